What follows belongs to an exercise in optimizing a design on an open flow for small area and few clock cycles; a production flow would make more cautious choices. RTL that was checked went through simulation tests only; none was proved equivalent to the original. Runs are listed by start time; runs that overlapped did not see each other's results, and the first one shown may already differ from the original design. Not every run is shown, and edits may drop behaviour that the tests do not exercise. Only the layout flow was run in runs 2, 4 to 6 and 9 to 12; the RTL was not checked for function there. No activity file was given, so power comes from the tool's default toggle rates.

[flow/run.sh]
#!/bin/bash
# synth_recipe.tcl (not shown) runs the flow's synth.tcl, then flattens the netlist and writes it again
# the make line also repeats each setting of config.mk as NAME=value (left out here)
make -C /OpenROAD-flow-scripts/flow DESIGN_CONFIG=/design/flow/config.mk WORK_HOME=/design/flow/orfs CLKGATE_MAP_FILE= SYNTH_SCRIPT=/design/flow/synth_recipe.tcl finish
[flow/config.mk]
export PLATFORM = sky130hd
export DESIGN_NAME = aisp_seq
export DESIGN_NICKNAME = aisp_seq
export VERILOG_FILES = /design/flow/design.v
export SDC_FILE = /design/flow/constraint.sdc
export NUM_CORES = 4
export LEC_CHECK = 0
export CAP_MARGIN = 20
export CORE_MARGIN = 2
export CORE_UTILIZATION = 30
export PLACE_DENSITY = 0.5
export SLEW_MARGIN = 20
[flow/constraint.sdc]
create_clock -name core_clock -period 8.0 [get_ports {clk}]
set_input_delay 1.6000 -clock core_clock [delete_from_list [all_inputs] [get_ports {clk}]]
set_output_delay 1.6000 -clock core_clock [all_outputs]
set_load 0.01 [all_outputs]
[flow/design.v]
module aisp_seq (
    input  wire        clk,
    input  wire        rst,
    input  wire        rx_valid,
    input  wire [7:0]  rx_data,
    output wire        rx_ready,
    output wire        tx_valid,
    output wire [7:0]  tx_data,
    input  wire        tx_ready,
    output wire        xfer_valid,
    output wire [31:0] xfer_data,
    input  wire        xfer_ready,
    input  wire        xfer_rvalid,
    input  wire [7:0]  xfer_rdata,
    output wire        settle_valid,
    input  wire        settle_ready,
    output wire        rst_on,
    output wire        spi_own,
    output wire        err,
    output wire        errind
);
    localparam [7:0] CRC_EOP     = 8'h20;
    localparam [7:0] STK_OK      = 8'h10;
    localparam [7:0] STK_FAILED  = 8'h11;
    localparam [7:0] STK_UNKNOWN = 8'h12;
    localparam [7:0] STK_INSYNC  = 8'h14;
    localparam [7:0] STK_NOSYNC  = 8'h15;
    localparam [7:0] TAG_FLASH   = 8'h46;
    localparam [7:0] TAG_EEPROM  = 8'h45;
    localparam [7:0] EE_READ_FILL = 8'hFF;
    localparam [7:0] OP_SIGN_ON   = 8'h30;
    localparam [7:0] OP_IDENTIFY  = 8'h31;
    localparam [7:0] OP_GET_PARAM = 8'h41;
    localparam [7:0] OP_SET_DEV   = 8'h42;
    localparam [7:0] OP_SET_EXT   = 8'h45;
    localparam [7:0] OP_ENTER     = 8'h50;
    localparam [7:0] OP_LEAVE     = 8'h51;
    localparam [7:0] OP_SET_ADDR  = 8'h55;
    localparam [7:0] OP_UNIVERSAL = 8'h56;
    localparam [7:0] OP_LOAD_FL   = 8'h60;
    localparam [7:0] OP_LOAD_DA   = 8'h61;
    localparam [7:0] OP_PROG_PAGE = 8'h64;
    localparam [7:0] OP_READ_PAGE = 8'h74;
    localparam [7:0] OP_READ_SIGN = 8'h75;
    localparam [5:0]
        S_OP        = 6'd0,    
        S_PARAM     = 6'd1,    
        S_EOP       = 6'd2,    
        S_EXEC      = 6'd3,    
        S_TX        = 6'd4,    
        S_XFER      = 6'd5,    
        S_XWAIT     = 6'd6,    
        S_SETTLE    = 6'd7,    
        S_PP_CHECK  = 6'd8,    
        S_PP_STAGE  = 6'd9,    
        S_IDENT     = 6'd10,   
        S_ENTER     = 6'd11,   
        S_UNIV_TX   = 6'd12,   
        S_SIG_NEXT  = 6'd13,   
        S_SIG_TX    = 6'd14,   
        S_WF_START  = 6'd15,   
        S_WF_CHECK  = 6'd16,   
        S_WF_NEWPG  = 6'd17,   
        S_WF_LO     = 6'd18,   
        S_WF_HI     = 6'd19,   
        S_WF_INC    = 6'd20,   
        S_WE_CHECK  = 6'd21,   
        S_WE_INC    = 6'd22,   
        S_RF_CHECK  = 6'd23,   
        S_RF_TXLO   = 6'd24,
        S_RF_HI     = 6'd25,
        S_RF_TXHI   = 6'd26,
        S_RE_CHECK  = 6'd27,   
        S_RE_TX     = 6'd28,
        S_UNK_EOP   = 6'd29,   
        S_DONE_OK   = 6'd30,   
        S_SIG_FIRST = 6'd31;
    reg [5:0]  state;
    reg [5:0]  ret_state;
    reg [7:0]  opcode;
    reg [4:0]  pcnt;           
    reg [4:0]  pidx;           
    reg [7:0]  p0, p1, p2, p3;
    reg [15:0] new_page_size, new_ee_size;
    reg        pmode_r;
    reg        err_r;
    reg        errind_r;
    reg [15:0] addr;
    reg [15:0] page_size;
    reg [15:0] ee_size;
    reg [15:0] len;
    reg [7:0]  tag;
    reg [15:0] page;
    reg [16:0] x;
    reg [15:0] ee_addr;
    reg [7:0]  buf_mem [0:255];
    reg [7:0]  tx_byte;
    reg [31:0] xfer_word;
    reg [7:0]  rdata;
    reg [7:0]  sig0, sig1;
    reg [1:0]  sig_i;
    reg [2:0]  id_i;
    wire [15:0] page_mask    = ~((page_size >> 1) - 16'd1);
    wire [15:0] addr_page    = addr & page_mask;
    wire [15:0] flash_bound  = (page_size > 16'd256) ? 16'd256 : page_size;
    wire [15:0] ee_bound     = (ee_size > 16'd256) ? 16'd256 : ee_size;
    wire [7:0]  buf_idx      = (state == S_WF_HI) ? x[7:0] + 8'd1 : x[7:0];
    wire [7:0]  buf_rd       = buf_mem[buf_idx];
    function [7:0] ident_char;
        input [2:0] i;
        case (i)
            3'd0: ident_char = "A";
            3'd1: ident_char = "V";
            3'd2: ident_char = "R";
            3'd3: ident_char = " ";
            3'd4: ident_char = "I";
            3'd5: ident_char = "S";
            default: ident_char = "P";
        endcase
    endfunction
    function [7:0] param_value;
        input [7:0] sel;
        case (sel)
            8'h80:   param_value = 8'h02;
            8'h81:   param_value = 8'h01;
            8'h82:   param_value = 8'h12;
            8'h93:   param_value = 8'h53;
            default: param_value = 8'h00;
        endcase
    endfunction
    assign rx_ready     = (state == S_OP) || (state == S_PARAM) ||
                          (state == S_EOP) || (state == S_PP_STAGE) ||
                          (state == S_UNK_EOP);
    assign tx_valid     = (state == S_TX);
    assign tx_data      = tx_byte;
    assign xfer_valid   = (state == S_XFER);
    assign xfer_data    = xfer_word;
    assign settle_valid = (state == S_SETTLE);
    assign rst_on       = pmode_r;
    assign spi_own      = pmode_r;
    assign err          = err_r;
    assign errind       = errind_r;
    wire rx_fire = rx_valid && rx_ready;
    always @(posedge clk) begin
        if (state == S_PP_STAGE && rx_fire)
            buf_mem[x[7:0]] <= rx_data;
    end
    always @(posedge clk) begin
        if (rst) begin
            state     <= S_OP;
            ret_state <= S_OP;
            pmode_r   <= 1'b0;
            err_r     <= 1'b0;
            errind_r  <= 1'b0;
        end else begin
            errind_r <= 1'b0;
            case (state)
            S_OP: if (rx_fire) begin
                opcode <= rx_data;
                pidx   <= 5'd0;
                case (rx_data)
                    OP_SIGN_ON, OP_IDENTIFY, OP_ENTER, OP_LEAVE, OP_READ_SIGN:
                        state <= S_EOP;
                    OP_GET_PARAM, OP_LOAD_DA: begin
                        pcnt <= 5'd1; state <= S_PARAM;
                    end
                    OP_SET_ADDR, OP_LOAD_FL: begin
                        pcnt <= 5'd2; state <= S_PARAM;
                    end
                    OP_PROG_PAGE, OP_READ_PAGE: begin
                        pcnt <= 5'd3; state <= S_PARAM;
                    end
                    OP_UNIVERSAL: begin
                        pcnt <= 5'd4; state <= S_PARAM;
                    end
                    OP_SET_EXT: begin
                        pcnt <= 5'd5; state <= S_PARAM;
                    end
                    OP_SET_DEV: begin
                        pcnt <= 5'd20; state <= S_PARAM;
                    end
                    CRC_EOP: begin
                        err_r <= 1'b1;
                        begin tx_byte <= STK_NOSYNC; ret_state <= S_OP; state <= S_TX; end
                    end
                    default:
                        state <= S_UNK_EOP;
                endcase
            end
            S_PARAM: if (rx_fire) begin
                case (pidx)
                    5'd0: p0 <= rx_data;
                    5'd1: p1 <= rx_data;
                    5'd2: p2 <= rx_data;
                    5'd3: p3 <= rx_data;
                    default: ;
                endcase
                case (pidx)
                    5'd12: new_page_size[15:8] <= rx_data;
                    5'd13: new_page_size[7:0]  <= rx_data;
                    5'd14: new_ee_size[15:8]   <= rx_data;
                    5'd15: new_ee_size[7:0]    <= rx_data;
                    default: ;
                endcase
                pidx <= pidx + 5'd1;
                pcnt <= pcnt - 5'd1;
                if (pcnt == 5'd1) begin
                    if (opcode == OP_LOAD_FL || opcode == OP_LOAD_DA)
                        begin tx_byte <= STK_INSYNC; ret_state <= S_DONE_OK; state <= S_TX; end
                    else if (opcode == OP_PROG_PAGE)
                        state <= S_PP_CHECK;
                    else
                        state <= S_EOP;
                end
            end
            S_EOP: if (rx_fire) begin
                if (rx_data != CRC_EOP) begin
                    err_r <= 1'b1;
                    begin tx_byte <= STK_NOSYNC; ret_state <= S_OP; state <= S_TX; end
                end else begin
                    begin tx_byte <= STK_INSYNC; ret_state <= S_EXEC; state <= S_TX; end
                end
            end
            S_UNK_EOP: if (rx_fire) begin
                if (rx_data != CRC_EOP) begin
                    err_r <= 1'b1;
                    begin tx_byte <= STK_NOSYNC; ret_state <= S_OP; state <= S_TX; end
                end else begin
                    begin tx_byte <= STK_INSYNC; ret_state <= S_EXEC; state <= S_TX; end
                end
            end
            S_TX: if (tx_ready) state <= ret_state;
            S_XFER: if (xfer_ready) state <= S_XWAIT;
            S_XWAIT: if (xfer_rvalid) begin
                rdata <= xfer_rdata;
                state <= ret_state;
            end
            S_SETTLE: if (settle_ready) state <= ret_state;
            S_DONE_OK: begin tx_byte <= STK_OK; ret_state <= S_OP; state <= S_TX; end
            S_EXEC: begin
                case (opcode)
                    OP_SIGN_ON: begin
                        err_r <= 1'b0;
                        begin tx_byte <= STK_OK; ret_state <= S_OP; state <= S_TX; end
                    end
                    OP_IDENTIFY: begin
                        id_i  <= 3'd0;
                        state <= S_IDENT;
                    end
                    OP_GET_PARAM:
                        begin tx_byte <= param_value(p0); ret_state <= S_DONE_OK; state <= S_TX; end
                    OP_SET_DEV: begin
                        page_size <= new_page_size;
                        ee_size   <= new_ee_size;
                        begin tx_byte <= STK_OK; ret_state <= S_OP; state <= S_TX; end
                    end
                    OP_SET_EXT:
                        begin tx_byte <= STK_OK; ret_state <= S_OP; state <= S_TX; end
                    OP_ENTER: begin
                        if (pmode_r) begin
                            errind_r <= 1'b1;
                            begin tx_byte <= STK_OK; ret_state <= S_OP; state <= S_TX; end
                        end else begin
                            pmode_r <= 1'b1;
                            state   <= S_ENTER;
                        end
                    end
                    OP_LEAVE: begin
                        err_r   <= 1'b0;
                        pmode_r <= 1'b0;
                        begin tx_byte <= STK_OK; ret_state <= S_OP; state <= S_TX; end
                    end
                    OP_SET_ADDR: begin
                        addr <= {p1, p0};
                        begin tx_byte <= STK_OK; ret_state <= S_OP; state <= S_TX; end
                    end
                    OP_UNIVERSAL:
                        begin xfer_word <= {p0, p1, p2, p3}; ret_state <= S_UNIV_TX; state <= S_XFER; end
                    OP_READ_SIGN: begin
                        sig_i <= 2'd0;
                        state <= S_SIG_FIRST;
                    end
                    OP_PROG_PAGE: begin
                        if (tag == TAG_FLASH)
                            state <= S_WF_START;
                        else begin
                            ee_addr <= {addr[14:0], 1'b0};
                            x       <= 17'd0;
                            state   <= S_WE_CHECK;
                        end
                    end
                    OP_READ_PAGE: begin
                        len     <= {p0, p1};
                        x       <= 17'd0;
                        ee_addr <= {addr[14:0], 1'b0};
                        if (p2 == TAG_FLASH)
                            state <= S_RF_CHECK;
                        else if (p2 == TAG_EEPROM)
                            state <= S_RE_CHECK;
                        else
                            begin tx_byte <= STK_FAILED; ret_state <= S_OP; state <= S_TX; end
                    end
                    default:   
                        begin tx_byte <= STK_UNKNOWN; ret_state <= S_OP; state <= S_TX; end
                endcase
            end
            S_IDENT: begin
                id_i <= id_i + 3'd1;
                if (id_i == 3'd6)
                    begin tx_byte <= ident_char(id_i); ret_state <= S_DONE_OK; state <= S_TX; end
                else
                    begin tx_byte <= ident_char(id_i); ret_state <= S_IDENT; state <= S_TX; end
            end
            S_ENTER:
                begin xfer_word <= 32'hAC53_0000; ret_state <= S_DONE_OK; state <= S_XFER; end
            S_UNIV_TX:
                begin tx_byte <= rdata; ret_state <= S_DONE_OK; state <= S_TX; end
            S_SIG_FIRST:
                begin xfer_word <= {8'h30, 8'h00, 8'h00, 8'h00}; ret_state <= S_SIG_NEXT; state <= S_XFER; end
            S_SIG_NEXT: begin
                if (sig_i == 2'd0) begin
                    sig0  <= rdata;
                    sig_i <= 2'd1;
                    begin xfer_word <= {8'h30, 8'h00, 8'h01, 8'h00}; ret_state <= S_SIG_NEXT; state <= S_XFER; end
                end else if (sig_i == 2'd1) begin
                    sig1  <= rdata;
                    sig_i <= 2'd2;
                    begin xfer_word <= {8'h30, 8'h00, 8'h02, 8'h00}; ret_state <= S_SIG_NEXT; state <= S_XFER; end
                end else begin
                    sig_i <= 2'd0;
                    begin tx_byte <= sig0; ret_state <= S_SIG_TX; state <= S_TX; end
                end
            end
            S_SIG_TX: begin
                sig_i <= sig_i + 2'd1;
                if (sig_i == 2'd0)
                    begin tx_byte <= sig1; ret_state <= S_SIG_TX; state <= S_TX; end
                else
                    begin tx_byte <= rdata; ret_state <= S_DONE_OK; state <= S_TX; end
            end
            S_PP_CHECK: begin
                len <= {p0, p1};
                tag <= p2;
                x   <= 17'd0;
                if (p2 == TAG_FLASH) begin
                    if ({p0, p1} > flash_bound) begin
                        err_r <= 1'b1;
                        begin tx_byte <= STK_FAILED; ret_state <= S_OP; state <= S_TX; end
                    end else if ({p0, p1} == 16'd0)
                        state <= S_EOP;
                    else
                        state <= S_PP_STAGE;
                end else if (p2 == TAG_EEPROM) begin
                    if ({p0, p1} > ee_bound) begin
                        err_r <= 1'b1;
                        begin tx_byte <= STK_FAILED; ret_state <= S_OP; state <= S_TX; end
                    end else if ({p0, p1} == 16'd0)
                        state <= S_EOP;
                    else
                        state <= S_PP_STAGE;
                end else begin
                    begin tx_byte <= STK_FAILED; ret_state <= S_OP; state <= S_TX; end
                end
            end
            S_PP_STAGE: if (rx_fire) begin
                x <= x + 17'd1;
                if (x + 17'd1 == {1'b0, len})
                    state <= S_EOP;
            end
            S_WF_START: begin
                page  <= addr_page;
                x     <= 17'd0;
                state <= S_WF_CHECK;
            end
            S_WF_CHECK: begin
                if (x >= {1'b0, len})
                    begin xfer_word <= {8'h4C, page, 8'h00}; ret_state <= S_DONE_OK; state <= S_XFER; end
                else if (addr_page != page)
                    begin xfer_word <= {8'h4C, page, 8'h00}; ret_state <= S_WF_NEWPG; state <= S_XFER; end
                else
                    state <= S_WF_LO;
            end
            S_WF_NEWPG: begin
                page  <= addr_page;
                state <= S_WF_LO;
            end
            S_WF_LO:
                begin xfer_word <= {8'h40, addr, buf_rd}; ret_state <= S_WF_HI; state <= S_XFER; end
            S_WF_HI:
                begin xfer_word <= {8'h48, addr, buf_rd}; ret_state <= S_WF_INC; state <= S_XFER; end
            S_WF_INC: begin
                addr  <= addr + 16'd1;
                x     <= x + 17'd2;
                state <= S_WF_CHECK;
            end
            S_WE_CHECK: begin
                if (x >= {1'b0, len})
                    begin tx_byte <= STK_OK; ret_state <= S_OP; state <= S_TX; end
                else
                    begin xfer_word <= {8'hC0, ee_addr, buf_rd}; ret_state <= S_WE_INC; state <= S_XFER; end
            end
            S_WE_INC: begin
                x         <= x + 17'd1;
                ee_addr   <= ee_addr + 16'd1;
                ret_state <= S_WE_CHECK;
                state     <= S_SETTLE;
            end
            S_RF_CHECK: begin
                if (x >= {1'b0, len})
                    begin tx_byte <= STK_OK; ret_state <= S_OP; state <= S_TX; end
                else
                    begin xfer_word <= {8'h20, addr, 8'h00}; ret_state <= S_RF_TXLO; state <= S_XFER; end
            end
            S_RF_TXLO:
                begin tx_byte <= rdata; ret_state <= S_RF_HI; state <= S_TX; end
            S_RF_HI:
                begin xfer_word <= {8'h28, addr, 8'h00}; ret_state <= S_RF_TXHI; state <= S_XFER; end
            S_RF_TXHI: begin
                addr <= addr + 16'd1;
                x    <= x + 17'd2;
                begin tx_byte <= rdata; ret_state <= S_RF_CHECK; state <= S_TX; end
            end
            S_RE_CHECK: begin
                if (x >= {1'b0, len})
                    begin tx_byte <= STK_OK; ret_state <= S_OP; state <= S_TX; end
                else
                    begin xfer_word <= {8'hA0, ee_addr, EE_READ_FILL}; ret_state <= S_RE_TX; state <= S_XFER; end
            end
            S_RE_TX: begin
                x       <= x + 17'd1;
                ee_addr <= ee_addr + 16'd1;
                begin tx_byte <= rdata; ret_state <= S_RE_CHECK; state <= S_TX; end
            end
            default:
                state <= S_OP;
            endcase
        end
    end
endmodule
==> flow_summary.yaml, run 1 <==
outcome:
  outcome: "complete, no violations"
timing:
  hold_viol: 0
  skew_ns: 0.06337
  holdWs_ns: 0.4107
  finalCritPeriodShare: 0.7938
  setup_violations: 0
  slew_viol_final: 0
  max_freq_mhz: 157.5
  tns_ns: 0
  rsz0062_at_grt: "false"
  max_slew_margin: 0.1514
  fin_ws_ns: 1.650
  period_needed_ns: 6.350
  worst_pin_slew_ns: 1.256
critical_path:
  slowest_stage: "o41ai_2"
  endpoint_kind: "register"
  arrival_ns: 7.03
  worstPathRequired_ns: 8.68
  critPathTopFamily: "compound AO/OA/AOI/OAI gates"
  path_buf_inv: 2
  crit_fanout: 96
  slowest_delay_ns: 1.01
  startpoint_type: "register"
  r2r-end: "xfer_word[1]"
  reg2reg_slack_ns: 1.65
  crit_chain: "inv_8 > ha_4 > nand3_4 > buf_12 > nor2_1 > nor4_1 > o21ai_0 > a41oi_1 > o41ai_2 > nand4_1 > a221o_1"
  regToRegStartpoint: "x[0]"
  critical_path_depth: 11
  reg2reg_depth: 11
  crit_type: "register to register"
logic_synthesis:
  synth-edff-count: 2320
  yosysTopAreaCell: "edfxtp_1"
  ys.flop_type: "edfxtp_1"
  ys_seq_area_frac: 0.6050
  yosys_warnings: 1
  synthDistinctLibCells: 84
  syn_inst: 8899
  synthArstFlopShare: 0
  yosys.area.top_type_share: 0.6028
  synthTopCellsByArea: "edfxtp_1, mux2i_1, mux4_2"
  synth.avg_cell_area_um2: 12.99
  syn_area_um2: 115600
  ys_ff_latch: 2333
drt:
  wl_per_cell_um: 28.37
  ant_nets: 0
  viasPerCell: 5.733
  drc_errors: 0
  vias: 80190
  first_pass_iters: 7
  routed_wl_um: 396800
  drt_iter0_markers: 8540
layout:
  finish.utilization: 0.3419
  drive_gt1_frac: 0.1038
  syn_to_final_growth_pct: 13.27
  final_common_cell: "edfxtp_1"
  multi_input_area_um2: 42810
  mostFrequentLayoutCells: "edfxtp_1, mux2i_1, nor2_1"
  nNetsFinal: 8821
  seq_area_um2: 69930
  final.fill_count: 36960
grt:
  grt_max_degree: 167
  first_global_vias: 78560
  grt.overflow.total: 0
  grt_util_all_layers: 0.1969
  grt_pass1_wl_um: 567000
  antenna_found_initial: 20
die:
  core_area_um2: 382900
  dieArea_um2: 390200
  die_h_um: 624.7
  die_x_um: 624.7
  rows: 227
  num_io_pins: 71
  initial_core_util: 0.3019
clock_tree:
  clock_path_buffers: 4
  cts_buffers: 277
  post-cts-setup-buffer-count: 0
  cts-hold-fix-buffers: 0
  cts_resized: 0
  clock-root-buffer: "clkbuf_16"
  clkTransAtPathRegs_ns: 0.06
  clock_latency_ns: 0.93
  cts_sinks: 2333
  cts.htree.levels: 5
  cts_tree: "done"
placement:
  io_buffers: 70
  detailed_place_hpwl_um: 239200
  place_ws_ns: 1.653
  place_congestion: 0.9113
job:
  maxCapViolations: 0
hold_path:
  hold_depth: 0
  min_to: "ee_size[8]"
  worstHoldPathType: "register to register"
  hold_path_startpoint: "new_ee_size[8]"
power_and_ir_drop:
  power.density_nw_per_um2: 248.5
  irDropWorstVdd_v: 0.0002049
  p_leak_nw: 42.30
-- where the power goes --
group          switching [mW]  internal [mW]
clock network            5.25           7.32
logic                    4.21           2.04
registers               0.119           13.6
total                    9.58           22.9
-- registers in the layout, indices dropped and copies added, names as in the netlist, 8 cells and up --
signal	flops
p2	8
new_ee_size	16
tx_byte	8
x	17
p1	8
ee_size	16
sig1	8
new_page_size	16
page_size	16
opcode	8
sig0	8
p3	8
ee_addr	16
xfer_word	32
page	16
addr	16
buf_mem	2048
tag	8
p0	8
len	16
rdata	8
-- kinds of logic after synthesis --
family / after synthesis / synth area share
AOI/OAI and AO/OA: 1419 / 0.08458
xor gates and xnor gates: 90 / 0.006820
adders and majority gates: 71 / 0.007665
buffers and inverters: 794 / 0.02756
DFF: 2333 / 0.6050
muxes: 1371 / 0.1458
other: 1 / 0.00003245
and+or+nand+nor: 2820 / 0.1225
-- cell usage after synthesis (all sizes together) (12+ instances only) --
cell type / number
a211oi: 421
a21oi: 157
a221o: 12
a222oi: 14
a31oi: 35
a41o: 14
a41oi: 38
and2: 34
and3: 23
buf: 220
clkbuf: 518
dfxtp: 13
edfxtp: 2320
ha: 70
inv: 55
mux2i: 1120
mux4: 250
nand2: 300
nand2b: 13
nand3: 43
nand4: 24
nor2: 891
nor2b: 435
nor3: 445
nor4: 440
o2111ai: 119
o21ai: 310
o22a: 15
o22ai: 129
o31ai: 16
o41ai: 33
or3: 125
xnor2: 50
xor2: 40
-- layout make-up --
type / count / area share
sequential: 2333 / 0.5342
tap: 5038 / 0.04815
antenna: 17 / 0.0003250
timing repair buffer: 275 / 0.02135
clock inverter: 148 / 0.01150
clock buffer: 336 / 0.05578
multi-input combinational: 5785 / 0.3271
inverter: 56 / 0.001663
-- worst reg2reg max path: cells and delay by family, from the launching register on --
kind                       cells  cell delay, ns
AOI/OAI and AO/OA              4            2.55
and+or+nand+nor                4            1.33
buffers and inverters          2            0.88
adders and majority gates      1            0.81
DFF                            1            0.56
-- per-stage QoR --
step                      area, um2  instances  total power [mW]
after detailed placement     122000      13490             20.11
after global routing         130900      13970             33.49
after CTS                    130800      13970             32.65
after floorplan              115600       8912             17.68
after global placement       121900      13490             20.03
final                        130900      13990             32.53
-- per-layer routing --
layer  share of wire  track usage
met1            0.42       0.2674
met5        0.000060            0
met4           0.039      0.07561
met3           0.080      0.03616
met2            0.46       0.3115
-- worst max-delay path by stage --
stage / start / end
after global routing: x[0] / xfer_word[2]
after global placement: x[0] / xfer_word[1]
after detailed placement: x[0] / xfer_word[2]
after CTS: x[0] / xfer_word[2]
final: x[0] / xfer_word[1]
after floorplan: x[0] / xfer_word[0]
Testbench counts, summed over its fixed seeds: cycles 288,392.
==> run 2, diff against run 1 <==
==> flow/design.v (replaced) <==
module aisp_seq (
    input  wire        clk,
    input  wire        rst,
    input  wire        rx_valid,
    input  wire [7:0]  rx_data,
    output wire        rx_ready,
    output wire        tx_valid,
    output wire [7:0]  tx_data,
    input  wire        tx_ready,
    output wire        xfer_valid,
    output wire [31:0] xfer_data,
    input  wire        xfer_ready,
    input  wire        xfer_rvalid,
    input  wire [7:0]  xfer_rdata,
    output wire        settle_valid,
    input  wire        settle_ready,
    output wire        rst_on,
    output wire        spi_own,
    output wire        err,
    output wire        errind
);
    localparam [7:0] CRC_EOP     = 8'h20;
    localparam [7:0] STK_OK      = 8'h10;
    localparam [7:0] STK_FAILED  = 8'h11;
    localparam [7:0] STK_UNKNOWN = 8'h12;
    localparam [7:0] STK_INSYNC  = 8'h14;
    localparam [7:0] STK_NOSYNC  = 8'h15;
    localparam [7:0] TAG_FLASH   = 8'h46;
    localparam [7:0] TAG_EEPROM  = 8'h45;
    localparam INSBITS = 6;             
    localparam TAPBITS = 2;             
    localparam NTAP    = 256 >> TAPBITS;
    localparam [3:0]
        C_SIGN = 4'd0,  C_IDENT = 4'd1,  C_GETP = 4'd2,  C_SETDEV = 4'd3,
        C_SETEXT = 4'd4, C_ENTER = 4'd5, C_LEAVE = 4'd6, C_SETADDR = 4'd7,
        C_UNIV = 4'd8,  C_LOADL = 4'd9,  C_PROG = 4'd10, C_READ = 4'd11,
        C_SIGRD = 4'd12, C_UNK = 4'd13, C_PERR = 4'd14, C_PBAD = 4'd15;
    localparam [3:0]
        S_OP   = 4'd0,    
        S_PARAM= 4'd1,    
        S_PAY  = 4'd2,    
        S_EOP  = 4'd3,    
        S_P14  = 4'd4,    
        S_EXEC = 4'd5,    
        S_F11  = 4'd6,    
        S_BAD  = 4'd7,    
        S_FIN  = 4'd8,    
        S_ID   = 4'd9,    
        S_FW   = 4'd10,   
        S_EW   = 4'd11,   
        S_FR   = 4'd12,   
        S_ER   = 4'd13,   
        S_SG   = 4'd14,   
        S_SGT  = 4'd15;   
    reg [3:0]  state;
    reg [3:0]  cmd;
    reg [4:0]  cnt;
    reg        isee;           
    reg        pmode_r, err_r, errind_r;
    reg [15:0] addr;
    reg [8:0]  fb, eb;         
    reg [15:0] rem;
    reg        ph, first, bnd;
    reg [31:0] xw;             
    reg        xv, outst;
    reg        sv;
    reg        txv;
    reg [7:0]  txd;
    reg [7:0]  rdata;
    reg        rdv;
    reg [7:0]  ring [0:255];
    reg [7:0]  hp;             
    reg [7:0]  rp;             
    reg [7:0]  nb;
    reg        nbv;
    function [7:0] ident_char;
        input [2:0] i;
        case (i)
            3'd0: ident_char = "A";
            3'd1: ident_char = "V";
            3'd2: ident_char = "R";
            3'd3: ident_char = " ";
            3'd4: ident_char = "I";
            3'd5: ident_char = "S";
            default: ident_char = "P";
        endcase
    endfunction
    function [7:0] param_value;
        input [7:0] sel;
        case (sel)
            8'h80:   param_value = 8'h02;
            8'h81:   param_value = 8'h01;
            8'h82:   param_value = 8'h12;
            8'h93:   param_value = 8'h53;
            default: param_value = 8'h00;
        endcase
    endfunction
    function [12:0] decode;
        input [7:0] op;
        case (op)
            8'h30: decode = {S_EOP,   C_SIGN,    5'd0};
            8'h31: decode = {S_EOP,   C_IDENT,   5'd0};
            8'h41: decode = {S_PARAM, C_GETP,    5'd1};
            8'h42: decode = {S_PARAM, C_SETDEV,  5'd20};
            8'h45: decode = {S_PARAM, C_SETEXT,  5'd5};
            8'h50: decode = {S_EOP,   C_ENTER,   5'd0};
            8'h51: decode = {S_EOP,   C_LEAVE,   5'd0};
            8'h55: decode = {S_PARAM, C_SETADDR, 5'd2};
            8'h56: decode = {S_PARAM, C_UNIV,    5'd4};
            8'h60: decode = {S_PARAM, C_LOADL,   5'd2};
            8'h61: decode = {S_PARAM, C_LOADL,   5'd1};
            8'h64: decode = {S_PARAM, C_PROG,    5'd3};
            8'h74: decode = {S_PARAM, C_READ,    5'd3};
            8'h75: decode = {S_EOP,   C_SIGRD,   5'd0};
            8'h20: decode = {S_BAD,   C_UNK,     5'd0};
            default: decode = {S_EOP, C_UNK,     5'd0};
        endcase
    endfunction
    wire tx_free = !txv || tx_ready;
    wire ring_wr = (state == S_PAY) && rx_valid && (hp[INSBITS-1:0] == 0);
    wire exec_fin = (state == S_EXEC) && tx_free &&
                    (cmd == C_SIGN || cmd == C_SETDEV || cmd == C_SETEXT ||
                     cmd == C_LEAVE || cmd == C_SETADDR || cmd == C_LOADL ||
                     cmd == C_UNK || (cmd == C_ENTER && pmode_r));
    wire fin_fin  = (state == S_FIN) && tx_free && !xv && !outst && !rdv && !sv;
    wire take_op  = (state == S_OP) || exec_fin || fin_fin;
    assign rx_ready = take_op || (state == S_PARAM) ||
                      ((state == S_PAY) && (hp[INSBITS-1:0] == 0)) ||
                      ((state == S_EOP) && tx_free);
    wire rx_fire = rx_valid && rx_ready;
    assign tx_valid     = txv;
    assign tx_data      = txd;
    assign xfer_valid   = xv;
    assign xfer_data    = xw;
    assign settle_valid = sv;
    assign rst_on       = pmode_r;
    assign spi_own      = pmode_r;
    assign err          = err_r;
    assign errind       = errind_r;
    integer k;
    always @(posedge clk) begin
        for (k = 1; k < 256; k = k + 1)
            if ((k % (1 << INSBITS)) == 0 && ring_wr && hp == k)
                ring[k] <= rx_data;
            else
                ring[k] <= ring[k-1];
        ring[0] <= (ring_wr && hp == 8'd0) ? rx_data : ring[255];
    end
    wire [7:0] taps [0:NTAP-1];
    genvar g;
    generate for (g = 0; g < NTAP; g = g + 1) begin : tp
        assign taps[g] = ring[g << TAPBITS];
    end endgenerate
    wire       aligned = (rp[TAPBITS-1:0] == 0);
    wire [7:0] tap     = taps[rp[7:TAPBITS]];
    wire       rd_on   = (state == S_FW) || (state == S_EW);
    wire       bav     = nbv || aligned;
    wire [7:0] bval    = nbv ? nb : tap;
    reg        consume;
    wire       take    = rd_on && aligned && (!nbv || consume);
    wire tfree = !xv && (!outst || xfer_rvalid);
    wire dresp = outst && xfer_rvalid && (state == S_FR || state == S_ER ||
                                          (state == S_FIN && cmd == C_UNIV));
    wire direct = tx_free && !rdv;    
    wire [7:0]  mask_lo = {1'b1, !fb[8], !(fb[8] | fb[7]), !(fb[8] | fb[7] | fb[6]), 4'b0000};
    wire [15:0] cpa     = first ? addr : xw[23:8];
    wire [15:0] cpage   = {cpa[15:8], cpa[7:0] & mask_lo};
    wire [15:0] ea      = first ? {addr[14:0], 1'b0} : xw[23:8] + 16'd1;
    wire [15:0] rem2    = (rem[15:1] == 15'd0) ? 16'd0 : rem - 16'd2;
    wire [12:0] dec = decode(rx_data);
    always @(*) begin
        consume = 1'b0;
        if (tfree && bav) begin
            if (state == S_FW)
                consume = ph || (rem != 16'd0 && !bnd);
            else if (state == S_EW)
                consume = (rem != 16'd0) && !outst && (!sv || settle_ready);
        end
    end
    always @(posedge clk) begin
        rp <= rp + 8'd1 - {7'd0, take};
        if (take && !(consume && !nbv))
            nb <= tap;
        if (rd_on) begin
            if (take) nbv <= nbv || !consume;
            else if (consume) nbv <= 1'b0;
        end else
            nbv <= 1'b0;
        if (state == S_PAY) begin
            if (!ring_wr) hp <= hp + 8'd1;
        end else
            hp <= 8'd0;
        if (ring_wr && first)
            rp <= hp;
        if (xfer_rvalid)
            rdata <= xfer_rdata;
    end
    always @(posedge clk) begin
        if (rst) begin
            state    <= S_OP;
            pmode_r  <= 1'b0;
            err_r    <= 1'b0;
            errind_r <= 1'b0;
            xv       <= 1'b0;
            outst    <= 1'b0;
            sv       <= 1'b0;
            txv      <= 1'b0;
            rdv      <= 1'b0;
        end else begin
            errind_r <= 1'b0;
            if (tx_ready) txv <= 1'b0;
            if (xv && xfer_ready) begin xv <= 1'b0; outst <= 1'b1; end
            if (outst && xfer_rvalid) outst <= 1'b0;
            if (sv && settle_ready) sv <= 1'b0;
            if (dresp) begin
                if (direct) begin txv <= 1'b1; txd <= xfer_rdata; end
                else rdv <= 1'b1;
            end else if (rdv && tx_free) begin
                txv <= 1'b1; txd <= rdata; rdv <= 1'b0;
            end
            if (exec_fin || fin_fin) begin
                txv <= 1'b1;
                txd <= (cmd == C_UNK) ? STK_UNKNOWN : STK_OK;
            end
            case (state)
            S_PARAM: if (rx_fire) begin
                if (!(cmd == C_SETDEV && cnt <= 5'd4))
                    xw <= {xw[23:0], rx_data};
                cnt <= cnt - 5'd1;
                first <= 1'b1;
                if (cnt == 5'd1) begin
                    if (cmd == C_LOADL)
                        state <= S_P14;
                    else if (cmd == C_PROG) begin
                        isee <= (rx_data != TAG_FLASH);
                        rem  <= xw[15:0];
                        if (rx_data == TAG_FLASH) begin
                            if (xw[15:0] > {7'd0, fb}) begin
                                cmd <= C_PERR; state <= S_F11;
                            end else if (xw[15:0] == 16'd0)
                                state <= S_EOP;
                            else
                                state <= S_PAY;
                        end else if (rx_data == TAG_EEPROM) begin
                            if (xw[15:0] > {7'd0, eb}) begin
                                cmd <= C_PERR; state <= S_F11;
                            end else if (xw[15:0] == 16'd0)
                                state <= S_EOP;
                            else
                                state <= S_PAY;
                        end else begin
                            cmd <= C_PBAD; state <= S_F11;
                        end
                    end else
                        state <= S_EOP;
                end
            end
            S_PAY: if (rx_fire) begin
                first <= 1'b0;
                rem <= rem - 16'd1;
                if (rem == 16'd1) state <= S_EOP;
            end
            S_EOP: if (rx_fire) begin
                txv <= 1'b1;
                if (rx_data != CRC_EOP) begin
                    err_r <= 1'b1;
                    txd   <= STK_NOSYNC;
                    state <= S_OP;
                end else begin
                    txd   <= STK_INSYNC;
                    state <= S_EXEC;
                end
            end
            S_P14: if (tx_free) begin
                txv <= 1'b1; txd <= STK_INSYNC; state <= S_EXEC;
            end
            S_F11: if (tx_free) begin
                txv <= 1'b1; txd <= STK_FAILED; state <= S_OP;
                if (cmd == C_PERR) err_r <= 1'b1;
            end
            S_BAD: if (tx_free) begin
                txv <= 1'b1; txd <= STK_NOSYNC; state <= S_OP;
                err_r <= 1'b1;
            end
            S_EXEC: if (tx_free) begin
                first <= 1'b1;
                ph    <= 1'b0;
                bnd   <= 1'b0;
                cnt   <= 5'd0;
                case (cmd)
                    C_SIGN:    err_r <= 1'b0;
                    C_LEAVE:   begin err_r <= 1'b0; pmode_r <= 1'b0; end
                    C_SETADDR: addr <= {xw[7:0], xw[15:8]};
                    C_SETDEV:  begin
                        fb <= (xw[31:16] > 16'd256) ? 9'd256 : xw[24:16];
                        eb <= (xw[15:0]  > 16'd256) ? 9'd256 : xw[8:0];
                    end
                    C_ENTER: if (pmode_r)
                        errind_r <= 1'b1;
                    else begin
                        pmode_r <= 1'b1;
                        xv <= 1'b1; xw <= 32'hAC53_0000;
                        state <= S_FIN;
                    end
                    C_IDENT: state <= S_ID;
                    C_GETP: begin
                        txv <= 1'b1; txd <= param_value(xw[7:0]);
                        state <= S_FIN;
                    end
                    C_UNIV: begin
                        xv <= 1'b1;
                        state <= S_FIN;
                    end
                    C_SIGRD: begin
                        xv <= 1'b1; xw <= 32'h3000_0000;
                        state <= S_SG;
                    end
                    C_PROG: begin
                        rem   <= xw[23:8];
                        state <= isee ? S_EW : S_FW;
                    end
                    C_READ: begin
                        rem <= xw[23:8];
                        if (xw[7:0] == TAG_FLASH)
                            state <= S_FR;
                        else if (xw[7:0] == TAG_EEPROM)
                            state <= S_ER;
                        else begin
                            txv <= 1'b1; txd <= STK_FAILED; state <= S_OP;
                        end
                    end
                    default: ;
                endcase
            end
            S_ID: if (tx_free) begin
                txv <= 1'b1; txd <= ident_char(cnt[2:0]);
                cnt <= cnt + 5'd1;
                if (cnt[2:0] == 3'd6) state <= S_FIN;
            end
            S_FW: if (tfree) begin
                if (!ph) begin
                    if (rem == 16'd0) begin
                        xv <= 1'b1; xw <= {8'h4C, cpage, 8'h00};
                        state <= S_FIN;
                    end else if (bnd) begin
                        xv <= 1'b1; xw <= {8'h4C, cpage, 8'h00};
                        bnd <= 1'b0;
                    end else if (bav) begin
                        xv <= 1'b1; xw <= {8'h40, addr, bval};
                        ph <= 1'b1; first <= 1'b0;
                    end
                end else if (bav) begin
                    xv <= 1'b1; xw <= {8'h48, addr, bval};
                    ph <= 1'b0;
                    addr <= addr + 16'd1;
                    rem <= rem2;
                    bnd <= &(addr[7:0] | mask_lo);
                end
            end
            S_EW: if (tfree && !outst && (!sv || settle_ready)) begin
                if (rem == 16'd0)
                    state <= S_FIN;
                else if (bav) begin
                    xv <= 1'b1; xw <= {8'hC0, ea, bval};
                    rem <= rem - 16'd1; first <= 1'b0;
                end
            end else if (outst && xfer_rvalid)
                sv <= 1'b1;
            S_FR: if (tfree && (outst ? direct : !rdv)) begin
                if (!ph) begin
                    if (rem == 16'd0)
                        state <= S_FIN;
                    else begin
                        xv <= 1'b1; xw <= {8'h20, addr, 8'h00};
                        ph <= 1'b1;
                    end
                end else begin
                    xv <= 1'b1; xw <= {8'h28, addr, 8'h00};
                    ph <= 1'b0;
                    addr <= addr + 16'd1;
                    rem <= rem2;
                end
            end
            S_ER: if (tfree && (outst ? direct : !rdv)) begin
                if (rem == 16'd0)
                    state <= S_FIN;
                else begin
                    xv <= 1'b1; xw <= {8'hA0, ea, 8'hFF};
                    rem <= rem - 16'd1; first <= 1'b0;
                end
            end
            S_SG: begin
                if (cnt[1:0] == 2'd2 && xv && xfer_ready)
                    xw[7:0] <= rdata;
                if (outst && xfer_rvalid) begin
                    cnt <= cnt + 5'd1;
                    if (cnt[1:0] == 2'd0) begin
                        txd <= xfer_rdata;
                        xv <= 1'b1; xw <= 32'h3000_0100;
                    end else if (cnt[1:0] == 2'd1) begin
                        xv <= 1'b1; xw <= 32'h3000_0200;
                    end else begin
                        txv <= 1'b1;
                        state <= S_SGT;
                    end
                end
            end
            S_SGT: if (tx_free) begin
                txv <= 1'b1;
                cnt <= cnt + 5'd1;
                if (cnt[1:0] == 2'd3) begin
                    txd <= xw[7:0];
                end else begin
                    txd <= rdata;
                    state <= S_FIN;
                end
            end
            default: ;
            endcase
            if (take_op && rx_valid) begin
                {state, cmd, cnt} <= dec;
            end else if (take_op) begin
                state <= S_OP;
            end
        end
    end
endmodule
==> run 2 against run 1 <==
Clock power down 26%; largest cell class unchanged; wire length is 60% lower; maximum frequency grew 12%; synthesized area is 51% lower; non-clock buffer count shrank 139; highest routed layer unchanged; final area fell by 49%; first-iteration DRC count decreased by 64%; setup slack improved by 0.70 ns; core utilization increased by 1.4 points; final cell count shrank 52%.
==> flow_summary.yaml, run 2 <==
outcome:
  outcome: "complete, no violations"
die:
  dieArea_um2: 191600
  die_h_um: 437.8
  num_io_pins: 71
  core_area_um2: 187400
  rows: 159
  die_x_um: 437.8
  initial_core_util: 0.3012
logic_synthesis:
  muxShareOfSynthArea: 0.01071
  synthAdderAreaFrac: 0.01215
  synth-edff-count: 119
  syn_inst: 3979
  yosysTopAreaCell: "dfxtp_1"
  yosys_warnings: 2
  syn_area_um2: 56440
  yosys.area.top_type_share: 0.7367
  synthArstFlopShare: 0
  synthTopCellsByArea: "dfxtp_1, edfxtp_1, a22oi_1"
  synth-xor-area-share: 0.008224
  ys.flop_type: "dfxtp_1"
  synthSimpleGateAreaFrac: 0.06198
  ys_ff_latch: 2196
  synth_compound_area_frac: 0.08998
  yosysMostFrequentCell: "dfxtp_1"
  yosys-top-cells-count: "dfxtp_1, nand2_1, clkbuf_1, a22oi_1, nor2_1"
  synth_comb_area_leader: "compound AO/OA/AOI/OAI gates"
  ys_seq_area_frac: 0.8000
  synthDistinctLibCells: 84
  synth.avg_cell_area_um2: 14.18
drt:
  drc_errors: 0
  viasPerCell: 4.637
  wl_per_cell_um: 23.59
  vias: 31460
  routed_wl_um: 160100
  drt_iter0_markers: 3092
  first_pass_iters: 8
  ant_nets: 0
layout:
  nNetsFinal: 4210
  multi_input_area_um2: 10370
  syn_to_final_growth_pct: 18.05
  mostFrequentLayoutCells: "dfxtp_1, clkbuf_16, nand2_1"
  final.fill_count: 18110
  seq_area_um2: 45150
  largest_register_ffs: 2048
  design_area_um2: 66630
  final_common_cell: "dfxtp_1"
  finish.utilization: 0.3555
  drive_gt1_frac: 0.09984
grt:
  first_global_vias: 30070
  antenna_found_initial: 9
  grt.overflow.total: 0
  grt_pass1_wl_um: 224000
  grt_max_degree: 43
  grt_util_all_layers: 0.1635
clock_tree:
  cts_resized: 0
  cts_buffers: 192
  cts-hold-fix-buffers: 0
  clock-root-buffer: "clkbuf_16"
  clock_path_buffers: 3
  post-cts-setup-buffer-count: 0
  clock_latency_ns: 0.82
  cts_tree: "done"
  cts_sinks: 2196
  cts.htree.levels: 4
  clkTransAtPathRegs_ns: 0.06
timing:
  tns_ns: 0
  max_slew_margin: 0.1558
  slew_viol_final: 0
  period_needed_ns: 5.654
  skew_ns: 0.07113
  finalCritPeriodShare: 0.7068
  fin_ws_ns: 2.346
  holdWs_ns: 0.2852
  max_freq_mhz: 176.9
  worst_pin_slew_ns: 1.266
  hold_viol: 0
  rsz0062_at_grt: "false"
  setup_violations: 0
critical_path:
  arrival_ns: 4.05
  crit_type: "input pin to output port"
  startpoint_type: "input pin"
  worstPathRequired_ns: 6.40
  crit_fanout: 27
  endpoint_kind: "output port"
placement:
  place_congestion: 0.9128
  io_buffers: 70
  place_ws_ns: 2.438
  detailed_place_hpwl_um: 108800
  place_area_um2: 60110
job:
  maxCapViolations: 0
power_and_ir_drop:
  p_leak_nw: 25.51
  irDropWorstVdd_v: 0.0002486
  power.density_nw_per_um2: 350.3
hold_path:
  worstHoldPathType: "register to register"
-- run 2: changes by cell type in the layout (fill, tap and decap cells not counted), sizes merged, moves of 413 or more --
| cell | before | now |
|---|---|---|
| nor2b | 435 | 19 |
| edfxtp | 2320 | 119 |
| nor2 | 891 | 130 |
| dfxtp | 13 | 2077 |
| nor4 | 440 | 27 |
| mux2i | 1120 | 21 |
-- run 2: layout make-up --
cell class,instances,share of cell area
tap,2495,0.04685
multi-input combinational,1536,0.1557
timing repair buffer,136,0.01795
clock buffer,274,0.08206
clock inverter,74,0.01570
antenna,2,0.00007512
inverter,71,0.004000
sequential,2196,0.6777
-- run 2: metal layers --
| metal | wire length (um) | vias to the layer above | GRT usage | part of all wire |
|---|---|---|---|---|
| met5 | 26 | - | 0 | 0.00016 |
| met4 | 6718 | 4 | 0.06947 | 0.042 |
| met3 | 11370 | 358 | 0.03514 | 0.071 |
| met2 | 70800 | 1295 | 0.2539 | 0.44 |
| met1 | 71150 | 15510 | 0.2198 | 0.44 |
| li1 | - | 14290 | - | - |
-- run 2: worst paths after layout --
kind / start / to / slack [ns] / cells after the start
min reg2reg: ring[169][6] / ring[170][6] / 0.29 / 0
max reg2reg: rp[2] / xw[0] / 3.20 / 9
min: ring[169][6] / ring[170][6] / 0.29 / 0
max: tx_ready / rx_ready / 2.35 / 6
-- run 2: worst max-delay path, stage by stage --
cell	delay, ns
clkdlybuf4s50_1	0.50
nand2b_1	0.12
buf_4	0.31
a221oi_1	0.19
o221ai_1	0.66
clkdlybuf4s50_1	0.67
-- run 2: kinds of logic (layout without fill, tap and decap cells) --
group                    count (synthesis)  count (layout)
buffers and inverters                  247             555
other                                    0               2
AO/OA/AOI/OAI                          697             697
AND/OR/NAND/NOR                        675             675
adder cells (fa/ha/maj)                 55              55
flip-flops                            2196            2196
multiplexers                            56              56
XOR/XNOR                                53              53
-- run 2: per-stage QoR --
step,power [mW],std cells
after global placement,14.22,6434
after global routing,24.14,6782
after CTS,23.49,6782
after floorplan,13.14,3979
final,23.34,6784
after detailed placement,14.24,6434
-- run 2: where the power goes --
| group | internal [mW] | total (mW) | switching [mW] | leakage [nW] |
|---|---|---|---|---|
| clock | 5.22 | 9.29 | 4.07 | 3.15 |
| combinational | 0.745 | 2.41 | 1.67 | 4.50 |
| sequential | 11.4 | 11.6 | 0.259 | 17.9 |
| total | 17.3 | 23.3 | 6.00 | 25.5 |
==> run 3, diff against run 2 <==
--- a/flow/design.v
+++ b/flow/design.v
@@ -28,6 +28,6 @@
     localparam [7:0] TAG_FLASH   = 8'h46;
     localparam [7:0] TAG_EEPROM  = 8'h45;
-    localparam INSBITS = 6;             
-    localparam TAPBITS = 2;             
+    localparam INSBITS = 6;
+    localparam TAPBITS = 2;
     localparam NTAP    = 256 >> TAPBITS;
     localparam [3:0]
@@ -41,20 +41,28 @@
         S_PAY  = 4'd2,    
         S_EOP  = 4'd3,    
-        S_P14  = 4'd4,    
-        S_EXEC = 4'd5,    
-        S_F11  = 4'd6,    
-        S_BAD  = 4'd7,    
-        S_FIN  = 4'd8,    
-        S_ID   = 4'd9,    
-        S_FW   = 4'd10,   
-        S_EW   = 4'd11,   
-        S_FR   = 4'd12,   
-        S_ER   = 4'd13,   
-        S_SG   = 4'd14,   
-        S_SGT  = 4'd15;   
+        S_CHK  = 4'd4,    
+        S_P14  = 4'd5,    
+        S_EXEC = 4'd6,    
+        S_F11  = 4'd7,    
+        S_BAD  = 4'd8,    
+        S_FIN  = 4'd9,    
+        S_ID   = 4'd10,   
+        S_FR   = 4'd11,   
+        S_ER   = 4'd12,   
+        S_SG   = 4'd13,   
+        S_SGT  = 4'd14;   
+    localparam [1:0] E_IDLE = 2'd0, E_FW = 2'd1, E_EW = 2'd2, E_FIN = 2'd3;
     reg [3:0]  state;
+    reg [1:0]  eng;
     reg [3:0]  cmd;
     reg [4:0]  cnt;
     reg        isee;           
+    reg [1:0]  rtag;           
+    reg        eok;            
+    reg [15:0] pw;             
+    reg [8:0]  prem;           
+    reg        pfirst;
+    reg        pend, pend_ok, pend_ph;    
+    reg [15:0] pend_addr;
     reg        pmode_r, err_r, errind_r;
     reg [15:0] addr;
@@ -71,4 +79,5 @@
     reg [7:0]  ring [0:255];
     reg [7:0]  hp;             
+    reg [7:0]  rp2;            
     reg [7:0]  rp;             
     reg [7:0]  nb;
@@ -117,15 +126,20 @@
         endcase
     endfunction
-    wire tx_free = !txv || tx_ready;
-    wire ring_wr = (state == S_PAY) && rx_valid && (hp[INSBITS-1:0] == 0);
-    wire exec_fin = (state == S_EXEC) && tx_free &&
+    wire tx_free  = !txv || tx_ready;
+    wire eng_busy = (eng != E_IDLE);
+    wire mok      = tx_free && !eng_busy && !pend;
+    wire [7:0] gap    = rp - hp + 8'd1;
+    wire       wr_ok  = (hp[INSBITS-1:0] == 0) && !(eng_busy && rem > {8'd0, gap});
+    wire       ring_wr = (state == S_PAY) && rx_valid && wr_ok;
+    wire exec_fin = (state == S_EXEC) && mok &&
                     (cmd == C_SIGN || cmd == C_SETDEV || cmd == C_SETEXT ||
                      cmd == C_LEAVE || cmd == C_SETADDR || cmd == C_LOADL ||
                      cmd == C_UNK || (cmd == C_ENTER && pmode_r));
-    wire fin_fin  = (state == S_FIN) && tx_free && !xv && !outst && !rdv && !sv;
+    wire fin_fin  = (state == S_FIN) && mok && !xv && !outst && !rdv;
     wire take_op  = (state == S_OP) || exec_fin || fin_fin;
-    assign rx_ready = take_op || (state == S_PARAM) ||
-                      ((state == S_PAY) && (hp[INSBITS-1:0] == 0)) ||
-                      ((state == S_EOP) && tx_free);
+    wire xw_cmd   = (cmd == C_UNIV) || (cmd == C_SETDEV);
+    assign rx_ready = take_op || (state == S_EOP) ||
+                      ((state == S_PARAM) && !(xw_cmd && eng_busy)) ||
+                      ((state == S_PAY) && wr_ok);
     wire rx_fire = rx_valid && rx_ready;
     assign tx_valid     = txv;
@@ -154,10 +168,10 @@
     wire       aligned = (rp[TAPBITS-1:0] == 0);
     wire [7:0] tap     = taps[rp[7:TAPBITS]];
-    wire       rd_on   = (state == S_FW) || (state == S_EW);
+    wire       rd_on   = (eng == E_FW) || (eng == E_EW);
     wire       bav     = nbv || aligned;
     wire [7:0] bval    = nbv ? nb : tap;
-    reg        consume;
-    wire       take    = rd_on && aligned && (!nbv || consume);
     wire tfree = !xv && (!outst || xfer_rvalid);
+    wire efree = tfree && (!first || tx_free);
+    wire ew_go = efree && !outst && (!sv || settle_ready);
     wire dresp = outst && xfer_rvalid && (state == S_FR || state == S_ER ||
                                           (state == S_FIN && cmd == C_UNIV));
@@ -169,15 +183,11 @@
     wire [15:0] rem2    = (rem[15:1] == 15'd0) ? 16'd0 : rem - 16'd2;
     wire [12:0] dec = decode(rx_data);
-    always @(*) begin
-        consume = 1'b0;
-        if (tfree && bav) begin
-            if (state == S_FW)
-                consume = ph || (rem != 16'd0 && !bnd);
-            else if (state == S_EW)
-                consume = (rem != 16'd0) && !outst && (!sv || settle_ready);
-        end
-    end
+    wire consume = bav && (((eng == E_FW) && efree && (ph || (rem != 16'd0 && !bnd))) ||
+                           ((eng == E_EW) && ew_go && (rem != 16'd0)));
+    wire take    = rd_on && aligned && (!nbv || consume);
+    reg  start;
     always @(posedge clk) begin
-        rp <= rp + 8'd1 - {7'd0, take};
+        rp  <= rp + 8'd1 - {7'd0, take};
+        rp2 <= rp2 + 8'd1;
         if (take && !(consume && !nbv))
             nb <= tap;
@@ -191,12 +201,23 @@
         end else
             hp <= 8'd0;
-        if (ring_wr && first)
-            rp <= hp;
+        if (ring_wr && pfirst)
+            rp2 <= hp;
+        if (start)
+            rp <= rp2 + 8'd1;
         if (xfer_rvalid)
             rdata <= xfer_rdata;
     end
+    always @(*) begin
+        start = 1'b0;
+        if (cmd == C_PROG && mok) begin
+            if (state == S_EOP && rx_valid && rx_data == CRC_EOP) start = 1'b1;
+            if (state == S_CHK && eok) start = 1'b1;
+        end
+    end
     always @(posedge clk) begin
         if (rst) begin
             state    <= S_OP;
+            eng      <= E_IDLE;
+            pend     <= 1'b0;
             pmode_r  <= 1'b0;
             err_r    <= 1'b0;
@@ -219,31 +240,80 @@
                 txv <= 1'b1; txd <= rdata; rdv <= 1'b0;
             end
+            if (pend && !eng_busy && tx_free) begin
+                txv <= 1'b1;
+                if (!pend_ok) begin
+                    txd <= STK_NOSYNC; err_r <= 1'b1; pend <= 1'b0;
+                end else if (!pend_ph) begin
+                    txd <= STK_INSYNC; pend_ph <= 1'b1;
+                end else begin
+                    txd <= STK_OK; addr <= pend_addr; pend <= 1'b0;
+                end
+            end
             if (exec_fin || fin_fin) begin
                 txv <= 1'b1;
                 txd <= (cmd == C_UNK) ? STK_UNKNOWN : STK_OK;
             end
+            case (eng)
+            E_FW: if (efree) begin
+                if (!ph) begin
+                    if (rem == 16'd0) begin
+                        xv <= 1'b1; xw <= {8'h4C, cpage, 8'h00};
+                        eng <= E_FIN;
+                    end else if (bnd) begin
+                        xv <= 1'b1; xw <= {8'h4C, cpage, 8'h00};
+                        bnd <= 1'b0;
+                    end else if (bav) begin
+                        xv <= 1'b1; xw <= {8'h40, addr, bval};
+                        ph <= 1'b1; first <= 1'b0;
+                    end
+                end else if (bav) begin
+                    xv <= 1'b1; xw <= {8'h48, addr, bval};
+                    ph <= 1'b0;
+                    addr <= addr + 16'd1;
+                    rem <= rem2;
+                    bnd <= &(addr[7:0] | mask_lo);
+                end
+            end
+            E_EW: if (ew_go) begin
+                if (rem == 16'd0)
+                    eng <= E_FIN;
+                else if (bav) begin
+                    xv <= 1'b1; xw <= {8'hC0, ea, bval};
+                    rem <= rem - 16'd1; first <= 1'b0;
+                end
+            end else if (outst && xfer_rvalid)
+                sv <= 1'b1;
+            E_FIN: if (tx_free && !xv && !outst && !sv) begin
+                txv <= 1'b1; txd <= STK_OK;
+                eng <= E_IDLE;
+            end
+            default: ;
+            endcase
             case (state)
             S_PARAM: if (rx_fire) begin
-                if (!(cmd == C_SETDEV && cnt <= 5'd4))
+                if (cmd == C_UNIV || (cmd == C_SETDEV && cnt > 5'd4))
                     xw <= {xw[23:0], rx_data};
+                if (!((cmd == C_PROG || cmd == C_READ) && cnt == 5'd1))
+                    pw <= {pw[7:0], rx_data};
                 cnt <= cnt - 5'd1;
-                first <= 1'b1;
+                pfirst <= 1'b1;
+                prem <= pw[8:0];
+                rtag <= {rx_data == TAG_FLASH, rx_data == TAG_EEPROM};
+                isee <= (rx_data != TAG_FLASH);
                 if (cnt == 5'd1) begin
                     if (cmd == C_LOADL)
                         state <= S_P14;
                     else if (cmd == C_PROG) begin
-                        isee <= (rx_data != TAG_FLASH);
-                        rem  <= xw[15:0];
                         if (rx_data == TAG_FLASH) begin
-                            if (xw[15:0] > {7'd0, fb}) begin
+                            if (pw > {7'd0, fb}) begin
                                 cmd <= C_PERR; state <= S_F11;
-                            end else if (xw[15:0] == 16'd0)
+                            end else if (pw == 16'd0)
                                 state <= S_EOP;
                             else
                                 state <= S_PAY;
                         end else if (rx_data == TAG_EEPROM) begin
-                            if (xw[15:0] > {7'd0, eb}) begin
+                            if (pw > {7'd0, eb}) begin
                                 cmd <= C_PERR; state <= S_F11;
-                            end else if (xw[15:0] == 16'd0)
+                            end else if (pw == 16'd0)
                                 state <= S_EOP;
                             else
@@ -257,39 +327,55 @@
             end
             S_PAY: if (rx_fire) begin
-                first <= 1'b0;
-                rem <= rem - 16'd1;
-                if (rem == 16'd1) state <= S_EOP;
+                pfirst <= 1'b0;
+                prem <= prem - 9'd1;
+                if (prem == 9'd1) state <= S_EOP;
             end
             S_EOP: if (rx_fire) begin
-                txv <= 1'b1;
-                if (rx_data != CRC_EOP) begin
-                    err_r <= 1'b1;
-                    txd   <= STK_NOSYNC;
+                eok <= (rx_data == CRC_EOP);
+                if (mok) begin
+                    txv <= 1'b1;
+                    if (rx_data != CRC_EOP) begin
+                        err_r <= 1'b1; txd <= STK_NOSYNC; state <= S_OP;
+                    end else begin
+                        txd <= STK_INSYNC;
+                        state <= (cmd == C_PROG) ? S_OP : S_EXEC;
+                    end
+                end else if (cmd == C_SETADDR && eng_busy && !pend) begin
+                    pend <= 1'b1; pend_ph <= 1'b0;
+                    pend_ok <= (rx_data == CRC_EOP);
+                    pend_addr <= {pw[7:0], pw[15:8]};
                     state <= S_OP;
+                end else
+                    state <= S_CHK;
+            end
+            S_CHK: if (mok) begin
+                txv <= 1'b1;
+                if (!eok) begin
+                    err_r <= 1'b1; txd <= STK_NOSYNC; state <= S_OP;
                 end else begin
-                    txd   <= STK_INSYNC;
-                    state <= S_EXEC;
+                    txd <= STK_INSYNC;
+                    state <= (cmd == C_PROG) ? S_OP : S_EXEC;
                 end
             end
-            S_P14: if (tx_free) begin
+            S_P14: if (mok) begin
                 txv <= 1'b1; txd <= STK_INSYNC; state <= S_EXEC;
             end
-            S_F11: if (tx_free) begin
+            S_F11: if (mok) begin
                 txv <= 1'b1; txd <= STK_FAILED; state <= S_OP;
                 if (cmd == C_PERR) err_r <= 1'b1;
             end
-            S_BAD: if (tx_free) begin
+            S_BAD: if (mok) begin
                 txv <= 1'b1; txd <= STK_NOSYNC; state <= S_OP;
                 err_r <= 1'b1;
             end
-            S_EXEC: if (tx_free) begin
+            S_EXEC: if (mok) begin
                 first <= 1'b1;
                 ph    <= 1'b0;
-                bnd   <= 1'b0;
                 cnt   <= 5'd0;
+                rem   <= pw;
                 case (cmd)
                     C_SIGN:    err_r <= 1'b0;
                     C_LEAVE:   begin err_r <= 1'b0; pmode_r <= 1'b0; end
-                    C_SETADDR: addr <= {xw[7:0], xw[15:8]};
+                    C_SETADDR: addr <= {pw[7:0], pw[15:8]};
                     C_SETDEV:  begin
                         fb <= (xw[31:16] > 16'd256) ? 9'd256 : xw[24:16];
@@ -305,5 +391,5 @@
                     C_IDENT: state <= S_ID;
                     C_GETP: begin
-                        txv <= 1'b1; txd <= param_value(xw[7:0]);
+                        txv <= 1'b1; txd <= param_value(pw[7:0]);
                         state <= S_FIN;
                     end
@@ -316,13 +402,8 @@
                         state <= S_SG;
                     end
-                    C_PROG: begin
-                        rem   <= xw[23:8];
-                        state <= isee ? S_EW : S_FW;
-                    end
                     C_READ: begin
-                        rem <= xw[23:8];
-                        if (xw[7:0] == TAG_FLASH)
+                        if (rtag[1])
                             state <= S_FR;
-                        else if (xw[7:0] == TAG_EEPROM)
+                        else if (rtag[0])
                             state <= S_ER;
                         else begin
@@ -333,38 +414,9 @@
                 endcase
             end
-            S_ID: if (tx_free) begin
+            S_ID: if (mok) begin
                 txv <= 1'b1; txd <= ident_char(cnt[2:0]);
                 cnt <= cnt + 5'd1;
                 if (cnt[2:0] == 3'd6) state <= S_FIN;
             end
-            S_FW: if (tfree) begin
-                if (!ph) begin
-                    if (rem == 16'd0) begin
-                        xv <= 1'b1; xw <= {8'h4C, cpage, 8'h00};
-                        state <= S_FIN;
-                    end else if (bnd) begin
-                        xv <= 1'b1; xw <= {8'h4C, cpage, 8'h00};
-                        bnd <= 1'b0;
-                    end else if (bav) begin
-                        xv <= 1'b1; xw <= {8'h40, addr, bval};
-                        ph <= 1'b1; first <= 1'b0;
-                    end
-                end else if (bav) begin
-                    xv <= 1'b1; xw <= {8'h48, addr, bval};
-                    ph <= 1'b0;
-                    addr <= addr + 16'd1;
-                    rem <= rem2;
-                    bnd <= &(addr[7:0] | mask_lo);
-                end
-            end
-            S_EW: if (tfree && !outst && (!sv || settle_ready)) begin
-                if (rem == 16'd0)
-                    state <= S_FIN;
-                else if (bav) begin
-                    xv <= 1'b1; xw <= {8'hC0, ea, bval};
-                    rem <= rem - 16'd1; first <= 1'b0;
-                end
-            end else if (outst && xfer_rvalid)
-                sv <= 1'b1;
             S_FR: if (tfree && (outst ? direct : !rdv)) begin
                 if (!ph) begin
@@ -418,4 +470,11 @@
             default: ;
             endcase
+            if (start) begin
+                eng   <= isee ? E_EW : E_FW;
+                rem   <= pw;
+                first <= 1'b1;
+                ph    <= 1'b0;
+                bnd   <= 1'b0;
+            end
             if (take_op && rx_valid) begin
                 {state, cmd, cnt} <= dec;
==> run 3 against run 2 <==
Still clean on timing, DRC and antenna; clock power rose by 9%; via count up 20%; clock skew up 0.020 ns; register-to-register slack lost 0.44 ns; hold slack gained 0.0026 ns; sequential power is 5% higher; setup slack got worse by 0.87 ns.
==> flow_summary.yaml, run 3 <==
timing:
  setup_violations: 0
  slew_viol_final: 0
  fin_ws_ns: 1.481
  holdWs_ns: 0.2877
  skew_ns: 0.09076
  hold_viol: 0
  worst_pin_slew_ns: 1.183
  max_slew_margin: 0.2050
  max_freq_mhz: 153.4
  finalCritPeriodShare: 0.8149
  rsz0062_at_grt: "false"
  tns_ns: 0
  period_needed_ns: 6.519
logic_synthesis:
  synthDistinctLibCells: 98
  synthArstFlopShare: 0
  yosysTopAreaCell: "dfxtp_1"
  ys_ff_latch: 2254
  synthSimpleGateAreaFrac: 0.07667
  yosysMostFrequentCell: "dfxtp_1"
  muxShareOfSynthArea: 0.009323
  synth-edff-count: 166
  yosys-top-cells-count: "dfxtp_1, nand2_1, clkbuf_1, nor2_1, a21oi_1"
  yosys.area.top_type_share: 0.6756
  yosys_warnings: 2
  syn_area_um2: 61870
  synthAdderAreaFrac: 0.01630
  synthTopCellsByArea: "dfxtp_1, edfxtp_1, a22oi_1"
  synth_comb_area_leader: "compound AO/OA/AOI/OAI gates"
  ys.flop_type: "dfxtp_1"
  syn_inst: 4686
  synth.avg_cell_area_um2: 13.20
  synth-xor-area-share: 0.009768
  ys_seq_area_frac: 0.7562
  synth_compound_area_frac: 0.1113
clock_tree:
  clock_latency_ns: 0.85
  cts_tree: "done"
  cts_sinks: 2254
  post-cts-setup-buffer-count: 0
  clock-root-buffer: "clkbuf_16"
  cts-hold-fix-buffers: 0
  cts_resized: 0
  clkTransAtPathRegs_ns: 0.06
  cts_buffers: 206
  cts.htree.levels: 4
  clock_path_buffers: 3
critical_path:
  crit_type: "register to output port"
  crit_fanout: 6
  crit_path_frequent_cell: "a21oi_1"
  arrival_ns: 4.92
  worstPathRequired_ns: 6.40
  critPathTopFamily: "compound AO/OA/AOI/OAI gates"
  slowest_stage: "clkdlybuf4s50_1"
  slowest_delay_ns: 0.56
  endpoint_kind: "output port"
  startpoint_type: "register"
  crit_chain: "inv_1 > ha_1 > fa_1 > a21oi_1 > nor2_1 > nor2_1 > o21bai_1 > a21oi_1 > xnor2_1 > ha_1 > nand4_1 > a21oi_1 > a311o_1 > o21ai_2 > or2_2 > clkdlybuf4s50_1"
  path_buf_inv: 2
die:
  die_x_um: 458.1
  num_io_pins: 71
  dieArea_um2: 209900
  rows: 166
  initial_core_util: 0.3021
  core_area_um2: 204800
  die_h_um: 458.1
power_and_ir_drop:
  internal-power_mw: 18.61
  comb_power_share: 0.141
  p_clk_frac: 0.388
  p_leak_nw: 27.71
  power.density_nw_per_um2: 355.0
  p_sw_mw: 7.320
  pwr-share-seq: 0.470
  p_total_mw: 25.93
  irDropWorstVdd_v: 0.0002938
  p_sw_frac: 0.2823
grt:
  first_global_vias: 36530
  grt_pass1_wl_um: 270100
  grt_max_degree: 70
  grt.overflow.total: 0
  grt_util_all_layers: 0.1781
  antenna_found_initial: 15
layout:
  final.fill_count: 19860
  mostFrequentLayoutCells: "dfxtp_1, nand2_1, clkbuf_16"
  drive_gt1_frac: 0.1114
  final_common_cell: "dfxtp_1"
  syn_to_final_growth_pct: 18.08
  largest_register_ffs: 2048
  nNetsFinal: 4934
drt:
  drt_iter0_markers: 4098
  routed_wl_um: 191700
  drc_errors: 0
  wl_per_cell_um: 24.88
  first_pass_iters: 8
  vias: 37870
  ant_nets: 0
  viasPerCell: 4.915
placement:
  place_congestion: 0.9444
  io_buffers: 70
  detailed_place_hpwl_um: 130400
  place_ws_ns: 2.177
job:
  maxCapViolations: 0
outcome:
  outcome: "complete, no violations"
hold_path:
  worstHoldPathType: "register to register"
## run 3: final timing paths
check               start      endpoint  slack [ns]  cells past startpoint
min          ring[125][2]  ring[126][2]        0.29                      0
max                 hp[2]      rx_ready        1.48                     16
min reg2reg  ring[125][2]  ring[126][2]        0.29                      0
max reg2reg         hp[2]  ring[192][6]        2.76                     17
## run 3: through the flow
step / util / cell area, um2 / std cells
after floorplan: - / 61870 / 4686
after global placement: 0.3217 / 65870 / 7310
after detailed placement: 0.3217 / 65890 / 7311
after CTS: 0.3566 / 73020 / 7695
after global routing: 0.3567 / 73040 / 7699
final: 0.3567 / 73050 / 7705
## run 3: worst register-to-register path: stages, from the launching register on
cell	delay (ns)
dfxtp_1	0.48
inv_1	0.13
ha_1	0.35
fa_1	0.41
a21oi_1	0.16
nor2_1	0.05
nor2_1	0.16
o21bai_1	0.09
a21oi_1	0.18
xnor2_1	0.15
ha_1	0.27
nand4_1	0.15
a21oi_1	0.06
a311o_1	0.36
o21ai_2	0.32
and2_1	0.38
nand3_1	0.84
mux2_2	0.59
## run 3: metal layers
layer / vias up / routed length, um / track usage
met3: 418 / 13350 / 0.03442
li1: 17050 / - / -
met5: - / 53 / 0
met2: 1622 / 84780 / 0.2752
met4: 8 / 8072 / 0.07332
met1: 18770 / 85480 / 0.2434
## run 3: area by class of cell
type                            instances  area (um2)  share of cell area
Multi-Input combinational cell       2105       13930              0.1907
Inverter                               92       346.6            0.004744
Clock buffer                          274        5856             0.08015
Clock inverter                        110        1275             0.01745
Timing Repair Buffer                  172        1474             0.02018
Antenna cell                           10       25.02           0.0003425
Tap cell                             2688        3363             0.04604
Sequential cell                      2254       46780              0.6404
## run 3: cell families after synthesis
logic type,Yosys count
DFF,2254
AOI/OAI and AO/OA,971
and+or+nand+nor,934
buffers and inverters,327
adders and majority gates,80
xor gates and xnor gates,69
muxes,51
## run 3: power groups by stage
stage	clock, mW	combinational [mW]	sequential, mW
2_1_floorplan	0	2.01	12.2
3_3_place_gp	0	3.61	12.4
3_5_place_dp	0	3.61	12.4
4_1_cts	10.2	3.62	12.2
5_1_grt	10.7	3.88	12.2
6_report	10.1	3.66	12.2
Testbench counts for the RTL of run 3, summed over its fixed seeds: cycles 181,832.
==> run 4, diff against run 3 <==
--- a/flow/design.v
+++ b/flow/design.v
@@ -28,6 +28,6 @@
     localparam [7:0] TAG_FLASH   = 8'h46;
     localparam [7:0] TAG_EEPROM  = 8'h45;
-    localparam INSBITS = 6;
-    localparam TAPBITS = 2;
+    localparam INSBITS = 8;
+    localparam TAPBITS = 3;
     localparam NTAP    = 256 >> TAPBITS;
     localparam [3:0]
@@ -57,17 +57,14 @@
     reg [3:0]  cmd;
     reg [4:0]  cnt;
-    reg        isee;           
-    reg [1:0]  rtag;           
+    reg        tf, te;         
     reg        eok;            
     reg [15:0] pw;             
     reg [8:0]  prem;           
-    reg        pfirst;
     reg        pend, pend_ok, pend_ph;    
-    reg [15:0] pend_addr;
     reg        pmode_r, err_r, errind_r;
     reg [15:0] addr;
     reg [8:0]  fb, eb;         
-    reg [15:0] rem;
-    reg        ph, first, bnd;
+    reg [15:0] rem;            
+    reg        ph, first, bnd, aftc;
     reg [31:0] xw;             
     reg        xv, outst;
@@ -79,5 +76,4 @@
     reg [7:0]  ring [0:255];
     reg [7:0]  hp;             
-    reg [7:0]  rp2;            
     reg [7:0]  rp;             
     reg [7:0]  nb;
@@ -130,5 +126,6 @@
     wire mok      = tx_free && !eng_busy && !pend;
     wire [7:0] gap    = rp - hp + 8'd1;
-    wire       wr_ok  = (hp[INSBITS-1:0] == 0) && !(eng_busy && rem > {8'd0, gap});
+    wire [9:0] left   = (eng == E_EW) ? {1'b0, rem[8:0]} : {rem[8:0], 1'b0};
+    wire       wr_ok  = (hp[INSBITS-1:0] == 0) && !(eng_busy && left > {2'd0, gap});
     wire       ring_wr = (state == S_PAY) && rx_valid && wr_ok;
     wire exec_fin = (state == S_EXEC) && mok &&
@@ -155,9 +152,6 @@
     always @(posedge clk) begin
         for (k = 1; k < 256; k = k + 1)
-            if ((k % (1 << INSBITS)) == 0 && ring_wr && hp == k)
-                ring[k] <= rx_data;
-            else
-                ring[k] <= ring[k-1];
-        ring[0] <= (ring_wr && hp == 8'd0) ? rx_data : ring[255];
+            ring[k] <= ring[k-1];
+        ring[0] <= ring_wr ? rx_data : ring[255];
     end
     wire [7:0] taps [0:NTAP-1];
@@ -178,8 +172,9 @@
     wire direct = tx_free && !rdv;    
     wire [7:0]  mask_lo = {1'b1, !fb[8], !(fb[8] | fb[7]), !(fb[8] | fb[7] | fb[6]), 4'b0000};
-    wire [15:0] cpa     = first ? addr : xw[23:8];
-    wire [15:0] cpage   = {cpa[15:8], cpa[7:0] & mask_lo};
-    wire [15:0] ea      = first ? {addr[14:0], 1'b0} : xw[23:8] + 16'd1;
-    wire [15:0] rem2    = (rem[15:1] == 15'd0) ? 16'd0 : rem - 16'd2;
+    wire [15:0] cpage   = {xw[23:16], xw[15:8] & mask_lo};
+    wire [15:0] inc_in  = {xw[23:16], aftc ? (xw[15:8] | ~mask_lo) : xw[15:8]};
+    wire [15:0] inc     = inc_in + 16'd1;
+    wire [15:0] na      = first ? xw[23:8] : inc;
+    wire [15:0] ld_addr = tf ? addr : {addr[14:0], 1'b0};
     wire [12:0] dec = decode(rx_data);
     wire consume = bav && (((eng == E_FW) && efree && (ph || (rem != 16'd0 && !bnd))) ||
@@ -189,5 +184,4 @@
     always @(posedge clk) begin
         rp  <= rp + 8'd1 - {7'd0, take};
-        rp2 <= rp2 + 8'd1;
         if (take && !(consume && !nbv))
             nb <= tap;
@@ -197,12 +191,10 @@
         end else
             nbv <= 1'b0;
-        if (state == S_PAY) begin
-            if (!ring_wr) hp <= hp + 8'd1;
-        end else
+        if (state == S_PARAM)
             hp <= 8'd0;
-        if (ring_wr && pfirst)
-            rp2 <= hp;
+        else if (!ring_wr)
+            hp <= hp + 8'd1;
         if (start)
-            rp <= rp2 + 8'd1;
+            rp <= hp + pw[7:0];
         if (xfer_rvalid)
             rdata <= xfer_rdata;
@@ -247,5 +239,5 @@
                     txd <= STK_INSYNC; pend_ph <= 1'b1;
                 end else begin
-                    txd <= STK_OK; addr <= pend_addr; pend <= 1'b0;
+                    txd <= STK_OK; pend <= 1'b0;
                 end
             end
@@ -262,15 +254,15 @@
                     end else if (bnd) begin
                         xv <= 1'b1; xw <= {8'h4C, cpage, 8'h00};
-                        bnd <= 1'b0;
+                        bnd <= 1'b0; aftc <= 1'b1;
                     end else if (bav) begin
-                        xv <= 1'b1; xw <= {8'h40, addr, bval};
-                        ph <= 1'b1; first <= 1'b0;
+                        xv <= 1'b1; xw <= {8'h40, na, bval};
+                        ph <= 1'b1; first <= 1'b0; aftc <= 1'b0;
                     end
                 end else if (bav) begin
-                    xv <= 1'b1; xw <= {8'h48, addr, bval};
+                    xv <= 1'b1; xw[31:24] <= 8'h48; xw[7:0] <= bval;
                     ph <= 1'b0;
-                    addr <= addr + 16'd1;
-                    rem <= rem2;
-                    bnd <= &(addr[7:0] | mask_lo);
+                    if (!(pend && pend_ok)) addr <= inc;
+                    rem <= rem - 16'd1;
+                    bnd <= &(xw[15:8] | mask_lo);
                 end
             end
@@ -279,5 +271,5 @@
                     eng <= E_FIN;
                 else if (bav) begin
-                    xv <= 1'b1; xw <= {8'hC0, ea, bval};
+                    xv <= 1'b1; xw <= {8'hC0, na, bval};
                     rem <= rem - 16'd1; first <= 1'b0;
                 end
@@ -297,8 +289,7 @@
                     pw <= {pw[7:0], rx_data};
                 cnt <= cnt - 5'd1;
-                pfirst <= 1'b1;
                 prem <= pw[8:0];
-                rtag <= {rx_data == TAG_FLASH, rx_data == TAG_EEPROM};
-                isee <= (rx_data != TAG_FLASH);
+                tf <= (rx_data == TAG_FLASH);
+                te <= (rx_data == TAG_EEPROM);
                 if (cnt == 5'd1) begin
                     if (cmd == C_LOADL)
@@ -327,5 +318,4 @@
             end
             S_PAY: if (rx_fire) begin
-                pfirst <= 1'b0;
                 prem <= prem - 9'd1;
                 if (prem == 9'd1) state <= S_EOP;
@@ -344,5 +334,5 @@
                     pend <= 1'b1; pend_ph <= 1'b0;
                     pend_ok <= (rx_data == CRC_EOP);
-                    pend_addr <= {pw[7:0], pw[15:8]};
+                    if (rx_data == CRC_EOP) addr <= {pw[7:0], pw[15:8]};
                     state <= S_OP;
                 end else
@@ -373,5 +363,7 @@
                 ph    <= 1'b0;
                 cnt   <= 5'd0;
-                rem   <= pw;
+                aftc  <= 1'b0;
+                rem   <= tf ? {1'b0, pw[15:1]} : pw;
+                xw[23:8] <= ld_addr;
                 case (cmd)
                     C_SIGN:    err_r <= 1'b0;
@@ -395,5 +387,5 @@
                     end
                     C_UNIV: begin
-                        xv <= 1'b1;
+                        xv <= 1'b1; xw[23:8] <= xw[23:8];
                         state <= S_FIN;
                     end
@@ -403,7 +395,7 @@
                     end
                     C_READ: begin
-                        if (rtag[1])
+                        if (tf)
                             state <= S_FR;
-                        else if (rtag[0])
+                        else if (te)
                             state <= S_ER;
                         else begin
@@ -424,12 +416,12 @@
                         state <= S_FIN;
                     else begin
-                        xv <= 1'b1; xw <= {8'h20, addr, 8'h00};
-                        ph <= 1'b1;
+                        xv <= 1'b1; xw <= {8'h20, na, 8'h00};
+                        ph <= 1'b1; first <= 1'b0;
                     end
                 end else begin
-                    xv <= 1'b1; xw <= {8'h28, addr, 8'h00};
+                    xv <= 1'b1; xw[31:24] <= 8'h28;
                     ph <= 1'b0;
-                    addr <= addr + 16'd1;
-                    rem <= rem2;
+                    addr <= inc;
+                    rem <= rem - 16'd1;
                 end
             end
@@ -438,5 +430,5 @@
                     state <= S_FIN;
                 else begin
-                    xv <= 1'b1; xw <= {8'hA0, ea, 8'hFF};
+                    xv <= 1'b1; xw <= {8'hA0, na, 8'hFF};
                     rem <= rem - 16'd1; first <= 1'b0;
                 end
@@ -471,9 +463,11 @@
             endcase
             if (start) begin
-                eng   <= isee ? E_EW : E_FW;
-                rem   <= pw;
+                eng   <= tf ? E_FW : E_EW;
+                rem   <= tf ? {1'b0, pw[15:1]} : pw;
+                xw[23:8] <= ld_addr;
                 first <= 1'b1;
                 ph    <= 1'b0;
                 bnd   <= 1'b0;
+                aftc  <= 1'b0;
             end
             if (take_op && rx_valid) begin
--- a/flow/config.mk
+++ b/flow/config.mk
@@ -9,4 +9,7 @@
 export CORE_MARGIN = 2
 export CORE_UTILIZATION = 30
+export CTS_BUF_LIST = sky130_fd_sc_hd__clkbuf_8
+export CTS_CLUSTER_DIAMETER = 50
+export CTS_CLUSTER_SIZE = 18
 export PLACE_DENSITY = 0.5
 export SLEW_MARGIN = 20
==> run 4 against run 3 <==
Still clean; non-clock buffer count down 26; via count down 14%; register-to-register slack worse by 0.04 ns; count of clock-buffer cells in the layout down 88; hold slack better by 0.0090 ns; synthesized cell count down 7.6%; clock skew down 0.019 ns.
==> flow_summary.yaml, run 4 <==
outcome:
  outcome: "complete, no violations"
clock_tree:
  cts_buffers: 174
  cts_resized: 0
  clkTransAtPathRegs_ns: 0.10
  cts.htree.levels: 4
  cts_tree: "done"
  clock-root-buffer: "clkbuf_8"
  clock_latency_ns: 0.96
  post-cts-setup-buffer-count: 0
  cts_sinks: 2229
  clock_path_buffers: 3
  cts-hold-fix-buffers: 0
hold_path:
  worstHoldPathType: "register to register"
timing:
  hold_viol: 0
  max_freq_mhz: 140.5
  skew_ns: 0.07129
  slew_viol_final: 0
  worst_pin_slew_ns: 1.190
  period_needed_ns: 7.119
  tns_ns: 0
  max_slew_margin: 0.2037
  rsz0062_at_grt: "false"
  setup_violations: 0
  finalCritPeriodShare: 0.8899
die:
  die_x_um: 447.5
  num_io_pins: 71
  core_area_um2: 195200
  rows: 162
  initial_core_util: 0.3023
  die_h_um: 447.5
  dieArea_um2: 200200
logic_synthesis:
  yosysTopAreaCell: "dfxtp_1"
  yosys_warnings: 2
  ys_ff_latch: 2229
  yosysMostFrequentCell: "dfxtp_1"
  ys.flop_type: "dfxtp_1"
  syn_area_um2: 59000
  synthArstFlopShare: 0
  syn_inst: 4328
  yosys.area.top_type_share: 0.7057
  synth.avg_cell_area_um2: 13.63
  ys_seq_area_frac: 0.7816
  yosys-top-cells-count: "dfxtp_1, nor2_1, nand2_1, o21ai_0, a21oi_1"
  synthDistinctLibCells: 93
  synthTopCellsByArea: "dfxtp_1, edfxtp_1, ha_1"
  synth-edff-count: 149
layout:
  mostFrequentLayoutCells: "dfxtp_1, nor2_1, nand2_1"
  drive_gt1_frac: 0.09013
  stdcell_count: 7189
  final_common_cell: "dfxtp_1"
  largest_register_ffs: 2048
  nNetsFinal: 4578
  design_area_um2: 66320
  syn_to_final_growth_pct: 12.40
placement:
  place_congestion: 0.9178
  io_buffers: 70
  detailed_place_hpwl_um: 96170
  place_area_um2: 62890
  dp.cells: 6923
job:
  maxCapViolations: 0
grt:
  grt_max_degree: 50
  grt_pass1_wl_um: 210700
  antenna_found_initial: 11
  first_global_vias: 31300
  grt.overflow.total: 0
  grt_util_all_layers: 0.1418
power_and_ir_drop:
  comb_power_share: 0.159
  p_sw_mw: 6.331
  pwr-share-seq: 0.554
  power.density_nw_per_um2: 322.0
  internal-power_mw: 15.03
  p_sw_frac: 0.2965
  p_clk_frac: 0.287
  irDropWorstVdd_v: 0.0001686
  p_leak_nw: 24.94
drt:
  first_pass_iters: 6
  viasPerCell: 4.529
  drc_errors: 0
  wl_per_cell_um: 20.04
  ant_nets: 0
  drt_iter0_markers: 2827
  vias: 32560
  routed_wl_um: 144100
critical_path:
  startpoint_type: "register"
  arrival_ns: 5.52
  worstPathRequired_ns: 6.40
  endpoint_kind: "output port"
  crit_fanout: 5
  crit_type: "register to output port"
run 4: changes by cell type after synthesis, moves of 21 or more:
| cell | previous run | this run |
|---|---|---|
| clkbuf_1 | 192 | 137 |
| a22oi_1 | 142 | 57 |
| nor4_1 | 43 | 22 |
| nand4_1 | 61 | 38 |
| and3_1 | 75 | 17 |
| a221oi_1 | 49 | 23 |
| nand3_1 | 114 | 91 |
| a222oi_1 | 36 | 12 |
| nor2_1 | 187 | 226 |
| mux2i_1 | 22 | 50 |
run 4: kinds of logic after synthesis:
group	after synthesis	share of synthesized area
muxes	78	0.01383
DFF	2229	0.7816
AOI/OAI and AO/OA	776	0.08979
buffers and inverters	254	0.01711
and+or+nand+nor	846	0.07083
adders and majority gates	80	0.01722
xor gates and xnor gates	65	0.009649
run 4: area by class of cell:
cell class | count | area [um2]
Fill cell | 19020 | 128900
Sequential cell | 2229 | 46120
Multi-Input combinational cell | 1845 | 11930
Tap cell | 2624 | 3283
Clock buffer | 186 | 2560
Timing Repair Buffer | 146 | 1271
Clock inverter | 75 | 848.3
Inverter | 79 | 296.5
Antenna cell | 5 | 12.51
run 4: final timing paths:
path,from,end,slack [ns],cells past startpoint
hold reg to reg,ring[20][7],ring[21][7],0.30,0
hold / removal,ring[20][7],ring[21][7],0.30,0
setup / recovery,hp[1],rx_ready,0.88,18
setup reg to reg,hp[1],xw[16],2.72,21
run 4: through the flow:
stage / setup WS, ns / hold slack (ns) / util / total power [mW]
2_1_floorplan: 3.202 / 0.3096 / - / 13.89
4_1_cts: 0.8084 / 0.2706 / 0.3397 / 21.61
6_report: 0.8808 / 0.2967 / 0.3398 / 21.36
3_5_place_dp: 1.874 / 0.3121 / 0.3222 / 15.48
3_3_place_gp: 1.777 / 0.3096 / 0.3222 / 15.50
5_1_grt: 0.6255 / 0.2986 / 0.3397 / 22.32
run 4: worst max-delay path, stage by stage, from the launching register on:
cell,delay [ns]
dfxtp_1,0.42
ha_1,0.27
inv_1,0.07
ha_1,0.16
inv_1,0.06
fa_1,0.45
inv_1,0.07
a21oi_1,0.06
o21bai_1,0.19
a21o_1,0.15
a21oi_1,0.07
xnor2_1,0.14
ha_1,0.32
nand4_1,0.16
nor2_1,0.18
a41oi_1,0.12
o22ai_1,0.65
or3_1,0.43
clkdlybuf4s50_1,0.63
run 4: power by group through the flow:
stage | registers, mW | clock network [mW] | logic [mW]
after CTS | 11.8 | 6.37 | 3.42
after floorplan | 11.9 | 0 | 2.00
after global routing | 11.9 | 6.77 | 3.68
final | 11.8 | 6.12 | 3.40
after global placement | 12.1 | 0 | 3.42
after detailed placement | 12.1 | 0 | 3.40
run 4: per-layer routing:
layer / track usage / part of all wire
met1: 0.1991 / 0.47
met2: 0.2139 / 0.43
met3: 0.02739 / 0.060
met4: 0.05598 / 0.038
met5: 0 / 0.000090
==> run 5, diff against run 4 <==
--- a/flow/config.mk
+++ b/flow/config.mk
@@ -6,5 +6,5 @@
 export NUM_CORES = 4
 export LEC_CHECK = 0
-export CAP_MARGIN = 20
+export CAP_MARGIN = 0
 export CORE_MARGIN = 2
 export CORE_UTILIZATION = 30
@@ -12,4 +12,5 @@
 export CTS_CLUSTER_DIAMETER = 50
 export CTS_CLUSTER_SIZE = 18
+export GPL_TIMING_DRIVEN = 0
 export PLACE_DENSITY = 0.5
-export SLEW_MARGIN = 20
+export SLEW_MARGIN = 0
==> run 5 against run 4 <==
Largest power group unchanged; core utilization up 0.15 points; synthesized cell count unchanged; clock power up 2%; sequential power about the same; maximum frequency down 7.2%; still clean.
==> flow_summary.yaml, run 5 <==
grt:
  grt.overflow.total: 0
  first_global_vias: 31940
  grt_max_degree: 56
  grt_util_all_layers: 0.1550
  antenna_found_initial: 17
  grt_pass1_wl_um: 225000
clock_tree:
  cts_resized: 0
  cts_buffers: 176
  cts.htree.levels: 4
  cts_tree: "done"
  cts_sinks: 2229
  cts-hold-fix-buffers: 0
  post-cts-setup-buffer-count: 0
  clock-root-buffer: "clkbuf_8"
  clock_path_buffers: 3
  clock_latency_ns: 0.94
  clkTransAtPathRegs_ns: 0.11
placement:
  dp.cells: 7029
  io_buffers: 70
  detailed_place_hpwl_um: 110800
  place_area_um2: 63120
  place_ws_ns: 0.6072
  place_congestion: 0.9277
critical_path:
  crit_chain: "clkbuf_1 > buf_2 > buf_2 > xnor2_1 > xnor2_1 > xnor2_1 > ha_1 > nand4_1 > nor2_1 > a41oi_1 > o22ai_1 > or3_1 > clkdlybuf4s50_1"
  worstPathRequired_ns: 6.40
  reg2reg_slack_ns: 1.75
  slowest_delay_ns: 0.86
  crit_type: "register to output port"
  startpoint_type: "register"
  arrival_ns: 6.07
  crit_path_frequent_cell: "xnor2_1"
  slowest_stage: "o22ai_1"
  endpoint_kind: "output port"
  crit_fanout: 19
die:
  initial_core_util: 0.3023
  core_area_um2: 195200
  die_x_um: 447.5
  rows: 162
  die_h_um: 447.5
  dieArea_um2: 200200
  num_io_pins: 71
timing:
  rsz0062_at_grt: "false"
  max_slew_margin: 0.01587
  hold_viol: 0
  period_needed_ns: 7.671
  skew_ns: 0.08264
  slew_viol_final: 0
  finalCritPeriodShare: 0.9589
  holdWs_ns: 0.2907
  fin_ws_ns: 0.3291
  max_freq_mhz: 130.4
  tns_ns: 0
  worst_pin_slew_ns: 1.476
  setup_violations: 0
logic_synthesis:
  synth-edff-count: 149
  synthTopCellsByArea: "dfxtp_1, edfxtp_1, ha_1"
  ys.flop_type: "dfxtp_1"
  syn_area_um2: 59000
  yosysTopAreaCell: "dfxtp_1"
  yosysMostFrequentCell: "dfxtp_1"
  yosys-top-cells-count: "dfxtp_1, nor2_1, nand2_1, o21ai_0, a21oi_1"
  synthArstFlopShare: 0
  synthDistinctLibCells: 93
  ys_seq_area_frac: 0.7816
  yosys.area.top_type_share: 0.7057
  yosys_warnings: 2
  syn_inst: 4328
  synth.avg_cell_area_um2: 13.63
  ys_ff_latch: 2229
power_and_ir_drop:
  p_sw_mw: 6.513
  comb_power_share: 0.171
  p_leak_nw: 24.95
  pwr-share-seq: 0.542
  power.density_nw_per_um2: 326.0
  internal-power_mw: 15.20
  p_clk_frac: 0.287
  p_total_mw: 21.72
  p_sw_frac: 0.2999
  irDropWorstVdd_v: 0.0002531
drt:
  ant_nets: 0
  wl_met1_um: 74350
  routed_wl_um: 157600
  drc_errors: 0
  first_pass_iters: 6
  wl_met3_um: 9405
  wl_met2_um: 67210
  vias: 33250
  drt_iter0_markers: 2886
  viasPerCell: 4.556
  wl_per_cell_um: 21.59
  highest_layer: "met5"
layout:
  design_area_um2: 66620
  final_common_cell: "dfxtp_1"
  final.fill_count: 19130
  largest_register_ffs: 2048
  syn_to_final_growth_pct: 12.91
  stdcell_count: 7299
  nNetsFinal: 4685
  finish.utilization: 0.3413
  drive_gt1_frac: 0.07603
  mostFrequentLayoutCells: "dfxtp_1, nor2_1, nand2_1"
job:
  maxCapViolations: 0
hold_path:
  worstHoldPathType: "register to register"
outcome:
  outcome: "complete, no violations"
## run 5: cells by family after synthesis
group	after synthesis	share of synthesized area
buffers and inverters	254	0.01711
flip-flops	2229	0.7816
multiplexers	78	0.01383
adder cells (fa/ha/maj)	80	0.01722
XOR/XNOR	65	0.009649
AO/OA/AOI/OAI	776	0.08979
AND/OR/NAND/NOR	846	0.07083
## run 5: power groups by stage
| stage | logic, mW | clock network [mW] | registers, mW |
|---|---|---|---|
| floorplan | 2.00 | 0 | 11.9 |
| global placement | 3.67 | 0 | 12.0 |
| detailed placement | 3.70 | 0 | 12.0 |
| CTS | 3.71 | 6.48 | 11.8 |
| global route | 3.97 | 6.90 | 11.8 |
| finish | 3.72 | 6.23 | 11.8 |
## run 5: area by class of cell
class	instances	area [um2]	share of cell area
diodes	6	15.01	0.0002254
plain buffers	174	709.4	0.01065
clock buffers	191	2629	0.03946
clock inverters	74	858.3	0.01288
inverters	79	299.0	0.004489
multi-input cells	1845	11900	0.1787
flip-flops and latches	2229	46110	0.6922
well taps	2624	3283	0.04928
repair buffers	77	805.8	0.01210
## run 5: final timing paths
kind                                    from            to  cells past startpoint
worst max-delay path                   rp[7]      rx_ready                     13
worst min-delay path            ring[166][2]  ring[167][2]                      0
worst max register to register         rp[7]        xw[14]                     16
worst min register to register  ring[166][2]  ring[167][2]                      0
## run 5: layer usage
layer,up-vias,global-route usage
met2,1146,0.2317
li1,15460,-
met4,2,0.06650
met1,16330,0.2164
met5,-,0
met3,312,0.03149
## run 5: worst max-delay path, delay by kind of cell, from the launching register on
kind	cells	cell delay (ns)
AND/OR/NAND/NOR	3	0.73
flip-flops	1	0.40
XOR/XNOR	3	0.53
adder cells (fa/ha/maj)	1	0.33
AO/OA/AOI/OAI	2	0.99
buffers and inverters	4	2.07
==> run 6, diff against run 5 <==
==> flow/config.mk (replaced) <==
export PLATFORM = sky130hd
export DESIGN_NAME = aisp_seq
export DESIGN_NICKNAME = aisp_seq
export VERILOG_FILES = /design/flow/design.v
export SDC_FILE = /design/flow/constraint.sdc
export NUM_CORES = 4
export LEC_CHECK = 0
export CAP_MARGIN = 20
export CORE_MARGIN = 2
export CORE_UTILIZATION = 55
export CTS_BUF_LIST = sky130_fd_sc_hd__clkbuf_8
export CTS_CLUSTER_DIAMETER = 50
export CTS_CLUSTER_SIZE = 18
export PLACE_DENSITY = 0.65
export SLEW_MARGIN = 20
==> run 6 against run 5 <==
Still clean; sequential power hardly changed; global-route usage is 8.0 points higher; synthesized cell count did not move; first-iteration DRC count is 11% higher; hold slack improved by 0.0071 ns; die area down 45%; synthesized area stayed put; via count fell by 2.5%; power is 5.6% lower.
==> flow_summary.yaml, run 6 <==
outcome:
  outcome: "complete, no violations"
logic_synthesis:
  ys_ff_latch: 2229
  yosys.area.top_type_share: 0.7057
  synth.avg_cell_area_um2: 13.63
  yosys_warnings: 2
  ys.flop_type: "dfxtp_1"
  syn_inst: 4328
  yosysTopAreaCell: "dfxtp_1"
  synth-edff-count: 149
  synthDistinctLibCells: 93
  ys_seq_area_frac: 0.7816
  syn_area_um2: 59000
  synthTopCellsByArea: "dfxtp_1, edfxtp_1, ha_1"
  yosys-top-cells-count: "dfxtp_1, nor2_1, nand2_1, o21ai_0, a21oi_1"
  yosysMostFrequentCell: "dfxtp_1"
  synthArstFlopShare: 0
critical_path:
  crit_type: "register to output port"
  worstPathRequired_ns: 6.40
  startpoint_type: "register"
  crit_fanout: 5
  arrival_ns: 4.87
  endpoint_kind: "output port"
die:
  core_area_um2: 106800
  rows: 120
  die_h_um: 331.5
  num_io_pins: 71
  die_x_um: 331.5
  initial_core_util: 0.5527
  dieArea_um2: 109900
clock_tree:
  clock_latency_ns: 0.87
  clkTransAtPathRegs_ns: 0.10
  cts.htree.levels: 4
  post-cts-setup-buffer-count: 0
  cts_resized: 0
  cts_tree: "done"
  cts_buffers: 163
  clock-root-buffer: "clkbuf_8"
  cts-hold-fix-buffers: 0
  cts_sinks: 2229
  clock_path_buffers: 3
drt:
  vias: 32420
  wl_per_cell_um: 22.22
  drt_iter0_markers: 3193
  first_pass_iters: 8
  routed_wl_um: 131300
  ant_nets: 0
  viasPerCell: 5.487
  drc_errors: 0
timing:
  hold_viol: 0
  slew_viol_final: 0
  tns_ns: 0
  skew_ns: 0.03754
  holdWs_ns: 0.2978
  max_freq_mhz: 154.5
  max_slew_margin: 0.1889
  rsz0062_at_grt: "false"
  finalCritPeriodShare: 0.8092
  setup_violations: 0
  period_needed_ns: 6.474
  worst_pin_slew_ns: 1.217
  fin_ws_ns: 1.526
placement:
  detailed_place_hpwl_um: 87530
  io_buffers: 70
  dp.cells: 5684
  place_congestion: 0.9758
  place_area_um2: 61220
  place_ws_ns: 1.890
job:
  maxCapViolations: 0
grt:
  antenna_found_initial: 6
  first_global_vias: 30830
  grt_pass1_wl_um: 194600
  grt.overflow.total: 0
  grt_max_degree: 63
  grt_util_all_layers: 0.2355
hold_path:
  worstHoldPathType: "register to register"
layout:
  syn_to_final_growth_pct: 8.516
  drive_gt1_frac: 0.07928
  design_area_um2: 64030
  largest_register_ffs: 2048
  stdcell_count: 5908
  final.fill_count: 8378
  mostFrequentLayoutCells: "dfxtp_1, nor2_1, nand2_1"
  final_common_cell: "dfxtp_1"
  nNetsFinal: 4549
power_and_ir_drop:
  p_leak_nw: 24.55
  power.density_nw_per_um2: 320.1
  irDropWorstVdd_v: 0.0002064
-- run 6: cell count changes in the layout (fill, tap and decap cells not counted), sizes merged --
cell,previous run,this run
bufinv,10,1
inv,116,113
clkinv,21,13
buf,43,58
clkinvlp,6,7
clkbuf,329,167
diode,6,2
-- run 6: power breakdown --
group / switching, mW / total, mW / leakage, nW / internal (mW)
clock network: 3.40 / 5.44 / 1.45 / 2.04
logic: 2.15 / 3.24 / 4.91 / 1.09
registers: 0.323 / 11.8 / 18.2 / 11.5
-- run 6: path summary, 6_finish.rpt --
check,to,slack (ns),from,cells past startpoint
worst min register to register,ring[207][0],0.30,ring[206][0],0
worst max register to register,xw[20],3.12,rp[1],23
worst max-delay path,rx_ready,1.53,rp[1],20
worst min-delay path,ring[207][0],0.30,ring[206][0],0
-- run 6: area by class of cell --
| type | instances | area, um2 | share of cell area |
|---|---|---|---|
| antenna | 2 | 5.005 | 0.00007817 |
| clock buffer | 167 | 2298 | 0.03590 |
| clock inverter | 55 | 503.0 | 0.007856 |
| inverter | 79 | 296.5 | 0.004631 |
| multi-input combinational | 1845 | 11910 | 0.1861 |
| sequential | 2229 | 46120 | 0.7203 |
| tap | 1403 | 1755 | 0.02742 |
| timing repair buffer | 128 | 1136 | 0.01774 |
-- run 6: stage by stage --
stage	power, mW	util
2_1_floorplan	13.89	-
3_3_place_gp	15.25	0.5734
3_5_place_dp	15.28	0.5734
4_1_cts	20.65	0.5997
5_1_grt	21.35	0.5997
6_report	20.49	0.5998
-- run 6: logic make-up (layout without fill, tap and decap cells) --
logic type / count (synthesis) / after routing / share of synthesized area
buffers and inverters: 254 / 429 / 0.01711
flip-flops: 2229 / 2229 / 0.7816
XOR/XNOR: 65 / 65 / 0.009649
adder cells (fa/ha/maj): 80 / 80 / 0.01722
multiplexers: 78 / 78 / 0.01383
AO/OA/AOI/OAI: 776 / 776 / 0.08979
other: 0 / 2 / 0
AND/OR/NAND/NOR: 846 / 846 / 0.07083
-- run 6: critical path: stages, from the launching register on --
cell	delay (ns)
dfxtp_1	0.37
inv_1	0.06
ha_1	0.26
inv_1	0.05
ha_1	0.15
inv_1	0.06
fa_1	0.45
inv_1	0.07
a21oi_1	0.06
o21bai_1	0.19
a21o_1	0.15
a21oi_1	0.07
xnor2_1	0.13
ha_1	0.33
nand4_1	0.13
nor2_1	0.08
a41oi_1	0.19
o22ai_1	0.10
buf_4	0.18
or3_1	0.40
clkdlybuf4s50_1	0.53
-- run 6: layer usage --
| metal | GRT usage | vias to the layer above | part of all wire |
|---|---|---|---|
| li1 | - | 15170 | - |
| met1 | 0.3357 | 15670 | 0.46 |
| met2 | 0.3527 | 1262 | 0.43 |
| met3 | 0.04250 | 306 | 0.065 |
| met4 | 0.1039 | 4 | 0.039 |
| met5 | 0 | - | 0.00021 |
==> run 7, diff against run 6 <==
--- a/flow/design.v
+++ b/flow/design.v
@@ -28,5 +28,4 @@
     localparam [7:0] TAG_FLASH   = 8'h46;
     localparam [7:0] TAG_EEPROM  = 8'h45;
-    localparam INSBITS = 8;
     localparam TAPBITS = 3;
     localparam NTAP    = 256 >> TAPBITS;
@@ -41,5 +40,4 @@
         S_PAY  = 4'd2,    
         S_EOP  = 4'd3,    
-        S_CHK  = 4'd4,    
         S_P14  = 4'd5,    
         S_EXEC = 4'd6,    
@@ -58,5 +56,4 @@
     reg [4:0]  cnt;
     reg        tf, te;         
-    reg        eok;            
     reg [15:0] pw;             
     reg [8:0]  prem;           
@@ -65,5 +62,5 @@
     reg [15:0] addr;
     reg [8:0]  fb, eb;         
-    reg [15:0] rem;            
+    reg [8:0]  rem;            
     reg        ph, first, bnd, aftc;
     reg [31:0] xw;             
@@ -79,4 +76,5 @@
     reg [7:0]  nb;
     reg        nbv;
+    reg        blk;            
     function [7:0] ident_char;
         input [2:0] i;
@@ -125,8 +123,7 @@
     wire eng_busy = (eng != E_IDLE);
     wire mok      = tx_free && !eng_busy && !pend;
-    wire [7:0] gap    = rp - hp + 8'd1;
-    wire [9:0] left   = (eng == E_EW) ? {1'b0, rem[8:0]} : {rem[8:0], 1'b0};
-    wire       wr_ok  = (hp[INSBITS-1:0] == 0) && !(eng_busy && left > {2'd0, gap});
-    wire       ring_wr = (state == S_PAY) && rx_valid && wr_ok;
+    wire defer    = (cmd == C_SETADDR) && eng_busy && !pend;
+    wire wr_ok   = (hp == 8'd0) && !blk;
+    wire ring_wr = (state == S_PAY) && rx_valid && wr_ok;
     wire exec_fin = (state == S_EXEC) && mok &&
                     (cmd == C_SIGN || cmd == C_SETDEV || cmd == C_SETEXT ||
@@ -136,5 +133,6 @@
     wire take_op  = (state == S_OP) || exec_fin || fin_fin;
     wire xw_cmd   = (cmd == C_UNIV) || (cmd == C_SETDEV);
-    assign rx_ready = take_op || (state == S_EOP) ||
+    assign rx_ready = take_op ||
+                      ((state == S_EOP) && (mok || defer)) ||
                       ((state == S_PARAM) && !(xw_cmd && eng_busy)) ||
                       ((state == S_PAY) && wr_ok);
@@ -177,9 +175,14 @@
     wire [15:0] na      = first ? xw[23:8] : inc;
     wire [15:0] ld_addr = tf ? addr : {addr[14:0], 1'b0};
+    wire [8:0]  bound   = (rx_data == TAG_FLASH) ? fb : eb;
     wire [12:0] dec = decode(rx_data);
-    wire consume = bav && (((eng == E_FW) && efree && (ph || (rem != 16'd0 && !bnd))) ||
-                           ((eng == E_EW) && ew_go && (rem != 16'd0)));
+    wire rz      = (rem == 9'd0);
+    wire consume = bav && (((eng == E_FW) && efree && (ph || (!rz && !bnd))) ||
+                           ((eng == E_EW) && ew_go && !rz));
     wire take    = rd_on && aligned && (!nbv || consume);
-    reg  start;
+    wire start   = (state == S_EOP) && (cmd == C_PROG) && mok && rx_valid &&
+                   (rx_data == CRC_EOP);
+    wire [9:0] left = (eng == E_EW) ? {1'b0, rem} : {rem, 1'b0};
+    wire [7:0] rpn  = rp + 8'd2 - {7'd0, take};
     always @(posedge clk) begin
         rp  <= rp + 8'd1 - {7'd0, take};
@@ -197,14 +200,8 @@
         if (start)
             rp <= hp + pw[7:0];
+        blk <= eng_busy && (left > {2'd0, rpn});
         if (xfer_rvalid)
             rdata <= xfer_rdata;
     end
-    always @(*) begin
-        start = 1'b0;
-        if (cmd == C_PROG && mok) begin
-            if (state == S_EOP && rx_valid && rx_data == CRC_EOP) start = 1'b1;
-            if (state == S_CHK && eok) start = 1'b1;
-        end
-    end
     always @(posedge clk) begin
         if (rst) begin
@@ -249,5 +246,5 @@
             E_FW: if (efree) begin
                 if (!ph) begin
-                    if (rem == 16'd0) begin
+                    if (rz) begin
                         xv <= 1'b1; xw <= {8'h4C, cpage, 8'h00};
                         eng <= E_FIN;
@@ -263,14 +260,14 @@
                     ph <= 1'b0;
                     if (!(pend && pend_ok)) addr <= inc;
-                    rem <= rem - 16'd1;
+                    rem <= rem - 9'd1;
                     bnd <= &(xw[15:8] | mask_lo);
                 end
             end
             E_EW: if (ew_go) begin
-                if (rem == 16'd0)
+                if (rz)
                     eng <= E_FIN;
                 else if (bav) begin
                     xv <= 1'b1; xw <= {8'hC0, na, bval};
-                    rem <= rem - 16'd1; first <= 1'b0;
+                    rem <= rem - 9'd1; first <= 1'b0;
                 end
             end else if (outst && xfer_rvalid)
@@ -296,21 +293,12 @@
                         state <= S_P14;
                     else if (cmd == C_PROG) begin
-                        if (rx_data == TAG_FLASH) begin
-                            if (pw > {7'd0, fb}) begin
-                                cmd <= C_PERR; state <= S_F11;
-                            end else if (pw == 16'd0)
-                                state <= S_EOP;
-                            else
-                                state <= S_PAY;
-                        end else if (rx_data == TAG_EEPROM) begin
-                            if (pw > {7'd0, eb}) begin
-                                cmd <= C_PERR; state <= S_F11;
-                            end else if (pw == 16'd0)
-                                state <= S_EOP;
-                            else
-                                state <= S_PAY;
-                        end else begin
+                        if (rx_data != TAG_FLASH && rx_data != TAG_EEPROM) begin
                             cmd <= C_PBAD; state <= S_F11;
-                        end
+                        end else if (pw > {7'd0, bound}) begin
+                            cmd <= C_PERR; state <= S_F11;
+                        end else if (pw == 16'd0)
+                            state <= S_EOP;
+                        else
+                            state <= S_PAY;
                     end else
                         state <= S_EOP;
@@ -322,5 +310,4 @@
             end
             S_EOP: if (rx_fire) begin
-                eok <= (rx_data == CRC_EOP);
                 if (mok) begin
                     txv <= 1'b1;
@@ -331,19 +318,9 @@
                         state <= (cmd == C_PROG) ? S_OP : S_EXEC;
                     end
-                end else if (cmd == C_SETADDR && eng_busy && !pend) begin
+                end else begin
                     pend <= 1'b1; pend_ph <= 1'b0;
                     pend_ok <= (rx_data == CRC_EOP);
                     if (rx_data == CRC_EOP) addr <= {pw[7:0], pw[15:8]};
                     state <= S_OP;
-                end else
-                    state <= S_CHK;
-            end
-            S_CHK: if (mok) begin
-                txv <= 1'b1;
-                if (!eok) begin
-                    err_r <= 1'b1; txd <= STK_NOSYNC; state <= S_OP;
-                end else begin
-                    txd <= STK_INSYNC;
-                    state <= (cmd == C_PROG) ? S_OP : S_EXEC;
                 end
             end
@@ -362,7 +339,7 @@
                 first <= 1'b1;
                 ph    <= 1'b0;
-                cnt   <= 5'd0;
                 aftc  <= 1'b0;
-                rem   <= tf ? {1'b0, pw[15:1]} : pw;
+                cnt   <= 5'd0;
+                pw    <= tf ? {1'b0, pw[15:1]} : pw;
                 xw[23:8] <= ld_addr;
                 case (cmd)
@@ -413,5 +390,5 @@
             S_FR: if (tfree && (outst ? direct : !rdv)) begin
                 if (!ph) begin
-                    if (rem == 16'd0)
+                    if (pw == 16'd0)
                         state <= S_FIN;
                     else begin
@@ -423,13 +400,13 @@
                     ph <= 1'b0;
                     addr <= inc;
-                    rem <= rem - 16'd1;
+                    pw <= pw - 16'd1;
                 end
             end
             S_ER: if (tfree && (outst ? direct : !rdv)) begin
-                if (rem == 16'd0)
+                if (pw == 16'd0)
                     state <= S_FIN;
                 else begin
                     xv <= 1'b1; xw <= {8'hA0, na, 8'hFF};
-                    rem <= rem - 16'd1; first <= 1'b0;
+                    pw <= pw - 16'd1; first <= 1'b0;
                 end
             end
@@ -464,5 +441,5 @@
             if (start) begin
                 eng   <= tf ? E_FW : E_EW;
-                rem   <= tf ? {1'b0, pw[15:1]} : pw;
+                rem   <= tf ? pw[9:1] : pw[8:0];
                 xw[23:8] <= ld_addr;
                 first <= 1'b1;
==> flow/flow/run.sh (new file) <==
#!/bin/bash
# The standard layout (standard.sh: ORFS with the standard synthesis),
# with two changes: the port buffers are the smallest buffer cell, and clock
# tree synthesis inserts no dummy loads. ORFS's full output goes to
# standard_flow.log in the work folder; ORFS's own per-step logs stay under
# orfs/logs.
set -euo pipefail
export BUFFER_PORTS_ARGS="-buffer_cell sky130_fd_sc_hd__buf_1"
export CTS_ARGS="-sink_clustering_enable -repair_clock_nets -sink_clustering_size 18 -sink_clustering_max_diameter 50 -buf_list sky130_fd_sc_hd__clkbuf_8 -dont_use_dummy_load"
bash standard.sh > standard_flow.log 2>&1
==> flow/standard.sh (new file) <==
#!/bin/bash
# synth_recipe.tcl (not shown) runs the flow's synth.tcl, then flattens the netlist and writes it again
# the make line also repeats each setting of config.mk as NAME=value (left out here)
make -C /OpenROAD-flow-scripts/flow DESIGN_CONFIG=/design/flow/config.mk WORK_HOME=/design/flow/orfs CLKGATE_MAP_FILE= SYNTH_SCRIPT=/design/flow/synth_recipe.tcl "${@:-finish}"
removed: flow/run.sh
==> run 7 against run 6 <==
Still clean; sequential share of layout area increased by 2.4 points; die area decreased by 2.2%; synthesized area decreased by 2.2%; power decreased by 5.2%; clock skew increased by 0.040 ns; critical endpoint unchanged.
==> flow_summary.yaml, run 7 <==
outcome:
  outcome: "complete, no violations"
clock_tree:
  clkTransAtPathRegs_ns: 0.10
  cts_resized: 0
  cts-hold-fix-buffers: 0
  clock_latency_ns: 0.85
  cts_tree: "done"
  clock_path_buffers: 3
  clock-root-buffer: "clkbuf_8"
  cts.htree.levels: 4
  cts_buffers: 160
  cts_sinks: 2222
  post-cts-setup-buffer-count: 0
logic_synthesis:
  syn_inst: 4140
  yosysMostFrequentCell: "dfxtp_1"
  ys_ff_latch: 2222
  synthTopCellsByArea: "dfxtp_1, edfxtp_1, o21ai_0"
  ys_seq_area_frac: 0.7956
  synth.avg_cell_area_um2: 13.93
  yosys.area.top_type_share: 0.7222
  synth-edff-count: 141
  ys.flop_type: "dfxtp_1"
  yosys-top-cells-count: "dfxtp_1, nand2_1, nor2_1, o21ai_0, a21oi_1"
  yosys_warnings: 2
  synthDistinctLibCells: 94
  yosysTopAreaCell: "dfxtp_1"
  synthArstFlopShare: 0
  syn_area_um2: 57680
critical_path:
  startpoint_type: "input pin"
  endpoint_kind: "output port"
  reg2reg_slack_ns: 3.71
  crit_type: "input pin to output port"
  regToRegStartpoint: "eng[0]"
  crit_fanout: 17
  arrival_ns: 3.57
  worstPathRequired_ns: 6.40
  critPathLaunch: "tx_ready"
timing:
  tns_ns: 0
  skew_ns: 0.07776
  hold_viol: 0
  finalCritPeriodShare: 0.6463
  fin_ws_ns: 2.830
  max_slew_margin: 0.2533
  rsz0062_at_grt: "false"
  slew_viol_final: 0
  period_needed_ns: 5.170
  setup_violations: 0
  max_freq_mhz: 193.4
  worst_pin_slew_ns: 1.113
layout:
  drive_gt1_frac: 0.06599
  stdcell_count: 5639
  final.fill_count: 8245
  largest_register_ffs: 2048
  syn_to_final_growth_pct: 6.930
  final_common_cell: "dfxtp_1"
  nNetsFinal: 4348
  mostFrequentLayoutCells: "dfxtp_1, nand2_1, nor2_1"
  design_area_um2: 61680
power_and_ir_drop:
  p_leak_nw: 23.59
  irDropWorstVdd_v: 0.0002030
  p_total_mw: 19.42
  power.density_nw_per_um2: 314.9
grt:
  grt.overflow.total: 0
  antenna_found_initial: 3
  grt_pass1_wl_um: 184300
  grt_util_all_layers: 0.2291
  first_global_vias: 29160
  grt_max_degree: 47
drt:
  drc_errors: 0
  ant_nets: 0
  vias: 30530
  drt_iter0_markers: 3037
  wl_per_cell_um: 21.91
  viasPerCell: 5.413
  first_pass_iters: 6
  routed_wl_um: 123600
die:
  dieArea_um2: 107500
  die_x_um: 327.9
  core_area_um2: 103800
  num_io_pins: 71
  rows: 118
  die_h_um: 327.9
  initial_core_util: 0.5558
hold_path:
  worstHoldPathType: "register to register"
  hold_path_startpoint: "ring[20][0]"
placement:
  io_buffers: 70
  dp.cells: 5478
  place_ws_ns: 2.201
  place_congestion: 0.9866
  place_area_um2: 59480
  detailed_place_hpwl_um: 81650
job:
  maxCapViolations: 0
==> run 7: cell count changes after synthesis, sizes merged, moves of 12 or more <==
| cell | delta |
|---|---|
| nor2 | -48 |
| a22oi | +34 |
| inv | -23 |
| a211oi | -21 |
| nor3 | -19 |
| a221o | -14 |
| clkbuf | -14 |
| ha | -14 |
| xor2 | +12 |
==> run 7: kinds of logic (layout without fill, tap and decap cells) <==
kind of cell	Yosys count	in the layout	synth area share
and+or+nand+nor	734	734	0.06247
AOI/OAI and AO/OA	746	746	0.08794
muxes	69	69	0.01239
buffers and inverters	228	346	0.01581
adders and majority gates	65	65	0.01423
DFF	2222	2222	0.7956
xor gates and xnor gates	76	76	0.01154
other	0	1	0
==> run 7: routing by layer <==
| layer | global-route usage | wire length (um) | vias up | part of all wire |
|---|---|---|---|---|
| met3 | 0.04348 | 7516 | 285 | 0.061 |
| met5 | 0 | 12 | - | 0.000097 |
| met4 | 0.09743 | 4878 | 2 | 0.039 |
| li1 | - | - | 14420 | - |
| met1 | 0.3273 | 57770 | 14800 | 0.47 |
| met2 | 0.3426 | 53370 | 1017 | 0.43 |
==> run 7: per-stage QoR <==
| step | hold slack [ns] | util |
|---|---|---|
| 2_1_floorplan | 0.3096 | - |
| 3_3_place_gp | 0.3095 | 0.5730 |
| 3_5_place_dp | 0.3121 | 0.5730 |
| 4_1_cts | 0.2611 | 0.5942 |
| 5_1_grt | 0.2727 | 0.5943 |
| 6_report | 0.2674 | 0.5943 |
==> run 7: layout make-up <==
cell class / instances / area [um2] / area share
Timing Repair Buffer: 130 / 713.2 / 0.01156
Clock buffer: 160 / 2202 / 0.03570
Multi-Input combinational cell: 1690 / 10930 / 0.1772
Sequential cell: 2222 / 45900 / 0.7441
Inverter: 56 / 210.2 / 0.003408
Tap cell: 1380 / 1727 / 0.02799
Antenna cell: 1 / 2.502 / 0.00004057
==> run 7: power by group <==
group	leakage (nW)	internal, mW	switching (mW)
combinational	4.36	0.824	1.99
sequential	18.1	11.4	0.282
clock	1.15	1.79	3.09
==> run 7: path summary, 6_finish.rpt <==
kind,end,depth (start not counted)
min,ring[21][0],0
min reg2reg,ring[21][0],0
max reg2reg,pw[9],10
max,rx_ready,8
==> run 7: worst max-delay path, cell delays in order <==
cell and delay, ns:
buf_1 0.16, nor2b_1 0.07, buf_4 0.20, nor3_2 0.57, a22oi_1 0.24, and2_1 0.38, nand2_1 0.17, buf_1 0.18
Testbench counts for the RTL of run 7, summed over its fixed seeds: cycles 182,280.
==> run 8, diff against run 7 <==
==> flow/run.sh (new file) <==
#!/bin/bash
# synth_recipe.tcl (not shown) runs the flow's synth.tcl, then flattens the netlist and writes it again
# the make line also repeats each setting of config.mk as NAME=value (left out here)
make -C /OpenROAD-flow-scripts/flow DESIGN_CONFIG=/design/flow/config.mk WORK_HOME=/design/flow/orfs CLKGATE_MAP_FILE= SYNTH_SCRIPT=/design/flow/synth_recipe.tcl finish
--- a/flow/config.mk
+++ b/flow/config.mk
@@ -11,5 +11,5 @@
 export CTS_BUF_LIST = sky130_fd_sc_hd__clkbuf_8
 export CTS_CLUSTER_DIAMETER = 50
-export CTS_CLUSTER_SIZE = 18
+export CTS_CLUSTER_SIZE = 20
 export PLACE_DENSITY = 0.65
 export SLEW_MARGIN = 20
removed: flow/flow/run.sh
removed: flow/standard.sh
==> run 8 against run 7 <==
Final cell count up 1.3%; core utilization up 1.2 points; register-to-register slack worse by 0.25 ns; highest routed layer is now met4; hold slack better by 0.038 ns; flip-flop and latch count unchanged; sequential power about the same; power up 3.9%; via count up 0.66%.
==> flow_summary.yaml, run 8 <==
outcome:
  outcome: "complete, no violations"
clock_tree:
  cts_resized: 0
  cts-hold-fix-buffers: 0
  clock_path_buffers: 3
  clkTransAtPathRegs_ns: 0.11
  clock-root-buffer: "clkbuf_8"
  post-cts-setup-buffer-count: 0
  clock_latency_ns: 0.87
  cts_tree: "done"
  cts_buffers: 153
  cts.htree.levels: 4
  cts_sinks: 2222
critical_path:
  reg2reg_slack_ns: 3.46
  reg2reg_depth: 21
  endpoint_kind: "output port"
  regToRegStartpoint: "rem[0]"
  arrival_ns: 4.50
  crit_fanout: 17
  worstPathRequired_ns: 6.40
  r2r-end: "blk"
  startpoint_type: "input pin"
  crit_type: "input pin to output port"
power_and_ir_drop:
  power.density_nw_per_um2: 320.7
  p_leak_nw: 24.17
  internal-power_mw: 14.44
  comb_power_share: 0.145
  p_clk_frac: 0.274
  irDropWorstVdd_v: 0.0002522
  p_sw_frac: 0.2843
  p_sw_mw: 5.734
  pwr-share-seq: 0.581
drt:
  vias: 30730
  ant_nets: 0
  first_pass_iters: 5
  viasPerCell: 5.378
  routed_wl_um: 126400
  drt_iter0_markers: 2913
  wl_per_cell_um: 22.12
  drc_errors: 0
logic_synthesis:
  ys_seq_area_frac: 0.7956
  synthTopCellsByArea: "dfxtp_1, edfxtp_1, o21ai_0"
  synth-edff-count: 141
  yosysTopAreaCell: "dfxtp_1"
  synth.avg_cell_area_um2: 13.93
  yosysMostFrequentCell: "dfxtp_1"
  yosys.area.top_type_share: 0.7222
  syn_area_um2: 57680
  ys.flop_type: "dfxtp_1"
  ys_ff_latch: 2222
  yosys-top-cells-count: "dfxtp_1, nand2_1, nor2_1, o21ai_0, a21oi_1"
  synthDistinctLibCells: 94
  yosys_warnings: 2
  syn_inst: 4140
  synthArstFlopShare: 0
hold_path:
  min_to: "ring[207][5]"
  hold_depth: 0
  hold_path_startpoint: "ring[206][5]"
  worstHoldPathType: "register to register"
die:
  core_area_um2: 103800
  die_h_um: 327.9
  num_io_pins: 71
  die_x_um: 327.9
  initial_core_util: 0.5558
  rows: 118
  dieArea_um2: 107500
timing:
  worst_pin_slew_ns: 1.117
  skew_ns: 0.05937
  finalCritPeriodShare: 0.7623
  setup_violations: 0
  tns_ns: 0
  max_slew_margin: 0.2529
  rsz0062_at_grt: "false"
  slew_viol_final: 0
  period_needed_ns: 6.098
  hold_viol: 0
  max_freq_mhz: 164.0
  holdWs_ns: 0.3057
layout:
  largest_register_ffs: 2048
  drive_gt1_frac: 0.07927
  mostFrequentLayoutCells: "dfxtp_1, nand2_1, nor2_1"
  finish.utilization: 0.6059
  nNetsFinal: 4346
  syn_to_final_growth_pct: 9.019
  final_common_cell: "dfxtp_1"
  final.fill_count: 8102
grt:
  first_global_vias: 29780
  grt_util_all_layers: 0.2355
  grt_pass1_wl_um: 188700
  grt.overflow.total: 0
  antenna_found_initial: 2
  grt_max_degree: 38
job:
  maxCapViolations: 0
placement:
  detailed_place_hpwl_um: 83740
  place_congestion: 0.9565
  io_buffers: 70
## run 8: critical path: stages
cell,delay [ns]
clkdlybuf4s50_1,0.61
nor2b_1,0.08
buf_4,0.20
nor3_2,0.58
a22oi_1,0.26
and2_1,0.36
nand2_1,0.22
clkdlybuf4s50_1,0.58
## run 8: worst max path at each step
stage | end | from | slack (ns) | cells past startpoint
floorplan | cmd[0] | rx_data[1] | 2.83 | 15
global placement | cmd[2] | rx_data[0] | 2.03 | 16
detailed placement | cmd[3] | rx_data[6] | 1.98 | 16
CTS | rx_ready | tx_ready | 1.98 | 8
global route | rx_ready | tx_ready | 1.82 | 8
finish | rx_ready | tx_ready | 1.90 | 8
## run 8: stage by stage
| step | cells | setup slack [ns] | cell area [um2] | power, mW |
|---|---|---|---|---|
| 2_1_floorplan | 4140 | 2.834 | 57680 | 13.54 |
| 3_3_place_gp | 5482 | 2.030 | 59950 | 14.89 |
| 3_5_place_dp | 5482 | 1.981 | 59960 | 14.88 |
| 4_1_cts | 5706 | 1.978 | 62850 | 20.33 |
| 5_1_grt | 5712 | 1.815 | 62880 | 20.97 |
| 6_report | 5713 | 1.902 | 62890 | 20.17 |
## run 8: final cells by class
type / count / area (um2) / area share
well taps: 1380 / 1727 / 0.02746
diodes: 6 / 15.01 / 0.0002388
flip-flops and latches: 2222 / 45900 / 0.7299
multi-input cells: 1690 / 10950 / 0.1741
clock inverters: 58 / 608.1 / 0.009670
inverters: 56 / 210.2 / 0.003343
repair buffers: 135 / 1196 / 0.01902
clock buffers: 166 / 2285 / 0.03633
## run 8: per-layer routing
metal	wire (um)	vias to the layer above	GRT usage
li1	-	14480	-
met3	7898	292	0.04149
met1	58600	14850	0.3375
met4	4839	0	0.09713
met5	0	-	0
met2	55020	1106	0.3551
## run 8: cells by family (layout without fill, tap and decap cells)
kind of cell | Yosys count | in the layout | share of synthesized area
flip-flops | 2222 | 2222 | 0.7956
AO/OA/AOI/OAI | 746 | 746 | 0.08794
AND/OR/NAND/NOR | 734 | 734 | 0.06247
buffers and inverters | 228 | 415 | 0.01581
XOR/XNOR | 76 | 76 | 0.01154
multiplexers | 69 | 69 | 0.01239
adder cells (fa/ha/maj) | 65 | 65 | 0.01423
other | 0 | 6 | 0
## run 8: power groups by stage
stage | Clock (mW) | Combinational (mW) | Sequential [mW]
2_1_floorplan | 0 | 1.73 | 11.8
3_3_place_gp | 0 | 2.92 | 12.0
3_5_place_dp | 0 | 2.91 | 12.0
4_1_cts | 5.68 | 2.93 | 11.7
5_1_grt | 6.07 | 3.14 | 11.8
6_report | 5.53 | 2.92 | 11.7
==> run 9, diff against run 8 <==
--- a/flow/design.v
+++ b/flow/design.v
@@ -273,5 +273,5 @@
             end else if (outst && xfer_rvalid)
                 sv <= 1'b1;
-            E_FIN: if (tx_free && !xv && !outst && !sv) begin
+            E_FIN: if (tx_free && !xv && (!outst || xfer_rvalid) && !sv) begin
                 txv <= 1'b1; txd <= STK_OK;
                 eng <= E_IDLE;
==> flow/flow/run.sh (new file) <==
#!/bin/bash
# The standard layout (standard.sh: ORFS with the standard synthesis),
# with two changes: the port buffers are the smallest buffer cell, and clock
# tree synthesis uses clkbuf_8 leaf clusters and inserts no dummy loads.
# ORFS's full output goes to standard_flow.log in the work folder; ORFS's own
# per-step logs stay under orfs/logs.
set -euo pipefail
export BUFFER_PORTS_ARGS="-buffer_cell sky130_fd_sc_hd__buf_1"
export CTS_ARGS="-sink_clustering_enable -repair_clock_nets -sink_clustering_size 20 -sink_clustering_max_diameter 50 -buf_list sky130_fd_sc_hd__clkbuf_8 -dont_use_dummy_load"
bash standard.sh > standard_flow.log 2>&1
==> flow/standard.sh (new file) <==
#!/bin/bash
# synth_recipe.tcl (not shown) runs the flow's synth.tcl, then flattens the netlist and writes it again
# the make line also repeats each setting of config.mk as NAME=value (left out here)
make -C /OpenROAD-flow-scripts/flow DESIGN_CONFIG=/design/flow/config.mk WORK_HOME=/design/flow/orfs CLKGATE_MAP_FILE= SYNTH_SCRIPT=/design/flow/synth_recipe.tcl "${@:-finish}"
==> flow/config.mk (replaced) <==
export PLATFORM = sky130hd
export DESIGN_NAME = aisp_seq
export DESIGN_NICKNAME = aisp_seq
export VERILOG_FILES = /design/flow/design.v
export SDC_FILE = /design/flow/constraint.sdc
export NUM_CORES = 4
export LEC_CHECK = 0
export CAP_MARGIN = 20
export CORE_MARGIN = 2
export CORE_UTILIZATION = 60
export PLACE_DENSITY = 0.7
export SLEW_MARGIN = 20
removed: flow/run.sh
==> run 9 against run 8 <==
Clock skew rose by 0.059 ns; global-route usage rose by 2.5 points; setup slack better by 0.44 ns; sequential power barely moved; non-clock buffer count down 8; synthesized area increased by 1.6%; still clean; sequential share of layout area increased by 0.64 points; via count rose by 3.2%; critical path depth fell by 1.
==> flow_summary.yaml, run 9 <==
outcome:
  outcome: "complete, no violations"
placement:
  io_buffers: 70
  place_congestion: 0.9748
  dp.cells: 5438
  detailed_place_hpwl_um: 86950
  place_area_um2: 60270
clock_tree:
  cts.htree.levels: 4
  clock-root-buffer: "clkbuf_8"
  cts-hold-fix-buffers: 0
  clock_path_buffers: 3
  cts_tree: "done"
  cts_sinks: 2222
  clock_latency_ns: 0.87
  cts_resized: 0
  clkTransAtPathRegs_ns: 0.11
  cts_buffers: 148
  post-cts-setup-buffer-count: 0
power_and_ir_drop:
  internal-power_mw: 14.16
  p_sw_mw: 5.647
  irDropWorstVdd_v: 0.0002758
  p_sw_frac: 0.2851
  power.density_nw_per_um2: 317.8
  comb_power_share: 0.165
  p_clk_frac: 0.239
  pwr-share-seq: 0.596
  p_leak_nw: 23.87
grt:
  first_global_vias: 30620
  grt.overflow.total: 0
  grt_max_degree: 57
  grt_util_all_layers: 0.2609
  grt_pass1_wl_um: 193100
  antenna_found_initial: 3
timing:
  skew_ns: 0.1186
  max_freq_mhz: 176.7
  tns_ns: 0
  max_slew_margin: 0.1839
  finalCritPeriodShare: 0.7073
  period_needed_ns: 5.658
  hold_viol: 0
  slew_viol_final: 0
  rsz0062_at_grt: "false"
  holdWs_ns: 0.2414
  setup_violations: 0
  worst_pin_slew_ns: 1.193
drt:
  routed_wl_um: 130800
  wl_per_cell_um: 23.39
  first_pass_iters: 7
  vias: 31700
  ant_nets: 0
  viasPerCell: 5.670
  drt_iter0_markers: 3320
  drc_errors: 0
critical_path:
  arrival_ns: 4.06
  reg2reg_depth: 9
  crit_fanout: 34
  reg2reg_slack_ns: 3.22
  cp-endpoint: "rx_ready"
  regToRegStartpoint: "pw[1]"
  r2r-end: "xw[6]"
  endpoint_kind: "output port"
  startpoint_type: "register"
  crit_type: "register to output port"
  critPathLaunch: "state[2]"
  worstPathRequired_ns: 6.40
logic_synthesis:
  syn_area_um2: 58620
  synthSimpleGateAreaFrac: 0.06273
  yosysTopAreaCell: "dfxtp_1"
  yosys-top-cells-count: "dfxtp_1, nand2_1, a21oi_1, nor2_1, edfxtp_1"
  yosys.area.top_type_share: 0.7107
  ys_ff_latch: 2222
  yosysMostFrequentCell: "dfxtp_1"
  synthAdderAreaFrac: 0.01400
  muxShareOfSynthArea: 0.01545
  synth_compound_area_frac: 0.09712
  synth_comb_area_leader: "compound AO/OA/AOI/OAI gates"
  synthArstFlopShare: 0
  synth.avg_cell_area_um2: 13.89
  ys_seq_area_frac: 0.7829
  synthTopCellsByArea: "dfxtp_1, edfxtp_1, a21oi_1"
  synthDistinctLibCells: 96
  synth-xor-area-share: 0.01061
  synth-edff-count: 141
  syn_inst: 4219
  ys.flop_type: "dfxtp_1"
  yosys_warnings: 2
layout:
  final_common_cell: "dfxtp_1"
  nNetsFinal: 4400
  finish.utilization: 0.6446
  largest_register_ffs: 2048
  stdcell_count: 5591
  drive_gt1_frac: 0.06984
  syn_to_final_growth_pct: 6.342
  mostFrequentLayoutCells: "dfxtp_1, nand2_1, a21oi_1"
  final.fill_count: 7088
  design_area_um2: 62330
die:
  rows: 114
  die_h_um: 316.6
  num_io_pins: 71
  dieArea_um2: 100200
  die_x_um: 316.6
  initial_core_util: 0.6061
  core_area_um2: 96710
hold_path:
  worstHoldPathType: "register to register"
job:
  maxCapViolations: 0
==> run 9: area by class of cell <==
class | count | area, um2 | share of cell area
Sequential cell | 2222 | 45900 | 0.7363
Clock buffer | 148 | 2037 | 0.03268
Tap cell | 1276 | 1597 | 0.02561
Inverter | 70 | 262.8 | 0.004215
Timing Repair Buffer | 127 | 690.7 | 0.01108
Multi-Input combinational cell | 1743 | 11840 | 0.1899
Antenna cell | 5 | 12.51 | 0.0002007
==> run 9: cells by family after synthesis <==
kind of cell             after synthesis
AND/OR/NAND/NOR                      711
XOR/XNOR                              71
multiplexers                          86
AO/OA/AOI/OAI                        810
adder cells (fa/ha/maj)               65
buffers and inverters                254
flip-flops                          2222
==> run 9: worst min-delay path by stage <==
| stage | start | end | slack [ns] | cells past startpoint |
|---|---|---|---|---|
| 6_report | ring[206][6] | ring[207][6] | 0.24 | 0 |
| 5_1_grt | ring[206][6] | ring[207][6] | 0.23 | 0 |
| 4_1_cts | ring[206][6] | ring[207][6] | 0.24 | 0 |
| 3_5_place_dp | ring[9][7] | ring[10][7] | 0.31 | 0 |
| 3_3_place_gp | ring[183][1] | ring[184][1] | 0.31 | 0 |
| 2_1_floorplan | ring[99][0] | ring[100][0] | 0.31 | 0 |
==> run 9: worst max-delay path: stages (launching register included) <==
cell and delay, ns:
dfxtp_1 0.31, buf_4 0.33, and4bb_2 0.84, nand3_1 0.43, or4b_1 0.61, and2_1 0.28, nand2_1 0.25, buf_1 0.21
==> run 9: stage by stage <==
stage / total power, mW / setup WS, ns
3_5_place_dp: 15.27 / 2.035
3_3_place_gp: 15.26 / 2.078
2_1_floorplan: 13.88 / 2.917
5_1_grt: 20.56 / 2.192
4_1_cts: 19.89 / 2.301
6_report: 19.81 / 2.342
==> run 9: per-layer routing <==
metal,global-route usage,share of wire,vias to the layer above
li1,-,-,14810
met1,0.3706,0.46,15300
met3,0.05520,0.071,342
met4,0.1164,0.044,2
met2,0.3873,0.43,1252
met5,0,0.00015,-
==> run 9: power groups by stage <==
stage | logic, mW | clock network [mW] | registers [mW]
after floorplan | 2.00 | 0 | 11.9
after global placement | 3.22 | 0 | 12.0
after detailed placement | 3.23 | 0 | 12.0
after CTS | 3.24 | 4.86 | 11.8
after global routing | 3.49 | 5.24 | 11.8
final | 3.27 | 4.74 | 11.8
==> run 10, diff against run 9 <==
--- a/flow/design.v
+++ b/flow/design.v
@@ -69,10 +69,9 @@
     reg        txv;
     reg [7:0]  txd;
-    reg [7:0]  rdata;
+    reg [7:0]  rdata;          
     reg        rdv;
     reg [7:0]  ring [0:255];
     reg [7:0]  hp;             
     reg [7:0]  rp;             
-    reg [7:0]  nb;
     reg        nbv;
     reg        blk;            
@@ -162,5 +161,5 @@
     wire       rd_on   = (eng == E_FW) || (eng == E_EW);
     wire       bav     = nbv || aligned;
-    wire [7:0] bval    = nbv ? nb : tap;
+    wire [7:0] bval    = nbv ? rdata : tap;
     wire tfree = !xv && (!outst || xfer_rvalid);
     wire efree = tfree && (!first || tx_free);
@@ -187,6 +186,9 @@
     always @(posedge clk) begin
         rp  <= rp + 8'd1 - {7'd0, take};
-        if (take && !(consume && !nbv))
-            nb <= tap;
+        if (rd_on) begin
+            if (take && !(consume && !nbv))
+                rdata <= tap;
+        end else if (xfer_rvalid)
+            rdata <= xfer_rdata;
         if (rd_on) begin
             if (take) nbv <= nbv || !consume;
@@ -201,6 +203,4 @@
             rp <= hp + pw[7:0];
         blk <= eng_busy && (left > {2'd0, rpn});
-        if (xfer_rvalid)
-            rdata <= xfer_rdata;
     end
     always @(posedge clk) begin
--- a/flow/flow/run.sh
+++ b/flow/flow/run.sh
@@ -7,4 +7,4 @@
 set -euo pipefail
 export BUFFER_PORTS_ARGS="-buffer_cell sky130_fd_sc_hd__buf_1"
-export CTS_ARGS="-sink_clustering_enable -repair_clock_nets -sink_clustering_size 20 -sink_clustering_max_diameter 50 -buf_list sky130_fd_sc_hd__clkbuf_8 -dont_use_dummy_load"
+export CTS_ARGS="-sink_clustering_enable -repair_clock_nets -sink_clustering_size 18 -sink_clustering_max_diameter 50 -buf_list sky130_fd_sc_hd__clkbuf_8 -dont_use_dummy_load"
 bash standard.sh > standard_flow.log 2>&1
--- a/flow/config.mk
+++ b/flow/config.mk
@@ -8,5 +8,5 @@
 export CAP_MARGIN = 20
 export CORE_MARGIN = 2
-export CORE_UTILIZATION = 60
-export PLACE_DENSITY = 0.7
+export CORE_UTILIZATION = 55
+export PLACE_DENSITY = 0.65
 export SLEW_MARGIN = 20
==> run 10 against run 9 <==
Clock power up 2%; combinational power is 11% lower; wire length decreased by 6.5%; sequential share of layout area increased by 0.54 points; clock skew decreased by 0.029 ns; critical endpoint is now blk; highest routed layer unchanged; core utilization shrank 5.2 points; final area fell by 1.3%; global-route usage is 3.5 points lower.
==> flow_summary.yaml, run 10 <==
outcome:
  outcome: "complete, no violations"
clock_tree:
  clock_path_buffers: 3
  clock-root-buffer: "clkbuf_8"
  clkTransAtPathRegs_ns: 0.09
  cts_buffers: 159
  cts.htree.levels: 4
  cts-hold-fix-buffers: 0
  cts_resized: 0
  cts_tree: "done"
  clock_latency_ns: 0.86
  post-cts-setup-buffer-count: 0
  cts_sinks: 2214
timing:
  period_needed_ns: 5.606
  setup_violations: 0
  worst_pin_slew_ns: 1.180
  finalCritPeriodShare: 0.7008
  rsz0062_at_grt: "false"
  tns_ns: 0
  max_freq_mhz: 178.4
  max_slew_margin: 0.2105
  skew_ns: 0.08987
  hold_viol: 0
  slew_viol_final: 0
die:
  num_io_pins: 71
  rows: 118
  core_area_um2: 103800
  initial_core_util: 0.5554
  die_x_um: 327.7
  die_h_um: 327.7
  dieArea_um2: 107400
logic_synthesis:
  yosysMostFrequentCell: "dfxtp_1"
  synth_compound_area_frac: 0.09004
  yosys_warnings: 2
  synth_comb_area_leader: "compound AO/OA/AOI/OAI gates"
  synthSimpleGateAreaFrac: 0.06073
  ys_seq_area_frac: 0.7920
  synth-xor-area-share: 0.01124
  syn_area_um2: 57640
  yosys-top-cells-count: "dfxtp_1, nand2_1, a21oi_1, nor2_1, clkbuf_1"
  syn_inst: 4141
  synthDistinctLibCells: 92
  yosys.area.top_type_share: 0.7227
  synthTopCellsByArea: "dfxtp_1, edfxtp_1, a21oi_1"
  synth.avg_cell_area_um2: 13.92
  muxShareOfSynthArea: 0.01561
  synthAdderAreaFrac: 0.01424
  ys.flop_type: "dfxtp_1"
  ys_ff_latch: 2214
  synthArstFlopShare: 0
  yosysTopAreaCell: "dfxtp_1"
  synth-edff-count: 133
layout:
  final_common_cell: "dfxtp_1"
  drive_gt1_frac: 0.06629
  design_area_um2: 61550
  stdcell_count: 5625
  nNetsFinal: 4329
  largest_register_ffs: 2048
  final.fill_count: 8181
  syn_to_final_growth_pct: 6.785
  mostFrequentLayoutCells: "dfxtp_1, nand2_1, a21oi_1"
grt:
  first_global_vias: 29380
  grt_pass1_wl_um: 182500
  grt_max_degree: 51
  grt_util_all_layers: 0.2262
  antenna_found_initial: 7
  grt.overflow.total: 0
power_and_ir_drop:
  irDropWorstVdd_v: 0.0002410
  power.density_nw_per_um2: 316.6
  p_leak_nw: 23.43
critical_path:
  crit_chain: "inv_1 > ha_1 > nor4b_1 > a21oi_1 > buf_4 > nor2_1 > a2bb2oi_1 > a21o_1 > inv_1 > ha_1 > inv_1 > ha_1 > inv_1 > ha_1 > o31ai_1 > xnor2_1 > ha_1 > a21oi_1 > a21boi_0 > o21a_1 > o22ai_1 > a21oi_1"
  r2r-end: "blk"
  slowest_stage: "a2bb2oi_1"
  crit_fanout: 11
  reg2reg_depth: 22
  arrival_ns: 6.25
  worstPathRequired_ns: 8.64
  regToRegStartpoint: "rem[0]"
  crit_type: "register to register"
  slowest_delay_ns: 0.86
  startpoint_type: "register"
  endpoint_kind: "register"
  crit_path_frequent_cell: "ha_1"
  reg2reg_slack_ns: 2.39
placement:
  detailed_place_hpwl_um: 80110
  dp.cells: 5460
  place_congestion: 0.9697
  io_buffers: 70
  place_area_um2: 59350
job:
  maxCapViolations: 0
drt:
  first_pass_iters: 8
  vias: 30430
  viasPerCell: 5.409
  wl_met3_um: 7517
  wl_met1_um: 57360
  highest_layer: "met5"
  drc_errors: 0
  drt_iter0_markers: 3036
  wl_per_cell_um: 21.74
  routed_wl_um: 122300
  wl_met2_um: 52150
  ant_nets: 0
hold_path:
  hold_depth: 0
  hold_path_startpoint: "ring[166][0]"
  worstHoldPathType: "register to register"
  min_to: "ring[167][0]"
run 10: cell count changes after synthesis, sizes merged, moves of 10 or more:
cell    before  now
a211o       22   10
a21oi      162  174
a222oi      13   23
and3        11   26
buf         47   30
nand2      177  208
nor3        59   45
run 10: worst max-delay path by stage:
stage                     depth (start not counted)   to        start  slack [ns]
after floorplan                                  19  blk     tx_ready        3.20
after CTS                                        22  blk       rem[0]        2.54
final                                            22  blk       rem[0]        2.39
after global routing                             22  blk       rem[0]        2.30
after global placement                           20  blk  xfer_rvalid        2.36
after detailed placement                         20  blk  xfer_rvalid        2.32
run 10: cells by family after synthesis:
| kind of cell | count (synthesis) |
|---|---|
| AOI/OAI and AO/OA | 752 |
| xor gates and xnor gates | 74 |
| buffers and inverters | 241 |
| DFF | 2214 |
| muxes | 86 |
| and+or+nand+nor | 709 |
| adders and majority gates | 65 |
run 10: final cells by class:
cell class                      instances  area [um2]  area share
Antenna cell                            6       15.01   0.0002439
Sequential cell                      2214       45660      0.7417
Multi-Input combinational cell       1686       11120      0.1807
Tap cell                             1380        1727     0.02805
Clock buffer                          159        2188     0.03555
Timing Repair Buffer                  115       600.6    0.009757
Inverter                               65       244.0    0.003964
run 10: critical path: cells and delay by family, from the launching register on:
family | cells | cell delay [ns]
AO/OA/AOI/OAI | 9 | 2.26
AND/OR/NAND/NOR | 2 | 1.11
adder cells (fa/ha/maj) | 5 | 0.97
buffers and inverters | 5 | 0.52
flip-flops | 1 | 0.43
XOR/XNOR | 1 | 0.16
run 10: power by group:
part           internal [mW]  switching, mW  leakage, nW
Combinational          0.922           1.98         4.30
Sequential              11.4          0.350         18.0
Clock                   1.78           3.07         1.14
Total                   14.1           5.40         23.4
run 10: routing by layer:
layer,vias to the layer above,track usage
met5,-,0
met4,2,0.1037
met3,294,0.04293
met2,1035,0.3309
met1,14710,0.3269
li1,14390,-
run 10: per-stage QoR:
step	setup WS [ns]	power, mW	utilization	hold slack [ns]
global route	2.298	20.29	0.5931	0.2596
finish	2.394	19.49	0.5931	0.2769
CTS	2.535	19.62	0.5929	0.2656
detailed placement	2.318	14.86	0.5718	0.3121
global placement	2.359	14.85	0.5718	0.3096
floorplan	3.203	13.62	-	0.3096
==> run 11, diff against run 10 <==
--- a/flow/config.mk
+++ b/flow/config.mk
@@ -9,4 +9,5 @@
 export CORE_MARGIN = 2
 export CORE_UTILIZATION = 55
+export GPL_TIMING_DRIVEN = 0
 export PLACE_DENSITY = 0.65
 export SLEW_MARGIN = 20
==> run 11 against run 10 <==
Still clean on timing, DRC and antenna; via count increased by 3.7%; final cell count increased by 2.5%; hold slack got worse by 0.019 ns; clock skew increased by 0.036 ns; combinational power increased by 13%; final area increased by 0.71%; wire length increased by 12%; largest cell class unchanged; largest power group unchanged.
==> flow_summary.yaml, run 11 <==
outcome:
  outcome: "complete, no violations"
logic_synthesis:
  synth_comb_area_leader: "compound AO/OA/AOI/OAI gates"
  syn_area_um2: 57640
  synth-edff-count: 133
  synthSimpleGateAreaFrac: 0.06073
  ys.flop_type: "dfxtp_1"
  synthArstFlopShare: 0
  yosys.area.top_type_share: 0.7227
  synth.avg_cell_area_um2: 13.92
  ys_ff_latch: 2214
  synthAdderAreaFrac: 0.01424
  synthDistinctLibCells: 92
  yosys_warnings: 2
  ys_seq_area_frac: 0.7920
  synth-xor-area-share: 0.01124
  muxShareOfSynthArea: 0.01561
  yosys-top-cells-count: "dfxtp_1, nand2_1, a21oi_1, nor2_1, clkbuf_1"
  synthTopCellsByArea: "dfxtp_1, edfxtp_1, a21oi_1"
  synth_compound_area_frac: 0.09004
  syn_inst: 4141
  yosysMostFrequentCell: "dfxtp_1"
  yosysTopAreaCell: "dfxtp_1"
die:
  dieArea_um2: 107400
  rows: 118
  num_io_pins: 71
  initial_core_util: 0.5554
  die_h_um: 327.7
  core_area_um2: 103800
  die_x_um: 327.7
timing:
  setup_violations: 0
  period_needed_ns: 6.108
  rsz0062_at_grt: "false"
  tns_ns: 0
  max_freq_mhz: 163.7
  finalCritPeriodShare: 0.7635
  skew_ns: 0.1264
  hold_viol: 0
  fin_ws_ns: 1.892
  max_slew_margin: 0.1827
  slew_viol_final: 0
  worst_pin_slew_ns: 1.209
  holdWs_ns: 0.2575
critical_path:
  crit_fanout: 10
  crit_chain: "inv_1 > ha_1 > nor4b_1 > a21oi_1 > clkbuf_1 > nor2_1 > a2bb2oi_1 > a21o_1 > inv_1 > ha_1 > inv_1 > ha_1 > inv_1 > ha_1 > o31ai_1 > xnor2_1 > ha_1 > a21oi_1 > a21boi_0 > o21a_1 > o22ai_1 > a21oi_1"
  crit_path_frequent_cell: "ha_1"
  reg2reg_depth: 22
  crit_type: "register to register"
  worstPathRequired_ns: 8.64
  endpoint_kind: "register"
  slowest_stage: "nor4b_1"
  slowest_delay_ns: 0.96
  arrival_ns: 6.74
  startpoint_type: "register"
power_and_ir_drop:
  irDropWorstVdd_v: 0.0002415
  power.density_nw_per_um2: 319.2
  p_total_mw: 19.79
  p_leak_nw: 23.53
placement:
  io_buffers: 69
  detailed_place_hpwl_um: 95980
  place_ws_ns: 2.099
  place_congestion: 0.9849
layout:
  nNetsFinal: 4467
  drive_gt1_frac: 0.05917
  syn_to_final_growth_pct: 7.547
  finish.utilization: 0.5973
  mostFrequentLayoutCells: "dfxtp_1, nand2_1, a21oi_1"
  largest_register_ffs: 2048
  final_common_cell: "dfxtp_1"
clock_tree:
  post-cts-setup-buffer-count: 0
  cts.htree.levels: 4
  cts_resized: 0
  cts_tree: "done"
  clock_path_buffers: 3
  cts_sinks: 2214
  clock_latency_ns: 0.84
  clkTransAtPathRegs_ns: 0.09
  cts-hold-fix-buffers: 0
  cts_buffers: 160
  clock-root-buffer: "clkbuf_8"
drt:
  drc_errors: 0
  wl_per_cell_um: 23.74
  routed_wl_um: 136800
  ant_nets: 0
  vias: 31550
  first_pass_iters: 6
  drt_iter0_markers: 3171
  viasPerCell: 5.474
grt:
  grt_max_degree: 32
  antenna_found_initial: 9
  grt_pass1_wl_um: 197300
  grt_util_all_layers: 0.2525
  grt.overflow.total: 0
  first_global_vias: 29870
hold_path:
  worstHoldPathType: "register to register"
  hold_depth: 0
job:
  maxCapViolations: 0
==> run 11: cell types whose count changed in the layout (fill, tap and decap cells not counted), moves of 8 or more <==
cell	change
clkbuf_1	+141
buf_4	-42
buf_2	+17
buf_1	+13
ha_1	+8
ha_2	-8
==> run 11: per-layer routing <==
metal | share of wire | vias up | global-route usage
li1 | - | 14670 | -
met1 | 0.46 | 15280 | 0.3563
met2 | 0.43 | 1243 | 0.3812
met3 | 0.063 | 345 | 0.04529
met4 | 0.045 | 2 | 0.1149
met5 | 0.00011 | - | 0
==> run 11: logic make-up (layout without fill, tap and decap cells) <==
logic type	after synthesis	in the layout
multiplexers	86	86
AO/OA/AOI/OAI	752	752
AND/OR/NAND/NOR	709	709
adder cells (fa/ha/maj)	65	65
flip-flops	2214	2214
buffers and inverters	241	477
other	0	6
XOR/XNOR	74	74
==> run 11: worst max-delay path: cells and delay by family (launching register included) <==
kind | cells | cell delay [ns]
XOR/XNOR | 1 | 0.19
AO/OA/AOI/OAI | 9 | 2.32
adder cells (fa/ha/maj) | 5 | 1.00
buffers and inverters | 5 | 0.58
flip-flops | 1 | 0.47
AND/OR/NAND/NOR | 2 | 1.40
==> run 11: stage by stage <==
| step | instances | cell area [um2] |
|---|---|---|
| floorplan | 4141 | 57640 |
| global placement | 5590 | 59630 |
| detailed placement | 5597 | 59760 |
| CTS | 5757 | 61970 |
| global route | 5760 | 61990 |
| finish | 5763 | 61990 |
==> run 11: report_power, final <==
part / switching, mW / internal, mW / leakage, nW
combinational: 2.36 / 0.946 / 4.40
sequential: 0.240 / 11.4 / 18.0
clock: 3.07 / 1.79 / 1.15
total: 5.67 / 14.1 / 23.5
==> run 11: area by class of cell <==
type	count	area, um2
clock buffer	160	2202
buffer	176	695.7
sequential	2214	45650
timing repair buffer	76	324.1
tap	1380	1727
multi-input combinational	1686	11130
inverter	65	246.5
antenna	6	15.01
fill	8252	41800
==> run 11: path summary, 6_finish.rpt <==
kind | slack [ns] | to | start
max | 1.89 | blk | rem[0]
min | 0.26 | ring[14][5] | ring[13][5]
max reg2reg | 1.89 | blk | rem[0]
min reg2reg | 0.26 | ring[14][5] | ring[13][5]
==> run 12, diff against run 11 <==
==> flow/flow/run.sh (replaced) <==
#!/bin/bash
# The standard layout (standard.sh: ORFS with the standard synthesis),
# with two changes: the port buffers are the smallest buffer cell, and clock
# tree synthesis uses clkbuf_16 leaf clusters and inserts no dummy loads.
# ORFS's full output goes to standard_flow.log in the work folder; ORFS's own
# per-step logs stay under orfs/logs.
set -euo pipefail
export BUFFER_PORTS_ARGS="-buffer_cell sky130_fd_sc_hd__buf_1"
export CTS_ARGS="-sink_clustering_enable -repair_clock_nets -sink_clustering_size 36 -sink_clustering_max_diameter 70 -buf_list sky130_fd_sc_hd__clkbuf_16 -dont_use_dummy_load"
bash standard.sh > standard_flow.log 2>&1
--- a/flow/config.mk
+++ b/flow/config.mk
@@ -9,5 +9,4 @@
 export CORE_MARGIN = 2
 export CORE_UTILIZATION = 55
-export GPL_TIMING_DRIVEN = 0
 export PLACE_DENSITY = 0.65
 export SLEW_MARGIN = 20
==> run 12 against run 11 <==
Setup slack improved by 0.49 ns; hold slack improved by 0.0065 ns; power fell by 0.51%; via count fell by 4.6%; global-route usage fell by 2.9 points; non-clock buffer count fell by 137; largest cell class unchanged.
==> flow_summary.yaml, run 12 <==
outcome:
  outcome: "complete, no violations"
logic_synthesis:
  yosys-top-cells-count: "dfxtp_1, nand2_1, a21oi_1, nor2_1, clkbuf_1"
  synth-edff-count: 133
  yosysTopAreaCell: "dfxtp_1"
  yosysMostFrequentCell: "dfxtp_1"
  ys_seq_area_frac: 0.7920
  synth.avg_cell_area_um2: 13.92
  syn_area_um2: 57640
  syn_inst: 4141
  ys_ff_latch: 2214
  ys.flop_type: "dfxtp_1"
  synthDistinctLibCells: 92
  synthArstFlopShare: 0
  synthTopCellsByArea: "dfxtp_1, edfxtp_1, a21oi_1"
  yosys_warnings: 2
  yosys.area.top_type_share: 0.7227
drt:
  vias: 30110
  wl_per_cell_um: 21.96
  viasPerCell: 5.421
  drc_errors: 0
  routed_wl_um: 122000
  first_pass_iters: 7
  ant_nets: 0
  drt_iter0_markers: 3141
power_and_ir_drop:
  p_leak_nw: 23.38
  power.density_nw_per_um2: 319.6
  irDropWorstVdd_v: 0.0002127
  p_total_mw: 19.68
clock_tree:
  cts_buffers: 89
  cts-hold-fix-buffers: 0
  clock_latency_ns: 0.71
  clkTransAtPathRegs_ns: 0.12
  cts_sinks: 2214
  clock_path_buffers: 3
  cts.htree.levels: 3
  cts_tree: "done"
  post-cts-setup-buffer-count: 0
  cts_resized: 0
  clock-root-buffer: "clkbuf_16"
critical_path:
  slowest_delay_ns: 0.84
  endpoint_kind: "register"
  arrival_ns: 6.11
  worstPathRequired_ns: 8.50
  crit_chain: "inv_1 > ha_1 > nor4b_1 > a21oi_1 > buf_4 > nor2_1 > a2bb2oi_1 > a21o_1 > inv_1 > ha_1 > inv_1 > ha_1 > inv_1 > ha_1 > o31ai_1 > xnor2_1 > ha_1 > a21oi_1 > a21boi_0 > o21a_1 > o22ai_1 > a21oi_1"
  startpoint_type: "register"
  crit_path_frequent_cell: "ha_1"
  slowest_stage: "a2bb2oi_1"
  crit_fanout: 11
  crit_type: "register to register"
die:
  rows: 118
  die_h_um: 327.7
  initial_core_util: 0.5554
  num_io_pins: 71
  dieArea_um2: 107400
  core_area_um2: 103800
  die_x_um: 327.7
timing:
  period_needed_ns: 5.616
  max_freq_mhz: 178.1
  hold_viol: 0
  skew_ns: 0.09376
  finalCritPeriodShare: 0.7020
  fin_ws_ns: 2.384
  rsz0062_at_grt: "false"
  worst_pin_slew_ns: 1.178
  max_slew_margin: 0.2115
  holdWs_ns: 0.2640
  tns_ns: 0
  setup_violations: 0
  slew_viol_final: 0
grt:
  antenna_found_initial: 7
  grt.overflow.total: 0
  grt_max_degree: 51
  first_global_vias: 28680
  grt_util_all_layers: 0.2237
  grt_pass1_wl_um: 180900
layout:
  drive_gt1_frac: 0.05061
  largest_register_ffs: 2048
  final.fill_count: 8178
  nNetsFinal: 4259
  syn_to_final_growth_pct: 6.848
  final_common_cell: "dfxtp_1"
  mostFrequentLayoutCells: "dfxtp_1, nand2_1, a21oi_1"
placement:
  place_congestion: 0.9697
  io_buffers: 70
  place_ws_ns: 2.318
  detailed_place_hpwl_um: 80110
job:
  maxCapViolations: 0
hold_path:
  worstHoldPathType: "register to register"
==> run 12: worst max-delay path, delay by kind of cell (launching register included) <==
kind	cells	cell delay [ns]
AO/OA/AOI/OAI	9	2.26
AND/OR/NAND/NOR	2	1.14
adder cells (fa/ha/maj)	5	0.97
buffers and inverters	5	0.52
flip-flops	1	0.43
XOR/XNOR	1	0.16
==> run 12: layout make-up <==
class,count,area (um2),share of cell area
clock buffers,89,2227,0.03616
diodes,5,12.51,0.0002031
multi-input cells,1686,11120,0.1806
flip-flops and latches,2214,45660,0.7413
repair buffers,115,600.6,0.009751
well taps,1380,1727,0.02803
inverters,65,244.0,0.003961
==> run 12: routing by layer <==
metal,GRT usage,routed length [um]
met5,0,24
met1,0.3291,58170
met2,0.3315,51810
met4,0.09454,5041
met3,0.03321,6925
==> run 12: path summary, 6_finish.rpt <==
check	to	cells past startpoint	startpoint	slack [ns]
worst max-delay path	blk	22	rem[0]	2.38
worst min-delay path	ring[180][0]	0	ring[179][0]	0.26
worst max register to register	blk	22	rem[0]	2.38
worst min register to register	ring[180][0]	0	ring[179][0]	0.26
==> run 12: where the power goes <==
group / switching (mW) / internal, mW
Clock: 3.03 / 2.00
Sequential: 0.350 / 11.4
Combinational: 1.99 / 0.922
==> run 12: metrics by stage <==
step | std cells | util | area, um2
3_5_place_dp | 5460 | 0.5718 | 59350
4_1_cts | 5549 | 0.5933 | 61580
2_1_floorplan | 4141 | - | 57640
3_3_place_gp | 5460 | 0.5718 | 59350
5_1_grt | 5552 | 0.5934 | 61590
6_report | 5554 | 0.5934 | 61590
==> run 12: logic make-up after synthesis <==
kind of cell | count (synthesis) | share of synthesized area
flip-flops | 2214 | 0.7920
AO/OA/AOI/OAI | 752 | 0.09004
AND/OR/NAND/NOR | 709 | 0.06073
buffers and inverters | 241 | 0.01613
multiplexers | 86 | 0.01561
XOR/XNOR | 74 | 0.01124
adder cells (fa/ha/maj) | 65 | 0.01424
==> run 13, diff against run 12 <==
--- a/flow/design.v
+++ b/flow/design.v
@@ -182,4 +182,74 @@
     wire start   = (state == S_EOP) && (cmd == C_PROG) && mok && rx_valid &&
                    (rx_data == CRC_EOP);
+    wire fw_go  = (eng == E_FW) && efree;
+    wire i_cmt  = fw_go && !ph && (rz || bnd);             
+    wire i_40   = fw_go && !ph && !rz && !bnd && bav;      
+    wire i_48   = fw_go && ph && bav;                      
+    wire i_c0   = (eng == E_EW) && ew_go && !rz && bav;    
+    wire rd_go  = tfree && (outst ? direct : !rdv);
+    wire pwz    = (pw == 16'd0);
+    wire i_20   = (state == S_FR) && rd_go && !ph && !pwz;  
+    wire i_28   = (state == S_FR) && rd_go && ph;           
+    wire i_a0   = (state == S_ER) && rd_go && !pwz;         
+    wire exec   = (state == S_EXEC) && mok;
+    wire i_ac   = exec && (cmd == C_ENTER) && !pmode_r;     
+    wire i_un   = exec && (cmd == C_UNIV);                  
+    wire sg_rsp = (state == S_SG) && outst && xfer_rvalid;
+    wire i_30   = (exec && (cmd == C_SIGRD)) || (sg_rsp && cnt[1:0] != 2'd2);
+    wire iss    = i_cmt | i_40 | i_48 | i_c0 | i_20 | i_28 | i_a0 | i_ac | i_un | i_30;
+    wire [7:0]  iop = ({8{i_cmt}} & 8'h4C) | ({8{i_40}} & 8'h40) | ({8{i_48}} & 8'h48) |
+                      ({8{i_c0}}  & 8'hC0) | ({8{i_20}} & 8'h20) | ({8{i_28}} & 8'h28) |
+                      ({8{i_a0}}  & 8'hA0) | ({8{i_ac}} & 8'hAC) | ({8{i_30}} & 8'h30) |
+                      ({8{i_un}}  & xw[31:24]);
+    wire [15:0] iad = ({16{i_cmt}} & cpage) | ({16{i_40 | i_c0 | i_20 | i_a0}} & na) |
+                      ({16{i_48 | i_28 | i_un}} & xw[23:8]) | ({16{i_ac}} & 16'h5300) |
+                      ({16{i_30 && !exec}} & {14'd0, cnt[1:0] + 2'd1});
+    wire [7:0]  idt = ({8{i_40 | i_48 | i_c0}} & bval) | ({8{i_a0}} & 8'hFF) |
+                      ({8{i_un}} & xw[7:0]);
+    wire xw_sh  = (state == S_PARAM) && rx_fire &&
+                  (cmd == C_UNIV || (cmd == C_SETDEV && cnt > 5'd4));
+    wire xw_ld  = start || exec;
+    wire xw_s1  = (state == S_SG) && cnt[1:0] == 2'd2 && xv && xfer_ready;
+    always @(posedge clk) begin
+        if (xw_sh)
+            xw <= {xw[23:0], rx_data};
+        else if (iss)
+            xw <= {iop, iad, idt};
+        else if (xw_ld)
+            xw[23:8] <= ld_addr;
+        else if (xw_s1)
+            xw[7:0] <= rdata;
+    end
+    wire p_dir  = dresp && direct;                           
+    wire p_rdv  = !dresp && rdv && tx_free;                  
+    wire p_pend = pend && !eng_busy && tx_free;              
+    wire p_efin = (eng == E_FIN) && tx_free && !xv && (!outst || xfer_rvalid) && !sv;
+    wire p_eop  = (state == S_EOP) && rx_fire && mok;
+    wire p_p14  = (state == S_P14) && mok;
+    wire p_f11  = (state == S_F11) && mok;
+    wire p_bad  = (state == S_BAD) && mok;
+    wire p_gp   = exec && (cmd == C_GETP);
+    wire p_rbad = exec && (cmd == C_READ) && !tf && !te;
+    wire p_id   = (state == S_ID) && mok;
+    wire p_sg3  = sg_rsp && cnt[1:0] == 2'd2;                
+    wire p_sgt  = (state == S_SGT) && tx_free;
+    wire push   = p_dir | p_rdv | p_pend | exec_fin | fin_fin | p_efin | p_eop |
+                  p_p14 | p_f11 | p_bad | p_gp | p_rbad | p_id | p_sg3 | p_sgt;
+    wire eop_ok = (rx_data == CRC_EOP);
+    wire k10 = ((exec_fin | fin_fin) && cmd != C_UNK) | p_efin | (p_pend & pend_ok & pend_ph);
+    wire k12 = (exec_fin | fin_fin) && cmd == C_UNK;
+    wire k14 = (p_eop & eop_ok) | p_p14 | (p_pend & pend_ok & !pend_ph);
+    wire k15 = (p_eop & !eop_ok) | p_bad | (p_pend & !pend_ok);
+    wire k11 = p_f11 | p_rbad;
+    wire kc  = k10 | k11 | k12 | k14 | k15;
+    wire [7:0] tnext = {3'b000, kc, 1'b0, k14 | k15, k12, k11 | k15} |
+                       ({8{p_gp}} & param_value(pw[7:0])) |
+                       ({8{p_id}} & ident_char(cnt[2:0])) |
+                       ({8{p_dir | (sg_rsp && cnt[1:0] == 2'd0)}} & xfer_rdata) |
+                       ({8{p_rdv | (p_sgt && cnt[1:0] != 2'd3)}} & rdata) |
+                       ({8{p_sgt && cnt[1:0] == 2'd3}} & xw[7:0]);
+    wire tload  = (push && !p_sg3) || (sg_rsp && cnt[1:0] == 2'd0);
+    always @(posedge clk)
+        if (tload) txd <= tnext;
     wire [9:0] left = (eng == E_EW) ? {1'b0, rem} : {rem, 1'b0};
     wire [7:0] rpn  = rp + 8'd2 - {7'd0, take};
@@ -220,42 +290,34 @@
             errind_r <= 1'b0;
             if (tx_ready) txv <= 1'b0;
+            if (push) txv <= 1'b1;
             if (xv && xfer_ready) begin xv <= 1'b0; outst <= 1'b1; end
+            if (iss) xv <= 1'b1;
             if (outst && xfer_rvalid) outst <= 1'b0;
             if (sv && settle_ready) sv <= 1'b0;
             if (dresp) begin
-                if (direct) begin txv <= 1'b1; txd <= xfer_rdata; end
-                else rdv <= 1'b1;
+                if (!direct) rdv <= 1'b1;
             end else if (rdv && tx_free) begin
-                txv <= 1'b1; txd <= rdata; rdv <= 1'b0;
+                rdv <= 1'b0;
             end
             if (pend && !eng_busy && tx_free) begin
-                txv <= 1'b1;
                 if (!pend_ok) begin
-                    txd <= STK_NOSYNC; err_r <= 1'b1; pend <= 1'b0;
+                    err_r <= 1'b1; pend <= 1'b0;
                 end else if (!pend_ph) begin
-                    txd <= STK_INSYNC; pend_ph <= 1'b1;
+                    pend_ph <= 1'b1;
                 end else begin
-                    txd <= STK_OK; pend <= 1'b0;
+                    pend <= 1'b0;
                 end
             end
-            if (exec_fin || fin_fin) begin
-                txv <= 1'b1;
-                txd <= (cmd == C_UNK) ? STK_UNKNOWN : STK_OK;
-            end
             case (eng)
             E_FW: if (efree) begin
                 if (!ph) begin
                     if (rz) begin
-                        xv <= 1'b1; xw <= {8'h4C, cpage, 8'h00};
                         eng <= E_FIN;
                     end else if (bnd) begin
-                        xv <= 1'b1; xw <= {8'h4C, cpage, 8'h00};
                         bnd <= 1'b0; aftc <= 1'b1;
                     end else if (bav) begin
-                        xv <= 1'b1; xw <= {8'h40, na, bval};
                         ph <= 1'b1; first <= 1'b0; aftc <= 1'b0;
                     end
                 end else if (bav) begin
-                    xv <= 1'b1; xw[31:24] <= 8'h48; xw[7:0] <= bval;
                     ph <= 1'b0;
                     if (!(pend && pend_ok)) addr <= inc;
@@ -268,5 +330,4 @@
                     eng <= E_FIN;
                 else if (bav) begin
-                    xv <= 1'b1; xw <= {8'hC0, na, bval};
                     rem <= rem - 9'd1; first <= 1'b0;
                 end
@@ -274,5 +335,4 @@
                 sv <= 1'b1;
             E_FIN: if (tx_free && !xv && (!outst || xfer_rvalid) && !sv) begin
-                txv <= 1'b1; txd <= STK_OK;
                 eng <= E_IDLE;
             end
@@ -281,6 +341,4 @@
             case (state)
             S_PARAM: if (rx_fire) begin
-                if (cmd == C_UNIV || (cmd == C_SETDEV && cnt > 5'd4))
-                    xw <= {xw[23:0], rx_data};
                 if (!((cmd == C_PROG || cmd == C_READ) && cnt == 5'd1))
                     pw <= {pw[7:0], rx_data};
@@ -311,9 +369,7 @@
             S_EOP: if (rx_fire) begin
                 if (mok) begin
-                    txv <= 1'b1;
                     if (rx_data != CRC_EOP) begin
-                        err_r <= 1'b1; txd <= STK_NOSYNC; state <= S_OP;
+                        err_r <= 1'b1; state <= S_OP;
                     end else begin
-                        txd <= STK_INSYNC;
                         state <= (cmd == C_PROG) ? S_OP : S_EXEC;
                     end
@@ -326,12 +382,12 @@
             end
             S_P14: if (mok) begin
-                txv <= 1'b1; txd <= STK_INSYNC; state <= S_EXEC;
+                state <= S_EXEC;
             end
             S_F11: if (mok) begin
-                txv <= 1'b1; txd <= STK_FAILED; state <= S_OP;
+                state <= S_OP;
                 if (cmd == C_PERR) err_r <= 1'b1;
             end
             S_BAD: if (mok) begin
-                txv <= 1'b1; txd <= STK_NOSYNC; state <= S_OP;
+                state <= S_OP;
                 err_r <= 1'b1;
             end
@@ -342,5 +398,4 @@
                 cnt   <= 5'd0;
                 pw    <= tf ? {1'b0, pw[15:1]} : pw;
-                xw[23:8] <= ld_addr;
                 case (cmd)
                     C_SIGN:    err_r <= 1'b0;
@@ -355,18 +410,14 @@
                     else begin
                         pmode_r <= 1'b1;
-                        xv <= 1'b1; xw <= 32'hAC53_0000;
                         state <= S_FIN;
                     end
                     C_IDENT: state <= S_ID;
                     C_GETP: begin
-                        txv <= 1'b1; txd <= param_value(pw[7:0]);
                         state <= S_FIN;
                     end
                     C_UNIV: begin
-                        xv <= 1'b1; xw[23:8] <= xw[23:8];
                         state <= S_FIN;
                     end
                     C_SIGRD: begin
-                        xv <= 1'b1; xw <= 32'h3000_0000;
                         state <= S_SG;
                     end
@@ -376,7 +427,6 @@
                         else if (te)
                             state <= S_ER;
-                        else begin
-                            txv <= 1'b1; txd <= STK_FAILED; state <= S_OP;
-                        end
+                        else
+                            state <= S_OP;
                     end
                     default: ;
@@ -384,5 +434,4 @@
             end
             S_ID: if (mok) begin
-                txv <= 1'b1; txd <= ident_char(cnt[2:0]);
                 cnt <= cnt + 5'd1;
                 if (cnt[2:0] == 3'd6) state <= S_FIN;
@@ -393,9 +442,7 @@
                         state <= S_FIN;
                     else begin
-                        xv <= 1'b1; xw <= {8'h20, na, 8'h00};
                         ph <= 1'b1; first <= 1'b0;
                     end
                 end else begin
-                    xv <= 1'b1; xw[31:24] <= 8'h28;
                     ph <= 1'b0;
                     addr <= inc;
@@ -407,33 +454,18 @@
                     state <= S_FIN;
                 else begin
-                    xv <= 1'b1; xw <= {8'hA0, na, 8'hFF};
                     pw <= pw - 16'd1; first <= 1'b0;
                 end
             end
             S_SG: begin
-                if (cnt[1:0] == 2'd2 && xv && xfer_ready)
-                    xw[7:0] <= rdata;
                 if (outst && xfer_rvalid) begin
                     cnt <= cnt + 5'd1;
-                    if (cnt[1:0] == 2'd0) begin
-                        txd <= xfer_rdata;
-                        xv <= 1'b1; xw <= 32'h3000_0100;
-                    end else if (cnt[1:0] == 2'd1) begin
-                        xv <= 1'b1; xw <= 32'h3000_0200;
-                    end else begin
-                        txv <= 1'b1;
+                    if (cnt[1:0] == 2'd2)
                         state <= S_SGT;
-                    end
                 end
             end
             S_SGT: if (tx_free) begin
-                txv <= 1'b1;
                 cnt <= cnt + 5'd1;
-                if (cnt[1:0] == 2'd3) begin
-                    txd <= xw[7:0];
-                end else begin
-                    txd <= rdata;
+                if (cnt[1:0] != 2'd3)
                     state <= S_FIN;
-                end
             end
             default: ;
@@ -442,5 +474,4 @@
                 eng   <= tf ? E_FW : E_EW;
                 rem   <= tf ? pw[9:1] : pw[8:0];
-                xw[23:8] <= ld_addr;
                 first <= 1'b1;
                 ph    <= 1'b0;
==> flow/flow/run.sh (replaced) <==
#!/bin/bash
# The standard layout (standard.sh: ORFS with the standard synthesis),
# with two changes: the port buffers are the smallest buffer cell, and clock
# tree synthesis uses clkbuf_8 leaf clusters and inserts no dummy loads.
# ORFS's full output goes to standard_flow.log in the work folder; ORFS's own
# per-step logs stay under orfs/logs.
set -euo pipefail
export BUFFER_PORTS_ARGS="-buffer_cell sky130_fd_sc_hd__buf_1"
export CTS_ARGS="-sink_clustering_enable -repair_clock_nets -sink_clustering_size 18 -sink_clustering_max_diameter 50 -buf_list sky130_fd_sc_hd__clkbuf_8 -dont_use_dummy_load"
bash standard.sh > standard_flow.log 2>&1
==> run 13 against run 12 <==
Maximum frequency rose by 7.4%; largest power group unchanged; sequential power about the same; clock skew decreased by 0.019 ns; power is 4.7% lower; sequential share of layout area is 1.7 points higher; first-iteration DRC count down 27%; flip-flop and latch count did not move; global-route usage is 0.73 points lower.
==> flow_summary.yaml, run 13 <==
outcome:
  outcome: "complete, no violations"
critical_path:
  crit_type: "register to output port"
  crit_path_frequent_cell: "nand2_1"
  arrival_ns: 3.63
  slowest_delay_ns: 0.71
  critPathTopFamily: "simple AND/OR/NAND/NOR gates"
  crit_fanout: 31
  slowest_stage: "nor4_1"
  worstPathRequired_ns: 6.40
  startpoint_type: "register"
  crit_chain: "buf_4 > nand2_1 > nor4_1 > a31oi_1 > nand2_1 > or2_2 > buf_1"
  endpoint_kind: "output port"
  path_buf_inv: 2
timing:
  max_slew_margin: 0.2775
  setup_violations: 0
  slew_viol_final: 0
  max_freq_mhz: 191.3
  period_needed_ns: 5.228
  fin_ws_ns: 2.772
  hold_viol: 0
  finalCritPeriodShare: 0.6535
  worst_pin_slew_ns: 1.075
  rsz0062_at_grt: "false"
  skew_ns: 0.07489
  tns_ns: 0
layout:
  syn_to_final_growth_pct: 7.338
  drive_gt1_frac: 0.07235
  mostFrequentLayoutCells: "dfxtp_1, clkbuf_8, nor2_1"
  largest_register_ffs: 2048
  final_common_cell: "dfxtp_1"
  nNetsFinal: 4111
logic_synthesis:
  yosys-top-cells-count: "dfxtp_1, nor2_1, nand2_1, a21oi_1, edfxtp_1"
  yosysTopAreaCell: "dfxtp_1"
  syn_area_um2: 56120
  yosys.area.top_type_share: 0.7424
  ys.flop_type: "dfxtp_1"
  ys_ff_latch: 2214
  synthTopCellsByArea: "dfxtp_1, edfxtp_1, ha_1"
  synthDistinctLibCells: 84
  synthArstFlopShare: 0
  syn_inst: 3889
  yosys_warnings: 2
  ys_seq_area_frac: 0.8136
  synth.avg_cell_area_um2: 14.43
  yosysMostFrequentCell: "dfxtp_1"
  synth-edff-count: 133
clock_tree:
  cts_resized: 0
  clkTransAtPathRegs_ns: 0.10
  clock-root-buffer: "clkbuf_8"
  cts.htree.levels: 4
  cts_tree: "done"
  cts-hold-fix-buffers: 0
  clock_path_buffers: 3
  post-cts-setup-buffer-count: 0
  cts_sinks: 2214
  cts_buffers: 161
  clock_latency_ns: 0.85
die:
  num_io_pins: 71
  die_h_um: 323.4
  die_x_um: 323.4
  core_area_um2: 101400
  rows: 117
  initial_core_util: 0.5532
  dieArea_um2: 104600
placement:
  place_congestion: 0.9601
  io_buffers: 70
  detailed_place_hpwl_um: 74100
  place_ws_ns: 2.449
grt:
  first_global_vias: 27280
  grt_pass1_wl_um: 168100
  grt_max_degree: 54
  grt_util_all_layers: 0.2164
  antenna_found_initial: 6
  grt.overflow.total: 0
job:
  maxCapViolations: 0
power_and_ir_drop:
  irDropWorstVdd_v: 0.0002505
  comb_power_share: 0.127
  pwr-share-seq: 0.613
  power.density_nw_per_um2: 311.5
  p_sw_frac: 0.2655
  p_sw_mw: 4.981
  p_leak_nw: 23.09
  p_clk_frac: 0.260
  internal-power_mw: 13.78
drt:
  wl_per_cell_um: 20.96
  drc_errors: 0
  vias: 28220
  viasPerCell: 5.231
  routed_wl_um: 113100
  ant_nets: 0
  drt_iter0_markers: 2281
  first_pass_iters: 6
hold_path:
  worstHoldPathType: "register to register"
## run 13: worst paths after layout
check | to | slack (ns) | cells past startpoint | from
max reg2reg | xw[4] | 3.32 | 8 | pw[3]
min reg2reg | ring[19][5] | 0.27 | 0 | ring[18][5]
min | ring[19][5] | 0.27 | 0 | ring[18][5]
max | rx_ready | 2.77 | 7 | state[3]
## run 13: per-layer routing
| layer | wire length, um | GRT usage | vias up |
|---|---|---|---|
| li1 | - | - | 13470 |
| met1 | 54130 | 0.3148 | 13670 |
| met2 | 48580 | 0.3222 | 825 |
| met3 | 6154 | 0.03487 | 259 |
| met4 | 4174 | 0.09137 | 6 |
| met5 | 36 | 0 | - |
## run 13: kinds of logic after synthesis
group           share of synthesized area
buf+inv                           0.01458
mux                               0.01518
xor+xnor                          0.01014
fa+ha+maj                         0.01440
compound gates                    0.07505
flops                              0.8136
simple gates                      0.05708
## run 13: power groups by stage
stage	Combinational, mW	Clock, mW	Sequential, mW
floorplan	1.37	0	11.6
global placement	2.40	0	11.8
detailed placement	2.38	0	11.8
CTS	2.39	5.04	11.5
global route	2.55	5.42	11.5
finish	2.38	4.87	11.5
## run 13: per-stage QoR
step           power [mW]  utilization  hold slack [ns]  std cells  cell area [um2]
3_5_place_dp        14.13       0.5718           0.3121       5229            58010
3_3_place_gp        14.15       0.5717           0.3096       5229            58000
4_1_cts             18.93       0.5936           0.2647       5390            60220
6_report            18.76       0.5937           0.2658       5395            60230
2_1_floorplan       13.01            -           0.3096       3889            56120
5_1_grt             19.50       0.5937           0.2769       5392            60230
## run 13: worst reg2reg max path: cells and delay by family, from the launching register on
kind | cells | cell delay (ns)
simple gates | 5 | 2.98
flops | 1 | 0.70
compound gates | 2 | 0.43
mux | 1 | 0.32
## run 13: layout make-up
| class | count | area, um2 |
|---|---|---|
| antenna | 5 | 12.51 |
| clock buffer | 161 | 2216 |
| fill | 7982 | 41210 |
| inverter | 62 | 232.7 |
| multi-input combinational | 1462 | 9743 |
| sequential | 2214 | 45660 |
| tap | 1368 | 1712 |
| timing repair buffer | 123 | 660.6 |
Testbench counts for the RTL of run 13, summed over its fixed seeds: cycles 181,264.
==> run 14, diff against run 13 <==
--- a/flow/design.v
+++ b/flow/design.v
@@ -176,5 +176,5 @@
     wire [8:0]  bound   = (rx_data == TAG_FLASH) ? fb : eb;
     wire [12:0] dec = decode(rx_data);
-    wire rz      = (rem == 9'd0);
+    wire rz      = (rem[8:1] == 8'd0) && (!rem[0] || eng == E_FW);
     wire consume = bav && (((eng == E_FW) && efree && (ph || (!rz && !bnd))) ||
                            ((eng == E_EW) && ew_go && !rz));
@@ -188,5 +188,5 @@
     wire i_c0   = (eng == E_EW) && ew_go && !rz && bav;    
     wire rd_go  = tfree && (outst ? direct : !rdv);
-    wire pwz    = (pw == 16'd0);
+    wire pwz    = (pw[15:1] == 15'd0) && (!pw[0] || state == S_FR);
     wire i_20   = (state == S_FR) && rd_go && !ph && !pwz;  
     wire i_28   = (state == S_FR) && rd_go && ph;           
@@ -252,5 +252,5 @@
     always @(posedge clk)
         if (tload) txd <= tnext;
-    wire [9:0] left = (eng == E_EW) ? {1'b0, rem} : {rem, 1'b0};
+    wire [9:0] left = {1'b0, rem};
     wire [7:0] rpn  = rp + 8'd2 - {7'd0, take};
     always @(posedge clk) begin
@@ -318,4 +318,5 @@
                     end else if (bav) begin
                         ph <= 1'b1; first <= 1'b0; aftc <= 1'b0;
+                        rem <= rem - 9'd1;
                     end
                 end else if (bav) begin
@@ -397,5 +398,4 @@
                 aftc  <= 1'b0;
                 cnt   <= 5'd0;
-                pw    <= tf ? {1'b0, pw[15:1]} : pw;
                 case (cmd)
                     C_SIGN:    err_r <= 1'b0;
@@ -439,8 +439,9 @@
             S_FR: if (tfree && (outst ? direct : !rdv)) begin
                 if (!ph) begin
-                    if (pw == 16'd0)
+                    if (pwz)
                         state <= S_FIN;
                     else begin
                         ph <= 1'b1; first <= 1'b0;
+                        pw <= pw - 16'd1;
                     end
                 end else begin
@@ -451,5 +452,5 @@
             end
             S_ER: if (tfree && (outst ? direct : !rdv)) begin
-                if (pw == 16'd0)
+                if (pwz)
                     state <= S_FIN;
                 else begin
@@ -473,5 +474,5 @@
             if (start) begin
                 eng   <= tf ? E_FW : E_EW;
-                rem   <= tf ? pw[9:1] : pw[8:0];
+                rem   <= pw[8:0];
                 first <= 1'b1;
                 ph    <= 1'b0;
==> run 14 against run 13 <==
Still clean; clock power about the same; critical path type is now input pin to register; non-clock buffer count up 5; power barely moved; count of clock-buffer cells in the layout is the same; register-to-register slack improved by 0.21 ns; first-iteration DRC count grew 11%; critical path depth up 3; clock skew rose by 0.0083 ns.
==> flow_summary.yaml, run 14 <==
critical_path:
  crit_type: "input pin to register"
  crit_path_frequent_cell: "mux2_2"
  endpoint_kind: "register"
  regToRegStartpoint: "state[0]"
  slowest_delay_ns: 0.95
  worstPathRequired_ns: 8.46
  slowest_stage: "nand4_1"
  reg2reg_depth: 7
  startpoint_type: "input pin"
  crit_fanout: 10
  crit_chain: "buf_1 > nor4b_1 > nand4_1 > mux2_2 > ha_1 > and4_1 > mux2_2 > a31o_2 > a21o_1 > o41ai_1"
  r2r-end: "xw[13]"
  critPathLaunch: "rx_data[6]"
  reg2reg_slack_ns: 3.53
  cp-endpoint: "cmd[0]"
  arrival_ns: 6.34
hold_path:
  worstHoldPathType: "register to register"
  hold_path_startpoint: "ring[252][6]"
power_and_ir_drop:
  p_leak_nw: 23.04
  p_total_mw: 18.76
  power.density_nw_per_um2: 311.8
  irDropWorstVdd_v: 0.0002184
placement:
  place_congestion: 0.9533
  io_buffers: 70
  place_area_um2: 57930
  detailed_place_hpwl_um: 77610
  place_ws_ns: 1.424
timing:
  hold_viol: 0
  skew_ns: 0.08316
  slew_viol_final: 0
  max_freq_mhz: 169.9
  max_slew_margin: 0.2799
  setup_violations: 0
  finalCritPeriodShare: 0.7357
  fin_ws_ns: 2.114
  rsz0062_at_grt: "false"
  tns_ns: 0
  period_needed_ns: 5.886
  worst_pin_slew_ns: 1.075
logic_synthesis:
  synthArstFlopShare: 0
  ys_seq_area_frac: 0.8151
  yosysMostFrequentCell: "dfxtp_1"
  syn_area_um2: 56010
  synthTopCellsByArea: "dfxtp_1, edfxtp_1, ha_1"
  yosys.area.top_type_share: 0.7438
  synthDistinctLibCells: 91
  yosysTopAreaCell: "dfxtp_1"
  ys_ff_latch: 2214
  synth-edff-count: 133
  yosys-top-cells-count: "dfxtp_1, nor2_1, nand2_1, edfxtp_1, a21oi_1"
  syn_inst: 3853
  synth.avg_cell_area_um2: 14.54
  yosys_warnings: 2
  ys.flop_type: "dfxtp_1"
clock_tree:
  cts.htree.levels: 4
  cts-hold-fix-buffers: 0
  clock_path_buffers: 3
  clock_latency_ns: 0.85
  clock-root-buffer: "clkbuf_8"
  cts_sinks: 2214
  post-cts-setup-buffer-count: 0
  cts_buffers: 161
  cts_resized: 0
  cts_tree: "done"
  clkTransAtPathRegs_ns: 0.10
grt:
  first_global_vias: 27390
  grt_max_degree: 49
  grt_util_all_layers: 0.2252
  grt.overflow.total: 0
  grt_pass1_wl_um: 172900
  antenna_found_initial: 12
layout:
  mostFrequentLayoutCells: "dfxtp_1, nor2_1, clkbuf_8"
  nNetsFinal: 4093
  final_common_cell: "dfxtp_1"
  seq_area_um2: 45660
  syn_to_final_growth_pct: 7.432
  design_area_um2: 60170
  final.fill_count: 7863
  drive_gt1_frac: 0.07393
  multi_input_area_um2: 9625
  largest_register_ffs: 2048
drt:
  viasPerCell: 5.286
  vias: 28430
  ant_nets: 0
  first_pass_iters: 6
  routed_wl_um: 117300
  drc_errors: 0
  wl_per_cell_um: 21.81
  drt_iter0_markers: 2538
die:
  die_x_um: 323.1
  die_h_um: 323.1
  initial_core_util: 0.5521
  dieArea_um2: 104400
  rows: 117
  core_area_um2: 101400
  num_io_pins: 71
outcome:
  outcome: "complete, no violations"
job:
  maxCapViolations: 0
run 14: cell count changes in the layout (fill, tap and decap cells not counted), sizes merged, moves of 10 or more:
cell and change:
mux2i -23, a22o -10, a211o +16, a211oi +16
a21oi -42, a221o -14, nand3 -11
run 14: where the power goes:
| group | leakage [nW] | total, mW | internal, mW | switching, mW |
|---|---|---|---|---|
| Sequential | 18.0 | 11.5 | 11.3 | 0.139 |
| Clock | 1.16 | 4.88 | 1.80 | 3.08 |
| Combinational | 3.88 | 2.43 | 0.703 | 1.72 |
run 14: cell families (layout without fill, tap and decap cells):
logic type                 Yosys count  after routing  synth area share
buffers and inverters              203            354           0.01407
AOI/OAI and AO/OA                  585            585           0.07455
xor gates and xnor gates            57             57          0.008914
adders and majority gates           65             65           0.01461
muxes                               53             53           0.01010
and+or+nand+nor                    676            676           0.06262
other                                0              7                 0
DFF                               2214           2214            0.8151
run 14: how the worst min path moves through the flow:
stage                               to  slack, ns  cells past startpoint
final                     ring[253][6]       0.27                      0
after global routing      ring[253][6]       0.26                      0
after CTS                 ring[253][6]       0.25                      0
after detailed placement  ring[101][2]       0.31                      0
after global placement    ring[197][7]       0.31                      0
after floorplan           ring[100][0]       0.31                      0
run 14: layout make-up:
type,instances,area share
Clock buffer,161,0.03683
Tap cell,1368,0.02845
Inverter,65,0.004055
Multi-Input combinational cell,1436,0.1600
Sequential cell,2214,0.7588
Antenna cell,7,0.0002911
Timing Repair Buffer,128,0.01160
run 14: critical path, delay by kind of cell:
| kind | cells | cell delay, ns |
|---|---|---|
| muxes | 2 | 0.85 |
| adders and majority gates | 1 | 0.27 |
| and+or+nand+nor | 3 | 2.04 |
| AOI/OAI and AO/OA | 3 | 1.20 |
| buffers and inverters | 1 | 0.37 |
run 14: metrics by stage:
stage          hold slack, ns  instances  utilization
6_report               0.2723       5379       0.5931
5_1_grt                0.2619       5376       0.5930
4_1_cts                0.2538       5372       0.5929
3_5_place_dp           0.3121       5211       0.5710
3_3_place_gp           0.3097       5211       0.5710
2_1_floorplan          0.3096       3853            -
run 14: per-layer routing:
metal | vias to the layer above | share of wire | wire [um] | GRT usage
met5 | - | 0.000068 | 8 | 0
met4 | 2 | 0.029 | 3388 | 0.07928
met3 | 231 | 0.077 | 9080 | 0.05366
met2 | 985 | 0.40 | 47400 | 0.3104
met1 | 13780 | 0.49 | 57430 | 0.3444
li1 | 13440 | - | - | -
Testbench counts for the RTL of run 14, summed over its fixed seeds: cycles 181,264.
==> run 15, diff against run 14 <==
--- a/flow/config.mk
+++ b/flow/config.mk
@@ -8,5 +8,5 @@
 export CAP_MARGIN = 20
 export CORE_MARGIN = 2
-export CORE_UTILIZATION = 55
-export PLACE_DENSITY = 0.65
+export CORE_UTILIZATION = 62
+export PLACE_DENSITY = 0.72
 export SLEW_MARGIN = 20
==> run 15 against run 14 <==
Still clean on timing, DRC and antenna; combinational power shrank 5%; first-iteration DRC count increased by 13%; flip-flop and latch count is the same; largest cell class unchanged.
==> flow_summary.yaml, run 15 <==
outcome:
  outcome: "complete, no violations"
critical_path:
  crit_type: "input pin to register"
  crit_chain: "buf_1 > nor4b_1 > nand4_1 > mux2i_1 > ha_1 > and3_1 > nand3_1 > mux2_2 > a31o_2 > a21o_1 > o41ai_1"
  crit_fanout: 10
  worstPathRequired_ns: 8.47
  slowest_delay_ns: 0.93
  arrival_ns: 6.26
  slowest_stage: "nand4_1"
  reg2reg_depth: 7
  endpoint_kind: "register"
  startpoint_type: "input pin"
placement:
  detailed_place_hpwl_um: 76070
  place_congestion: 0.9926
  place_ws_ns: 1.463
  io_buffers: 70
timing:
  tns_ns: 0
  period_needed_ns: 5.789
  hold_viol: 0
  max_freq_mhz: 172.7
  rsz0062_at_grt: "false"
  worst_pin_slew_ns: 1.089
  fin_ws_ns: 2.211
  finalCritPeriodShare: 0.7237
  setup_violations: 0
  max_slew_margin: 0.2706
  skew_ns: 0.1280
  slew_viol_final: 0
die:
  die_x_um: 304.6
  die_h_um: 304.6
  initial_core_util: 0.6241
  dieArea_um2: 92750
  num_io_pins: 71
  rows: 110
  core_area_um2: 89740
grt:
  antenna_found_initial: 6
  first_global_vias: 27340
  grt.overflow.total: 0
  grt_util_all_layers: 0.2465
  grt_pass1_wl_um: 169800
  grt_max_degree: 46
power_and_ir_drop:
  internal-power_mw: 13.73
  p_sw_mw: 4.873
  p_clk_frac: 0.258
  irDropWorstVdd_v: 0.0002396
  p_leak_nw: 22.96
  comb_power_share: 0.124
  p_total_mw: 18.60
  pwr-share-seq: 0.618
  power.density_nw_per_um2: 311.2
  p_sw_frac: 0.2620
clock_tree:
  clock_path_buffers: 3
  cts.htree.levels: 4
  post-cts-setup-buffer-count: 0
  cts_tree: "done"
  clkTransAtPathRegs_ns: 0.10
  clock_latency_ns: 0.88
  cts_resized: 0
  cts-hold-fix-buffers: 0
  clock-root-buffer: "clkbuf_8"
  cts_sinks: 2214
  cts_buffers: 155
drt:
  viasPerCell: 5.505
  vias: 28470
  first_pass_iters: 8
  drc_errors: 0
  drt_iter0_markers: 2866
  ant_nets: 0
  routed_wl_um: 114700
  wl_per_cell_um: 22.18
layout:
  finish.utilization: 0.6661
  final_common_cell: "dfxtp_1"
  largest_register_ffs: 2048
  mostFrequentLayoutCells: "dfxtp_1, nor2_1, clkbuf_8"
  drive_gt1_frac: 0.07041
  multi_input_area_um2: 9608
  final.fill_count: 6290
  seq_area_um2: 45660
  nNetsFinal: 4080
  syn_to_final_growth_pct: 6.722
logic_synthesis:
  yosysTopAreaCell: "dfxtp_1"
  synthDistinctLibCells: 91
  syn_area_um2: 56010
  synth.avg_cell_area_um2: 14.54
  yosys_warnings: 2
  ys.flop_type: "dfxtp_1"
  syn_inst: 3853
  synthArstFlopShare: 0
  yosysMostFrequentCell: "dfxtp_1"
  ys_seq_area_frac: 0.8151
  ys_ff_latch: 2214
  yosys.area.top_type_share: 0.7438
  synthTopCellsByArea: "dfxtp_1, edfxtp_1, ha_1"
  yosys-top-cells-count: "dfxtp_1, nor2_1, nand2_1, edfxtp_1, a21oi_1"
  synth-edff-count: 133
hold_path:
  hold_depth: 0
  worstHoldPathType: "register to register"
job:
  maxCapViolations: 0
==> run 15: cell counts after synthesis <==
No cell type changed its count.
==> run 15: per-layer routing <==
layer	vias up	global-route usage	wire, um
li1	13410	-	-
met1	13800	0.3761	54850
met2	1050	0.3489	47990
met3	214	0.05320	8705
met4	2	0.08381	3143
met5	-	0	13
==> run 15: layout make-up <==
class,count,share of cell area
repair buffers,121,0.01080
well taps,1176,0.02462
multi-input cells,1436,0.1607
flip-flops and latches,2214,0.7639
inverters,65,0.004082
diodes,5,0.0002093
clock buffers,155,0.03569
==> run 15: worst max-delay path: cells and delay by family <==
| family | cells | cell delay (ns) |
|---|---|---|
| and+or+nand+nor | 4 | 2.07 |
| buffers and inverters | 1 | 0.33 |
| muxes | 2 | 0.74 |
| AOI/OAI and AO/OA | 3 | 1.21 |
| adders and majority gates | 1 | 0.28 |
==> run 15: per-stage QoR <==
stage,area [um2],hold WS [ns],instances
finish,59770,0.2405,5172
global route,59770,0.2326,5172
CTS,59760,0.2338,5167
detailed placement,57620,0.3121,5012
global placement,57620,0.3096,5012
floorplan,56010,0.3096,3853
==> run 15: power by group through the flow <==
stage	Combinational (mW)	Clock, mW	Sequential [mW]
6_report	2.30	4.80	11.5
3_3_place_gp	2.25	0	11.7
5_1_grt	2.48	5.30	11.5
4_1_cts	2.28	4.91	11.5
3_5_place_dp	2.27	0	11.8
2_1_floorplan	1.39	0	11.6
==> run 15: cell families after synthesis <==
kind of cell | after synthesis | synth area share
buffers and inverters | 203 | 0.01407
AND/OR/NAND/NOR | 676 | 0.06262
multiplexers | 53 | 0.01010
flip-flops | 2214 | 0.8151
adder cells (fa/ha/maj) | 65 | 0.01461
AO/OA/AOI/OAI | 585 | 0.07455
XOR/XNOR | 57 | 0.008914
==> run 15: worst paths after layout <==
check	to	from	slack [ns]
hold reg to reg	ring[211][6]	ring[210][6]	0.24
setup / recovery	cmd[3]	rx_data[6]	2.21
hold / removal	ring[211][6]	ring[210][6]	0.24
setup reg to reg	xw[14]	state[0]	3.53
==> run 16, diff against run 15 <==
--- a/flow/config.mk
+++ b/flow/config.mk
@@ -8,5 +8,5 @@
 export CAP_MARGIN = 20
 export CORE_MARGIN = 2
-export CORE_UTILIZATION = 62
-export PLACE_DENSITY = 0.72
+export CORE_UTILIZATION = 66
+export PLACE_DENSITY = 0.76
 export SLEW_MARGIN = 20
==> run 16 against run 15 <==
Flip-flop and latch count did not move; final area decreased by 0.12%; synthesized area stayed put; clock skew is 0.041 ns lower; largest power group unchanged.
==> flow_summary.yaml, run 16 <==
outcome:
  outcome: "complete, no violations"
drt:
  viasPerCell: 5.674
  routed_wl_um: 117500
  drt_iter0_markers: 2924
  drc_errors: 0
  wl_per_cell_um: 22.91
  vias: 29100
  ant_nets: 0
  first_pass_iters: 9
logic_synthesis:
  yosysTopAreaCell: "dfxtp_1"
  yosys.area.top_type_share: 0.7438
  ys_ff_latch: 2214
  synth.avg_cell_area_um2: 14.54
  yosys_warnings: 2
  synthTopCellsByArea: "dfxtp_1, edfxtp_1, ha_1"
  ys_seq_area_frac: 0.8151
  ys.flop_type: "dfxtp_1"
  yosys-top-cells-count: "dfxtp_1, nor2_1, nand2_1, edfxtp_1, a21oi_1"
  syn_area_um2: 56010
  synth-edff-count: 133
  synthDistinctLibCells: 91
  syn_inst: 3853
  yosysMostFrequentCell: "dfxtp_1"
  synthArstFlopShare: 0
die:
  num_io_pins: 71
  rows: 106
  die_x_um: 295.3
  dieArea_um2: 87210
  die_h_um: 295.3
  core_area_um2: 83820
  initial_core_util: 0.6682
critical_path:
  crit_type: "input pin to register"
  path_buf_inv: 1
  crit_fanout: 10
  crit_chain: "buf_1 > nor4b_1 > nand4_1 > mux2i_1 > ha_1 > and3_1 > nand3_1 > mux2_2 > a31o_2 > a21o_1 > o41ai_1"
  worstPathRequired_ns: 8.44
  critPathLaunch: "rx_data[6]"
  startpoint_type: "input pin"
  slowest_stage: "nand4_1"
  arrival_ns: 6.33
  critPathTopFamily: "simple AND/OR/NAND/NOR gates"
  regToRegStartpoint: "rp[6]"
  slowest_delay_ns: 0.93
  endpoint_kind: "register"
timing:
  rsz0062_at_grt: "false"
  fin_ws_ns: 2.111
  hold_viol: 0
  tns_ns: 0
  slew_viol_final: 0
  worst_pin_slew_ns: 1.227
  period_needed_ns: 5.889
  finalCritPeriodShare: 0.7361
  max_freq_mhz: 169.8
  max_slew_margin: 0.1791
  skew_ns: 0.08695
  setup_violations: 0
power_and_ir_drop:
  irDropWorstVdd_v: 0.0002332
  power.density_nw_per_um2: 311.6
  p_leak_nw: 22.96
  p_total_mw: 18.60
grt:
  grt_util_all_layers: 0.2722
  grt_pass1_wl_um: 174900
  grt.overflow.total: 0
  grt_max_degree: 41
  antenna_found_initial: 6
  first_global_vias: 28530
placement:
  place_congestion: 0.9871
  place_ws_ns: 1.424
  detailed_place_hpwl_um: 78200
  io_buffers: 70
job:
  maxCapViolations: 0
clock_tree:
  cts.htree.levels: 4
  clkTransAtPathRegs_ns: 0.10
  clock-root-buffer: "clkbuf_8"
  cts_sinks: 2214
  post-cts-setup-buffer-count: 0
  clock_path_buffers: 3
  cts-hold-fix-buffers: 0
  cts_tree: "done"
  cts_buffers: 153
  cts_resized: 0
  clock_latency_ns: 0.84
hold_path:
  hold_path_startpoint: "ring[201][7]"
  worstHoldPathType: "register to register"
layout:
  final_common_cell: "dfxtp_1"
  largest_register_ffs: 2048
  mostFrequentLayoutCells: "dfxtp_1, nor2_1, clkbuf_8"
  syn_to_final_growth_pct: 6.597
  drive_gt1_frac: 0.06989
  finish.utilization: 0.7123
  nNetsFinal: 4081
[run 16: cell counts after synthesis]
No cell type changed its count.
[run 16: cell type report]
| class | instances | area [um2] |
|---|---|---|
| Tap cell | 1134 | 1419 |
| Timing Repair Buffer | 124 | 668.1 |
| Inverter | 65 | 244.0 |
| Sequential cell | 2214 | 45660 |
| Fill cell | 5476 | 24120 |
| Clock buffer | 153 | 2106 |
| Antenna cell | 3 | 7.507 |
| Multi-Input combinational cell | 1436 | 9600 |
[run 16: stage by stage]
stage          hold WS (ns)  std cells  area (um2)
4_1_cts              0.2775       5126       59690
5_1_grt              0.2718       5128       59700
3_3_place_gp         0.3095       4973       57590
3_5_place_dp         0.3121       4973       57590
2_1_floorplan        0.3096       3853       56010
6_report             0.2793       5129       59700
[run 16: cell families (layout without fill, tap and decap cells)]
| kind of cell | after synthesis | in the layout | share of synthesized area |
|---|---|---|---|
| flip-flops | 2214 | 2214 | 0.8151 |
| AND/OR/NAND/NOR | 676 | 676 | 0.06262 |
| AO/OA/AOI/OAI | 585 | 585 | 0.07455 |
| buffers and inverters | 203 | 342 | 0.01407 |
| adder cells (fa/ha/maj) | 65 | 65 | 0.01461 |
| XOR/XNOR | 57 | 57 | 0.008914 |
| multiplexers | 53 | 53 | 0.01010 |
| other | 0 | 3 | 0 |
[run 16: path summary, 6_finish.rpt]
kind	depth (start not counted)	end	slack, ns
min reg2reg	0	ring[202][7]	0.28
max	11	cmd[1]	2.11
max reg2reg	11	xw[2]	3.65
min	0	ring[202][7]	0.28
[run 16: routing by layer]
layer	vias up	global-route usage	wire length, um
li1	13410	-	-
met1	14200	0.3999	53820
met2	1214	0.3984	50500
met3	277	0.05789	9232
met4	2	0.1050	3927
met5	-	0	13
[run 16: power breakdown]
group	switching, mW	internal, mW	leakage, nW	total, mW
combinational	1.65	0.692	3.86	2.34
clock	3.06	1.72	1.10	4.78
sequential	0.175	11.3	18.0	11.5
==> run 17, diff against run 16 <==
--- a/flow/flow/run.sh
+++ b/flow/flow/run.sh
@@ -7,4 +7,4 @@
 set -euo pipefail
 export BUFFER_PORTS_ARGS="-buffer_cell sky130_fd_sc_hd__buf_1"
-export CTS_ARGS="-sink_clustering_enable -repair_clock_nets -sink_clustering_size 18 -sink_clustering_max_diameter 50 -buf_list sky130_fd_sc_hd__clkbuf_8 -dont_use_dummy_load"
+export CTS_ARGS="-sink_clustering_enable -repair_clock_nets -sink_clustering_size 20 -sink_clustering_max_diameter 50 -buf_list sky130_fd_sc_hd__clkbuf_8 -dont_use_dummy_load"
 bash standard.sh > standard_flow.log 2>&1
--- a/flow/config.mk
+++ b/flow/config.mk
@@ -8,5 +8,5 @@
 export CAP_MARGIN = 20
 export CORE_MARGIN = 2
-export CORE_UTILIZATION = 66
-export PLACE_DENSITY = 0.76
+export CORE_UTILIZATION = 62
+export PLACE_DENSITY = 0.72
 export SLEW_MARGIN = 20
==> run 17 against run 16 <==
Synthesized area unchanged; count of clock-buffer cells in the layout decreased by 7; clock power decreased by 2%; wire length decreased by 2.6%; sequential power about the same; setup slack improved by 0.027 ns; critical path type unchanged; largest cell class unchanged.
==> flow_summary.yaml, run 17 <==
drt:
  drc_errors: 0
  vias: 28420
  first_pass_iters: 6
  ant_nets: 0
  routed_wl_um: 114400
  drt_iter0_markers: 2821
  viasPerCell: 5.503
  wl_per_cell_um: 22.16
job:
  maxCapViolations: 0
layout:
  final_common_cell: "dfxtp_1"
  finish.utilization: 0.6647
  mostFrequentLayoutCells: "dfxtp_1, nor2_1, nand2_1"
  syn_to_final_growth_pct: 6.505
  nNetsFinal: 4071
  largest_register_ffs: 2048
  drive_gt1_frac: 0.06831
logic_synthesis:
  ys_ff_latch: 2214
  muxShareOfSynthArea: 0.01010
  synth.avg_cell_area_um2: 14.54
  synth-xor-area-share: 0.008914
  yosysMostFrequentCell: "dfxtp_1"
  yosys-top-cells-count: "dfxtp_1, nor2_1, nand2_1, edfxtp_1, a21oi_1"
  synth_compound_area_frac: 0.07455
  synthSimpleGateAreaFrac: 0.06262
  synthDistinctLibCells: 91
  ys_seq_area_frac: 0.8151
  syn_area_um2: 56010
  syn_inst: 3853
  yosys_warnings: 2
  synthAdderAreaFrac: 0.01461
  ys.flop_type: "dfxtp_1"
  synthTopCellsByArea: "dfxtp_1, edfxtp_1, ha_1"
  synthArstFlopShare: 0
  yosysTopAreaCell: "dfxtp_1"
  yosys.area.top_type_share: 0.7438
  synth_comb_area_leader: "compound AO/OA/AOI/OAI gates"
  synth-edff-count: 133
timing:
  finalCritPeriodShare: 0.7327
  hold_viol: 0
  tns_ns: 0
  worst_pin_slew_ns: 1.090
  rsz0062_at_grt: "false"
  max_slew_margin: 0.2700
  slew_viol_final: 0
  skew_ns: 0.1337
  period_needed_ns: 5.862
  setup_violations: 0
  max_freq_mhz: 170.6
clock_tree:
  clock_latency_ns: 0.88
  cts_resized: 0
  cts_buffers: 146
  clock-root-buffer: "clkbuf_8"
  clkTransAtPathRegs_ns: 0.11
  cts_tree: "done"
  cts.htree.levels: 4
  cts_sinks: 2214
  post-cts-setup-buffer-count: 0
  clock_path_buffers: 3
  cts-hold-fix-buffers: 0
power_and_ir_drop:
  p_leak_nw: 22.89
  p_total_mw: 18.47
  power.density_nw_per_um2: 309.7
  irDropWorstVdd_v: 0.0002373
critical_path:
  crit_chain: "buf_1 > buf_4 > nor4b_1 > nand4_1 > mux2i_1 > ha_1 > and3_1 > nand3_1 > mux2_2 > a31o_2 > a21o_1 > o41ai_1"
  path_buf_inv: 2
  arrival_ns: 6.29
  startpoint_type: "input pin"
  worstPathRequired_ns: 8.43
  endpoint_kind: "register"
  crit_type: "input pin to register"
  slowest_stage: "nand4_1"
  crit_fanout: 10
  critPathTopFamily: "simple AND/OR/NAND/NOR gates"
  slowest_delay_ns: 0.91
grt:
  grt_util_all_layers: 0.2458
  grt_pass1_wl_um: 169100
  antenna_found_initial: 7
  grt.overflow.total: 0
  first_global_vias: 27170
  grt_max_degree: 46
die:
  rows: 110
  die_h_um: 304.6
  initial_core_util: 0.6241
  core_area_um2: 89740
  dieArea_um2: 92750
  num_io_pins: 71
  die_x_um: 304.6
placement:
  place_congestion: 0.9926
  detailed_place_hpwl_um: 76070
  io_buffers: 70
hold_path:
  worstHoldPathType: "register to register"
outcome:
  outcome: "complete, no violations"
run 17: cell counts after synthesis:
No cell type changed its count.
run 17: area by class of cell:
class	instances	area [um2]
antenna	6	15.01
clock buffer	146	2009
fill	6308	30090
inverter	65	244.0
multi-input combinational	1436	9608
sequential	2214	45660
tap	1176	1471
timing repair buffer	121	645.6
run 17: where the power goes:
part	total [mW]	switching [mW]	leakage [nW]	internal, mW
sequential	11.5	0.189	18.0	11.3
clock	4.67	3.03	1.05	1.64
combinational	2.30	1.63	3.84	0.675
run 17: logic make-up (layout without fill, tap and decap cells):
| kind of cell | count (synthesis) | count (layout) |
|---|---|---|
| flip-flops | 2214 | 2214 |
| AND/OR/NAND/NOR | 676 | 676 |
| AO/OA/AOI/OAI | 585 | 585 |
| buffers and inverters | 203 | 332 |
| adder cells (fa/ha/maj) | 65 | 65 |
| XOR/XNOR | 57 | 57 |
| multiplexers | 53 | 53 |
| other | 0 | 6 |
run 17: stage by stage:
stage          hold slack (ns)  instance area (um2)  instances  setup slack [ns]
2_1_floorplan           0.3096                56010       3853             2.820
3_3_place_gp            0.3096                57620       5012             1.621
3_5_place_dp            0.3121                57620       5012             1.463
4_1_cts                 0.2484                59630       5158             2.296
5_1_grt                 0.2383                59650       5163             1.970
6_report                0.2420                59650       5164             2.138
run 17: path summary, 6_finish.rpt:
check        cells past startpoint         start           end  slack (ns)
max                             12    rx_data[3]        cmd[3]        2.14
min                              0  ring[251][7]  ring[252][7]        0.24
max reg2reg                      7      state[0]        xw[14]        3.59
min reg2reg                      0  ring[251][7]  ring[252][7]        0.24
run 17: per-layer routing:
layer  vias up  global-route usage  routed length (um)
met5         -                   0                  13
met4         2             0.09015                3559
met3       231             0.05160                8653
met2      1022              0.3466               47500
met1     13780              0.3743               54700
li1      13380                   -                   -
run 17: worst register-to-register path: stages, from the launching register on:
cell,delay (ns)
dfxtp_1,0.49
buf_4,0.30
nand4bb_1,0.53
nor3_1,0.59
and2_1,0.80
a211o_1,0.26
or3_1,0.39
or3_1,0.67

## static timing again, ports no longer ideal
Ports are ideal in the flow. The routed layouts listed here were re-timed in OpenROAD. Step 1 (the two cells are an assumption about what drives the block):
set clk [get_ports {clk}]
set_driving_cell -lib_cell sky130_fd_sc_hd__clkbuf_16 $clk
set_driving_cell -lib_cell sky130_fd_sc_hd__buf_2 [delete_from_list [all_inputs] $clk]
Step 2 times the ports against the registers' clock, not the clock port: input delays grow and output delays shrink by t, the midpoint of the rising clock arrivals with the driver on. Slacks: ideal / step 1 / step 2; pairs: ideal / step 1.
run	shift t [ns]	setup WS [ns]	worst slew at a driven data input, ns	cell pins on the clock port's net
run 1	1.002	1.650 / 1.650 / 1.650	0.10	1
run 2	0.873	2.346 / 2.313 / 2.313	0.05	1
run 3	0.882	1.481 / 1.402 / 2.047	0.14	1
run 4	0.998	0.881 / 0.810 / 1.808	0.14	1
run 5	0.967	0.329 / 0.259 / 0.906	0.19	1
run 6	0.917	1.526 / 1.460 / 1.749	0.14	1
run 7	0.887	2.830 / 2.804 / 2.098	0.11	1
run 8	0.909	1.902 / 1.871 / 1.871	0.11	1
run 9	0.883	2.342 / 2.278 / 1.928	0.13	1
run 10	0.875	2.394 / 2.394 / 2.211	0.13	1
run 11	0.850	1.892 / 1.892 / 1.892	0.13	1
run 12	0.736	2.384 / 2.384 / 2.222	0.15	1
run 13	0.872	2.772 / 2.710 / 2.386	0.12	1
run 14	0.870	2.114 / 2.073 / 1.203	0.17	1
run 15	0.873	2.211 / 2.210 / 1.337	0.12	1
run 16	0.861	2.111 / 2.128 / 1.267	0.09	1
run 17	0.871	2.138 / 2.142 / 1.271	0.12	1
After both steps setup and hold are still met in every run listed. For run 14, which loses most, drivers alone change the setup slack by -0.041 ns; drivers and shift together by -0.911 ns.
